Background: an optimization exercise with open tools, aiming at small area, a short achievable clock period and few clock cycles per item. Do not read the settings as production practice. Where RTL was checked, it was by simulation tests only, not by an equivalence proof against the original. The runs stand in the order in which they began. Some may have run side by side, so a run need not build on the results above it, and the first need not be the original design. The series may have gaps, and a smaller design here may also do less where the tests do not look. The RTL of run 1 was laid out without a check of its function. Power is estimated from default activity; no workload was simulated.

==> flow/design.v <==
module rfser_chframe (
    input  wire        clk,
    input  wire        rst,           
    input  wire        start,
    output wire        ready,
    input  wire [4:0]  chan_count,    
    input  wire [4:0]  chan_start,    
    input  wire [1:0]  fs_mode,       
    input  wire        rangecheck,
    input  wire        ctr_load,
    input  wire [15:0] ctr_value,
    output reg  [4:0]  tab_addr,
    input  wire [15:0] ch_out,
    input  wire [15:0] ch_center,
    input  wire [15:0] fs_val,
    output reg         out_valid,
    input  wire        out_ready,
    output reg  [7:0]  out_byte,
    output reg         out_last
);
    localparam [7:0]  SYNC          = 8'h7E;
    localparam [7:0]  TC_MODULE     = 8'h01;
    localparam [7:0]  TID_CHANNELS  = 8'h03;
    localparam [15:0] CTR_RELOAD    = 16'd1000;
    localparam [1:0]  FS_NOTSET     = 2'd0;
    localparam [1:0]  FS_HOLD       = 2'd1;
    localparam [1:0]  FS_CUSTOM     = 2'd2;
    localparam [1:0]  FS_NOPULSES   = 2'd3;
    localparam signed [15:0] FS_CH_HOLD    = 16'sd2000;
    localparam signed [15:0] FS_CH_NOPULSE = 16'sd2001;
    localparam signed [19:0] GLOBAL_CENTER = 20'sd1500;
    localparam [3:0] S_IDLE = 4'd0,
                     S_SYNC = 4'd1,
                     S_LEN  = 4'd2,
                     S_TC   = 4'd3,
                     S_TID  = 4'd4,
                     S_F0   = 4'd5,
                     S_F1   = 4'd6,
                     S_RDA  = 4'd7,
                     S_RDB  = 4'd8,
                     S_T0   = 4'd9,
                     S_T1   = 4'd10,
                     S_T2   = 4'd11,
                     S_CHI  = 4'd12,
                     S_CLO  = 4'd13;
    reg [3:0]  state;
    reg [15:0] counter;
    reg [15:0] crc;
    reg        due;
    reg [3:0]  pairs_left;    
    reg [11:0] plow, phi;
    wire [1:0] groups = (chan_count <= 5'd8)  ? 2'd1 :
                        (chan_count <= 5'd16) ? 2'd2 : 2'd3;
    wire [7:0] body_len = 8'd4 + 8'd12 * {6'd0, groups};
    wire signed [15:0] live_raw = ch_out;
    wire signed [15:0] fs_raw   = fs_val;
    wire signed [15:0] center   = ch_center;
    wire signed [15:0] raw      = (due && fs_mode == FS_CUSTOM) ? fs_raw : live_raw;
    wire signed [19:0] recentred = raw + 20'sd2 * (center - GLOBAL_CENTER);
    wire signed [31:0] scaled   = (recentred * 32'sd512) / 32'sd682 + 32'sd1024;
    wire [11:0] rescaled = (scaled < 32'sd1)    ? 12'd1 :
                           (scaled > 32'sd2046) ? 12'd2046 : scaled[11:0];
    reg [11:0] chval;
    always @(*) begin
        if (due && fs_mode == FS_HOLD)
            chval = 12'd2047;
        else if (due && fs_mode == FS_NOPULSES)
            chval = 12'd0;
        else if (due && fs_mode == FS_CUSTOM && fs_raw == FS_CH_HOLD)
            chval = 12'd2047;
        else if (due && fs_mode == FS_CUSTOM && fs_raw == FS_CH_NOPULSE)
            chval = 12'd0;
        else
            chval = rescaled;
    end
    always @(*) begin
        out_valid = 1'b1;
        out_last  = 1'b0;
        case (state)
            S_SYNC:  out_byte = SYNC;
            S_LEN:   out_byte = body_len;
            S_TC:    out_byte = TC_MODULE;
            S_TID:   out_byte = TID_CHANNELS;
            S_F0:    out_byte = {rangecheck, due, 6'd0};
            S_F1:    out_byte = 8'h00;
            S_T0:    out_byte = plow[7:0];
            S_T1:    out_byte = {phi[3:0], plow[11:8]};
            S_T2:    out_byte = phi[11:4];
            S_CHI:   out_byte = crc[15:8];
            S_CLO: begin
                out_byte = crc[7:0];
                out_last = 1'b1;
            end
            default: begin
                out_byte  = 8'h00;
                out_valid = 1'b0;
            end
        endcase
    end
    assign ready = (state == S_IDLE);
    wire fire = out_valid && out_ready;
    wire summed = (state == S_TC) || (state == S_TID) || (state == S_F0) ||
                  (state == S_F1) || (state == S_T0)  || (state == S_T1) ||
                  (state == S_T2);
    always @(posedge clk) begin
        if (rst) begin
            state      <= S_IDLE;
            counter    <= 16'd0;
            crc        <= 16'hFFFF;
            due        <= 1'b0;
            pairs_left <= 4'd0;
            tab_addr   <= 5'd0;
            plow       <= 12'd0;
            phi        <= 12'd0;
        end else begin
            if (fire && summed)
                crc <= crc - {8'd0, out_byte};
            case (state)
                S_IDLE: begin
                    if (start) begin
                        due        <= (fs_mode != FS_NOTSET) && (counter == 16'd0);
                        counter    <= (counter == 16'd0) ? CTR_RELOAD : counter - 16'd1;
                        crc        <= 16'hFFFF;
                        pairs_left <= 4'd4 * {2'd0, groups};
                        tab_addr   <= chan_start;
                        state      <= S_SYNC;
                    end else if (ctr_load) begin
                        counter <= ctr_value;
                    end
                end
                S_SYNC: if (fire) state <= S_LEN;
                S_LEN:  if (fire) state <= S_TC;
                S_TC:   if (fire) state <= S_TID;
                S_TID:  if (fire) state <= S_F0;
                S_F0:   if (fire) state <= S_F1;
                S_F1:   if (fire) state <= S_RDA;
                S_RDA: begin
                    plow     <= chval;
                    tab_addr <= tab_addr + 5'd1;
                    state    <= S_RDB;
                end
                S_RDB: begin
                    phi        <= chval;
                    tab_addr   <= tab_addr + 5'd1;
                    pairs_left <= pairs_left - 4'd1;
                    state      <= S_T0;
                end
                S_T0:   if (fire) state <= S_T1;
                S_T1:   if (fire) state <= S_T2;
                S_T2:   if (fire) state <= (pairs_left == 4'd0) ? S_CHI : S_RDA;
                S_CHI:  if (fire) state <= S_CLO;
                S_CLO:  if (fire) state <= S_IDLE;
                default: state <= S_IDLE;
            endcase
        end
    end
endmodule
==> flow/run.sh <==
#!/bin/bash
# synth_recipe.tcl (not shown) runs the flow's synth.tcl, then flattens the netlist and writes it again
# the make line also repeats each setting of config.mk as NAME=value (left out here)
make -C /OpenROAD-flow-scripts/flow DESIGN_CONFIG=/design/flow/config.mk WORK_HOME=/design/flow/orfs CLKGATE_MAP_FILE= SYNTH_SCRIPT=/design/flow/synth_recipe.tcl finish
==> flow/config.mk <==
export PLATFORM = sky130hd
export DESIGN_NAME = rfser_chframe
export DESIGN_NICKNAME = rfser_chframe
export VERILOG_FILES = /design/flow/design.v
export SDC_FILE = /design/flow/constraint.sdc
export NUM_CORES = 4
export LEC_CHECK = 0
export CAP_MARGIN = 20
export CORE_MARGIN = 2
export CORE_UTILIZATION = 40
export PLACE_DENSITY = 0.6
export SLEW_MARGIN = 20
==> flow/constraint.sdc <==
create_clock -name core_clock -period 33.0 [get_ports {clk}]
set_input_delay 6.6000 -clock core_clock [delete_from_list [all_inputs] [get_ports {clk}]]
set_output_delay 6.6000 -clock core_clock [all_outputs]
set_load 0.01 [all_outputs]
==> flow_results.org, run 1 <==
** Floorplanning
- Y dimension of the die :: 203 microns
- Once the floorplan was initialized, standard cells occupied 40.7% of the core.
- I/O Pins :: 98
- Number of placement rows :: 72
- The die covers 41,200 sq um.
- CORE AREA :: 38,900 sq um
- From left edge to right edge, the die measures 203 microns.

** Layout
- Fraction of final layout cells with drive strength greater than 1 :: 11.8%
- For this run, the post-layout net count is 2,496.
- Final Non-Filler Cells :: 2,888
- After filler insertion, the fill cell instance count of the layout stands at 4,021.
- Final design area excluding fillers :: 18,200 sq um
- The area growth from synthesis to layout is 14.7%.
- The repair_antennas step left the layout with diodes totalling 0.

** Clock tree
- Clock Path Buffers :: 2
- TritonCTS buffer count :: 9
- Clock latency reported for the late side of the worst-skew pair :: 340 ps
- Number of sinks on the clock net :: 70
- Clock tree from TritonCTS :: built
- CTS built an H-tree with a depth of 3.
- After clock tree synthesis, the clock-pin slew on the worst setup and hold paths is 60 ps.
- In this run the clock root is driven by a sky130_fd_sc_hd__clkbuf_16.

** Route
- Via-to-Cell Ratio :: 6.36
- Initial drt markers :: 1,589
- For this run, the detailed router's first-pass iteration total came to 6.
- Antenna violation net count after detailed routing :: 0
- Number of remaining DRC errors :: 0
- After detailed routing, the average wire length per cell comes to 17.7 microns.
- Wire length reported by the detailed router :: 51.2 mm
- Vias post-DR :: 18,400

** Worst setup path
- For this design, the slowest cell found on the critical path is sky130_fd_sc_hd__or4b_1.
- The most numerous cell type found on the critical path is sky130_fd_sc_hd__buf_4.
- At the worst endpoint, the arrival time is 31,710 ps.
- The cell family contributing the most delay on the critical path is compound AO/OA/AOI/OAI gates.
- STA puts the critical path data required time at 33,270 ps.
- CP Max Fanout :: 18
- The critical path is of the input port to register type.
- Startpoint type of the worst setup path :: input port
- The worst setup path is captured at a register.
- Together, buffers and inverters on the worst path number 14.
- The worst register-to-register path has a setup slack of 7980 ps.
- Delay of the slowest cell on the worst path :: 600 ps

** Synthesis
- For this run, the number of Yosys warnings is 1.
- Post-synthesis register bit count :: 70
- After synthesis, the mean cell area works out to 6.94 sq um.
- The synthesized netlist contains 139 unique library cells.
- Counting every instance in the synthesized netlist gives 2,285.
- Sequential elements use 8.84% of the synthesized area.
- Share of async-settable or async-resettable flops after synthesis :: 0%
- Netlist area before placement :: 15,900 sq um
- For this run, the leading register cell type out of synthesis is sky130_fd_sc_hd__dfxtp_1.
- Number of flops mapped to enable cells by yosys :: 0
- The number of nets in the synthesized netlist is 2,416.

** Placed design
- After detailed placement, the total cell area comes to 17,400 sq um.
- Port Buffers :: 97
- At the end of routability-driven placement, the weighted congestion stood at 0.947.
- Detailed placement finished with a half-perimeter wire length of 40.0 mm.
- # placed instances :: 2,850

** Global route
- Antenna violations before repair :: 0
- GRT Total Usage :: 23.6%
- Vias in the first global route :: 16,700
- Entering global routing, the biggest net connects 39 pins.
- After global routing the overflow that remains totals 0.
- First-pass GRT wire length :: 83.5 mm

** Hold path
- Tightest Hold Check Type :: register to register

** Timing
- Final Hold Vio Count :: 0
- Clock skew on the completed layout was measured at 5.71 ps.
- Worst slew pin tran :: 1000 ps
- Number of max-slew violations in the final report :: 0
- Timing would allow up to 31.8 MHz.
- Crit share post-route :: 95.3%
- After routing, the total negative slack on setup checks comes to 0 ps.
- Max_slew headroom :: 32.7%
- Total of endpoints with negative setup slack in the final report :: 0
- Post-route minimum period :: 31,440 ps

** Run status
- The flow ran to the end and the layout has no timing, DRC or antenna violations.

** Job
- MaxCap Viol Count :: 0
Yosys cell counts (12+ instances only):
cell type,count,area (sq um)
sky130_fd_sc_hd__nand2_1,222,833
sky130_fd_sc_hd__or3_1,25,156
sky130_fd_sc_hd__o21a_1,21,158
sky130_fd_sc_hd__xor2_1,32,280
sky130_fd_sc_hd__and3_1,27,169
sky130_fd_sc_hd__o21ai_0,132,661
sky130_fd_sc_hd__o31ai_1,23,173
sky130_fd_sc_hd__nand4_1,34,213
sky130_fd_sc_hd__and2_1,47,294
sky130_fd_sc_hd__inv_1,70,263
sky130_fd_sc_hd__a31oi_1,38,238
sky130_fd_sc_hd__buf_2,27,135
sky130_fd_sc_hd__ha_1,47,588
sky130_fd_sc_hd__a21oi_1,187,936
sky130_fd_sc_hd__a32oi_1,14,123
sky130_fd_sc_hd__nor4_1,34,213
sky130_fd_sc_hd__o211ai_1,37,278
sky130_fd_sc_hd__or2_2,13,81.3
sky130_fd_sc_hd__nor3_1,75,375
sky130_fd_sc_hd__nor2b_1,13,81.3
sky130_fd_sc_hd__mux2_2,32,360
sky130_fd_sc_hd__nand2b_1,16,100
sky130_fd_sc_hd__a21o_1,36,270
sky130_fd_sc_hd__nor2_1,204,766
sky130_fd_sc_hd__a211o_1,21,184
sky130_fd_sc_hd__clkbuf_1,55,206
sky130_fd_sc_hd__dfxtp_1,70,1400
sky130_fd_sc_hd__mux2i_1,35,350
sky130_fd_sc_hd__nand3_1,75,375
sky130_fd_sc_hd__xnor2_1,104,911
sky130_fd_sc_hd__a211oi_1,34,255
sky130_fd_sc_hd__a22oi_1,17,128
sky130_fd_sc_hd__a311oi_1,12,105
sky130_fd_sc_hd__o22ai_1,13,81.3
sky130_fd_sc_hd__o21ai_1,54,270
per-stage QoR:
| stage | util, % | hold WS [ps] | setup slack, ps |
|---|---|---|---|
| floorplan | - | 433 | 3520 |
| global placement | 44.8 | 450 | 684 |
| detailed placement | 44.8 | 460 | -46.4 |
| CTS | 45.7 | 472 | 240 |
| global route | 46.7 | 491 | -137 |
| finish | 46.7 | 468 | 1560 |
kinds of logic after synthesis:
| kind of cell | Yosys count | synth area share [%] |
|---|---|---|
| simple gates | 872 | 28.0 |
| fa+ha+maj | 54 | 4.28 |
| compound gates | 894 | 40.9 |
| mux | 75 | 5.24 |
| buf+inv | 180 | 4.73 |
| xor+xnor | 140 | 8.07 |
| flops | 70 | 8.84 |
layout by cell type (no fill, tap or decap), drive strengths merged, types with 13 or more instances in the layout:
cell / netlist / routed
nand2: 225 / 225
nor2: 207 / 207
a21oi: 196 / 196
o21ai: 194 / 194
xnor2: 105 / 105
clkdlybuf4s50: 0 / 97
nor3: 79 / 79
nand3: 76 / 76
buf: 46 / 75
inv: 75 / 75
dfxtp: 70 / 70
and2: 49 / 49
ha: 47 / 47
a31oi: 41 / 41
o211ai: 39 / 39
mux2i: 39 / 39
a211oi: 38 / 38
nor4: 37 / 37
a21o: 36 / 36
nand4: 36 / 36
mux2: 35 / 35
xor2: 33 / 33
o31ai: 31 / 31
and3: 29 / 29
or3: 28 / 28
or2: 23 / 23
o21a: 22 / 22
a211o: 21 / 21
a22oi: 20 / 20
nand2b: 16 / 16
o22ai: 16 / 16
a21boi: 16 / 16
a32oi: 15 / 15
a221oi: 15 / 15
a311oi: 15 / 15
nor2b: 13 / 13
o311ai: 13 / 13
final timing paths:
kind	start	endpoint	depth (start not counted)
setup / recovery	fs_mode[0]	phi[11]$_SDFFE_PP0P_	99
hold / removal	phi[4]$_SDFFE_PP0P_	phi[4]$_SDFFE_PP0P_	2
setup reg to reg	due$_SDFFE_PP0P_	phi[11]$_SDFFE_PP0P_	98
hold reg to reg	phi[4]$_SDFFE_PP0P_	phi[4]$_SDFFE_PP0P_	2
registers in the layout, summed over array words and instances, names as in the netlist:
| register | count |
|---|---|
| pairs_left | 4 |
| state | 4 |
| crc | 16 |
| counter | 16 |
| due | 1 |
| tab_addr | 5 |
| phi | 12 |
| plow | 12 |
layer usage:
metal  wire length [microns]  GRT usage (%)  vias to the layer above  share of wire (%)
li1                        -              -                     8999                  -
met1                   24000           32.5                     8634                 47
met2                   23500           39.7                      649                 46
met3                    2790           1.96                       83                5.5
met4                     944           5.79                        0                1.8
met5                       0              0                        -                  0
worst reg2reg max path, delay by kind of cell, from the launching register on:
family | cells | cell delay [ps]
flops | 1 | 400
xor+xnor | 3 | 610
buf+inv | 13 | 2310
fa+ha+maj | 7 | 2000
simple gates | 22 | 5000
compound gates | 48 | 13020
mux | 5 | 1610
what timing repair did:
action / 4_1_cts / 5_1_grt
hold buffers: 0 / 0
setup buffers: 0 / 21
endpoints found under the setup margin: 0 / 24
resized for setup: 0 / 42
final cells by class:
class                      instances  area, sq um  share of cell area, %
clock inverter                     6          133                  0.729
multi-input combinational       2035        13900                   76.6
tap                              518          648                   3.56
timing repair buffer             172         1550                   8.50
inverter                          77          289                   1.59
clock buffer                      10          239                   1.31
sequential                        70         1400                   7.71
Power of run 1 is left out: the tool's default activity adds up to more than one toggle a clock period on the data nets, which glitch-free logic cannot reach.
==> run 2, diff against run 1 <==
==> flow/design.v (replaced) <==
module rfser_chframe (
    input  wire        clk,
    input  wire        rst,           
    input  wire        start,
    output wire        ready,
    input  wire [4:0]  chan_count,    
    input  wire [4:0]  chan_start,    
    input  wire [1:0]  fs_mode,       
    input  wire        rangecheck,
    input  wire        ctr_load,
    input  wire [15:0] ctr_value,
    output reg  [4:0]  tab_addr,
    input  wire [15:0] ch_out,
    input  wire [15:0] ch_center,
    input  wire [15:0] fs_val,
    output reg         out_valid,
    input  wire        out_ready,
    output reg  [7:0]  out_byte,
    output reg         out_last
);
    localparam [7:0]  SYNC          = 8'h7E;
    localparam [7:0]  TC_MODULE     = 8'h01;
    localparam [7:0]  TID_CHANNELS  = 8'h03;
    localparam [15:0] CTR_RELOAD    = 16'd1000;
    localparam [1:0]  FS_NOTSET     = 2'd0;
    localparam [1:0]  FS_HOLD       = 2'd1;
    localparam [1:0]  FS_CUSTOM     = 2'd2;
    localparam [1:0]  FS_NOPULSES   = 2'd3;
    localparam [1:0]  P_HDR = 2'd0,   
                      P_DAT = 2'd1,   
                      P_CRC = 2'd2,   
                      P_END = 2'd3;   
    reg        ready_r;
    reg [1:0]  ph;
    reg [2:0]  cnt;
    reg [3:0]  pl;         
    reg        ok;         
    reg [1:0]  groups;
    reg [15:0] counter;
    reg [15:0] crc;
    reg        due;
    reg [1:0]  fsm;
    reg        rc;
    reg [2:0]  ahi;        
    reg [15:0] rin_raw;    
    reg [15:0] rin_cen;    
    assign ready = ready_r;
    wire busy = ~ready_r;
    wire adv  = ~out_valid | out_ready;
    wire ph_hdr = (ph == P_HDR);
    wire ph_dat = (ph == P_DAT);
    wire ph_crc = (ph == P_CRC);
    wire ph_end = (ph == P_END);
    wire ld   = busy & adv & ~ph_end & (~ph_dat | ok);
    wire sel_fs = due & (fsm == FS_CUSTOM);
    wire signed [17:0] x = {{2{rin_raw[15]}}, rin_raw} + {rin_cen[15], rin_cen, 1'b0}
                           - 18'sd3000;
    wire clamp_hi = ~x[17] & (x >= 18'sd1362);
    wire clamp_lo =  x[17] & (x <= -18'sd1363);
    wire [11:0] xl = x[11:0];
    wire signed [11:0] xs = xl;
    wire [1:0] kp = x[17] ? 2'd3 - ({1'b0, xs <= -12'sd341} + {1'b0, xs <= -12'sd682} + {1'b0, xs <= -12'sd1023})
                          :         ({1'b0, xs >=  12'sd341} + {1'b0, xs >=  12'sd682} + {1'b0, xs >=  12'sd1023});
    wire [13:0] t  = {xl[11], xl, 1'b0} + {{2{xl[11]}}, xl} + {12'd0, kp};
    wire [10:0] u  = t[12:2];
    wire [10:0] sc = {~u[10], u[9:0]};
    wire fs_hold  = sel_fs & (rin_raw == 16'd2000);
    wire fs_nop   = sel_fs & (rin_raw == 16'd2001);
    wire force_hi = due & (fsm == FS_HOLD) | fs_hold;
    wire force_lo = due & (fsm == FS_NOPULSES) | fs_nop;
    wire [10:0] chval = force_hi ? 11'd2047 :
                        force_lo ? 11'd0 :
                        clamp_hi ? 11'd2046 :
                        clamp_lo ? 11'd1 : sc;
    wire [15:0] crc_sub = crc - {8'd0, out_byte};
    wire [7:0]  len = (groups == 2'd1) ? 8'd16 : (groups == 2'd2) ? 8'd28 : 8'd40;
    reg  [7:0]  nbyte;
    always @(*) begin
        case (ph)
            P_HDR: case (cnt)
                3'd1:    nbyte = len;
                3'd2:    nbyte = TC_MODULE;
                3'd3:    nbyte = TID_CHANNELS;
                3'd4:    nbyte = {rc, due, 6'd0};
                default: nbyte = 8'h00;
            endcase
            P_DAT: case (cnt)
                3'd0:    nbyte = chval[7:0];
                3'd1:    nbyte = {chval[3:0], 1'b0, ahi};
                default: nbyte = {1'b0, chval[10:4]};
            endcase
            default: nbyte = cnt[0] ? crc[7:0] : crc_sub[15:8];
        endcase
    end
    wire body = (ph_hdr & (cnt >= 3'd3)) | ph_dat | (ph_crc & ~cnt[0]);
    wire fire = out_valid & out_ready;
    wire last_pair = (pl == 4'd0);
    wire d0 = ph_dat & ((cnt == 3'd0) | ((cnt == 3'd2) & ~last_pair));
    wire d1 = (ph_hdr & (cnt == 3'd5)) | (ph_dat & (cnt == 3'd1) & ~last_pair) |
              (ph_dat & (cnt == 3'd2) & ~last_pair);
    wire [1:0] g_in = (chan_count <= 5'd8) ? 2'd1 : (chan_count <= 5'd16) ? 2'd2 : 2'd3;
    always @(posedge clk) begin
        rin_raw <= sel_fs ? fs_val : ch_out;
        rin_cen <= ch_center;
    end
    always @(posedge clk) begin
        if (rst) begin
            ready_r   <= 1'b1;
            out_valid <= 1'b0;
            counter   <= 16'd0;
        end else if (ready_r) begin
            if (start) begin
                ready_r   <= 1'b0;
                out_valid <= 1'b1;
            end else if (ctr_load) begin
                counter <= ctr_value;
            end
        end else begin
            if (ld) begin
                out_valid <= 1'b1;
                if (ph_hdr & (cnt == 3'd1)) begin
                    counter <= (counter == 16'd0) ? CTR_RELOAD : counter - 16'd1;
                end
            end else if (adv) begin
                out_valid <= 1'b0;
                if (ph_end)
                    ready_r <= 1'b1;
            end
        end
    end
    always @(posedge clk) begin
        if (ready_r) begin
            ph       <= P_HDR;
            cnt      <= 3'd1;
            ok       <= 1'b1;
            tab_addr <= chan_start;
            crc      <= 16'hFFFF;
            groups   <= g_in;
            out_byte <= SYNC;
            out_last <= 1'b0;
        end else begin
            if (fire & body)
                crc <= crc_sub;
            if (ld) begin
                out_byte <= nbyte;
                out_last <= ph_crc & cnt[0];
                ok       <= 1'b1;
                tab_addr <= tab_addr + {4'd0, d1};
                if (ph_hdr & (cnt == 3'd1)) begin
                    due <= (fs_mode != FS_NOTSET) && (counter == 16'd0);
                    fsm <= fs_mode;
                    rc  <= rangecheck;
                end
                if (ph_dat & (cnt == 3'd0))
                    ahi <= chval[10:8];
                case (ph)
                    P_HDR: if (cnt == 3'd5) begin
                        ph  <= P_DAT;
                        cnt <= 3'd0;
                        pl  <= {groups - 2'd1, 2'b11};
                    end else begin
                        cnt <= cnt + 3'd1;
                    end
                    P_DAT: if (cnt == 3'd2) begin
                        cnt <= 3'd0;
                        if (last_pair) ph <= P_CRC;
                        pl  <= pl - 4'd1;
                    end else begin
                        cnt <= cnt + 3'd1;
                    end
                    P_CRC: if (cnt[0]) ph <= P_END;
                           else        cnt <= 3'd1;
                    default: ;
                endcase
            end else if (~ok) begin
                ok       <= 1'b1;
                tab_addr <= tab_addr + {4'd0, d0};
            end else if (~adv) begin
                ok       <= ~d0;
                tab_addr <= tab_addr - {4'd0, d0};
            end
        end
    end
endmodule
==> run 2 against run 1 <==
  * Still clean on timing, DRC and antenna
  * Synthesized cell count fell by 60%
  * Sequential share of layout area rose by 16 points
  * Via count fell by 63%
  * Final cell count fell by 57%
  * Register-to-register slack improved by 18000 ps
  * Clock skew rose by 12 ps
  * Core utilization rose by 2.0 points
  * Routed wire length fell by 63%
  * Clock-buffer cell count fell by 1
  * Critical endpoint is now tab_addr[4]$_DFFE_PP_
==> flow_results.org, run 2 <==
** Run status
- The run finished with no timing, DRC or antenna violations.

** Pwr
- Pleak :: 0.00389 uW
- Max rail drop VDD :: 26.7 uV
- Power per Cell Area :: 54.9 nW/um^2
- Cell Int Power :: 296 uW
- Clock group share of total power :: 22.3%
- Net switching is 40.9% of the power.
- The analysis attributes to net switching a power of 205 uW.
- Registers are responsible for 28.0% of the overall power.
- Combinational logic burns 49.7% of the power.

** Placed design
- The congestion estimate from routability-driven global placement came to 0.896.
- Placed Area :: 8810 sq um
- Counting tap cells, the placed design contains a total of 1,215 instances.
- Minimum setup slack after placement :: 23,240 ps
- Post-DP HPWL :: 14.9 mm
- In this run the tool buffered the top-level ports with 97 buffer cells.

** Timing
- For the pin with the worst max-slew slack, the measured transition is 1010 ps.
- Max frequency :: 106 MHz
- Total of endpoints with negative setup slack in the final report :: 0
- Final setup skew :: 17.4 ps
- In this run the tightest slew margin relative to its limit is 32.1%.
- Number of max-slew violations in the final report :: 0
- Dividing the final minimum period by the clock period gives 28.5%.
- Post-route minimum period :: 9400 ps
- Unrepaired setup endpoints after global routing :: no
- Summed over all failing endpoints, the final setup total negative slack is 0 ps.
- After layout, the worst setup slack is 23,600 ps.
- Final Hold Vio Count :: 0

** Route
- Summing over every cut layer, the via total after detailed routing is 6,725.
- Number of remaining DRC errors :: 0
- Detailed-routing iteration count for the pre-antenna-repair pass :: 8
- Initial drt markers :: 533
- Using the TritonRoute via totals, the vias-per-cell ratio works out to 5.46.
- The detail route stage leaves a number of antenna-violating nets equal to 0.
- Wire length reported by the detailed router :: 19.1 mm
- After detailed routing, the average wire length per cell comes to 15.5 microns.

** Worst setup path
- The critical path is of the input port to register type.
- The worst setup path is launched from an input port.
- Type of element capturing the critical path :: register
- Worst EP arrival :: 9510 ps
- CP Max Fanout :: 11
- At the worst endpoint, the required time is 33,110 ps.

** Synthesis
- Count of synthesis-stage warnings from yosys :: 1
- Counting flops with an async set or reset pin after synthesis yields a share of 0%.
- The cell count after synthesis came out at 912.
- Top cells by count, synth :: sky130_fd_sc_hd__ha_1 (101), sky130_fd_sc_hd__inv_1 (93), sky130_fd_sc_hd__dfxtp_1 (81), sky130_fd_sc_hd__nand2_1 (78), sky130_fd_sc_hd__a21oi_1 (70)
- Synthesis inferred 99 register bits.
- Number of flops mapped to enable cells by yosys :: 18
- In the synthesized netlist the dominant register cell turns out to be sky130_fd_sc_hd__dfxtp_1.
- Netlist cell types :: 79
- A synthesized cell averages 8.38 sq um.
- Number of nets produced by synthesis :: 1,102
- Of the synthesized area, sequential elements account for 28.3%.
- The synthesized design spends more area on one cell type than any other, namely sky130_fd_sc_hd__dfxtp_1.
- Yosys instantiated no cell more often than sky130_fd_sc_hd__ha_1.
- Cell types occupying the most area after synthesis :: sky130_fd_sc_hd__dfxtp_1 (21%), sky130_fd_sc_hd__ha_1 (17%), sky130_fd_sc_hd__edfxtp_1 (7.1%), sky130_fd_sc_hd__a21oi_1 (4.6%), sky130_fd_sc_hd__inv_1 (4.6%)
- Netlist area before placement :: 7640 sq um
- The top cell type by area accounts for 21.2% of the synthesized area.

** Layout
- Final nets :: 1,182
- Area growth, synth to finish :: 19.4%
- After filler insertion, the fill cell instance count of the layout stands at 1,796.
- Final Non-Filler Cells :: 1,231
- 0 antenna diodes ended up in the layout.
- The library cell used most frequently in the layout, excluding fill and tap cells, is sky130_fd_sc_hd__ha_1.
- Fraction of final layout cells with drive strength greater than 1 :: 6.32%
- With fillers left out, the area of the finished cells amounts to 9120 sq um.
- Leading cell types in the layout, fill and taps excluded :: sky130_fd_sc_hd__ha_1 (101), sky130_fd_sc_hd__clkdlybuf4s50_1 (97), sky130_fd_sc_hd__inv_1 (93), sky130_fd_sc_hd__dfxtp_1 (81), sky130_fd_sc_hd__nand2_1 (78)

** Global route
- Grt met1 use :: 30.1%
- Overflow left after global routing :: 0
- Routing usage on met3 :: 3.20%
- Global routing's busiest layer :: met1
- GRT Total Usage :: 19.4%
- Met2 track demand over resource in global routing :: 27.7%
- The number of global-route vias before repair was 6,249.
- Largest net degree at the start of global routing :: 33
- The first global-routing pass estimated 31.7 mm of wire.
- Antenna violations before repair :: 0

** Clock tree
- CTS H-Tree Depth :: 3
- The tree is rooted in a sky130_fd_sc_hd__clkbuf_16.
- Gates resized during post-CTS repair numbered 0.
- Post CTS Setup Buffer Count :: 0
- TritonCTS built the clock tree.
- In this run, post-CTS hold repair placed 0 buffers.
- The longest clock path from root to sink contains 2 buffers.
- TritonCTS created 9 clock buffers.
- CTS saw 99 sinks.
- Clock transition time at the flip-flop clock pins of the worst setup and hold paths :: 80 ps
- At the later pin of the worst-skew pair, clock insertion delay measures 360 ps.

** Floorplanning
- The die covers 20,200 sq um.
- The initialized floorplan defines 50 standard-cell rows.
- In this run the standard cell core region covers 18,700 sq um.
- Measured along the x axis, the die boundary spans 142 microns.
- The initial utilization of the core area, before any placement, comes to 40.8%.
- Y dimension of the die :: 142 microns
- 98 I/O pins were placed.

** Hold path
- Tightest Hold Check Type :: register to register

** Job
- The tool flagged a number of max-cap violations equal to 0.
run 2: cell count changes in the layout (fill, tap and decap cells not counted), sizes merged, moves of 72 or more:
cell	before	now
xnor2	105	28
o21ai	194	60
nor2	207	65
buf	75	3
a21oi	196	71
nand2	225	78
run 2: final cells by class:
| class | count | area, sq um | share of cell area (%) |
|---|---|---|---|
| well taps | 234 | 293 | 3.21 |
| inverters | 94 | 353 | 3.87 |
| multi-input cells | 688 | 5010 | 54.9 |
| clock inverters | 7 | 83.8 | 0.919 |
| flip-flops and latches | 99 | 2160 | 23.7 |
| clock buffers | 9 | 225 | 2.47 |
| repair buffers | 100 | 993 | 10.9 |
run 2: per-layer routing:
| metal | share of wire (%) | up-vias |
|---|---|---|
| li1 | - | 3415 |
| met1 | 53 | 3077 |
| met2 | 40 | 219 |
| met5 | 0 | - |
| met3 | 5.5 | 14 |
| met4 | 0.99 | 0 |
run 2: critical path: stages:
cell                              delay, ps
sky130_fd_sc_hd__clkdlybuf4s50_1        540
sky130_fd_sc_hd__inv_1                   60
sky130_fd_sc_hd__a21oi_1                270
sky130_fd_sc_hd__and2_1                 430
sky130_fd_sc_hd__o21ai_0                160
sky130_fd_sc_hd__a32o_1                 230
sky130_fd_sc_hd__ha_1                   190
sky130_fd_sc_hd__inv_1                   70
sky130_fd_sc_hd__fa_1                   190
sky130_fd_sc_hd__inv_1                   50
sky130_fd_sc_hd__a21o_1                 170
sky130_fd_sc_hd__a21oi_1                180
sky130_fd_sc_hd__xnor2_1                160
sky130_fd_sc_hd__xnor2_1                130
sky130_fd_sc_hd__o21ai_0                 90
run 2: power by group through the flow:
stage	clock network, uW	logic (uW)	registers, uW
floorplan	0	183	141
global placement	0	246	143
detailed placement	0	246	143
CTS	114	248	140
global route	119	281	141
finish	112	249	140
run 2: worst paths after layout:
check | start | end | slack (ps) | cells after the start
setup / recovery | out_ready | tab_addr[4]$_DFFE_PP_ | 23600 | 15
hold / removal | counter[9]$_SDFFE_PP0P_ | counter[9]$_SDFFE_PP0P_ | 470 | 2
setup reg to reg | rin_raw[6]$_DFF_P_ | out_byte[5]$_SDFFE_PP1P_ | 26000 | 32
hold reg to reg | counter[9]$_SDFFE_PP0P_ | counter[9]$_SDFFE_PP0P_ | 470 | 2
run 2: metrics by stage:
step                utilization, %  power [uW]  hold WS (ps)
global placement              47.1         389           461
CTS                           48.8         502           474
finish                        48.8         501           474
detailed placement            47.1         389           465
floorplan                        -         324           449
global route                  48.8         542           496
run 2: cell families after synthesis:
logic type               Yosys count  share of synthesized area, %
AO/OA/AOI/OAI                    254                          22.5
multiplexers                      21                          3.05
flip-flops                        99                          28.3
buffers and inverters            125                          6.29
adder cells (fa/ha/maj)          108                          18.4
XOR/XNOR                          45                          5.26
AND/OR/NAND/NOR                  260                          16.2
Testbench counts for the RTL of run 2, summed over its fixed seeds: cycles 15,852, frames 384.
==> run 3, diff against run 2 <==
==> flow/design.v (replaced) <==
module rfser_chframe (
    input  wire        clk,
    input  wire        rst,           
    input  wire        start,
    output wire        ready,
    input  wire [4:0]  chan_count,    
    input  wire [4:0]  chan_start,    
    input  wire [1:0]  fs_mode,       
    input  wire        rangecheck,
    input  wire        ctr_load,
    input  wire [15:0] ctr_value,
    output reg  [4:0]  tab_addr,
    input  wire [15:0] ch_out,
    input  wire [15:0] ch_center,
    input  wire [15:0] fs_val,
    output reg         out_valid,
    input  wire        out_ready,
    output reg  [7:0]  out_byte,
    output reg         out_last
);
    localparam [7:0]  SYNC          = 8'h7E;
    localparam [7:0]  TC_MODULE     = 8'h01;
    localparam [7:0]  TID_CHANNELS  = 8'h03;
    localparam [15:0] CTR_RELOAD    = 16'd1000;
    localparam [1:0]  FS_NOTSET     = 2'd0;
    localparam [1:0]  FS_HOLD       = 2'd1;
    localparam [1:0]  FS_CUSTOM     = 2'd2;
    localparam [1:0]  FS_NOPULSES   = 2'd3;
    localparam [1:0]  P_HDR = 2'd0,   
                      P_DAT = 2'd1,   
                      P_CRC = 2'd2,   
                      P_END = 2'd3;   
    function automatic ge13(input [12:0] y, input [12:0] c);
        integer i;
        begin
            ge13 = 1'b1;
            for (i = 0; i < 13; i = i + 1)
                ge13 = c[i] ? (y[i] & ge13) : (y[i] | ge13);
        end
    endfunction
    reg        ready_r;
    reg        first;      
    reg [1:0]  ph;
    reg [2:0]  cnt;
    reg [3:0]  pl;         
    reg        ok;         
    reg [15:0] counter;
    reg [15:0] sum;        
    reg [1:0]  fsme;       
    reg        fresh;      
    reg        rc;
    reg [2:0]  ahi;        
    reg [15:0] rin_raw;    
    reg [15:0] rin_cen;    
    assign ready = ready_r;
    wire ph_hdr = (ph == P_HDR);
    wire ph_dat = (ph == P_DAT);
    wire ph_crc = (ph == P_CRC);
    wire ph_end = (ph == P_END);
    wire adv    = ~out_valid | out_ready;
    wire can_ld = ~ready_r & ~ph_end & (~ph_dat | ok);
    reg [12:0] ya;
    reg [13:0] ca;
    reg [12:0] y;
    reg [13:0] cb;
    reg [12:0] w;
    reg [13:0] cw;
    reg [10:0] w1;
    reg [11:0] ci;
    integer i;
    localparam [12:0] K = 13'd1096;
    always @(*) begin
        ca[0] = 1'b0;
        ya[0] = rin_raw[0];
        ca[1] = 1'b0;
        for (i = 1; i < 13; i = i + 1) begin
            ya[i]   = rin_raw[i] ^ rin_cen[i-1] ^ ca[i];
            ca[i+1] = (rin_raw[i] & rin_cen[i-1]) | (ca[i] & (rin_raw[i] ^ rin_cen[i-1]));
        end
        cb[0] = 1'b0;
        for (i = 0; i < 13; i = i + 1) begin
            y[i]    = ya[i] ^ K[i] ^ cb[i];
            cb[i+1] = K[i] ? (ya[i] | cb[i]) : (ya[i] & cb[i]);
        end
        w[0]  = y[0];
        w[1]  = y[1] ^ y[0];
        cw[2] = y[1] & y[0];
        for (i = 2; i < 13; i = i + 1) begin
            w[i]    = y[i] ^ y[i-1] ^ cw[i];
            cw[i+1] = (y[i] & y[i-1]) | (cw[i] & (y[i] ^ y[i-1]));
        end
        ci[0] = 1'b1;
        for (i = 0; i < 11; i = i + 1) begin
            w1[i]   = w[i+2] ^ ci[i];
            ci[i+1] = w[i+2] & ci[i];
        end
    end
    wire signed [4:0] hu = {{2{rin_raw[15]}}, rin_raw[15:13]} + {rin_cen[15], rin_cen[15:12]};
    wire [1:0] c13 = {1'b0, ca[13]} + {1'b0, cb[13]};
    wire hz0 = (hu == 5'sd0),  hz1 = (hu == -5'sd1), hz2 = (hu == -5'sd2);
    wire hn0 = hu[4],          hn1 = hu[4] & ~hz1,   hn2 = hu[4] & ~hz1 & ~hz2;
    wire hzero = (c13 == 2'd0) ? hz0 : (c13 == 2'd1) ? hz1 : hz2;
    wire hneg  = (c13 == 2'd0) ? hn0 : (c13 == 2'd1) ? hn1 : hn2;
    wire y_ge_lo = ge13(y, 13'd2734);
    wire y_gt_hi = ge13(y, 13'd5458);
    wire clamp_lo = hneg | (hzero & ~y_ge_lo);
    wire clamp_hi = (~hneg & ~hzero) | (hzero & y_gt_hi);
    wire [1:0] h = w[11:10];
    wire [9:0] l = w[9:0];
    wire ones8  = &l[9:2];
    wire zeros8 = ~|l[9:2];
    wire h0 = (h == 2'd0), h1 = (h == 2'd1), h2 = (h == 2'd2), h3 = (h == 2'd3);
    wire kge1 = w[12] ? (~h0 | (ones8 & l[1] & l[0]))
                      : (h[1] | (h1 & ~zeros8));
    wire kge2 = w[12] ? (h[1] | (h1 & ones8 & l[1]))
                      : (h3 | (h2 & ~(zeros8 & ~(l[1] & l[0]))));
    wire keq3 = w[12] ? (h3 | (h2 & ones8 & (l[1] | l[0])))
                      : (h3 & ~(zeros8 & ~l[1]));
    wire cin = (w[1:0] == 2'd1) ? keq3 :
               (w[1:0] == 2'd2) ? kge2 :
               (w[1:0] == 2'd3) ? kge1 : 1'b0;
    wire [10:0] sc = cin ? w1 : w[12:2];
    wire due      = (fsme != FS_NOTSET);
    wire sel_fs   = (fsme == FS_CUSTOM);
    wire fs_hold  = sel_fs & (rin_raw == 16'd2000);
    wire fs_nop   = sel_fs & (rin_raw == 16'd2001);
    wire force_hi = (fsme == FS_HOLD) | fs_hold;
    wire force_lo = (fsme == FS_NOPULSES) | fs_nop;
    wire [10:0] chval = force_hi ? 11'd2047 :
                        force_lo ? 11'd0 :
                        clamp_hi ? 11'd2046 :
                        clamp_lo ? 11'd1 : sc;
    wire [7:0] addend = fresh ? out_byte : 8'd0;
    reg [15:0] sum_add;
    reg [16:0] cs;
    always @(*) begin
        cs[0] = 1'b0;
        for (i = 0; i < 8; i = i + 1) begin
            sum_add[i] = sum[i] ^ addend[i] ^ cs[i];
            cs[i+1]    = (sum[i] & addend[i]) | (cs[i] & (sum[i] ^ addend[i]));
        end
        for (i = 8; i < 16; i = i + 1) begin
            sum_add[i] = sum[i] ^ cs[i];
            cs[i+1]    = sum[i] & cs[i];
        end
    end
    reg [15:0] ctr_dec;
    reg [16:0] bw;
    always @(*) begin
        bw[0] = 1'b1;
        for (i = 0; i < 16; i = i + 1) begin
            ctr_dec[i] = counter[i] ^ bw[i];
            bw[i+1]    = bw[i] & ~counter[i];
        end
    end
    wire ctr_zero = bw[16];
    wire [7:0]  len = (pl[3:2] == 2'd0) ? 8'd16 : (pl[3:2] == 2'd1) ? 8'd28 : 8'd40;
    reg  [7:0]  nbyte;
    always @(*) begin
        case (ph)
            P_HDR: case (cnt)
                3'd1:    nbyte = len;
                3'd2:    nbyte = TC_MODULE;
                3'd3:    nbyte = TID_CHANNELS;
                3'd4:    nbyte = {rc, due, 6'd0};
                default: nbyte = 8'h00;
            endcase
            P_DAT: case (cnt)
                3'd0:    nbyte = chval[7:0];
                3'd1:    nbyte = {chval[3:0], 1'b0, ahi};
                default: nbyte = {1'b0, chval[10:4]};
            endcase
            default: nbyte = cnt[0] ? ~sum[7:0] : ~sum_add[15:8];
        endcase
    end
    wire body = (ph_hdr & (cnt >= 3'd2)) | ph_dat;
    wire last_pair = (pl == 4'd0);
    wire d0 = ph_dat & ((cnt == 3'd0) | ((cnt == 3'd2) & ~last_pair));
    wire d1 = (ph_hdr & (cnt == 3'd5)) | (ph_dat & (cnt == 3'd1) & ~last_pair) |
              (ph_dat & (cnt == 3'd2) & ~last_pair);
    wire [4:0] tab_inc = tab_addr + 5'd1;
    wire [4:0] tab_dec = tab_addr - 5'd1;
    wire [4:0] tab_adv   = can_ld ? (d1 ? tab_inc : tab_addr) :
                           (~ok & d0) ? tab_inc : tab_addr;
    wire [4:0] tab_stall = ~d0 ? tab_addr : ok ? tab_dec : tab_inc;
    wire [1:0] g_in = (chan_count <= 5'd8) ? 2'd1 : (chan_count <= 5'd16) ? 2'd2 : 2'd3;
    always @(posedge clk) begin
        rin_raw <= sel_fs ? fs_val : ch_out;
        rin_cen <= ch_center;
    end
    always @(posedge clk) begin
        if (rst) begin
            ready_r   <= 1'b1;
            out_valid <= 1'b0;
            first     <= 1'b0;
        end else if (ready_r) begin
            ready_r   <= ~start;
            out_valid <= start;
            first     <= start;
        end else begin
            first <= 1'b0;
            if (adv) begin
                out_valid <= can_ld;
                ready_r   <= ph_end;
            end
        end
    end
    always @(posedge clk) begin
        if (rst)
            counter <= 16'd0;
        else if (ready_r & ctr_load & ~start)
            counter <= ctr_value;
        else if (first)
            counter <= ctr_zero ? CTR_RELOAD : ctr_dec;
    end
    always @(posedge clk) begin
        if (first) begin
            fsme <= ctr_zero ? fs_mode : FS_NOTSET;
            rc   <= rangecheck;
        end
    end
    always @(posedge clk) begin
        if (ready_r) begin
            tab_addr <= chan_start;
            ok       <= 1'b1;
        end else begin
            tab_addr <= adv ? tab_adv : tab_stall;
            ok       <= adv | ~ok | ~d0;
        end
    end
    always @(posedge clk) begin
        sum   <= ready_r ? 16'd0 : sum_add;
        fresh <= ~ready_r & adv & can_ld & body;
    end
    always @(posedge clk) begin
        if (ready_r) begin
            ph       <= P_HDR;
            cnt      <= 3'd1;
            pl       <= {g_in - 2'd1, 2'b11};
            out_byte <= SYNC;
            out_last <= 1'b0;
        end else if (adv & can_ld) begin
            out_byte <= nbyte;
            out_last <= ph_crc & cnt[0];
            if (ph_dat & (cnt == 3'd0))
                ahi <= chval[10:8];
            case (ph)
                P_HDR: if (cnt == 3'd5) begin
                    ph  <= P_DAT;
                    cnt <= 3'd0;
                end else begin
                    cnt <= cnt + 3'd1;
                end
                P_DAT: if (cnt == 3'd2) begin
                    cnt <= 3'd0;
                    if (last_pair) ph <= P_CRC;
                    pl  <= pl - 4'd1;
                end else begin
                    cnt <= cnt + 3'd1;
                end
                P_CRC: if (cnt[0]) ph <= P_END;
                       else        cnt <= 3'd1;
                default: ;
            endcase
        end
    end
endmodule
==> run 3 against run 2 <==
  * Final cell count fell by 21%
  * Largest cell class unchanged
  * Critical endpoint is now tab_addr[2]$_DFFE_PP_
  * Still clean on timing, DRC and antenna
  * Global-route usage shrank 1.3 points
  * Critical path depth decreased by 8
  * Largest power group unchanged
  * Via count is 26% lower
  * Synthesized area fell by 18%
  * Fmax grew 12%
  * Combinational power fell by 4%
  * Clock-buffer cell count grew 1
  * Highest routed layer unchanged
==> flow_results.org, run 3 <==
** Synthesis
- For this run, the number of Yosys warnings is 1.
- The commonest cells after synthesis are sky130_fd_sc_hd__dfxtp_1 (85), sky130_fd_sc_hd__inv_1 (78), sky130_fd_sc_hd__ha_1 (61), sky130_fd_sc_hd__nor2_1 (57), sky130_fd_sc_hd__nand2_1 (53).
- For this run, the register share of the synthesized area comes to 33.4%.
- Share of async-settable or async-resettable flops after synthesis :: 0%
- The synthesized design contains 13 enable-type register cells.
- For this run, the leading register cell type out of synthesis is sky130_fd_sc_hd__dfxtp_1.
- Most frequent cell after synthesis :: sky130_fd_sc_hd__dfxtp_1
- Number of nets produced by synthesis :: 842
- Area fraction in compound gates after synthesis :: 15.2%
- Counting flops and latches in the post-synthesis netlist gives 98.
- Of the total synthesized cell area, the portion taken by AND, OR, NAND and NOR gates is 15.6%.
- Adder-cell area share of the yosys netlist :: 20.8%
- Cells after synthesis :: 672
- Of all cell types, the one taking the most synthesized area is sky130_fd_sc_hd__dfxtp_1.
- Share of the synthesized netlist area taken by xor and xnor gates :: 2.34%
- Main combinational cell family by area after synthesis :: adder cells
- Of the post-synthesis cell area, the dominant cell type holds 27.2%.
- Netlist cell types :: 69
- In the post-synthesis netlist, the biggest area contributors are sky130_fd_sc_hd__dfxtp_1 (27%), sky130_fd_sc_hd__ha_1 (12%), sky130_fd_sc_hd__fa_1 (8.6%), sky130_fd_sc_hd__edfxtp_1 (6.2%), sky130_fd_sc_hd__inv_1 (4.7%).
- After synthesis, the mean cell area works out to 9.31 sq um.
- Netlist area before placement :: 6260 sq um
- Of the post-synthesis cell area, the part taken by muxes is 6.38%.

** Layout
- The number of antenna diodes in the final layout is 0.
- The library cell used most frequently in the layout, excluding fill and tap cells, is sky130_fd_sc_hd__clkdlybuf4s50_1.
- Area growth, synth to finish :: 23.4%
- Final Non-Filler Cells :: 975
- In the layout the commonest cells are sky130_fd_sc_hd__clkdlybuf4s50_1 (97), sky130_fd_sc_hd__dfxtp_1 (85), sky130_fd_sc_hd__inv_1 (78), sky130_fd_sc_hd__ha_1 (61), sky130_fd_sc_hd__nor2_1 (57).
- Fraction of final layout cells with drive strength greater than 1 :: 6.28%
- Final nets :: 929

** Global route
- Global routing finished with a remaining overflow of 0.
- Largest net degree at the start of global routing :: 43
- GRT Total Usage :: 18.1%
- Routing usage on met3 :: 4.91%
- For met1 alone, demand over resource in global routing was 24.0%.
- Antenna violations before repair :: 0
- Global routing's busiest layer :: met2
- First-pass GRT wire length :: 24.0 mm
- Global routing used 29.8% of the available met2 tracks.
- Vias in the first global route :: 4,994

** Clock tree
- TritonCTS buffer count :: 9
- Buffers inserted to repair hold after CTS numbered 0.
- Post-CTS repair changed the size of 0 cells.
- Clock transition time at the flip-flop clock pins of the worst setup and hold paths :: 70 ps
- TritonCTS built the clock tree.
- CTS H-Tree Depth :: 3
- Number of sinks on the clock net :: 98
- Clock tree synthesis selected as its root buffer the cell sky130_fd_sc_hd__clkbuf_16.
- Counting along the longest clock path gives a buffer depth of 2.
- Post CTS Setup Buffer Count :: 0
- For the worst-skew pair, the clock arrives at the later sink with an insertion delay of 360 ps.

** Worst setup path
- Delay of the slowest cell on the worst path :: 450 ps
- In this run the critical register-to-register path is captured at out_byte[2]$_SDFFE_PP1P_.
- Chain of cells forming the critical path :: clkdlybuf4s50_1, nor2b_1, nor2_1, nand2_1, nand2b_1, a31oi_1, nor2_1
- Launch instance of the worst register-to-register path :: rin_raw[1]$_DFF_P_
- Req. time, crit path :: 33,020 ps
- The worst register-to-register path has a setup slack of 25,250 ps.
- CP Max Fanout :: 10
- R2r worst-path depth :: 28
- For the worst setup path, the data arrival time is 8400 ps.
- CP most frequent cell :: sky130_fd_sc_hd__nor2_1
- Worst Path Class, Setup :: input port to register
- On the critical path, the stage with the largest delay is an instance of sky130_fd_sc_hd__clkdlybuf4s50_1.
- The worst setup path is captured at a register.
- Startpoint type of the worst setup path :: input port

** Placed design
- In this run, placement finished with an instance count of 959.
- Once detailed placement completed, the half-perimeter wirelength came to 11.2 mm.
- Gpl congestion :: 0.865
- During placement, the flow inserted port buffers numbering 97.

** Floorplanning
- The region available for standard cell placement spans 15,300 sq um.
- Y dimension of the die :: 129 microns
- Number of placement rows :: 45
- Area of the die :: 16,700 sq um
- Measured along the x axis, the die boundary spans 129 microns.
- In this run the count of I/O pins placed on the die edge is 98.
- Once the floorplan was initialized, standard cells occupied 41.0% of the core.

** Timing
- Final Hold Vio Count :: 0
- Headroom to the max-slew limit came out at 45.3%.
- Max frequency :: 119 MHz
- Unrepaired setup endpoints after global routing :: no
- The final critical path takes up 25.4% of the cycle.
- Setup violations remaining at the end of the flow were counted as 0.
- Clock skew on the completed layout was measured at 9.10 ps.
- Post-route minimum period :: 8380 ps
- At the pin with the least slew margin, the transition time is 809 ps.
- In the final timing run, aggregate negative setup slack is 0 ps.
- The number of slew-limit violations in the final report was 0.

** Route
- The detail route stage leaves a number of antenna-violating nets equal to 0.
- After detailed routing, the average wire length per cell comes to 14.6 microns.
- Vias post-DR :: 4,943
- Wire length reported by the detailed router :: 14.2 mm
- Number of remaining DRC errors :: 0
- The pre-antenna-repair detailed-routing pass consisted of 4 iterations.
- Via-to-Cell Ratio :: 5.07
- The detailed router finished its first iteration with 221 violations.

** Hold path
- The worst hold path begins at out_last$_SDFFE_PP0P_.
- Min-Delay Endpoint :: out_last$_SDFFE_PP0P_
- In this run the worst hold path is classified as register to register.
- Along the worst hold path, the cell count comes to 2.

** Run status
- The flow ran to the end and the layout has no timing, DRC or antenna violations.

** Pwr
- Final total power :: 484 uW
- In this run the power density over the cells is 62.7 nW/um^2.
- Pleak :: 0.00326 uW
- Max rail drop VDD :: 30.9 uV

** Job
- Across the run, the number of max-cap violations was 0.
[run 3: layout make-up]
cell class / instances / area (sq um)
fill: 1473 / 7530
multi-input combinational: 471 / 3780
sequential: 98 / 2090
timing repair buffer: 100 / 993
inverter: 79 / 297
tap: 211 / 264
clock buffer: 10 / 250
clock inverter: 6 / 50.0
[run 3: worst max path at each step]
stage,slack [ps],to,depth (start not counted),start
after floorplan,25020,tab_addr[0]$_DFFE_PP_,7,out_ready
after global placement,24290,tab_addr[0]$_DFFE_PP_,7,out_ready
after detailed placement,24230,tab_addr[1]$_DFFE_PP_,7,out_ready
after CTS,24620,tab_addr[0]$_DFFE_PP_,7,out_ready
after global routing,24410,counter[3]$_SDFFE_PP0P_,5,start
final,24620,tab_addr[2]$_DFFE_PP_,7,out_ready
[run 3: kinds of logic (layout without fill, tap and decap cells)]
family / Yosys count / after routing
AND/OR/NAND/NOR: 198 / 198
AO/OA/AOI/OAI: 134 / 134
buffers and inverters: 103 / 195
flip-flops: 98 / 98
adder cells (fa/ha/maj): 88 / 88
multiplexers: 36 / 36
XOR/XNOR: 15 / 15
[run 3: metrics by stage]
step                      hold WS (ps)  cell area (sq um)  utilization (%)  setup WS (ps)
final                              494               7720             50.6          24620
after floorplan                    460               6260                -          25020
after CTS                          501               7720             50.6          24620
after global routing               528               7720             50.6          24410
after global placement             469               7420             48.7          24290
after detailed placement           491               7420             48.7          24230
[run 3: worst max-delay path: cells and delay by family]
kind / cells / cell delay (ps)
buf+inv: 1 / 450
compound gates: 1 / 70
simple gates: 5 / 1270
[run 3: metal layers]
layer	wire length [microns]	vias up
met2	6540	128
met3	797	17
met5	0	-
met4	201	0
met1	6690	2281
li1	-	2517
[run 3: power by group]
| part | internal [uW] | switching, uW | total, uW |
|---|---|---|---|
| logic | 106 | 133 | 239 |
| clock network | 57.2 | 49.9 | 107 |
| registers | 130 | 7.42 | 138 |
Testbench counts for the RTL of run 3, summed over its fixed seeds: cycles 15,852, frames 384.
==> run 4, diff against run 3 <==
--- a/flow/design.v
+++ b/flow/design.v
@@ -180,8 +180,8 @@
               (ph_dat & (cnt == 3'd2) & ~last_pair);
     wire [4:0] tab_inc = tab_addr + 5'd1;
     wire [4:0] tab_dec = tab_addr - 5'd1;
-    wire [4:0] tab_adv   = can_ld ? (d1 ? tab_inc : tab_addr) :
-                           (~ok & d0) ? tab_inc : tab_addr;
+    wire [4:0] tab_adv   = ready_r ? chan_start :
+                           (can_ld ? d1 : (~ok & d0)) ? tab_inc : tab_addr;
     wire [4:0] tab_stall = ~d0 ? tab_addr : ok ? tab_dec : tab_inc;
     wire [1:0] g_in = (chan_count <= 5'd8) ? 2'd1 : (chan_count <= 5'd16) ? 2'd2 : 2'd3;
     always @(posedge clk) begin
@@ -192,19 +192,13 @@
         if (rst) begin
             ready_r   <= 1'b1;
             out_valid <= 1'b0;
-            first     <= 1'b0;
-        end else if (ready_r) begin
-            ready_r   <= ~start;
-            out_valid <= start;
-            first     <= start;
-        end else begin
-            first <= 1'b0;
-            if (adv) begin
-                out_valid <= can_ld;
-                ready_r   <= ph_end;
-            end
-        end
-    end
+        end else if (adv) begin
+            ready_r   <= ready_r ? ~start : ph_end;
+            out_valid <= ready_r ?  start : can_ld;
+        end
+    end
+    always @(posedge clk)
+        first <= ~rst & ready_r & start;
     always @(posedge clk) begin
         if (rst)
             counter <= 16'd0;
@@ -219,49 +213,47 @@
             rc   <= rangecheck;
         end
     end
-    always @(posedge clk) begin
-        if (ready_r) begin
-            tab_addr <= chan_start;
-            ok       <= 1'b1;
-        end else begin
-            tab_addr <= adv ? tab_adv : tab_stall;
-            ok       <= adv | ~ok | ~d0;
-        end
+    always @(posedge clk)
+        if (ph_dat & (cnt == 3'd0) & ok)
+            ahi <= chval[10:8];
+    always @(posedge clk) begin
+        tab_addr <= adv ? tab_adv : tab_stall;
+        ok       <= adv | ~ok | ~d0;
     end
     always @(posedge clk) begin
         sum   <= ready_r ? 16'd0 : sum_add;
         fresh <= ~ready_r & adv & can_ld & body;
     end
     always @(posedge clk) begin
-        if (ready_r) begin
-            ph       <= P_HDR;
-            cnt      <= 3'd1;
-            pl       <= {g_in - 2'd1, 2'b11};
-            out_byte <= SYNC;
-            out_last <= 1'b0;
-        end else if (adv & can_ld) begin
-            out_byte <= nbyte;
-            out_last <= ph_crc & cnt[0];
-            if (ph_dat & (cnt == 3'd0))
-                ahi <= chval[10:8];
-            case (ph)
-                P_HDR: if (cnt == 3'd5) begin
-                    ph  <= P_DAT;
-                    cnt <= 3'd0;
-                end else begin
-                    cnt <= cnt + 3'd1;
-                end
-                P_DAT: if (cnt == 3'd2) begin
-                    cnt <= 3'd0;
-                    if (last_pair) ph <= P_CRC;
-                    pl  <= pl - 4'd1;
-                end else begin
-                    cnt <= cnt + 3'd1;
-                end
-                P_CRC: if (cnt[0]) ph <= P_END;
-                       else        cnt <= 3'd1;
-                default: ;
-            endcase
+        if (adv) begin
+            if (ready_r) begin
+                ph       <= P_HDR;
+                cnt      <= 3'd1;
+                pl       <= {g_in - 2'd1, 2'b11};
+                out_byte <= SYNC;
+                out_last <= 1'b0;
+            end else if (can_ld) begin
+                out_byte <= nbyte;
+                out_last <= ph_crc & cnt[0];
+                case (ph)
+                    P_HDR: if (cnt == 3'd5) begin
+                        ph  <= P_DAT;
+                        cnt <= 3'd0;
+                    end else begin
+                        cnt <= cnt + 3'd1;
+                    end
+                    P_DAT: if (cnt == 3'd2) begin
+                        cnt <= 3'd0;
+                        if (last_pair) ph <= P_CRC;
+                        pl  <= pl - 4'd1;
+                    end else begin
+                        cnt <= cnt + 3'd1;
+                    end
+                    P_CRC: if (cnt[0]) ph <= P_END;
+                           else        cnt <= 3'd1;
+                    default: ;
+                endcase
+            end
         end
     end
 endmodule
==> flow/flow/run.sh (new file) <==
#!/bin/bash
# Layout: the standard flow (standard synthesis unchanged), except that the
# buffer placed on every input and output port is the smallest buffer cell
# (sky130_fd_sc_hd__buf_1) instead of the one buffer_ports picks by default.
# Each tool's full output goes to a log file of its own in this folder.
set -euo pipefail
bash standard.sh synth > synth.log 2>&1
bash standard.sh "BUFFER_PORTS_ARGS=-buffer_cell sky130_fd_sc_hd__buf_1" finish > layout.log 2>&1
==> flow/standard.sh (new file) <==
#!/bin/bash
# synth_recipe.tcl (not shown) runs the flow's synth.tcl, then flattens the netlist and writes it again
# the make line also repeats each setting of config.mk as NAME=value (left out here)
make -C /OpenROAD-flow-scripts/flow DESIGN_CONFIG=/design/flow/config.mk WORK_HOME=/design/flow/orfs CLKGATE_MAP_FILE= SYNTH_SCRIPT=/design/flow/synth_recipe.tcl "${@:-finish}"
removed: flow/run.sh
==> run 4 against run 3 <==
  * Combinational power is 19% higher
  * Sequential power is 15% higher
  * First-iteration DRC count increased by 30%
  * Fmax up 5.6%
  * Routed wire length down 3.2%
  * Via count fell by 1.1%
  * Largest cell class unchanged
==> flow_results.org, run 4 <==
** Timing
- Crit share post-route :: 24.0%
- In the final timing run, aggregate negative setup slack is 0 ps.
- Counting I/O delays and the setup requirement, the final critical path takes 7930 ps.
- Max frequency :: 126 MHz
- Worst slew pin tran :: 859 ps
- Unrepaired setup endpoints after global routing :: no
- Max_slew headroom :: 42.7%
- Final Hold Vio Count :: 0
- The number of slew-limit violations in the final report came to 0.
- Total of endpoints with negative setup slack in the final report :: 0
- Across the routed clock network, the largest skew measured is 8.61 ps.

** Synthesis
- Cell type with the largest total area after synthesis :: sky130_fd_sc_hd__dfxtp_1
- Synth Flop Type :: sky130_fd_sc_hd__dfxtp_1
- After technology mapping, the gate count stands at 661.
- In this run, synthesis produced a sequential element count of 98.
- Netlist cell types :: 65
- Netlist area before placement :: 6360 sq um
- Area share of the leading cell type in the synthesized netlist :: 21.7%
- Syn avg cell area :: 9.62 sq um
- The synthesized design contains 29 enable-type register cells.
- Of all flip-flops after synthesis, the portion carrying an async set or reset was 0%.
- Cell types occupying the most area after synthesis :: sky130_fd_sc_hd__dfxtp_1 (22%), sky130_fd_sc_hd__edfxtp_1 (14%), sky130_fd_sc_hd__ha_1 (12%), sky130_fd_sc_hd__fa_1 (8.5%), sky130_fd_sc_hd__inv_1 (4.6%)
- Most frequent cell after synthesis :: sky130_fd_sc_hd__inv_1
- Sorting the synthesized cells by how often they occur yields sky130_fd_sc_hd__inv_1 (78), sky130_fd_sc_hd__dfxtp_1 (69), sky130_fd_sc_hd__ha_1 (61), sky130_fd_sc_hd__nor2_1 (59), sky130_fd_sc_hd__nand2_1 (38).
- Sequential elements use 35.4% of the synthesized area.
- Count of synthesis-stage warnings from yosys :: 1
- When the netlist entered floorplanning its net count stood at 831.

** Global route
- The first global-routing pass estimated 22.7 mm of wire.
- Overflow left after global routing :: 0
- The number of global-route vias before repair is 4,784.
- Entering global routing, the biggest net connects 54 pins.
- Global routing used 16.9% of the available tracks across all layers.
- Antenna violations before repair :: 0

** Floorplanning
- For this configuration, the core starts out at a cell density of 40.5%.
- CORE AREA :: 15,700 sq um
- The die is 130 microns tall.
- Die width :: 130 microns
- After floorplanning, the core was divided into 46 placement rows.
- In this run the count of I/O pins placed on the die edge is 98.
- Area of the die :: 16,900 sq um

** Layout
- The library cells used most frequently in the layout, excluding fill and tap cells, are sky130_fd_sc_hd__buf_1 (97), sky130_fd_sc_hd__inv_1 (78), sky130_fd_sc_hd__dfxtp_1 (69), sky130_fd_sc_hd__ha_1 (61), sky130_fd_sc_hd__nor2_1 (59).
- Antenna diode instance count :: 0
- The library cell used most frequently in the layout, excluding fill and tap cells, is sky130_fd_sc_hd__buf_1.
- Post-layout util :: 45.7%
- Final nets :: 917
- Fraction of final layout cells with drive strength greater than 1 :: 7.58%
- Counting the fill cells in the layout gives 1,552.
- Area growth, synth to finish :: 13.0%

** Clock tree
- The number of setup buffers added after CTS is 0.
- Clk Tree Root Cell :: sky130_fd_sc_hd__clkbuf_16
- TritonCTS buffer count :: 9
- Post-cts repair resize count :: 0
- Clock tree synthesis found a total of 98 sinks.
- Clock transition time at the flip-flop clock pins of the worst setup and hold paths :: 60 ps
- TritonCTS built the clock tree.
- Hold buffer count at cts :: 0
- CTS H-Tree Depth :: 3
- At the later pin of the worst-skew pair, clock insertion delay measures 350 ps.
- Clock Path Buffers :: 2

** Hold path
- The min-delay analysis places its worst path in the category register to register.
- Counting instances, the worst hold path has a depth of 1.
- Hold path start :: ok$_DFF_P_
- The worst hold path terminates at ok$_DFF_P_.

** Worst setup path
- Req. time, crit path :: 33,050 ps
- Chain of cells forming the critical path :: buf_1, nor2b_1, nor2_1, o31ai_1, nor2_1
- The slowest stage of the critical path belongs to the cell sky130_fd_sc_hd__nor2_1.
- STA classifies the critical path startpoint as an input port.
- Together, buffers and inverters on the worst path number 1.
- CP most frequent cell :: sky130_fd_sc_hd__nor2_1
- In this design, the largest share of critical-path delay is due to simple AND/OR/NAND/NOR gates.
- The critical path runs through a total of 5 cells.
- R2r worst-path depth :: 28
- The worst setup path is captured at a register.
- The critical path in this run is classified as input port to register.
- Launch instance of the worst register-to-register path :: rin_raw[1]$_DFF_P_
- R2R Setup Slk :: 25,220 ps
- Delay of the slowest cell on the worst path :: 690 ps
- RR Endpoint :: out_byte[3]$_SDFFCE_PP1P_
- At the worst endpoint, the arrival time is 7980 ps.
- Of all nets on the critical path, the largest fanout is 10.

** Route
- Vias post-DR :: 4,891
- Initial drt markers :: 287
- In the routed design, unresolved DRC markers number 0.
- The count of nets left with antenna violations once routing finished came out at 0.
- Detailed-routing iteration count for the pre-antenna-repair pass :: 4
- After detailed routing, the average wire length per cell comes to 14.2 microns.
- Wire length reported by the detailed router :: 13.8 mm
- Via-to-Cell Ratio :: 5.05

** Pwr
- VDD sags by at most 34.1 uV.
- Pleak :: 0.00303 uW
- In this run the power density over the cells is 76.9 nW/um^2.

** Placed design
- During placement, the flow inserted port buffers numbering 97.
- Gpl congestion :: 0.870
- After legalization and detailed placement, the total HPWL measured 10.6 mm.

** Run status
- The run finished with no timing, DRC or antenna violations.

** Job
- MaxCap Viol Count :: 0
==> run 4: cell types whose count changed after synthesis, moves of 4 or more <==
| cell | delta |
|---|---|
| sky130_fd_sc_hd__nand2_1 | -15 |
| sky130_fd_sc_hd__a21o_2 | +4 |
| sky130_fd_sc_hd__edfxtp_1 | +16 |
| sky130_fd_sc_hd__a211o_1 | -5 |
| sky130_fd_sc_hd__a21oi_1 | +6 |
| sky130_fd_sc_hd__or2_2 | +4 |
| sky130_fd_sc_hd__dfxtp_1 | -16 |
==> run 4: cell families (layout without fill, tap and decap cells) <==
kind of cell	count (synthesis)	after routing	share of synthesized area [%]
and+or+nand+nor	191	191	15.1
AOI/OAI and AO/OA	129	129	13.7
buffers and inverters	103	194	6.75
DFF	98	98	35.4
adders and majority gates	88	88	20.5
muxes	35	35	6.02
xor gates and xnor gates	17	17	2.58
==> run 4: through the flow <==
stage	cells	instance area (sq um)	setup WS (ps)	power (uW)	hold slack [ps]
final	968	7190	25070	553	515
after global routing	968	7190	24860	596	541
after CTS	968	7190	25070	556	507
after detailed placement	952	6880	24710	442	489
after global placement	952	6880	24790	435	487
after floorplan	661	6360	25050	380	472
==> run 4: where the power goes <==
part	switching [uW]	total, uW	internal (uW)
Combinational	164	284	120
Clock	46.2	110	63.4
Sequential	16.1	159	143
Total	227	553	326
==> run 4: final cells by class <==
| type | instances | area [sq um] | share of cell area, % |
|---|---|---|---|
| well taps | 216 | 270 | 3.76 |
| inverters | 78 | 293 | 4.07 |
| multi-input cells | 460 | 3680 | 51.2 |
| clock buffers | 13 | 260 | 3.62 |
| repair buffers | 100 | 387 | 5.38 |
| flip-flops and latches | 98 | 2250 | 31.3 |
| clock inverters | 3 | 47.5 | 0.662 |
==> run 4: worst max path at each step <==
stage	from	end	slack, ps
after floorplan	out_ready	cnt[1]$_SDFFCE_PP0P_	25050
after detailed placement	out_ready	ph[0]$_SDFFCE_PP0P_	24710
final	out_ready	ph[0]$_SDFFCE_PP0P_	25070
after global routing	out_ready	ph[0]$_SDFFCE_PP0P_	24860
after global placement	out_ready	ph[0]$_SDFFCE_PP0P_	24790
after CTS	out_ready	ph[0]$_SDFFCE_PP0P_	25070
==> run 4: layer usage <==
layer	share of wire, %	GRT usage, %	vias up	routed length (microns)
li1	-	-	2458	-
met1	48	22.3	2305	6590
met2	47	27.7	104	6420
met3	3.5	2.91	24	479
met4	2.0	6.83	0	281
met5	0	0	-	0
Testbench counts for the RTL of run 4, summed over its fixed seeds: cycles 15,852, frames 384.
==> run 5, diff against run 4 <==
--- a/flow/design.v
+++ b/flow/design.v
@@ -45,7 +45,7 @@
     reg [3:0]  pl;         
     reg        ok;         
     reg [15:0] counter;
-    reg [15:0] sum;        
+    reg [12:0] sum;        
     reg [1:0]  fsme;       
     reg        fresh;      
     reg        rc;
@@ -131,15 +131,15 @@
                         clamp_hi ? 11'd2046 :
                         clamp_lo ? 11'd1 : sc;
     wire [7:0] addend = fresh ? out_byte : 8'd0;
-    reg [15:0] sum_add;
-    reg [16:0] cs;
+    reg [12:0] sum_add;
+    reg [13:0] cs;
     always @(*) begin
         cs[0] = 1'b0;
         for (i = 0; i < 8; i = i + 1) begin
             sum_add[i] = sum[i] ^ addend[i] ^ cs[i];
             cs[i+1]    = (sum[i] & addend[i]) | (cs[i] & (sum[i] ^ addend[i]));
         end
-        for (i = 8; i < 16; i = i + 1) begin
+        for (i = 8; i < 13; i = i + 1) begin
             sum_add[i] = sum[i] ^ cs[i];
             cs[i+1]    = sum[i] & cs[i];
         end
@@ -170,7 +170,7 @@
                 3'd1:    nbyte = {chval[3:0], 1'b0, ahi};
                 default: nbyte = {1'b0, chval[10:4]};
             endcase
-            default: nbyte = cnt[0] ? ~sum[7:0] : ~sum_add[15:8];
+            default: nbyte = cnt[0] ? ~sum[7:0] : {3'b111, ~sum_add[12:8]};
         endcase
     end
     wire body = (ph_hdr & (cnt >= 3'd2)) | ph_dat;
@@ -207,10 +207,11 @@
         else if (first)
             counter <= ctr_zero ? CTR_RELOAD : ctr_dec;
     end
+    always @(posedge clk)
+        rc <= rangecheck;
     always @(posedge clk) begin
         if (first) begin
             fsme <= ctr_zero ? fs_mode : FS_NOTSET;
-            rc   <= rangecheck;
         end
     end
     always @(posedge clk)
@@ -221,7 +222,7 @@
         ok       <= adv | ~ok | ~d0;
     end
     always @(posedge clk) begin
-        sum   <= ready_r ? 16'd0 : sum_add;
+        sum   <= ready_r ? 13'd0 : sum_add;
         fresh <= ~ready_r & adv & can_ld & body;
     end
     always @(posedge clk) begin
==> flow/flow/run.sh (replaced) <==
#!/bin/bash
# Layout: the standard flow (standard synthesis unchanged), except that
#  - the buffer placed on every input and output port is the smallest buffer
#    cell (sky130_fd_sc_hd__buf_1) instead of the one buffer_ports picks, and
#  - clock tree synthesis builds the tree from clkbuf_8 cells and inserts no
#    dummy balancing loads.
# Each tool's full output goes to a log file of its own in this folder.
set -euo pipefail
bash standard.sh synth > synth.log 2>&1
bash standard.sh \
  "BUFFER_PORTS_ARGS=-buffer_cell sky130_fd_sc_hd__buf_1" \
  "CTS_ARGS=-sink_clustering_enable -repair_clock_nets -dont_use_dummy_load -buf_list sky130_fd_sc_hd__clkbuf_8" \
  finish > layout.log 2>&1
--- a/flow/config.mk
+++ b/flow/config.mk
@@ -9,4 +9,4 @@
 export CORE_MARGIN = 2
 export CORE_UTILIZATION = 40
 export PLACE_DENSITY = 0.6
-export SLEW_MARGIN = 20
+export SLEW_MARGIN = 60
==> run 5 against run 4 <==
  * Still clean on timing, DRC and antenna
  * Core utilization about the same
  * Setup slack gained 40 ps
  * Sequential power down 4%
==> flow_results.org, run 5 <==
** Layout
- Area of the multi-input gates :: 3730 sq um
- Largest registers :: counter x16, rin_cen x16, rin_raw x16
- For this run, the number of standard cells in the final layout without fillers is 976.
- Antenna diode instance count :: 0
- Leading cell types in the layout, fill and taps excluded :: sky130_fd_sc_hd__buf_1 (96), sky130_fd_sc_hd__inv_1 (76), sky130_fd_sc_hd__dfxtp_1 (66), sky130_fd_sc_hd__nor2_1 (61), sky130_fd_sc_hd__ha_1 (57)
- Relative to the synthesized area, the layout overhead comes to 10.9%.
- Final nets :: 934
- Counting the fill cells in the layout gives 1,554.
- Fraction of final layout cells with drive strength greater than 1 :: 6.93%
- FF/Latch Area :: 2180 sq um
- The library cell used most frequently in the layout, excluding fill and tap cells, is sky130_fd_sc_hd__buf_1.

** Placed design
- Minimum setup slack after placement :: 24,940 ps
- Port buffering added 97 buffers.
- Routability-driven placement finished with a final weighted congestion of 0.902.
- # placed instances :: 967
- Post-DP HPWL :: 11.0 mm

** Synthesis
- In this run, synthesis produced a sequential element count of 95.
- Top cells by count, synth :: sky130_fd_sc_hd__inv_1 (76), sky130_fd_sc_hd__dfxtp_1 (67), sky130_fd_sc_hd__nor2_1 (62), sky130_fd_sc_hd__ha_1 (58), sky130_fd_sc_hd__nand2_1 (53)
- sky130_fd_sc_hd__inv_1 is the most common cell in the netlist.
- Summed over its instances, the top area cell type makes up 21.3% of the synthesized netlist area.
- Syn avg cell area :: 9.28 sq um
- Ranked by total cell area, the synthesized netlist is headed by sky130_fd_sc_hd__dfxtp_1 (21%), sky130_fd_sc_hd__edfxtp_1 (13%), sky130_fd_sc_hd__ha_1 (12%), sky130_fd_sc_hd__fa_1 (8.6%), sky130_fd_sc_hd__inv_1 (4.5%).
- sky130_fd_sc_hd__dfxtp_1 takes more of the synthesized area than any other cell.
- The number of nets handed over by synthesis was 847.
- Sequential-to-total area share from yosys stat :: 34.6%
- Synth Flop Type :: sky130_fd_sc_hd__dfxtp_1
- Count of synthesis-stage warnings from yosys :: 1
- Counting flops with a built-in enable in the synthesized netlist gives 28.
- Synthesis instantiated 71 different standard cells from the library.
- For this run, asynchronously set or reset flops after synthesis account for 0%.
- Netlist area before placement :: 6310 sq um
- Synthesis handed over a netlist of 680 instances.

** Global route
- Vias in the first global route :: 5,018
- GRT Total Usage :: 17.5%
- Antenna violations before repair :: 0
- First-pass GRT wire length :: 23.5 mm
- The total overflow left after global routing is 0.
- Largest net degree at the start of global routing :: 51

** Timing
- Final Hold Vio Count :: 0
- Crit share post-route :: 23.9%
- After routing, the total negative slack on setup checks comes to 0 ps.
- Setup repair after global routing left no endpoint under its margin.
- Final setup skew :: 21.3 ps
- Max_slew headroom :: 65.4%
- Max frequency :: 127 MHz
- Number of max-slew violations in the final report :: 0
- Counting I/O delays and the setup requirement, the final critical path takes 7900 ps.
- Worst slew pin tran :: 517 ps
- Final Hold Slack :: 515 ps
- Worst Setup Slack, final :: 25,110 ps
- Total of endpoints with negative setup slack in the final report :: 0

** Pwr
- Max rail drop VDD :: 46.2 uV
- In this run the static leakage power is 0.00286 uW.
- Final total power :: 551 uW
- Power per Cell Area :: 78.8 nW/um^2

** Clock tree
- Buffers added to address setup during post-CTS repair amount to 0.
- Post-CTS repair changed the size of 0 cells.
- Clock latency on the worst-skew pair, taken at its later pin, is 380 ps.
- Clock tree synthesis selected as its root buffer the cell sky130_fd_sc_hd__clkbuf_8.
- Hold buffer count at cts :: 0
- The clock tree synthesis step divided the H-tree into 3 levels.
- After clock tree synthesis, the clock-pin slew on the worst setup and hold paths is 80 ps.
- TritonCTS built the clock tree.
- Clock Path Buffers :: 2
- Number of sinks on the clock net :: 95
- TritonCTS buffer count :: 9

** Worst setup path
- CP most frequent cell :: sky130_fd_sc_hd__fa_1
- For this run, the slowest stage of the critical path takes 500 ps.
- Req. time, crit path :: 33,100 ps
- The largest individual stage delay along the critical path comes from the cell sky130_fd_sc_hd__or2_1.
- In this run the worst path has a maximum fanout of 13.
- Worst EP arrival :: 7990 ps
- Type of element capturing the critical path :: register
- STA classifies the critical path startpoint as a register.
- Worst Path Class, Setup :: register to register

** Route
- Once detail routing completed, the nets flagged for antenna violations numbered 0.
- Number of remaining DRC errors :: 0
- Initial drt markers :: 253
- The pre-antenna-repair detailed-routing pass consisted of 5 iterations.
- Via-to-Cell Ratio :: 5.16
- Vias post-DR :: 5,033
- After detailed routing, the average wire length per cell comes to 14.2 microns.
- The final layout contains routed wiring with a total length of 13.9 mm.

** Floorplanning
- Y dimension of the die :: 130 microns
- Starting density of the core :: 41.2%
- CORE AREA :: 15,300 sq um
- I/O Pins :: 98
- The die covers 16,800 sq um.
- The die is 130 microns wide.
- The floorplan has 45 rows.

** Run status
- Result of the run :: timing/DRC/antenna clean

** Hold path
- The path class of the tightest hold or removal check is register to register.

** Job
- Across the run, the number of max-cap violations was 0.
run 5: worst paths after layout:
check | start | endpoint | slack [ps] | cells past startpoint
max reg2reg | rin_raw[1]$_DFF_P_ | out_byte[7]$_SDFFCE_PP0P_ | 25110 | 29
max | rin_raw[1]$_DFF_P_ | out_byte[7]$_SDFFCE_PP0P_ | 25110 | 29
min | sum[12]$_SDFF_PP0_ | sum[12]$_SDFF_PP0_ | 520 | 2
min reg2reg | sum[12]$_SDFF_PP0_ | sum[12]$_SDFF_PP0_ | 520 | 2
run 5: power breakdown:
part           switching (uW)  leakage (uW)  internal, uW
sequential               14.1      0.000822           139
combinational             200       0.00198           138
clock                    35.5     0.0000647          24.5
run 5: per-stage QoR:
stage	instance area (sq um)	util, %
final	7000	45.7
after global routing	7000	45.7
after CTS	6990	45.6
after detailed placement	6860	44.8
after global placement	6830	44.6
after floorplan	6310	-
run 5: area by class of cell:
class / count / share of cell area, %
flip-flops and latches: 95 / 31.2
clock buffers: 9 / 1.77
inverters: 76 / 4.08
well taps: 211 / 3.77
multi-input cells: 482 / 53.3
repair buffers: 103 / 5.86
run 5: per-layer routing:
layer / track usage (%) / vias to the layer above / wire length (microns)
li1: - / 2520 / -
met1: 22.9 / 2342 / 6480
met2: 28.8 / 149 / 6420
met3: 3.92 / 22 / 752
met4: 5.57 / 0 / 221
met5: 0 / - / 0
run 5: kinds of logic after synthesis:
logic type / Yosys count / synth area share, %
adder cells (fa/ha/maj): 85 / 20.1
AO/OA/AOI/OAI: 142 / 15.3
buffers and inverters: 103 / 6.52
AND/OR/NAND/NOR: 212 / 16.5
XOR/XNOR: 19 / 2.88
flip-flops: 95 / 34.6
multiplexers: 24 / 4.20
run 5: worst max-delay path, delay by kind of cell, from the launching register on:
kind / cells / cell delay (ps)
adder cells (fa/ha/maj): 13 / 4300
AND/OR/NAND/NOR: 5 / 1100
AO/OA/AOI/OAI: 3 / 810
buffers and inverters: 6 / 410
flip-flops: 1 / 370
multiplexers: 1 / 340
XOR/XNOR: 1 / 270
Testbench counts for the RTL of run 5, summed over its fixed seeds: cycles 15,852, frames 384.
==> run 6, diff against run 5 <==
==> flow/flow/run.sh (replaced) <==
#!/bin/bash
# Layout: the standard flow (standard synthesis unchanged), except that
#  - the buffer placed on every input and output port is the smallest buffer
#    cell (sky130_fd_sc_hd__buf_1) instead of the one buffer_ports picks, and
#  - clock tree synthesis inserts no dummy balancing loads.
# Each tool's full output goes to a log file of its own in this folder.
set -euo pipefail
bash standard.sh synth > synth.log 2>&1
bash standard.sh \
  "BUFFER_PORTS_ARGS=-buffer_cell sky130_fd_sc_hd__buf_1" \
  "CTS_ARGS=-sink_clustering_enable -repair_clock_nets -dont_use_dummy_load" \
  finish > layout.log 2>&1
==> run 6 against run 5 <==
  * First-iteration DRC count increased by 2.8%
  * Setup slack got worse by 5.4 ps
  * Synthesized area unchanged
  * Clock skew decreased by 4.9 ps
  * Final cell count unchanged
==> flow_results.org, run 6 <==
** Run status
- The run finished with no timing, DRC or antenna violations.

** Synthesis
- Cell type with the largest total area after synthesis :: sky130_fd_sc_hd__dfxtp_1
- Cell types occupying the most area after synthesis :: sky130_fd_sc_hd__dfxtp_1 (21%), sky130_fd_sc_hd__edfxtp_1 (13%), sky130_fd_sc_hd__ha_1 (12%), sky130_fd_sc_hd__fa_1 (8.6%), sky130_fd_sc_hd__inv_1 (4.5%)
- The mapped netlist covers 6310 sq um.
- After synthesis, the share of cell area in mux cells is 4.20%.
- By area, the combinational part of the netlist is dominated by adder cells.
- Syn avg cell area :: 9.28 sq um
- In the synthesized netlist, the cells that appear most often are sky130_fd_sc_hd__inv_1 (76), sky130_fd_sc_hd__dfxtp_1 (67), sky130_fd_sc_hd__nor2_1 (62), sky130_fd_sc_hd__ha_1 (58), sky130_fd_sc_hd__nand2_1 (53).
- The synthesized netlist devotes 20.1% of its cell area to adder and majority cells.
- Synth Flop Type :: sky130_fd_sc_hd__dfxtp_1
- In this run, distinct cell masters in the synthesized netlist total 71.
- Sequential-to-total area share from yosys stat :: 34.6%
- Synthesis inferred 95 register bits.
- Count of synthesis-stage warnings from yosys :: 1
- Simple-gate area share of the yosys netlist :: 16.5%
- Most frequent cell after synthesis :: sky130_fd_sc_hd__inv_1
- Counting every net in the synthesized netlist gives 847.
- Summing the areas of all compound-gate instances in the mapped netlist gives 15.3% of the synthesized area.
- Share of async-settable or async-resettable flops after synthesis :: 0%
- The share of synthesized area in the top cell type comes to 21.3%.
- Share of the synthesized netlist area taken by xor and xnor gates :: 2.88%
- Cells after synthesis :: 680
- Number of flops mapped to enable cells by yosys :: 28

** Layout
- Layout filler cell count :: 1,535
- 0 antenna diodes ended up in the layout.
- Leading cell type in the layout, fill and taps excluded :: sky130_fd_sc_hd__buf_1
- From synthesis to final layout, the design area changed by 12.5%.
- Cells with a size suffix above 1 make up 6.93% of the layout.
- For this run, the number of standard cells in the final layout without fillers is 976.
- Final nets :: 934
- Largest registers :: counter x16, rin_cen x16, rin_raw x16
- Once layout is complete, the utilization of the core stands at 46.4%.
- Leaving out fill and tap cells, the most frequent cells in the layout are sky130_fd_sc_hd__buf_1 (96), sky130_fd_sc_hd__inv_1 (76), sky130_fd_sc_hd__dfxtp_1 (66), sky130_fd_sc_hd__nor2_1 (61), sky130_fd_sc_hd__ha_1 (57).

** Timing
- In the final timing run, aggregate negative setup slack is 0 ps.
- The final number of hold-violating endpoints came to 0.
- Max frequency :: 127 MHz
- Crit share post-route :: 23.9%
- Max_slew headroom :: 64.9%
- Setup repair after global routing left no endpoint under its margin.
- Setup violations remaining at the end of the flow were counted as 0.
- Number of max-slew violations in the final report :: 0
- For the pin with the worst max-slew slack, the measured transition is 526 ps.
- The clock arrives with 16.4 ps of skew.
- The routed design could run at a clock period as short as 7900 ps.

** Pwr
- In this run the power density over the cells is 81.3 nW/um^2.
- The worst-case IR drop observed on VDD is 45.3 uV.
- Pleak :: 0.00291 uW
- The completed layout was analyzed and its total power is 577 uW.

** Global route
- The first global-routing pass estimated 23.4 mm of wire.
- The number of global-route vias before repair was 4,984.
- GRT Total Usage :: 17.4%
- Summed over all layers, the global routing overflow is 0.
- Entering global routing, the biggest net connects 51 pins.
- The number of antenna violations at the first check in global routing is 0.

** Worst setup path
- Data on the critical path arrives at its endpoint at 7970 ps.
- CP Max Fanout :: 13
- R2r worst-path depth :: 29
- The most numerous cell type found on the critical path is sky130_fd_sc_hd__fa_1.
- Req. time, crit path :: 33,070 ps
- Startpoint type of the worst setup path :: register
- The critical path crosses 29 cells after its start point.
- CP delay by family, top :: adder cells
- Among all stages on the critical path, the largest delay is contributed by sky130_fd_sc_hd__or2_1.
- Delay of the slowest cell on the worst path :: 510 ps
- The worst setup path is captured at a register.
- The critical path is of the register to register type.
- Together, buffers and inverters on the worst path number 6.

** Placed design
- Gpl congestion :: 0.902
- # placed instances :: 967
- Summed over all nets, the half-perimeter wirelength after detailed placement is 11.0 mm.
- In this run the tool buffered the top-level ports with 97 buffer cells.

** Clock tree
- Clk Tree Root Cell :: sky130_fd_sc_hd__clkbuf_16
- Number of sinks on the clock net :: 95
- TritonCTS built the clock tree.
- No sink is reached through more buffers than the 2 on the longest clock path.
- Post CTS Setup Buffer Count :: 0
- Clock-pin slew was measured on the worst setup and hold paths at 60 ps.
- The number of clock buffers added by TritonCTS is 9.
- Post-cts repair resize count :: 0
- Buffers inserted to repair hold after CTS numbered 0.
- CTS H-Tree Depth :: 3
- Clock latency reported for the late side of the worst-skew pair :: 350 ps

** Floorplanning
- The die is 130 microns wide.
- Area of the die :: 16,800 sq um
- In this run the count of I/O pins placed on the die edge is 98.
- The core region is 15,300 sq um.
- Number of placement rows :: 45
- Y dimension of the die :: 130 microns
- The initial utilization of the core area, before any placement, comes to 41.2%.

** Route
- Wire length reported by the detailed router :: 13.8 mm
- Once detail routing completed, the nets flagged for antenna violations numbered 0.
- Dividing the detail-routed wire length by the instance count gives 14.2 microns.
- Via-to-Cell Ratio :: 5.18
- The routed layout has 5,053 vias.
- Detailed-routing iteration count for the pre-antenna-repair pass :: 5
- Number of remaining DRC errors :: 0
- Initial drt markers :: 260

** Hold path
- The worst hold path was traced through 2 stages.
- In this run the worst hold path is classified as register to register.

** Job
- Across the run, the number of max-cap violations was 0.
[run 6: worst paths after layout]
check / startpoint / endpoint / slack (ps)
worst min register to register: counter[15]$_SDFFE_PP0P_ / counter[15]$_SDFFE_PP0P_ / 500
worst max-delay path: rin_raw[1]$_DFF_P_ / out_byte[7]$_SDFFCE_PP0P_ / 25100
worst max register to register: rin_raw[1]$_DFF_P_ / out_byte[7]$_SDFFCE_PP0P_ / 25100
worst min-delay path: counter[15]$_SDFFE_PP0P_ / counter[15]$_SDFFE_PP0P_ / 500
[run 6: routing by layer]
| layer | up-vias | track usage [%] | part of all wire [%] |
|---|---|---|---|
| met4 | 0 | 5.12 | 1.7 |
| met5 | - | 0 | 0 |
| met1 | 2359 | 23.0 | 47 |
| met3 | 18 | 4.21 | 5.2 |
| li1 | 2527 | - | - |
| met2 | 149 | 28.4 | 46 |
[run 6: final cells by class]
class                           instances  area (sq um)  share of cell area [%]
Timing Repair Buffer                  103           410                    5.78
Inverter                               76           285                    4.02
Sequential cell                        95          2180                    30.7
Tap cell                              211           264                    3.72
Clock buffer                            9           225                    3.17
Multi-Input combinational cell        482          3730                    52.6
[run 6: cell families after synthesis]
group / count (synthesis)
simple gates: 212
compound gates: 142
buf+inv: 103
flops: 95
fa+ha+maj: 85
mux: 24
xor+xnor: 19
[run 6: tightest hold or removal path: stages, from the launching register on]
cell	delay (ps)
sky130_fd_sc_hd__dfxtp_1	320
sky130_fd_sc_hd__o211ai_1	80
sky130_fd_sc_hd__a21oi_1	60
[run 6: power by group]
part	switching [uW]	internal, uW
sequential	14.0	139
combinational	200	138
clock	38.4	48.0
total	252	325
[run 6: per-stage QoR]
stage	hold slack (ps)	setup WS, ps	area (sq um)
2_1_floorplan	463	25050	6310
5_1_grt	564	24720	7100
3_3_place_gp	491	24740	6830
6_report	503	25100	7100
4_1_cts	507	25100	7090
3_5_place_dp	495	24940	6860
==> run 7, diff against run 6 <==
--- a/flow/design.v
+++ b/flow/design.v
@@ -45,7 +45,7 @@
     reg [3:0]  pl;         
     reg        ok;         
     reg [15:0] counter;
-    reg [12:0] sum;        
+    reg [15:0] sum;        
     reg [1:0]  fsme;       
     reg        fresh;      
     reg        rc;
@@ -131,15 +131,15 @@
                         clamp_hi ? 11'd2046 :
                         clamp_lo ? 11'd1 : sc;
     wire [7:0] addend = fresh ? out_byte : 8'd0;
-    reg [12:0] sum_add;
-    reg [13:0] cs;
+    reg [15:0] sum_add;
+    reg [16:0] cs;
     always @(*) begin
         cs[0] = 1'b0;
         for (i = 0; i < 8; i = i + 1) begin
             sum_add[i] = sum[i] ^ addend[i] ^ cs[i];
             cs[i+1]    = (sum[i] & addend[i]) | (cs[i] & (sum[i] ^ addend[i]));
         end
-        for (i = 8; i < 13; i = i + 1) begin
+        for (i = 8; i < 16; i = i + 1) begin
             sum_add[i] = sum[i] ^ cs[i];
             cs[i+1]    = sum[i] & cs[i];
         end
@@ -170,7 +170,7 @@
                 3'd1:    nbyte = {chval[3:0], 1'b0, ahi};
                 default: nbyte = {1'b0, chval[10:4]};
             endcase
-            default: nbyte = cnt[0] ? ~sum[7:0] : {3'b111, ~sum_add[12:8]};
+            default: nbyte = cnt[0] ? ~sum[7:0] : ~sum_add[15:8];
         endcase
     end
     wire body = (ph_hdr & (cnt >= 3'd2)) | ph_dat;
@@ -207,11 +207,10 @@
         else if (first)
             counter <= ctr_zero ? CTR_RELOAD : ctr_dec;
     end
-    always @(posedge clk)
-        rc <= rangecheck;
     always @(posedge clk) begin
         if (first) begin
             fsme <= ctr_zero ? fs_mode : FS_NOTSET;
+            rc   <= rangecheck;
         end
     end
     always @(posedge clk)
@@ -222,7 +221,7 @@
         ok       <= adv | ~ok | ~d0;
     end
     always @(posedge clk) begin
-        sum   <= ready_r ? 13'd0 : sum_add;
+        sum   <= ready_r ? 16'd0 : sum_add;
         fresh <= ~ready_r & adv & can_ld & body;
     end
     always @(posedge clk) begin
==> flow/flow/run.sh (replaced) <==
#!/bin/bash
# Layout: the standard flow (standard synthesis unchanged), except that
#  - the buffer placed on every input and output port is the smallest buffer
#    cell (sky130_fd_sc_hd__buf_1) instead of the one buffer_ports picks, and
#  - clock tree synthesis builds the tree from clkbuf_8 cells and inserts no
#    dummy balancing loads.
# Each tool's full output goes to a log file of its own in this folder.
set -euo pipefail
bash standard.sh synth > synth.log 2>&1
bash standard.sh \
  "BUFFER_PORTS_ARGS=-buffer_cell sky130_fd_sc_hd__buf_1" \
  "CTS_ARGS=-sink_clustering_enable -repair_clock_nets -dont_use_dummy_load -buf_list sky130_fd_sc_hd__clkbuf_8" \
  finish > layout.log 2>&1
==> run 7 against run 6 <==
  * First-iteration DRC count fell by 10%
  * Critical path depth fell by 1
  * Setup slack improved by 260 ps
  * Register-to-register slack improved by 260 ps
  * Flip-flop and latch count rose by 3
  * Critical path type unchanged
  * Highest routed layer unchanged
==> flow_results.org, run 7 <==
** Run status
- The run finished with no timing, DRC or antenna violations.

** Hold path
- Counting instances, the worst hold path has a depth of 1.
- Tightest Hold Check Type :: register to register
- Hold path start :: ok$_DFF_P_

** Floorplanning
- The die is 130 microns wide.
- The floorplan has 46 rows.
- Starting density of the core :: 40.5%
- Y dimension of the die :: 130 microns
- The floorplan step defined a die boundary enclosing 16,900 sq um.
- 98 I/O pins were placed.
- CORE AREA :: 15,700 sq um

** Synthesis
- By area, the combinational part of the netlist is dominated by adder cells.
- After synthesis the netlist holds a flip-flop and latch count of 98.
- Area share of the leading cell type in the synthesized netlist :: 21.7%
- Adder-cell area share of the yosys netlist :: 20.5%
- Cell type with the largest total area after synthesis :: sky130_fd_sc_hd__dfxtp_1
- The synthesized netlist devotes 15.1% of its cell area to simple gates.
- In the post-synthesis netlist, the biggest area contributors are sky130_fd_sc_hd__dfxtp_1 (22%), sky130_fd_sc_hd__edfxtp_1 (14%), sky130_fd_sc_hd__ha_1 (12%), sky130_fd_sc_hd__fa_1 (8.5%), sky130_fd_sc_hd__inv_1 (4.6%).
- Yosys mapped a number of flops with a built-in enable equal to 29.
- Count of synthesis-stage warnings from yosys :: 1
- Sequential-to-total area share from yosys stat :: 35.4%
- By instance count, the leading cell after synthesis is sky130_fd_sc_hd__inv_1.
- Synthesis handed over a netlist of 661 instances.
- The cell area that synthesis handed to floorplanning was 6360 sq um.
- Netlist cell types :: 65
- The average instance in the mapped netlist occupies 9.62 sq um.
- Top cells by count, synth :: sky130_fd_sc_hd__inv_1 (78), sky130_fd_sc_hd__dfxtp_1 (69), sky130_fd_sc_hd__ha_1 (61), sky130_fd_sc_hd__nor2_1 (59), sky130_fd_sc_hd__nand2_1 (38)
- Number of nets produced by synthesis :: 831
- In the synthesized netlist the dominant register cell turns out to be sky130_fd_sc_hd__dfxtp_1.
- Of the post-synthesis cell area, the part taken by muxes is 6.02%.
- Counting flops with an async set or reset pin after synthesis yields a share of 0%.
- Share of the synthesized netlist area taken by xor and xnor gates :: 2.58%
- Area fraction in compound gates after synthesis :: 13.7%

** Placed design
- Placed Area :: 6900 sq um
- Gpl congestion :: 0.870
- Post-DP HPWL :: 10.6 mm
- # placed instances :: 954
- Port Buffers :: 97

** Pwr
- Pleak :: 0.00296 uW
- Final total power :: 508 uW
- Dividing total power by cell area gives a power density of 72.1 nW/um^2.
- Max rail drop VDD :: 33.7 uV

** Worst setup path
- CP most frequent cell :: sky130_fd_sc_hd__fa_1
- Req. time, crit path :: 33,110 ps
- The critical path in this run is classified as register to register.
- CP delay by family, top :: adder cells
- The number of buffers and inverters on the critical path is 6.
- Along the worst path, the maximum fanout reaches 10.
- Crit path from :: rin_raw[1]$_DFF_P_
- For this design, the slowest cell found on the critical path is sky130_fd_sc_hd__fa_1.
- R2r worst-path depth :: 28
- Type of element capturing the critical path :: register
- Instance count on the critical path :: 28
- The worst register-to-register path begins at rin_raw[1]$_DFF_P_.
- The worst setup path is launched from a register.
- The largest single stage delay on the critical path is 440 ps.
- At the worst endpoint, the arrival time is 7750 ps.

** Global route
- The first global-routing pass estimated 22.2 mm of wire.
- Entering global routing, the biggest net connects 54 pins.
- The global routing stage identified its most utilized layer as met2.
- Grt met1 use :: 22.2%
- GRT Total Usage :: 16.6%
- Met2 track demand over resource in global routing :: 27.0%
- Vias in the first global route :: 4,776
- Antenna violations before repair :: 0
- Routing usage on met3 :: 2.71%
- Overflow left after global routing :: 0

** Clock tree
- CTS built an H-tree with a depth of 3.
- Clock latency reported for the late side of the worst-skew pair :: 380 ps
- TritonCTS built the clock tree.
- Number of sinks on the clock net :: 98
- Clock Path Buffers :: 2
- After clock tree synthesis, the flow added hold-fix buffers numbering 0.
- TritonCTS buffer count :: 9
- Post-cts repair resize count :: 0
- Post-CTS timing repair inserted 0 buffers for setup.
- CTS placed an instance of sky130_fd_sc_hd__clkbuf_8 at the clock tree root.
- Clock transition time at the flip-flop clock pins of the worst setup and hold paths :: 80 ps

** Timing
- Setup violations remaining at the end of the flow were counted as 0.
- Max frequency :: 131 MHz
- Setup TNS Final :: 0 ps
- Max_slew headroom :: 65.2%
- In the finished design, the share of the clock period the worst path needs comes to 23.1%.
- Final Hold Vio Count :: 0
- Final hold analysis gives a worst-case slack of 505 ps.
- For the final database, setup skew stands at 30.3 ps.
- Unrepaired setup endpoints after global routing :: no
- Post-route minimum period :: 7640 ps
- At the pin with the least slew margin, the transition time is 521 ps.
- The number of slew-limit violations in the final report came to 0.

** Route
- For this block, the routed nets add up to 13.5 mm of wire.
- Summing over every cut layer, the via total after detailed routing is 4,839.
- After detailed routing, the number of vias per cell comes to 5.02.
- The detail route stage leaves a number of antenna-violating nets equal to 0.
- For this block, the initial DRC count from the detailed router was 233.
- Detailed-routing iteration count for the pre-antenna-repair pass :: 5
- Number of remaining DRC errors :: 0
- Routed len/inst :: 14.0 microns

** Layout
- The library cell used most frequently in the layout, excluding fill and tap cells, is sky130_fd_sc_hd__buf_1.
- Final design area excluding fillers :: 7050 sq um
- In the layout the commonest cells are sky130_fd_sc_hd__buf_1 (96), sky130_fd_sc_hd__inv_1 (78), sky130_fd_sc_hd__dfxtp_1 (68), sky130_fd_sc_hd__ha_1 (61), sky130_fd_sc_hd__nor2_1 (58).
- Counting the fill cells in the layout gives 1,569.
- Final nets :: 919
- In the final layout, the share of cells above drive strength 1 is 8.03%.
- The area growth from synthesis to layout is 10.8%.
- Final Non-Filler Cells :: 963
- Antenna diode instance count :: 0

** Job
- Max-cap violations in this run came to 0.
## run 7: changes by cell type in the layout (fill, tap and decap cells not counted), moves of 4 or more
cell,before,now
sky130_fd_sc_hd__o31ai_1,8,4
sky130_fd_sc_hd__o21ai_0,34,30
sky130_fd_sc_hd__mux2i_1,7,15
sky130_fd_sc_hd__a21o_2,0,4
sky130_fd_sc_hd__clkbuf_16,9,0
sky130_fd_sc_hd__ha_1,57,61
sky130_fd_sc_hd__clkbuf_8,0,9
sky130_fd_sc_hd__nand2_1,53,38
sky130_fd_sc_hd__a21oi_1,27,23
## run 7: final timing paths
path,slack (ps),endpoint
max reg2reg,25360,out_byte[3]$_SDFFCE_PP1P_
min reg2reg,510,ok$_DFF_P_
max,25360,out_byte[3]$_SDFFCE_PP1P_
min,510,ok$_DFF_P_
## run 7: worst reg2reg max path: cells and delay by family (launching register included)
kind	cells	cell delay [ps]
adder cells (fa/ha/maj)	13	4300
multiplexers	1	400
AO/OA/AOI/OAI	6	1220
XOR/XNOR	1	300
buffers and inverters	6	420
flip-flops	1	400
AND/OR/NAND/NOR	1	360
## run 7: layout make-up
cell class                      instances  area (sq um)  area share [%]
Tap cell                              216           270            3.84
Multi-Input combinational cell        460          3700            52.5
Inverter                               78           293            4.16
Sequential cell                        98          2250            32.0
Timing Repair Buffer                  102           407            5.77
Clock buffer                            9           124            1.76
## run 7: kinds of logic (layout without fill, tap and decap cells)
kind of cell | count (synthesis) | after routing
compound gates | 129 | 129
flops | 98 | 98
mux | 35 | 35
simple gates | 191 | 191
buf+inv | 103 | 189
fa+ha+maj | 88 | 88
xor+xnor | 17 | 17
## run 7: where the power goes
part / leakage (uW) / switching, uW / total (uW) / internal [uW]
Combinational: 0.00205 / 166 / 288 / 122
Clock: 0.0000647 / 37.7 / 62.2 / 24.5
Sequential: 0.000847 / 14.9 / 158 / 143
## run 7: through the flow
step                      utilization, %  worst slack, ps
after floorplan                        -            25050
after global placement              43.8            24790
after detailed placement            43.9            25000
after CTS                           44.7            25280
after global routing                44.8            25020
final                               44.8            25360
## run 7: routing by layer
layer | up-vias | share of wire [%]
met5 | - | 0
met4 | 0 | 1.7
met3 | 17 | 3.8
met2 | 103 | 46
met1 | 2271 | 48
li1 | 2448 | -
Testbench counts for the RTL of run 7, summed over its fixed seeds: cycles 15,852, frames 384.
==> run 8, diff against run 7 <==
--- a/flow/design.v
+++ b/flow/design.v
@@ -45,7 +45,7 @@
     reg [3:0]  pl;         
     reg        ok;         
     reg [15:0] counter;
-    reg [15:0] sum;        
+    reg [12:0] sum;        
     reg [1:0]  fsme;       
     reg        fresh;      
     reg        rc;
@@ -131,15 +131,15 @@
                         clamp_hi ? 11'd2046 :
                         clamp_lo ? 11'd1 : sc;
     wire [7:0] addend = fresh ? out_byte : 8'd0;
-    reg [15:0] sum_add;
-    reg [16:0] cs;
+    reg [12:0] sum_add;
+    reg [13:0] cs;
     always @(*) begin
         cs[0] = 1'b0;
         for (i = 0; i < 8; i = i + 1) begin
             sum_add[i] = sum[i] ^ addend[i] ^ cs[i];
             cs[i+1]    = (sum[i] & addend[i]) | (cs[i] & (sum[i] ^ addend[i]));
         end
-        for (i = 8; i < 16; i = i + 1) begin
+        for (i = 8; i < 13; i = i + 1) begin
             sum_add[i] = sum[i] ^ cs[i];
             cs[i+1]    = sum[i] & cs[i];
         end
@@ -170,7 +170,7 @@
                 3'd1:    nbyte = {chval[3:0], 1'b0, ahi};
                 default: nbyte = {1'b0, chval[10:4]};
             endcase
-            default: nbyte = cnt[0] ? ~sum[7:0] : ~sum_add[15:8];
+            default: nbyte = cnt[0] ? ~sum[7:0] : {3'b111, ~sum_add[12:8]};
         endcase
     end
     wire body = (ph_hdr & (cnt >= 3'd2)) | ph_dat;
@@ -207,10 +207,11 @@
         else if (first)
             counter <= ctr_zero ? CTR_RELOAD : ctr_dec;
     end
+    always @(posedge clk)
+        rc <= rangecheck;
     always @(posedge clk) begin
         if (first) begin
             fsme <= ctr_zero ? fs_mode : FS_NOTSET;
-            rc   <= rangecheck;
         end
     end
     always @(posedge clk)
@@ -221,7 +222,7 @@
         ok       <= adv | ~ok | ~d0;
     end
     always @(posedge clk) begin
-        sum   <= ready_r ? 16'd0 : sum_add;
+        sum   <= ready_r ? 13'd0 : sum_add;
         fresh <= ~ready_r & adv & can_ld & body;
     end
     always @(posedge clk) begin
==> flow/flow/run.sh (replaced) <==
#!/bin/bash
# Layout: the standard flow (standard synthesis unchanged), except that
#  - the buffer placed on every input and output port is the smallest buffer
#    cell (sky130_fd_sc_hd__buf_1) instead of the one buffer_ports picks,
#  - clock tree synthesis builds the tree from clkbuf_8 cells and inserts no
#    dummy balancing loads, and
#  - timing repair aims at a setup slack of 25.4 ns (the clock period and the
#    constraints are the design's; only the repair target is raised).
# Each tool's full output goes to a log file of its own in this folder.
set -euo pipefail
bash standard.sh synth > synth.log 2>&1
bash standard.sh \
  "BUFFER_PORTS_ARGS=-buffer_cell sky130_fd_sc_hd__buf_1" \
  "CTS_ARGS=-sink_clustering_enable -repair_clock_nets -dont_use_dummy_load -buf_list sky130_fd_sc_hd__clkbuf_8" \
  SETUP_SLACK_MARGIN=25.4 \
  finish > layout.log 2>&1
==> run 8 against run 7 <==
  * Still clean
  * Flip-flop and latch count decreased by 3
  * Synthesized area decreased by 0.77%
  * Routed wire length increased by 4.8%
  * Largest cell class unchanged
==> flow_results.org, run 8 <==
** Synthesis
- The top cell type by area accounts for 21.3% of the synthesized area.
- Number of nets produced by synthesis :: 847
- By area the synthesized netlist is led by sky130_fd_sc_hd__dfxtp_1 (21%), sky130_fd_sc_hd__edfxtp_1 (13%), sky130_fd_sc_hd__ha_1 (12%), sky130_fd_sc_hd__fa_1 (8.6%), sky130_fd_sc_hd__inv_1 (4.5%).
- Synth Flop Type :: sky130_fd_sc_hd__dfxtp_1
- The synthesized netlist occupies a cell area of 6310 sq um.
- Most frequent cell after synthesis :: sky130_fd_sc_hd__inv_1
- Netlist cell types :: 71
- Of all flip-flops after synthesis, the portion carrying an async set or reset was 0%.
- Number of flops mapped to enable cells by yosys :: 28
- Top cells by count, synth :: sky130_fd_sc_hd__inv_1 (76), sky130_fd_sc_hd__dfxtp_1 (67), sky130_fd_sc_hd__nor2_1 (62), sky130_fd_sc_hd__ha_1 (58), sky130_fd_sc_hd__nand2_1 (53)
- The largest total area in the synthesized netlist belongs to sky130_fd_sc_hd__dfxtp_1.
- Cells after synthesis :: 680
- Sequential-to-total area share from yosys stat :: 34.6%
- Syn avg cell area :: 9.28 sq um
- For this run, the number of Yosys warnings is 1.
- Post-synthesis register bit count :: 95

** Clock tree
- Clock latency reported for the late side of the worst-skew pair :: 370 ps
- The number of hold buffers added after CTS was 0.
- The H-tree generated during clock tree synthesis spans 3 levels.
- Number of sinks on the clock net :: 95
- In this run the clock root is driven by a sky130_fd_sc_hd__clkbuf_8.
- In this run the deepest clock path goes through 2 buffers.
- The number of clock buffers added by TritonCTS is 9.
- After clock tree synthesis, the clock-pin slew on the worst setup and hold paths is 90 ps.
- TritonCTS built the clock tree.

** Pwr
- Cell Int Power :: 323 uW
- Power comes to 583 uW.
- In this run, the combinational gates consume 63.5% of the power.
- Across the VDD grid, the largest voltage drop is 38.4 uV.
- The clock network burns 10.4% of the power.
- Part of the total power dissipated in sequential elements :: 26.1%
- In this run the power spent charging and discharging nets is 260 uW.
- Switching share of power :: 44.6%
- Power per Cell Area :: 81.6 nW/um^2
- For this design the static power due to leakage is 0.00293 uW.

** Route
- For this block, the initial DRC count from the detailed router was 204.
- The routed layout has 5,082 vias.
- Number of remaining DRC errors :: 0
- The pre-antenna-repair detailed-routing pass consisted of 5 iterations.
- After detailed routing, the average wire length per cell comes to 14.4 microns.
- For this block, the routed nets add up to 14.2 mm of wire.
- The count of nets left with antenna violations once routing finished came out at 0.
- Dividing the detail-routed via count by the number of cells gives 5.15.

** Global route
- GRT Total Usage :: 17.4%
- Vias in the first global route :: 5,057
- Largest net degree at the start of global routing :: 51
- For this run the aggregate overflow at the end of global routing stands at 0.
- Antenna violations before repair :: 0
- The first global-routing pass estimated 23.4 mm of wire.

** Placed design
- Post-DP HPWL :: 11.0 mm
- Port Buffers :: 97
- Minimum setup slack after placement :: 25,190 ps
- The placed instances occupy a cell area of 6880 sq um.
- At the end of routability-driven placement, the weighted congestion stood at 0.877.

** Floorplanning
- The initialized floorplan defines 45 standard-cell rows.
- I/O Pins :: 98
- Die width :: 130 microns
- Starting density of the core :: 41.2%
- The die covers 16,800 sq um.
- CORE AREA :: 15,300 sq um
- The floorplan step set the die height to 130 microns.

** Timing
- Adding up every negative setup slack in the final design gives 0 ps.
- Once routing completed, OpenROAD measured the worst setup slack at 25,450 ps.
- For this run, the top clock speed supported by timing is 132 MHz.
- Final Hold Vio Count :: 0
- Setup violations remaining at the end of the flow were counted as 0.
- The final critical path takes up 22.9% of the cycle.
- For the pin with the worst max-slew slack, the measured transition is 519 ps.
- The routed design could run at a clock period as short as 7550 ps.
- Headroom to the max-slew limit came out at 65.3%.
- Number of max-slew violations in the final report :: 0
- Final Hold Slack :: 511 ps
- Setup repair after global routing left no endpoint under its margin.
- Final setup skew :: 30.2 ps

** Worst setup path
- Delay of the slowest cell on the worst path :: 430 ps
- Startpoint type of the worst setup path :: register
- Cell with the biggest individual delay on the critical path :: sky130_fd_sc_hd__edfxtp_1
- The critical path goes through clkbuf_2.
- CP delay by family, top :: flip-flops
- STA puts the critical path data arrival time at 950 ps.
- The number of buffers and inverters on the critical path is 1.
- For the worst setup path, the data required time is 26,400 ps.
- Of all nets on the critical path, the largest fanout is 3.
- The worst setup path is captured at an output pin.
- The worst setup path is of the register to output pin kind.

** Layout
- Largest registers :: counter x16, rin_cen x16, rin_raw x16
- After the last flow step, the layout net total stands at 944.
- Layout filler cell count :: 1,518
- Leading cell type in the layout, fill and taps excluded :: sky130_fd_sc_hd__buf_1
- Leading cell types in the layout, fill and taps excluded :: sky130_fd_sc_hd__buf_1 (94), sky130_fd_sc_hd__inv_1 (76), sky130_fd_sc_hd__dfxtp_1 (65), sky130_fd_sc_hd__nor2_1 (61), sky130_fd_sc_hd__ha_1 (56)
- In the final layout, the share of cells above drive strength 1 is 9.68%.
- The number of antenna diodes in the final layout is 0.
- Relative to the synthesized area, the layout overhead comes to 13.3%.
- Summing all non-filler instances in the final layout gives an area of 7150 sq um.

** Job
- Max-cap violations in this run came to 0.

** Run status
- The run finished with no timing, DRC or antenna violations.

** Hold path
- Tightest Hold Check Type :: register to register
## run 8: per-layer routing
| metal | wire, microns | share of wire (%) | track usage, % |
|---|---|---|---|
| met1 | 6590 | 47 | 22.6 |
| met2 | 6610 | 47 | 28.9 |
| met3 | 770 | 5.4 | 3.96 |
| met4 | 188 | 1.3 | 5.12 |
| met5 | 0 | 0 | 0 |
## run 8: cell families after synthesis
logic type	Yosys count	share of synthesized area, %
adder cells (fa/ha/maj)	85	20.1
AND/OR/NAND/NOR	212	16.5
AO/OA/AOI/OAI	142	15.3
buffers and inverters	103	6.52
flip-flops	95	34.6
XOR/XNOR	19	2.88
multiplexers	24	4.20
## run 8: area by class of cell
cell class	count	area, sq um	area share (%)
Multi-Input combinational cell	483	3810	53.2
Sequential cell	95	2180	30.6
Timing Repair Buffer	112	484	6.77
Inverter	76	285	3.99
Tap cell	211	264	3.69
Clock buffer	9	124	1.73
## run 8: metrics by stage
step           utilization, %  cells
3_5_place_dp             44.9    966
2_1_floorplan               -    680
3_3_place_gp             44.8    964
6_report                 46.7    986
4_1_cts                  45.9    979
5_1_grt                  46.7    986
## run 8: final timing paths
| path | from | endpoint | slack, ps | cells after the start |
|---|---|---|---|---|
| min | counter[15]$_SDFFE_PP0P_ | counter[15]$_SDFFE_PP0P_ | 510 | 2 |
| min reg2reg | counter[15]$_SDFFE_PP0P_ | counter[15]$_SDFFE_PP0P_ | 510 | 2 |
| max reg2reg | rin_raw[1]$_DFF_P_ | out_byte[4]$_SDFFCE_PP1P_ | 25710 | 29 |
| max | tab_addr[4]$_DFFE_PP_ | tab_addr[4] | 25450 | 1 |
## run 8: timing repair
| action | in CTS | in global routing |
|---|---|---|
| endpoints found under the setup margin | 11 | 11 |
| setup buffers | 4 | 6 |
| pin swaps | 0 | 5 |
| resized for setup | 1 | 12 |
| gates cloned | 0 | 1 |
## run 8: power groups by stage
stage | clock network (uW) | registers [uW] | logic (uW)
2_1_floorplan | 0 | 154 | 268
3_3_place_gp | 0 | 158 | 323
5_1_grt | 66.8 | 154 | 410
3_5_place_dp | 0 | 157 | 333
4_1_cts | 63.2 | 152 | 339
6_report | 60.7 | 152 | 371
Testbench counts for the RTL of run 8, summed over its fixed seeds: cycles 15,852, frames 384.
==> run 9, diff against run 8 <==
--- a/flow/design.v
+++ b/flow/design.v
@@ -105,20 +105,12 @@
     wire y_gt_hi = ge13(y, 13'd5458);
     wire clamp_lo = hneg | (hzero & ~y_ge_lo);
     wire clamp_hi = (~hneg & ~hzero) | (hzero & y_gt_hi);
-    wire [1:0] h = w[11:10];
-    wire [9:0] l = w[9:0];
-    wire ones8  = &l[9:2];
-    wire zeros8 = ~|l[9:2];
-    wire h0 = (h == 2'd0), h1 = (h == 2'd1), h2 = (h == 2'd2), h3 = (h == 2'd3);
-    wire kge1 = w[12] ? (~h0 | (ones8 & l[1] & l[0]))
-                      : (h[1] | (h1 & ~zeros8));
-    wire kge2 = w[12] ? (h[1] | (h1 & ones8 & l[1]))
-                      : (h3 | (h2 & ~(zeros8 & ~(l[1] & l[0]))));
-    wire keq3 = w[12] ? (h3 | (h2 & ones8 & (l[1] | l[0])))
-                      : (h3 & ~(zeros8 & ~l[1]));
-    wire cin = (w[1:0] == 2'd1) ? keq3 :
-               (w[1:0] == 2'd2) ? kge2 :
-               (w[1:0] == 2'd3) ? kge1 : 1'b0;
+    wire kge1 = y[12] ? ge13(y, 13'd4437) : ge13(y, 13'd3074);
+    wire kge2 = y[12] ? ge13(y, 13'd4778) : ge13(y, 13'd3415);
+    wire keq3 = y[12] ? ge13(y, 13'd5119) : ge13(y, 13'd3756);
+    wire cin = (y[1:0] == 2'd3) ? keq3 :
+               (y[1:0] == 2'd2) ? kge2 :
+               (y[1:0] == 2'd1) ? kge1 : 1'b0;
     wire [10:0] sc = cin ? w1 : w[12:2];
     wire due      = (fsme != FS_NOTSET);
     wire sel_fs   = (fsme == FS_CUSTOM);
==> run 9 against run 8 <==
  * Global-route usage increased by 0.40 points
  * Design area down 2.0%
  * Final cell count down 5.9%
  * Critical path depth stayed put
  * Die area shrank 1.2%
  * Combinational power shrank 24%
  * Via count down 1.5%
  * Critical path type unchanged
==> flow_results.org, run 9 <==
** Layout
- Final nets :: 906
- Relative to the synthesized area, the layout overhead comes to 12.4%.
- Cells with a size suffix above 1 make up 9.59% of the layout.
- Once layout is complete, the utilization of the core stands at 46.1%.
- Final Non-Filler Cells :: 928
- Leaving out fill and tap cells, the most frequent cell in the layout is sky130_fd_sc_hd__buf_1.
- Leading cell types in the layout, fill and taps excluded :: sky130_fd_sc_hd__buf_1 (96), sky130_fd_sc_hd__inv_1 (66), sky130_fd_sc_hd__dfxtp_1 (65), sky130_fd_sc_hd__nor2_1 (54), sky130_fd_sc_hd__ha_1 (53)
- The largest registers in the layout are counter x16, rin_cen x16, rin_raw x16.
- 0 antenna diodes ended up in the layout.

** Worst setup path
- Chain of cells forming the critical path :: buf_1
- Together, buffers and inverters on the worst path number 1.
- CP delay by family, top :: flip-flops
- STA classifies the critical path endpoint as an output pin.
- Startpoint type of the worst setup path :: register
- CP Max Fanout :: 2
- Delay of the slowest cell on the worst path :: 430 ps
- Worst EP arrival :: 950 ps
- The slowest stage of the critical path is the sky130_fd_sc_hd__edfxtp_1 cell.
- The worst setup path is of the register to output pin kind.
- Data on the critical path is required at its endpoint by 26,400 ps.

** Route
- Antenna violation net count after detailed routing :: 0
- Wire length reported by the detailed router :: 14.2 mm
- Via-to-Cell Ratio :: 5.39
- In the routed design, unresolved DRC markers number 0.
- After detailed routing, the average wire length per cell comes to 15.3 microns.
- For this block, the via count after detailed routing is 5,004.
- After the first detailed-routing iteration, the DRC count stood at 270.
- Detailed-routing iteration count for the pre-antenna-repair pass :: 4

** Global route
- Global routing finished with a remaining overflow of 0.
- First-pass GRT wire length :: 23.5 mm
- Across every metal layer, demand over resource in global routing totals 17.8%.
- The number of global-route vias before repair is 4,960.
- Entering global routing, the biggest net connects 52 pins.
- The number of antenna violations at the first check in global routing came to 0.

** Pwr
- Power per Cell Area :: 70.8 nW/um^2
- Max rail drop VDD :: 46.8 uV
- In this run the static leakage power is 0.00278 uW.

** Synthesis
- Area share of the leading cell type in the synthesized netlist :: 21.5%
- Synthesis produced 649 cells.
- For this run, the number of Yosys warnings is 1.
- The commonest cells after synthesis are sky130_fd_sc_hd__dfxtp_1 (67), sky130_fd_sc_hd__inv_1 (66), sky130_fd_sc_hd__nor2_1 (55), sky130_fd_sc_hd__ha_1 (54), sky130_fd_sc_hd__nand2_1 (37).
- When the netlist entered floorplanning its net count stood at 813.
- Cell type with the largest total area after synthesis :: sky130_fd_sc_hd__dfxtp_1
- Netlist cell types :: 62
- Ranked by total cell area, the synthesized netlist is headed by sky130_fd_sc_hd__dfxtp_1 (22%), sky130_fd_sc_hd__edfxtp_1 (13%), sky130_fd_sc_hd__ha_1 (11%), sky130_fd_sc_hd__fa_1 (9.0%), sky130_fd_sc_hd__inv_1 (4.0%).
- After synthesis, flip-flops and latches occupy 35.0% of the total area.
- Synth Flop Type :: sky130_fd_sc_hd__dfxtp_1
- Dividing the synthesized area by the synthesized cell count gives 9.60 sq um.
- Netlist area before placement :: 6230 sq um
- Share of async-settable or async-resettable flops after synthesis :: 0%
- Most frequent cell after synthesis :: sky130_fd_sc_hd__dfxtp_1
- Yosys mapped a number of flops with a built-in enable equal to 28.
- Post-synthesis register bit count :: 95

** Run status
- Result of the run :: timing/DRC/antenna clean

** Timing
- Final setup skew :: 23.6 ps
- Setup repair after global routing could not meet its margin everywhere.
- Final hold analysis gives a worst-case slack of 511 ps.
- Adding up every negative setup slack in the final design gives 0 ps.
- Crit share post-route :: 22.9%
- Number of max-slew violations in the final report :: 0
- Setup violations remaining at the end of the flow were counted as 0.
- Worst slew pin tran :: 597 ps
- Post-route minimum period :: 7550 ps
- The worst pin sits at a relative slew slack of 59.7%.
- Worst Setup Slack, final :: 25,450 ps
- Final Hold Vio Count :: 0
- Static timing analysis puts the maximum clock frequency at 132 MHz.

** Job
- Across the run, the number of max-cap violations was 0.

** Floorplanning
- The floorplan step set the die height to 129 microns.
- For this configuration, the core starts out at a cell density of 41.0%.
- For this design the top-level I/O count stands at 98.
- Area of the die :: 16,600 sq um
- Number of placement rows :: 45
- In this run the standard cell core region covers 15,200 sq um.
- From left edge to right edge, the die measures 129 microns.

** Clock tree
- CTS H-Tree Depth :: 3
- Buffers inserted to repair hold after CTS numbered 0.
- The clock net in this run drives a total of 95 sinks.
- TritonCTS buffer count :: 9
- Clock Path Buffers :: 2
- Clock transition time at the flip-flop clock pins of the worst setup and hold paths :: 80 ps
- The tree is rooted in a sky130_fd_sc_hd__clkbuf_8.
- TritonCTS built the clock tree.
- Clock latency reported for the late side of the worst-skew pair :: 390 ps

** Placed design
- Post-DP HPWL :: 11.0 mm
- Port Buffers :: 97
- Minimum setup slack after placement :: 25,190 ps
- Gpl congestion :: 0.897
- Including well taps, the total number of placed cells is 914.

** Hold path
- The min-delay analysis places its worst path in the category register to register.
run 9: changes by cell type in the layout (fill, tap and decap cells not counted), moves of 6 or more:
cell / before / now
sky130_fd_sc_hd__o21ai_0: 34 / 26
sky130_fd_sc_hd__nand2_1: 53 / 37
sky130_fd_sc_hd__nor2_1: 61 / 54
sky130_fd_sc_hd__a211oi_1: 12 / 20
sky130_fd_sc_hd__inv_1: 76 / 66
sky130_fd_sc_hd__mux2_2: 16 / 22
sky130_fd_sc_hd__nand4_1: 0 / 6
run 9: metrics by stage:
step / cell area (sq um) / total power (uW)
after detailed placement: 6810 / 431
after CTS: 6960 / 496
after floorplan: 6260 / 360
after global placement: 6780 / 424
final: 7000 / 496
after global routing: 7000 / 539
run 9: metal layers:
metal / global-route usage (%) / routed length (microns)
met1: 23.3 / 6520
met2: 29.6 / 6770
met3: 4.07 / 760
met4: 4.80 / 172
met5: 0 / 0
run 9: final cells by class:
cell class / instances / area [sq um]
inverters: 66 / 248
well taps: 188 / 235
fillers: 1515 / 8200
multi-input cells: 463 / 3770
repair buffers: 107 / 440
flip-flops and latches: 95 / 2180
clock buffers: 9 / 124
run 9: what timing repair did:
item	CTS	global route
gates cloned	0	0
resized for setup	0	1
endpoints found under the setup margin	4	2
setup buffers	4	1
run 9: path summary, 6_finish.rpt:
kind                              start                        end  slack (ps)  cells after the start
hold / removal       sum[12]$_SDFF_PP0_         sum[12]$_SDFF_PP0_         510                      2
setup reg to reg     rin_raw[1]$_DFF_P_  out_byte[1]$_SDFFCE_PP1P_       25800                     26
setup / recovery  tab_addr[3]$_DFFE_PP_                tab_addr[3]       25450                      1
hold reg to reg      sum[12]$_SDFF_PP0_         sum[12]$_SDFF_PP0_         510                      2
run 9: worst reg2reg max path, stage by stage (launching register included):
cell and delay [ps]:
sky130_fd_sc_hd__dfxtp_1 330, sky130_fd_sc_hd__ha_1 200, sky130_fd_sc_hd__inv_1 60, sky130_fd_sc_hd__fa_1 160
sky130_fd_sc_hd__inv_1 50, sky130_fd_sc_hd__fa_1 390, sky130_fd_sc_hd__fa_1 400, sky130_fd_sc_hd__fa_1 380
sky130_fd_sc_hd__inv_1 70, sky130_fd_sc_hd__fa_1 160, sky130_fd_sc_hd__inv_1 50, sky130_fd_sc_hd__fa_1 380
sky130_fd_sc_hd__fa_1 370, sky130_fd_sc_hd__inv_1 80, sky130_fd_sc_hd__fa_1 170, sky130_fd_sc_hd__inv_1 50
sky130_fd_sc_hd__fa_1 380, sky130_fd_sc_hd__fa_1 390, sky130_fd_sc_hd__fa_1 450, sky130_fd_sc_hd__ha_1 500
sky130_fd_sc_hd__nand3b_1 180, sky130_fd_sc_hd__a21oi_1 120, sky130_fd_sc_hd__o31a_2 410, sky130_fd_sc_hd__nor3_4 410
sky130_fd_sc_hd__mux2_2 410, sky130_fd_sc_hd__a211oi_1 260, sky130_fd_sc_hd__o31ai_1 120
run 9: power by group:
part / total [uW] / leakage [uW] / internal [uW] / switching [uW]
logic: 281 / 0.00190 / 118 / 164
clock network: 60.8 / 0.0000647 / 24.5 / 36.3
registers: 153 / 0.000821 / 140 / 13.7
total: 496 / 0.00278 / 282 / 214
run 9: cells by family after synthesis:
family | count (synthesis) | synth area share (%)
buf+inv | 91 | 5.50
flops | 95 | 35.0
xor+xnor | 14 | 1.97
mux | 33 | 6.00
fa+ha+maj | 82 | 19.8
simple gates | 197 | 16.7
compound gates | 137 | 15.0
Testbench counts for the RTL of run 9, summed over its fixed seeds: cycles 15,852, frames 384.
==> run 10, diff against run 9 <==
--- a/flow/design.v
+++ b/flow/design.v
@@ -137,15 +137,15 @@
         end
     end
     reg [15:0] ctr_dec;
-    reg [16:0] bw;
-    always @(*) begin
-        bw[0] = 1'b1;
+    reg [16:0] orp;
+    always @(*) begin
+        orp[0] = 1'b0;
         for (i = 0; i < 16; i = i + 1) begin
-            ctr_dec[i] = counter[i] ^ bw[i];
-            bw[i+1]    = bw[i] & ~counter[i];
-        end
-    end
-    wire ctr_zero = bw[16];
+            ctr_dec[i] = counter[i] ~^ orp[i];
+            orp[i+1]   = orp[i] | counter[i];
+        end
+    end
+    wire ctr_zero = ~orp[16];
     wire [7:0]  len = (pl[3:2] == 2'd0) ? 8'd16 : (pl[3:2] == 2'd1) ? 8'd28 : 8'd40;
     reg  [7:0]  nbyte;
     always @(*) begin
==> run 10 against run 9 <==
  * Sequential share of layout area up 0.48 points
  * Global-route usage down 0.39 points
  * Final cell count down 0.75%
  * Synthesized area down 1.0%
  * Via count down 3.3%
  * First-iteration DRC count up 3.3%
  * Critical endpoint is now out_byte[6]
  * Largest cell class unchanged
  * Largest power group unchanged
==> flow_results.org, run 10 <==
** Clock tree
- Clock transition time at the flip-flop clock pins of the worst setup and hold paths :: 90 ps
- For the worst-skew pair, the clock arrives at the later sink with an insertion delay of 380 ps.
- Clock Path Buffers :: 2
- The clock drives 95 sinks.
- Hold buffer count at cts :: 0
- TritonCTS built the clock tree.
- Buffers inserted during clock tree synthesis total 9.
- The root buffer cell chosen for the clock tree is sky130_fd_sc_hd__clkbuf_8.
- The H-tree was split into 3 levels.

** Placed design
- At the end of routability-driven placement, the weighted congestion stood at 0.824.
- Minimum setup slack after placement :: 25,180 ps
- After legalization and detailed placement, the total HPWL measured 10.3 mm.
- Port Buffers :: 97
- After detailed placement, the total cell area comes to 6720 sq um.
- # placed instances :: 907

** Global route
- The number of global-route vias before repair is 4,916.
- First-pass GRT wire length :: 23.0 mm
- The number of antenna violations at the first check in global routing was 0.
- Summed over all layers, the global routing overflow is 0.
- GRT Total Usage :: 17.4%
- Entering global routing, the biggest net connects 53 pins.

** Layout
- Largest registers :: counter x16, rin_cen x16, rin_raw x16
- Final Non-Filler Cells :: 921
- FF/Latch Area :: 2180 sq um
- Fraction of final layout cells with drive strength greater than 1 :: 7.78%
- Final design area excluding fillers :: 6890 sq um
- In the final layout, the multi-input gates occupy 3650 sq um.
- The filler cells instantiated in the layout total 1,474.
- Antenna diode instance count :: 0
- Leading cell type in the layout, fill and taps excluded :: sky130_fd_sc_hd__buf_1
- Relative to the synthesized area, the layout overhead comes to 11.7%.
- Leaving out fill and tap cells, the most frequent cells in the layout are sky130_fd_sc_hd__buf_1 (95), sky130_fd_sc_hd__inv_1 (68), sky130_fd_sc_hd__dfxtp_1 (66), sky130_fd_sc_hd__nor2_1 (55), sky130_fd_sc_hd__ha_1 (53).
- Final nets :: 899

** Worst setup path
- The number of buffers and inverters on the critical path is 1.
- The setup path with the least slack is of type register to output pin.
- The cell family contributing the most delay on the critical path is flip-flops.
- STA puts the critical path data arrival time at 970 ps.
- Along the worst path, the maximum fanout reaches 2.
- Req. time, crit path :: 26,400 ps
- Delay of the slowest cell on the worst path :: 450 ps
- STA classifies the critical path endpoint as an output pin.
- Startpoint type of the worst setup path :: register
- The slowest stage of the critical path is the sky130_fd_sc_hd__edfxtp_1 cell.
- Walking the worst path, the cells encountered are buf_1.

** Pwr
- In this run the power spent charging and discharging nets is 210 uW.
- Power per Cell Area :: 70.5 nW/um^2
- Internal power comes to 276 uW.
- Per report_power, the clock group accounts for 12.8% of the total.
- Max rail drop VDD :: 34.5 uV
- Switching share of power :: 43.2%
- The share of total power dissipated in sequential elements is 31.4%.
- Summed over all cells, the static leakage comes to 0.00280 uW.
- Summing internal, switching and leakage power gives 486 uW.
- Combinational cells account for 55.8% of the total power.

** Timing
- Setup repair after global routing could not meet its margin everywhere.
- Total of endpoints with negative setup slack in the final report :: 0
- The final number of hold-violating endpoints was 0.
- Max frequency :: 132 MHz
- Worst slew pin tran :: 549 ps
- Post-route minimum period :: 7570 ps
- Crit share post-route :: 23.0%
- Max_slew headroom :: 63.3%
- Worst Setup Slack, final :: 25,430 ps
- The number of slew-limit violations in the final report was 0.
- Final setup skew :: 26.4 ps
- Summed over all failing endpoints, the final setup total negative slack is 0 ps.

** Run status
- The run finished with no timing, DRC or antenna violations.

** Route
- The first TritonRoute pass finished after 5 iterations.
- The detailed router placed 4,841 vias in this run.
- Dividing the detail-routed wire length by the instance count gives 14.6 microns.
- Wire length reported by the detailed router :: 13.4 mm
- The first routing iteration left 279 violations.
- In this run the remaining antenna-violating nets after routing total 0.
- Dividing the detail-routed via count by the number of cells gives 5.26.
- For this run, design rule violations remaining after detail routing come to 0.

** Synthesis
- Synth Flop Type :: sky130_fd_sc_hd__dfxtp_1
- Counting instances in the post-synthesis netlist gives the leading cell types as sky130_fd_sc_hd__inv_1 (68), sky130_fd_sc_hd__dfxtp_1 (67), sky130_fd_sc_hd__nor2_1 (56), sky130_fd_sc_hd__ha_1 (54), sky130_fd_sc_hd__nand2_1 (41).
- Area share of the leading cell type in the synthesized netlist :: 21.7%
- The synthesized netlist contains 65 unique library cells.
- Sequential-to-total area share from yosys stat :: 35.4%
- Synthesis produced a netlist with a net count of 810.
- Ranked by total cell area, the synthesized netlist is headed by sky130_fd_sc_hd__dfxtp_1 (22%), sky130_fd_sc_hd__edfxtp_1 (14%), sky130_fd_sc_hd__ha_1 (11%), sky130_fd_sc_hd__fa_1 (9.1%), sky130_fd_sc_hd__inv_1 (4.1%).
- In the synthesized netlist the async set-or-reset flop fraction comes to 0%.
- Number of flops mapped to enable cells by yosys :: 28
- For this run, the number of Yosys warnings is 1.
- The average instance in the mapped netlist occupies 9.55 sq um.
- Post-synthesis register bit count :: 95
- By instance count, the leading cell after synthesis is sky130_fd_sc_hd__inv_1.
- Cells after synthesis :: 646
- After synthesis the cells add up to 6170 sq um.
- Summed over all instances, the cell type with the most area after synthesis is sky130_fd_sc_hd__dfxtp_1.

** Job
- Max-cap violations in this run came to 0.

** Floorplanning
- Die width :: 128 microns
- Y dimension of the die :: 128 microns
- After floorplanning, the core was sized to cover 15,100 sq um.
- The floorplan has 45 rows.
- The die covers 16,400 sq um.
- I/O Pins :: 98
- Starting density of the core :: 40.7%

** Hold path
- Tightest Hold Check Type :: register to register
[run 10: cell count changes in the layout (fill, tap and decap cells not counted), sizes merged, moves of 6 or more]
cell,change
a211oi,-9
o31ai,-6
mux2i,+7
o21ai,+7
nor3,+6
[run 10: layout make-up]
| type | instances | area share, % |
|---|---|---|
| Inverter | 68 | 3.70 |
| Multi-Input combinational cell | 454 | 52.9 |
| Sequential cell | 95 | 31.7 |
| Clock buffer | 9 | 1.80 |
| Tap cell | 188 | 3.41 |
| Timing Repair Buffer | 107 | 6.46 |
[run 10: logic make-up after synthesis]
| family | synth area share [%] |
|---|---|
| xor gates and xnor gates | 2.13 |
| buffers and inverters | 6.06 |
| DFF | 35.4 |
| AOI/OAI and AO/OA | 14.1 |
| muxes | 6.59 |
| adders and majority gates | 20.0 |
| and+or+nand+nor | 15.7 |
[run 10: worst paths after layout]
check | start | endpoint | slack (ps) | cells past startpoint
worst max-delay path | out_byte[6]$_SDFFCE_PP1P_ | out_byte[6] | 25430 | 1
worst max register to register | rin_raw[1]$_DFF_P_ | out_byte[7]$_SDFFCE_PP0P_ | 25760 | 29
worst min register to register | sum[12]$_SDFF_PP0_ | sum[12]$_SDFF_PP0_ | 520 | 2
worst min-delay path | sum[12]$_SDFF_PP0_ | sum[12]$_SDFF_PP0_ | 520 | 2
[run 10: repair_timing]
item                       4_1_cts  5_1_grt
setup endpoints to repair        4        3
gates resized for setup          0        1
hold endpoints to repair         0        0
cloned                           0        0
setup buffers                    4        1
[run 10: power groups by stage]
| stage | clock network [uW] | logic (uW) | registers (uW) |
|---|---|---|---|
| 6_report | 62.2 | 271 | 152 |
| 5_1_grt | 68.7 | 308 | 154 |
| 4_1_cts | 64.7 | 270 | 152 |
| 3_5_place_dp | 0 | 264 | 157 |
| 3_3_place_gp | 0 | 255 | 158 |
| 2_1_floorplan | 0 | 206 | 153 |
[run 10: per-layer routing]
metal,track usage [%],part of all wire [%],up-vias
met4,5.75,1.7,0
met5,0,0,-
met1,23.1,48,2272
met3,3.38,3.9,20
li1,-,-,2431
met2,28.3,46,118
[run 10: stage by stage]
stage	hold slack, ps	utilization, %
global route	548	45.5
global placement	491	44.2
floorplan	463	-
CTS	525	45.4
finish	521	45.5
detailed placement	503	44.4
Testbench counts for the RTL of run 10, summed over its fixed seeds: cycles 15,852, frames 384.
==> run 11, diff against run 10 <==
--- a/flow/design.v
+++ b/flow/design.v
@@ -172,9 +172,11 @@
               (ph_dat & (cnt == 3'd2) & ~last_pair);
     wire [4:0] tab_inc = tab_addr + 5'd1;
     wire [4:0] tab_dec = tab_addr - 5'd1;
-    wire [4:0] tab_adv   = ready_r ? chan_start :
-                           (can_ld ? d1 : (~ok & d0)) ? tab_inc : tab_addr;
-    wire [4:0] tab_stall = ~d0 ? tab_addr : ok ? tab_dec : tab_inc;
+    wire tab_adv_inc   = can_ld ? d1 : (~ok & d0);
+    wire tab_sel_start = adv & ready_r;
+    wire tab_sel_inc   = adv ? (~ready_r & tab_adv_inc) : (d0 & ~ok);
+    wire tab_sel_dec   = ~adv & d0 & ok;
+    wire tab_sel_hold  = ~(tab_sel_start | tab_sel_inc | tab_sel_dec);
     wire [1:0] g_in = (chan_count <= 5'd8) ? 2'd1 : (chan_count <= 5'd16) ? 2'd2 : 2'd3;
     always @(posedge clk) begin
         rin_raw <= sel_fs ? fs_val : ch_out;
@@ -210,7 +212,10 @@
         if (ph_dat & (cnt == 3'd0) & ok)
             ahi <= chval[10:8];
     always @(posedge clk) begin
-        tab_addr <= adv ? tab_adv : tab_stall;
+        tab_addr <= ({5{ tab_sel_start}} & chan_start) |
+                    ({5{ tab_sel_inc}}   & tab_inc)    |
+                    ({5{ tab_sel_dec}}   & tab_dec)    |
+                    ({5{ tab_sel_hold}}  & tab_addr);
         ok       <= adv | ~ok | ~d0;
     end
     always @(posedge clk) begin
==> run 11 against run 10 <==
  * Still clean on timing, DRC and antenna
  * Combinational power barely moved
  * Setup slack better by 36 ps
  * Synthesized area shrank 1.6%
  * Clock skew hardly changed
  * Core utilization increased by 0.28 points
  * Design area shrank 0.13%
  * Power hardly changed
  * Register-to-register slack improved by 130 ps
  * Critical endpoint is now tab_addr[2]
  * Largest cell class unchanged
==> flow_results.org, run 11 <==
** Route
- Across all layers, the routed design uses 4,866 vias.
- Detailed-routing iteration count for the pre-antenna-repair pass :: 5
- Routed len/inst :: 14.4 microns
- Wire length reported by the detailed router :: 13.2 mm
- After the first detailed-routing iteration, the DRC count stood at 282.
- Number of remaining DRC errors :: 0
- Once detail routing completed, the nets flagged for antenna violations numbered 0.
- Dividing the detail-routed via count by the number of cells gives 5.31.

** Global route
- Antenna violations before repair :: 0
- Entering global routing, the biggest net connects 42 pins.
- Vias in the first global route :: 4,836
- First-pass GRT wire length :: 22.7 mm
- Overflow left after global routing :: 0
- GRT Total Usage :: 17.2%

** Timing
- The final number of hold-violating endpoints is 0.
- Post-route minimum period :: 7540 ps
- Unrepaired setup endpoints after global routing :: no
- Final setup skew :: 26.3 ps
- In this run the tightest slew margin relative to its limit is 63.4%.
- Total of endpoints with negative setup slack in the final report :: 0
- Worst slew pin tran :: 546 ps
- Setup TNS Final :: 0 ps
- Number of max-slew violations in the final report :: 0
- Crit share post-route :: 22.8%
- Worst Setup Slack, final :: 25,460 ps
- Max frequency :: 133 MHz

** Synthesis
- The share of the Yosys chip area taken by registers is 35.1%.
- For this run, the number of Yosys warnings is 1.
- The average instance in the mapped netlist occupies 9.54 sq um.
- Area share of the leading cell type in the synthesized netlist :: 23.8%
- The largest total area in the synthesized netlist belongs to sky130_fd_sc_hd__dfxtp_1.
- In the synthesized netlist the dominant register cell turns out to be sky130_fd_sc_hd__dfxtp_1.
- Number of flops mapped to enable cells by yosys :: 23
- Synthesis produced a netlist with a net count of 800.
- Counting flops and latches in the post-synthesis netlist gives 95.
- By instance count, the leading cell after synthesis is sky130_fd_sc_hd__dfxtp_1.
- After synthesis, the most frequently instantiated cells are sky130_fd_sc_hd__dfxtp_1 (72), sky130_fd_sc_hd__inv_1 (69), sky130_fd_sc_hd__nor2_1 (55), sky130_fd_sc_hd__ha_1 (54), sky130_fd_sc_hd__nand2_1 (33).
- In the post-synthesis netlist, the biggest area contributors are sky130_fd_sc_hd__dfxtp_1 (24%), sky130_fd_sc_hd__edfxtp_1 (11%), sky130_fd_sc_hd__ha_1 (11%), sky130_fd_sc_hd__fa_1 (9.2%), sky130_fd_sc_hd__inv_1 (4.3%).
- Counting every instance in the synthesized netlist gives 636.
- Netlist cell types :: 73
- The synthesized netlist occupies a cell area of 6070 sq um.
- Share of async-settable or async-resettable flops after synthesis :: 0%

** Worst setup path
- The largest single stage delay on the critical path is 400 ps.
- The worst setup path is captured at an output pin.
- Along the worst path, the maximum fanout reaches 7.
- Launch instance of the worst register-to-register path :: rin_raw[1]$_DFF_P_
- The number of buffers and inverters on the critical path is 1.
- Worst Path Class, Setup :: register to output pin
- R2R Setup Slk :: 25,890 ps
- CP delay by family, top :: flip-flops
- The slowest stage of the critical path is the sky130_fd_sc_hd__dfxtp_2 cell.
- At the worst endpoint, the required time is 26,400 ps.
- The critical path goes through buf_1.
- The worst setup path is launched from a register.
- The most critical setup path has its startpoint at tab_addr[2]$_DFF_P_.
- Worst EP arrival :: 940 ps

** Layout
- FF/Latch Area :: 2140 sq um
- Layout filler cell count :: 1,444
- Final nets :: 895
- The top cell types in the final layout, fill and taps aside, are sky130_fd_sc_hd__buf_1 (96), sky130_fd_sc_hd__inv_1 (69), sky130_fd_sc_hd__dfxtp_1 (66), sky130_fd_sc_hd__nor2_1 (53), sky130_fd_sc_hd__ha_1 (53).
- Area of the multi-input gates :: 3670 sq um
- Fraction of final layout cells with drive strength greater than 1 :: 10.3%
- Post-layout util :: 45.8%
- The library cell used most frequently in the layout, excluding fill and tap cells, is sky130_fd_sc_hd__buf_1.
- Area growth, synth to finish :: 13.5%
- Largest registers :: counter x16, rin_cen x16, rin_raw x16
- The number of antenna diodes in the final layout is 0.

** Placed design
- Before CTS, the worst setup slack after placement is 24,930 ps.
- Routability-driven placement finished with a final weighted congestion of 0.875.
- Detailed placement finished with a half-perimeter wire length of 10.4 mm.
- Input and output buffers added on the ports amount to 97.

** Job
- Across the run, the number of max-cap violations was 0.

** Floorplanning
- Area of the die :: 16,200 sq um
- Starting density of the core :: 40.4%
- Y dimension of the die :: 127 microns
- Pin placement for this block handled 98 I/O pins.
- CORE AREA :: 15,000 sq um
- Die width :: 127 microns
- After floorplanning, the core was divided into 45 placement rows.

** Clock tree
- In this run the number of H-tree levels came out at 3.
- Clock Path Buffers :: 2
- Clock latency on the worst-skew pair, taken at its later pin, is 380 ps.
- The clock net in this run drives a total of 95 sinks.
- After clock tree synthesis, the clock-pin slew on the worst setup and hold paths is 80 ps.
- Clock tree from TritonCTS :: built
- Buffers inserted during clock tree synthesis total 9.
- Clk Tree Root Cell :: sky130_fd_sc_hd__clkbuf_8

** Pwr
- Pleak :: 0.00280 uW
- Dividing total power by cell area gives a power density of 70.6 nW/um^2.
- Final total power :: 486 uW
- VDD sags by at most 27.0 uV.

** Hold path
- The startpoint identified for the worst hold timing path is tab_addr[3]$_DFF_P_.
- In this run the worst hold path is classified as register to register.

** Run status
- Result of the run :: timing/DRC/antenna clean
==> run 11: area by class of cell <==
cell class / instances / share of cell area, %
clock buffer: 9 / 1.80
inverter: 70 / 3.82
multi-input combinational: 447 / 53.4
sequential: 95 / 31.1
tap: 188 / 3.42
timing repair buffer: 108 / 6.51
==> run 11: final timing paths <==
| path | end | depth (start not counted) |
|---|---|---|
| hold reg to reg | tab_addr[3]$_DFF_P_ | 1 |
| hold / removal | tab_addr[3]$_DFF_P_ | 1 |
| setup / recovery | tab_addr[2] | 1 |
| setup reg to reg | out_byte[6]$_SDFFCE_PP1P_ | 28 |
==> run 11: report_power, final <==
part	switching (uW)	internal (uW)	leakage, uW	total [uW]
Sequential	14.4	139	0.000814	153
Clock	36.3	24.5	0.0000647	60.7
Combinational	160	111	0.00192	272
==> run 11: cells by family after synthesis <==
group,synth area share (%)
buffers and inverters,5.98
xor gates and xnor gates,1.01
AOI/OAI and AO/OA,14.4
muxes,6.02
and+or+nand+nor,17.1
DFF,35.1
adders and majority gates,20.4
==> run 11: per-stage QoR <==
| step | std cells | hold slack [ps] | cell area, sq um |
|---|---|---|---|
| 2_1_floorplan | 636 | 463 | 6110 |
| 3_3_place_gp | 899 | 486 | 6620 |
| 3_5_place_dp | 902 | 504 | 6660 |
| 4_1_cts | 911 | 515 | 6790 |
| 5_1_grt | 917 | 539 | 6880 |
| 6_report | 917 | 505 | 6880 |
==> run 11: routing by layer <==
layer  part of all wire (%)  vias to the layer above  track usage [%]
met3                    4.3                       20             2.68
met4                    2.2                        0             6.85
li1                       -                     2423                -
met2                     47                      129             28.6
met1                     46                     2294             22.7
met5                      0                        -                0
==> run 11: what timing repair did <==
| item | 4_1_cts | 5_1_grt |
|---|---|---|
| setup buffers | 0 | 6 |
| hold endpoints to repair | 0 | 0 |
| hold buffers | 0 | 0 |
| resized for setup | 3 | 10 |
| pin swaps | 0 | 2 |
| endpoints found under the setup margin | 3 | 19 |
Testbench counts for the RTL of run 11, summed over its fixed seeds: cycles 15,852, frames 384.
==> run 12, diff against run 11 <==
--- a/flow/config.mk
+++ b/flow/config.mk
@@ -7,6 +7,6 @@
 export LEC_CHECK = 0
 export CAP_MARGIN = 20
 export CORE_MARGIN = 2
-export CORE_UTILIZATION = 40
-export PLACE_DENSITY = 0.6
+export CORE_UTILIZATION = 55
+export PLACE_DENSITY = 0.7
 export SLEW_MARGIN = 60
==> run 12 against run 11 <==
  * Still clean
  * Sequential share of layout area rose by 0.43 points
  * Fmax shrank 0.19%
  * Power shrank 0.45%
  * Clock power fell by 2%
  * Register-to-register slack worse by 150 ps
  * Critical path type is now input port to register
  * Critical endpoint is now tab_addr[4]$_DFF_P_
  * Largest power group unchanged
  * Highest routed layer unchanged
==> flow_results.org, run 12 <==
** Route
- For this block, the routed nets add up to 13.2 mm of wire.
- In this run the remaining antenna-violating nets after routing total 0.
- Via-to-Cell Ratio :: 5.74
- The detailed router finished its first iteration with 216 violations.
- Met3 WL :: 681 microns
- Summed over all nets, wire length on met2 after detailed routing comes to 6.69 mm.
- Vias post-DR :: 4,962
- After detailed routing, the number of remaining DRC violations is 0.
- Detailed-routing iteration count for the pre-antenna-repair pass :: 5
- Top layer in use :: met4
- After detailed routing, the wire length on met1 is 5.58 mm.
- After detailed routing, the average wire length per cell comes to 15.3 microns.

** Layout
- Largest registers :: counter x16, rin_cen x16, rin_raw x16
- The library cell used most frequently in the layout, excluding fill and tap cells, is sky130_fd_sc_hd__buf_1.
- Area of the multi-input gates :: 3680 sq um
- Layout filler cell count :: 929
- In the final layout, the share of cells above drive strength 1 is 9.39%.
- Leading cell types in the layout, fill and taps excluded :: sky130_fd_sc_hd__buf_1 (96), sky130_fd_sc_hd__inv_1 (69), sky130_fd_sc_hd__dfxtp_1 (68), sky130_fd_sc_hd__nor2_1 (53), sky130_fd_sc_hd__ha_1 (53)
- Area growth, synth to finish :: 11.8%
- For this run, the post-layout net count is 890.
- Post-layout util :: 62.8%
- The number of antenna diodes in the final layout is 0.
- The sequential cells in the finished layout cover a total of 2140 sq um.

** Placed design
- Detailed placement finished with a half-perimeter wire length of 10.3 mm.
- Gpl congestion :: 0.881
- Buffers placed on the I/O ports in this run total 97.
- Minimum setup slack after placement :: 24,950 ps

** Synthesis
- Area share of the leading cell type in the synthesized netlist :: 23.8%
- Most frequent cell after synthesis :: sky130_fd_sc_hd__dfxtp_1
- After synthesis, the share of flip-flops with an asynchronous set or reset is 0%.
- For this run, the number of Yosys warnings is 1.
- Sequential-to-total area share from yosys stat :: 35.1%
- Ranked by instance count, the synthesized netlist is headed by sky130_fd_sc_hd__dfxtp_1 (72), sky130_fd_sc_hd__inv_1 (69), sky130_fd_sc_hd__nor2_1 (55), sky130_fd_sc_hd__ha_1 (54), sky130_fd_sc_hd__nand2_1 (33).
- Number of nets produced by synthesis :: 800
- Netlist cell types :: 73
- Cells after synthesis :: 636
- After synthesis the netlist holds a flip-flop and latch count of 95.
- Netlist area before placement :: 6070 sq um
- By area the synthesized netlist is led by sky130_fd_sc_hd__dfxtp_1 (24%), sky130_fd_sc_hd__edfxtp_1 (11%), sky130_fd_sc_hd__ha_1 (11%), sky130_fd_sc_hd__fa_1 (9.2%), sky130_fd_sc_hd__inv_1 (4.3%).
- Counting flops with a built-in enable in the synthesized netlist gives 23.
- Syn avg cell area :: 9.54 sq um
- Cell type with the largest total area after synthesis :: sky130_fd_sc_hd__dfxtp_1
- In the synthesized netlist the dominant register cell turns out to be sky130_fd_sc_hd__dfxtp_1.

** Clock tree
- Number of sinks on the clock net :: 95
- In this run the deepest clock path goes through 2 buffers.
- Clk Tree Root Cell :: sky130_fd_sc_hd__clkbuf_8
- For this design, the CTS-stage hold fixing added 0 buffers.
- The later pin in the worst-skew pair is clocked with a latency of 370 ps.
- The H-tree was split into 3 levels.
- The number of clock buffers added by TritonCTS is 9.
- Clock tree from TritonCTS :: built
- Clock transition time at the flip-flop clock pins of the worst setup and hold paths :: 80 ps

** Floorplanning
- 98 I/O pins were placed.
- The die is 109 microns wide.
- The total area inside the core boundary comes to 10,800 sq um.
- Once the floorplan was initialized, standard cells occupied 56.2% of the core.
- Y dimension of the die :: 109 microns
- Number of placement rows :: 38
- Area of the die :: 11,900 sq um

** Timing
- The final number of hold-violating endpoints was 0.
- Final setup skew :: 24.4 ps
- Setup repair after global routing could not meet its margin everywhere.
- Worst slew pin tran :: 519 ps
- Setup TNS Final :: 0 ps
- The clock period could shrink to 7550 ps.
- Derived from the worst setup path, the maximum achievable clock frequency is 132 MHz.
- Max_slew headroom :: 65.2%
- Crit share post-route :: 22.9%
- Setup slack on the critical path of the routed design comes to 25,450 ps.
- Total of endpoints with negative setup slack in the final report :: 0
- Final Hold Slack :: 527 ps
- Number of max-slew violations in the final report :: 0

** Worst setup path
- Data on the critical path is required at its endpoint by 33,290 ps.
- CP Max Fanout :: 6
- Type of element capturing the critical path :: register
- Delay of the slowest cell on the worst path :: 220 ps
- CP most frequent cell :: sky130_fd_sc_hd__nand2b_4
- Chain of cells forming the critical path :: buf_1, nand2b_4, and2_4, nor2_4, a2bb2oi_4, nand2b_4, nor2_2, o31a_1, o21ai_1
- STA classifies the critical path startpoint as an input port.
- The slowest stage of the critical path is the sky130_fd_sc_hd__o31a_1 cell.
- The critical path in this run is classified as input port to register.
- Worst EP arrival :: 7850 ps

** Global route
- GRT Total Usage :: 22.6%
- Overflow left after global routing :: 0
- Largest net degree at the start of global routing :: 42
- The number of global-route vias before repair is 4,722.
- The first global-routing pass estimated 21.1 mm of wire.
- The number of antenna violations at the first check in global routing came to 0.

** Job
- MaxCap Viol Count :: 0

** Run status
- Result of the run :: timing/DRC/antenna clean

** Pwr
- Across the VDD grid, the largest voltage drop is 43.6 uV.
- The analysis attributes to cell leakage a power of 0.00278 uW.
- Power per Cell Area :: 71.3 nW/um^2

** Hold path
- The tightest min-delay check is of the register to register type.
run 12: path summary, 6_finish.rpt:
check,startpoint,endpoint,slack [ps],cells past startpoint
setup / recovery,out_ready,tab_addr[4]$_DFF_P_,25450,9
hold / removal,tab_addr[2]$_DFF_P_,tab_addr[2]$_DFF_P_,530,2
setup reg to reg,rin_raw[1]$_DFF_P_,out_byte[4]$_SDFFCE_PP1P_,25740,28
hold reg to reg,tab_addr[2]$_DFF_P_,tab_addr[2]$_DFF_P_,530,2
run 12: cells by family (layout without fill, tap and decap cells):
group / count (synthesis) / count (layout) / synth area share [%]
simple gates: 198 / 198 / 17.1
compound gates: 126 / 126 / 14.4
flops: 95 / 95 / 35.1
buf+inv: 94 / 182 / 5.98
fa+ha+maj: 82 / 82 / 20.4
mux: 34 / 34 / 6.02
xor+xnor: 7 / 7 / 1.01
run 12: metrics by stage:
stage                     power [uW]  instances  instance area (sq um)
after floorplan                  355        636                   6110
after global placement           407        851                   6560
after detailed placement         419        853                   6590
after CTS                        481        862                   6730
after global routing             525        864                   6780
final                            484        864                   6780
run 12: power breakdown:
| part | internal, uW | switching, uW | total [uW] |
|---|---|---|---|
| registers | 139 | 14.8 | 154 |
| logic | 111 | 160 | 271 |
| clock network | 24.5 | 34.8 | 59.3 |
| total | 274 | 210 | 484 |
run 12: final cells by class:
class                           instances  share of cell area, %
Tap cell                              140                   2.58
Inverter                               70                   3.87
Multi-Input combinational cell        447                   54.2
Sequential cell                        95                   31.5
Timing Repair Buffer                  103                   5.98
Clock buffer                            9                   1.83
run 12: per-layer routing:
layer  up-vias  GRT usage, %
li1       2418             -
met3        20          4.72
met5         -             0
met4         0          7.33
met1      2364          27.4
met2       160          39.8
run 12: worst max-delay path, delay by kind of cell:
kind / cells / cell delay (ps)
AND/OR/NAND/NOR: 5 / 620
AO/OA/AOI/OAI: 3 / 520
buffers and inverters: 1 / 100
run 12: timing repair:
item                       in CTS  in global routing
setup endpoints to repair       1                 16
resized for setup               2                  9
setup buffers                   0                  1
pin swaps                       0                  1
cloned                          0                  0

## afterwards: timing with drivers on the ports
The flow's constraints put no driver on any port. The routed layouts listed below were extracted and timed again, unchanged, in two steps.
Step 1: set_driving_cell puts a clkbuf_16 on clk and a buf_2 on each other input, an assumption about the parent block.
Step 2 moves the port delays by t, midway between the first and last clock arrival at a register: inputs arrive t later, outputs are due t later. That takes back most of the time a late clock gives input paths.
a / b / c = ideal / step 1 / step 2; a / b = the first two.
run	shift t [ns]	setup slack, ns	hold WS [ns]	worst register clock-pin slew, ns
run 1	0.371	1.556 / 1.544 / 1.173	0.468 / 0.468 / 0.468	0.06 / 0.06
run 2	0.396	23.597 / 23.606 / 23.210	0.474 / 0.474 / 0.474	0.08 / 0.08
run 3	0.395	24.619 / 24.626 / 24.232	0.494 / 0.494 / 0.494	0.07 / 0.07
run 4	0.387	25.065 / 25.075 / 24.688	0.515 / 0.515 / 0.515	0.07 / 0.07
run 5	0.401	25.105 / 25.105 / 25.074	0.515 / 0.515 / 0.515	0.09 / 0.09
run 6	0.385	25.100 / 25.100 / 25.075	0.503 / 0.503 / 0.503	0.07 / 0.07
run 7	0.396	25.362 / 25.344 / 25.026	0.505 / 0.505 / 0.505	0.10 / 0.10
run 8	0.395	25.446 / 25.409 / 25.179	0.511 / 0.511 / 0.511	0.10 / 0.10
run 9	0.407	25.452 / 25.418 / 25.194	0.511 / 0.511 / 0.511	0.10 / 0.10
run 10	0.399	25.425 / 25.390 / 25.154	0.521 / 0.521 / 0.521	0.10 / 0.10
run 11	0.407	25.461 / 25.423 / 25.139	0.505 / 0.505 / 0.505	0.09 / 0.09
run 12	0.389	25.447 / 25.434 / 25.072	0.527 / 0.527 / 0.527	0.09 / 0.09
After both steps setup and hold are still met in every run listed.
